From an optimization exercise on the open Yosys and OpenROAD flow, aimed at small area, a short achievable clock period and few clock cycles; shortcuts taken in it are not production practice. Only simulation tests tie the RTL to the original design; equivalence was not proved. Order is by start time. A run may have started before the one above it ended, and the first run may already hold edits. Not every run is shown, and edits may drop behaviour that the tests do not exercise.

$ cat flow/design.v
module saes_core (
    input  wire        clk,
    input  wire        rst,
    input  wire        bus_valid,
    input  wire        bus_write,
    input  wire [3:0]  bus_addr,
    input  wire [15:0] bus_wdata,
    output wire        bus_ready,
    output reg  [15:0] bus_rdata
);
    localparam [3:0] A_CMD    = 4'd0,
                     A_STATUS = 4'd1,
                     A_DIN    = 4'd2,
                     A_DOUT   = 4'd3,
                     A_KEY1   = 4'd4,
                     A_KEY2   = 4'd5,
                     A_KEY3   = 4'd6,
                     A_KEYLEN = 4'd7,
                     A_IV     = 4'd8,
                     A_CHAIN  = 4'd9,
                     A_PBUF   = 4'd10;
    localparam [4:0] OP_NOP     = 5'h00,
                     OP_GFMUL   = 5'h01,
                     OP_SUBNIB  = 5'h02,
                     OP_SUBBYTE = 5'h03,
                     OP_ROTNIB  = 5'h04,
                     OP_SUBNIBS = 5'h05,
                     OP_SHIFT   = 5'h06,
                     OP_MIXCOL  = 5'h07,
                     OP_ADDKEY  = 5'h08,
                     OP_KEYEXP  = 5'h09,
                     OP_ENC     = 5'h0A,
                     OP_DEC     = 5'h0B,
                     OP_DENC    = 5'h10,
                     OP_DDEC    = 5'h11,
                     OP_EDEENC  = 5'h12,
                     OP_EDEDEC  = 5'h13,
                     OP_EEEENC  = 5'h14,
                     OP_EEEDEC  = 5'h15,
                     OP_CBCEI   = 5'h18,
                     OP_CBCEB   = 5'h19,
                     OP_CBCEK   = 5'h1A,
                     OP_CBCEF   = 5'h1B,
                     OP_CBCDI   = 5'h1C,
                     OP_CBCDB   = 5'h1D,
                     OP_CBCDL   = 5'h1E;
    localparam [2:0] E_OK      = 3'd0,
                     E_KEYLEN  = 3'd1,
                     E_PADDING = 3'd2,
                     E_SEQ     = 3'd3,
                     E_ILLEGAL = 3'd4;
    localparam [1:0] M_IDLE = 2'd0,
                     M_ENC  = 2'd1,
                     M_DEC  = 2'd2;
    localparam [1:0] K_1 = 2'd0,
                     K_2 = 2'd1,
                     K_3 = 2'd2,
                     K_CBC = 2'd3;
    function [3:0] gf_mul;
        input [3:0] a;
        input [3:0] b;
        reg   [3:0] p;
        reg   [4:0] aa;
        integer i;
        begin
            p  = 4'd0;
            aa = {1'b0, a};
            for (i = 0; i < 4; i = i + 1) begin
                if (b[i]) p = p ^ aa[3:0];
                aa = {aa[3:0], 1'b0};
                if (aa[4]) aa = aa ^ 5'b10011;
            end
            gf_mul = p;
        end
    endfunction
    function [3:0] sbox;
        input [3:0] n;
        begin
            case (n)
                4'h0: sbox = 4'h9; 4'h1: sbox = 4'h4; 4'h2: sbox = 4'hA; 4'h3: sbox = 4'hB;
                4'h4: sbox = 4'hD; 4'h5: sbox = 4'h1; 4'h6: sbox = 4'h8; 4'h7: sbox = 4'h5;
                4'h8: sbox = 4'h6; 4'h9: sbox = 4'h2; 4'hA: sbox = 4'h0; 4'hB: sbox = 4'h3;
                4'hC: sbox = 4'hC; 4'hD: sbox = 4'hE; 4'hE: sbox = 4'hF; default: sbox = 4'h7;
            endcase
        end
    endfunction
    function [3:0] sbox_inv;
        input [3:0] n;
        begin
            case (n)
                4'h0: sbox_inv = 4'hA; 4'h1: sbox_inv = 4'h5; 4'h2: sbox_inv = 4'h9; 4'h3: sbox_inv = 4'hB;
                4'h4: sbox_inv = 4'h1; 4'h5: sbox_inv = 4'h7; 4'h6: sbox_inv = 4'h8; 4'h7: sbox_inv = 4'hF;
                4'h8: sbox_inv = 4'h6; 4'h9: sbox_inv = 4'h0; 4'hA: sbox_inv = 4'h2; 4'hB: sbox_inv = 4'h3;
                4'hC: sbox_inv = 4'hC; 4'hD: sbox_inv = 4'h4; 4'hE: sbox_inv = 4'hD; default: sbox_inv = 4'hE;
            endcase
        end
    endfunction
    function [7:0] sub_byte;
        input [7:0] b;
        input       inv;
        begin
            sub_byte = inv ? {sbox_inv(b[7:4]), sbox_inv(b[3:0])}
                           : {sbox(b[7:4]), sbox(b[3:0])};
        end
    endfunction
    function [15:0] sub_nibs;
        input [15:0] s;
        input        inv;
        begin
            sub_nibs = {sub_byte(s[15:8], inv), sub_byte(s[7:0], inv)};
        end
    endfunction
    function [15:0] shift_rows;
        input [15:0] s;
        begin
            shift_rows = {s[15:8], s[3:0], s[7:4]};
        end
    endfunction
    function [15:0] mix_cols;
        input [15:0] s;
        input        inv;
        reg   [3:0]  m0, m1;
        begin
            m0 = inv ? 4'h9 : 4'h1;
            m1 = inv ? 4'h2 : 4'h4;
            mix_cols = {gf_mul(m0, s[15:12]) ^ gf_mul(m1, s[7:4]),
                        gf_mul(m0, s[11:8])  ^ gf_mul(m1, s[3:0]),
                        gf_mul(m1, s[15:12]) ^ gf_mul(m0, s[7:4]),
                        gf_mul(m1, s[11:8])  ^ gf_mul(m0, s[3:0])};
        end
    endfunction
    function [15:0] round_key;
        input [15:0] key;
        input [1:0]  n;
        reg   [7:0]  w0, w1, w2, w3, w4, w5;
        begin
            w0 = key[15:8];
            w1 = key[7:0];
            w2 = w0 ^ 8'h80 ^ sub_byte({w1[3:0], w1[7:4]}, 1'b0);
            w3 = w2 ^ w1;
            w4 = w2 ^ 8'h30 ^ sub_byte({w3[3:0], w3[7:4]}, 1'b0);
            w5 = w4 ^ w3;
            case (n)
                2'd0:    round_key = key;
                2'd1:    round_key = {w2, w3};
                default: round_key = {w4, w5};
            endcase
        end
    endfunction
    reg [15:0] cmd_q;
    reg [15:0] din_q;
    reg [15:0] dout_q;
    reg [15:0] key1_q, key2_q, key3_q;
    reg [2:0]  keylen_q;
    reg [15:0] iv_q;
    reg [15:0] chain_q;
    reg [7:0]  pbuf_q;
    reg [15:0] cbckey_q;
    reg [2:0]  err_q;
    reg [1:0]  outn_q;
    reg [1:0]  mode_q;
    reg        pbv_q;
    reg        busy_q;      
    reg [1:0]  pass_q;      
    reg        round_q;     
    reg [15:0] st_q;        
    wire [15:0] status_w = {8'h00, pbv_q, mode_q, outn_q, err_q};
    wire is_cmd_wr = bus_valid & bus_write & (bus_addr == A_CMD);
    wire reg_wr    = bus_valid & bus_write & (bus_addr != A_CMD);
    wire [15:0] cw  = busy_q ? cmd_q : bus_wdata;
    wire [4:0]  op  = cw[4:0];
    wire        inv = cw[5];
    wire [1:0]  idx = cw[7:6];
    reg op_known;
    always @(*) begin
        case (op)
            OP_NOP, OP_GFMUL, OP_SUBNIB, OP_SUBBYTE, OP_ROTNIB, OP_SUBNIBS,
            OP_SHIFT, OP_MIXCOL, OP_ADDKEY, OP_KEYEXP, OP_ENC, OP_DEC,
            OP_DENC, OP_DDEC, OP_EDEENC, OP_EDEDEC, OP_EEEENC, OP_EEEDEC,
            OP_CBCEI, OP_CBCEB, OP_CBCEK, OP_CBCEF, OP_CBCDI, OP_CBCDB,
            OP_CBCDL: op_known = 1'b1;
            default:  op_known = 1'b0;
        endcase
    end
    wire inv_ok = !inv || (op == OP_SUBNIB) || (op == OP_SUBBYTE) ||
                  (op == OP_SUBNIBS) || (op == OP_MIXCOL);
    wire idx_ok = (idx == 2'd0) || ((op == OP_KEYEXP) && (idx != 2'd3));
    wire legal  = (cw[15:8] == 8'h00) && op_known && inv_ok && idx_ok;
    reg [1:0] keys_needed;
    always @(*) begin
        case (op)
            OP_ADDKEY, OP_KEYEXP, OP_ENC, OP_DEC,
            OP_CBCEI, OP_CBCDI:                  keys_needed = 2'd1;
            OP_DENC, OP_DDEC, OP_EDEENC, OP_EDEDEC: keys_needed = 2'd2;
            OP_EEEENC, OP_EEEDEC:                keys_needed = 2'd3;
            default:                             keys_needed = 2'd0;
        endcase
    end
    wire key_err = (keys_needed != 2'd0) && (keylen_q != {1'b0, keys_needed});
    reg seq_err;
    always @(*) begin
        case (op)
            OP_CBCEB, OP_CBCEF: seq_err = (mode_q != M_ENC);
            OP_CBCEK:           seq_err = (mode_q != M_ENC) || pbv_q;
            OP_CBCDB, OP_CBCDL: seq_err = (mode_q != M_DEC);
            default:            seq_err = 1'b0;
        endcase
    end
    reg uses_cipher;
    always @(*) begin
        case (op)
            OP_ENC, OP_DEC, OP_DENC, OP_DDEC, OP_EDEENC, OP_EDEDEC,
            OP_EEEENC, OP_EEEDEC, OP_CBCEK, OP_CBCEF, OP_CBCDB,
            OP_CBCDL:  uses_cipher = 1'b1;
            OP_CBCEB:  uses_cipher = pbv_q;    
            default:   uses_cipher = 1'b0;
        endcase
    end
    wire cmd_ok      = legal && !seq_err && !key_err;
    wire start       = is_cmd_wr && !busy_q;
    wire start_multi = start && cmd_ok && uses_cipher;
    wire start_one   = start && !(cmd_ok && uses_cipher);
    reg [1:0] last_pass;
    reg       pass_dec;     
    reg [1:0] pass_key;
    always @(*) begin
        last_pass = 2'd0;
        pass_dec  = 1'b0;
        pass_key  = K_1;
        case (op)
            OP_ENC: ;
            OP_DEC: pass_dec = 1'b1;
            OP_DENC: begin
                last_pass = 2'd1;
                pass_key  = (pass_q == 2'd0) ? K_1 : K_2;
            end
            OP_DDEC: begin
                last_pass = 2'd1;
                pass_dec  = 1'b1;
                pass_key  = (pass_q == 2'd0) ? K_2 : K_1;
            end
            OP_EDEENC: begin
                last_pass = 2'd2;
                pass_dec  = (pass_q == 2'd1);
                pass_key  = (pass_q == 2'd1) ? K_2 : K_1;
            end
            OP_EDEDEC: begin
                last_pass = 2'd2;
                pass_dec  = (pass_q != 2'd1);
                pass_key  = (pass_q == 2'd1) ? K_2 : K_1;
            end
            OP_EEEENC: begin
                last_pass = 2'd2;
                pass_key  = (pass_q == 2'd0) ? K_1 : (pass_q == 2'd1) ? K_2 : K_3;
            end
            OP_EEEDEC: begin
                last_pass = 2'd2;
                pass_dec  = 1'b1;
                pass_key  = (pass_q == 2'd0) ? K_3 : (pass_q == 2'd1) ? K_2 : K_1;
            end
            OP_CBCEB, OP_CBCEK, OP_CBCEF: pass_key = K_CBC;
            OP_CBCDB, OP_CBCDL: begin
                pass_dec = 1'b1;
                pass_key = K_CBC;
            end
            default: ;
        endcase
    end
    reg [15:0] key_sel;
    always @(*) begin
        case (pass_key)
            K_1:     key_sel = key1_q;
            K_2:     key_sel = key2_q;
            K_3:     key_sel = key3_q;
            default: key_sel = cbckey_q;
        endcase
    end
    wire [15:0] rk0 = round_key(key_sel, 2'd0);
    wire [15:0] rk1 = round_key(key_sel, 2'd1);
    wire [15:0] rk2 = round_key(key_sel, 2'd2);
    reg [15:0] st_next;
    always @(*) begin
        if (!pass_dec) begin
            if (!round_q)
                st_next = mix_cols(shift_rows(sub_nibs(st_q ^ rk0, 1'b0)), 1'b0) ^ rk1;
            else
                st_next = shift_rows(sub_nibs(st_q, 1'b0)) ^ rk2;
        end else begin
            if (!round_q)
                st_next = sub_nibs(shift_rows(st_q ^ rk2), 1'b1) ^ rk1;
            else
                st_next = sub_nibs(shift_rows(mix_cols(st_q, 1'b1)), 1'b1) ^ rk0;
        end
    end
    wire finish = busy_q && round_q && (pass_q == last_pass);
    reg [15:0] st_init;
    always @(*) begin
        case (op)
            OP_CBCEB: st_init = {pbuf_q, din_q[7:0]} ^ chain_q;
            OP_CBCEK: st_init = din_q ^ chain_q;
            OP_CBCEF: st_init = (pbv_q ? {pbuf_q, 8'h01} : 16'h0202) ^ chain_q;
            default:  st_init = din_q;
        endcase
    end
    reg [15:0] simple_res;
    always @(*) begin
        case (op)
            OP_GFMUL:   simple_res = {12'h000, gf_mul(din_q[7:4], din_q[3:0])};
            OP_SUBNIB:  simple_res = {12'h000, inv ? sbox_inv(din_q[3:0]) : sbox(din_q[3:0])};
            OP_SUBBYTE: simple_res = {8'h00, sub_byte(din_q[7:0], inv)};
            OP_ROTNIB:  simple_res = {8'h00, din_q[3:0], din_q[7:4]};
            OP_SUBNIBS: simple_res = sub_nibs(din_q, inv);
            OP_SHIFT:   simple_res = shift_rows(din_q);
            OP_MIXCOL:  simple_res = mix_cols(din_q, inv);
            OP_ADDKEY:  simple_res = din_q ^ key1_q;
            default:    simple_res = round_key(key1_q, idx);    
        endcase
    end
    wire [15:0] cbc_plain = st_next ^ chain_q;
    assign bus_ready = !is_cmd_wr || (busy_q ? finish : start_one);
    always @(*) begin
        case (bus_addr)
            A_CMD:    bus_rdata = cmd_q;
            A_STATUS: bus_rdata = status_w;
            A_DIN:    bus_rdata = din_q;
            A_DOUT:   bus_rdata = dout_q;
            A_KEY1:   bus_rdata = key1_q;
            A_KEY2:   bus_rdata = key2_q;
            A_KEY3:   bus_rdata = key3_q;
            A_KEYLEN: bus_rdata = {13'h0000, keylen_q};
            A_IV:     bus_rdata = iv_q;
            A_CHAIN:  bus_rdata = chain_q;
            A_PBUF:   bus_rdata = {8'h00, pbuf_q};
            default:  bus_rdata = 16'h0000;
        endcase
    end
    always @(posedge clk) begin
        if (rst) begin
            cmd_q    <= 16'h0000;
            din_q    <= 16'h0000;
            dout_q   <= 16'h0000;
            key1_q   <= 16'h0000;
            key2_q   <= 16'h0000;
            key3_q   <= 16'h0000;
            keylen_q <= 3'd0;
            iv_q     <= 16'h0000;
            chain_q  <= 16'h0000;
            pbuf_q   <= 8'h00;
            cbckey_q <= 16'h0000;
            err_q    <= E_OK;
            outn_q   <= 2'd0;
            mode_q   <= M_IDLE;
            pbv_q    <= 1'b0;
            busy_q   <= 1'b0;
            pass_q   <= 2'd0;
            round_q  <= 1'b0;
            st_q     <= 16'h0000;
        end else begin
            if (reg_wr) begin
                case (bus_addr)
                    A_DIN:    din_q    <= bus_wdata;
                    A_KEY1:   key1_q   <= bus_wdata;
                    A_KEY2:   key2_q   <= bus_wdata;
                    A_KEY3:   key3_q   <= bus_wdata;
                    A_KEYLEN: keylen_q <= bus_wdata[2:0];
                    A_IV:     iv_q     <= bus_wdata;
                    default: ;
                endcase
            end
            if (start)
                cmd_q <= bus_wdata;
            if (start_one) begin
                if (!legal) begin
                    err_q  <= E_ILLEGAL;
                    outn_q <= 2'd0;
                end else if (seq_err) begin
                    err_q  <= E_SEQ;
                    outn_q <= 2'd0;
                end else if (key_err) begin
                    err_q  <= E_KEYLEN;
                    outn_q <= 2'd0;
                end else begin
                    err_q <= E_OK;
                    case (op)
                        OP_NOP: ;
                        OP_CBCEI, OP_CBCDI: begin
                            cbckey_q <= key1_q;
                            chain_q  <= iv_q;
                            pbv_q    <= 1'b0;
                            pbuf_q   <= 8'h00;
                            mode_q   <= (op == OP_CBCEI) ? M_ENC : M_DEC;
                            outn_q   <= 2'd0;
                        end
                        OP_CBCEB: begin    
                            pbuf_q <= din_q[7:0];
                            pbv_q  <= 1'b1;
                            outn_q <= 2'd0;
                        end
                        default: begin
                            dout_q <= simple_res;
                            outn_q <= 2'd2;
                        end
                    endcase
                end
            end
            if (start_multi) begin
                busy_q  <= 1'b1;
                pass_q  <= 2'd0;
                round_q <= 1'b0;
                st_q    <= st_init;
            end else if (busy_q) begin
                st_q    <= st_next;
                round_q <= !round_q;
                if (round_q)
                    pass_q <= pass_q + 2'd1;
                if (finish) begin
                    busy_q <= 1'b0;
                    err_q  <= E_OK;
                    case (op)
                        OP_CBCEB, OP_CBCEK, OP_CBCEF: begin
                            chain_q <= st_next;
                            dout_q  <= st_next;
                            outn_q  <= 2'd2;
                            pbv_q   <= 1'b0;
                            pbuf_q  <= 8'h00;
                            if (op == OP_CBCEF)
                                mode_q <= M_IDLE;
                        end
                        OP_CBCDB: begin
                            chain_q <= din_q;
                            dout_q  <= cbc_plain;
                            outn_q  <= 2'd2;
                        end
                        OP_CBCDL: begin
                            chain_q <= din_q;
                            mode_q  <= M_IDLE;
                            if (cbc_plain[7:0] == 8'h01) begin
                                dout_q <= {cbc_plain[15:8], 8'h00};
                                outn_q <= 2'd1;
                            end else if (cbc_plain == 16'h0202) begin
                                dout_q <= 16'h0000;
                                outn_q <= 2'd0;
                            end else begin
                                dout_q <= 16'h0000;
                                outn_q <= 2'd0;
                                err_q  <= E_PADDING;
                            end
                        end
                        default: begin
                            dout_q <= st_next;
                            outn_q <= 2'd2;
                        end
                    endcase
                end
            end
        end
    end
endmodule
$ cat flow/config.mk
export PLATFORM = sky130hd
export DESIGN_NAME = saes_core
export DESIGN_NICKNAME = saes_core
export VERILOG_FILES = /design/flow/design.v
export SDC_FILE = /design/flow/constraint.sdc
export NUM_CORES = 4
export LEC_CHECK = 0
export CAP_MARGIN = 20
export CORE_MARGIN = 2
export CORE_UTILIZATION = 40
export SLEW_MARGIN = 20
$ cat flow/constraint.sdc
create_clock -name core_clock -period 12.0 [get_ports {clk}]
set_input_delay 2.4000 -clock core_clock [delete_from_list [all_inputs] [get_ports {clk}]]
set_output_delay 2.4000 -clock core_clock [all_outputs]
set_load 0.01 [all_outputs]
$ cat flow/run.sh
#!/bin/bash
# synth_recipe.tcl (not shown) runs the flow's synth.tcl, then flattens the netlist and writes it again
# the make line also repeats each setting of config.mk as NAME=value (left out here)
make -C /OpenROAD-flow-scripts/flow DESIGN_CONFIG=/design/flow/config.mk WORK_HOME=/design/flow/orfs CLKGATE_MAP_FILE= SYNTH_SCRIPT=/design/flow/synth_recipe.tcl finish
==> results of run 1 <==
[through the flow]
step | instance area [µm²] | setup WS (ns) | hold WS (ns) | instances | utilization, %
final | 25400 | 0.873 | 0.455 | 3869 | 44.2
after floorplan | 23200 | 2.00 | 0.432 | 3149 | -
after global routing | 25400 | 0.189 | 0.478 | 3869 | 44.2
after global placement | 24400 | 0.784 | 0.440 | 3816 | 42.4
after detailed placement | 24400 | 0.477 | 0.446 | 3816 | 42.4
after CTS | 25400 | 1.01 | 0.456 | 3869 | 44.2
[metal layers]
metal	up-vias	track usage (%)
li1	11180	-
met1	12096	46.5
met2	1362	53.5
met3	249	6.99
met4	2	15.3
met5	-	0
[Yosys cell counts, types with 41 or more instances]
cell type	n	share of area, %
clkbuf_1	195	3.2
nand3_1	67	1.4
ha_1	163	8.8
dfxtp_1	239	21
mux2i_1	85	3.7
nor2_1	248	4.0
a22oi_1	66	2.1
a21oi_1	308	6.7
a211oi_1	41	1.3
xnor2_1	171	6.5
o21ai_0	142	3.1
nor3_1	68	1.5
xor2_1	79	3.0
inv_1	111	1.8
nand2_1	475	7.7
[final cells by class]
class / count / area (µm²) / area share [%]
inverters: 116 / 435 / 1.71
multi-input cells: 2558 / 17100 / 67.2
repair buffers: 138 / 1140 / 4.48
clock buffers: 38 / 831 / 3.27
flip-flops and latches: 239 / 4790 / 18.8
clock inverters: 15 / 189 / 0.744
well taps: 765 / 957 / 3.77
[path summary, 6_finish.rpt]
path | cells after the start | endpoint | slack [ns] | startpoint
worst min-delay path | 2 | cbckey_q[10] | 0.45 | cbckey_q[10]
worst max-delay path | 39 | flip-flop | 0.87 | bus_wdata[1]
worst max register to register | 38 | flip-flop | 2.05 | busy_q
worst min register to register | 2 | cbckey_q[10] | 0.45 | cbckey_q[10]
[cell families (layout without fill, tap and decap cells)]
group,after synthesis,in the layout,share of synthesized area (%)
and+or+nand+nor,1071,1071,21.0
AOI/OAI and AO/OA,941,941,27.5
buffers and inverters,352,307,6.06
xor gates and xnor gates,259,259,10.2
DFF,239,239,20.6
adders and majority gates,163,163,8.80
muxes,124,124,5.82
[critical path: cells and delay by family]
| kind | cells | cell delay (ns) |
|---|---|---|
| fa+ha+maj | 4 | 0.95 |
| buf+inv | 8 | 1.71 |
| compound gates | 15 | 4.41 |
| simple gates | 12 | 2.13 |
==> flow_summary.ini, run 1 <==
[outcome]
outcome = finished clean

[route]
wl_met1_mm = 44.4
vias_per_cell = 6.43
drt_iter0_markers = 3415
drc = 0
num_vias = 24889
dr_wl_met3_mm = 11.1
wl_per_cell_um = 27.8
routed_wl_mm = 107
wl_met2_mm = 46.6
drt_pass1_iterations = 9
postRouteAntennaNets = 0
highest_layer = met5

[cts]
cts_tree = built
clkSinkCount = 239
root_buffer = clkbuf_16
worstSkewPairLatency_ns = 0.61
clockBufferDepth = 3
path_clk_slew_ns = 0.06
cts_made_buffers = 30
cts_hold_buf = 0
htree_levels = 1
cts_resized = 0
post-cts-setup-buffers = 0

[floorplanning]
dieWidth_um = 245
placeableCoreArea_um2 = 57500
start_util_pct = 40.3
die_h_um = 245
fp.dieArea_um2 = 59900
io_pins = 41
rows = 88

[sta]
fmax_mhz = 89.9
hold_viol_final = 0
finalCritPeriodShare_pct = 92.7
layout_min_cycle_time_ns = 11.13
slew_headroom_pct = 25.4
skew_ns = 0.0175
rsz0062_at_grt = false
setup-tns-final_ns = 0
worst_pin_slew_ns = 1.11
maxSlewViolCount = 0
setup_viol = 0

[setup_path]
crit_type = input pin to flip-flop
slowest_delay_ns = 0.69
worstSetupStartpointType = input pin
worst_path_max_delay_cell = a221oi_1
required_ns = 12.50
cp_max_fo = 15
cp-end-kind = flip-flop
arrival_ns = 11.63

[synth]
ys_types = 117
yosysWarnings = 1
yosys_register_bits = 239
synth_ff_type = dfxtp_1
synth.avg_cell_area_um2 = 7.36
seq_area_frac_synth_pct = 20.6
async_flop_share_pct = 0
syn_area_um2 = 23200
syn_inst = 3149
synthesis.nets = 3336
synth_enable_flop_cells = 0

[finish]
num-nets-final = 3270
final_cell_mix = 475 x nand2_1, 308 x a21oi_1, 245 x nor2_1, 238 x dfxtp_1, 169 x xnor2_1
nFillCells = 5893
diodes = 0
layout-drive-gt1-share_pct = 9.38
final_common_cell = nand2_1
area_growth_pct = 9.58

[global_routing]
antenna_found_initial = 1
grt_usage_pct = 34.6
grt_pass1_vias = 23093
grt_pass1_wl_mm = 156
grt_max_degree = 79
overflow = 0

[placed_design]
io_buffers = 40
gp_congestion = 1.00
hpwl_mm = 82.4

[flow_run]
drv_cap = 0

[hold_path]
hold_path.class = flip-flop to flip-flop
Testbench counts, summed over its fixed seeds: cycles 26,208.
Power of run 1 is not shown: the default activity estimate is doubtful for this run.
==> run 2: changes to the inputs <==
==> flow/design.v (replaced) <==
module saes_core (
    input  wire        clk,
    input  wire        rst,
    input  wire        bus_valid,
    input  wire        bus_write,
    input  wire [3:0]  bus_addr,
    input  wire [15:0] bus_wdata,
    output wire        bus_ready,
    output reg  [15:0] bus_rdata
);
    localparam [3:0] A_CMD    = 4'd0,
                     A_STATUS = 4'd1,
                     A_DIN    = 4'd2,
                     A_DOUT   = 4'd3,
                     A_KEY1   = 4'd4,
                     A_KEY2   = 4'd5,
                     A_KEY3   = 4'd6,
                     A_KEYLEN = 4'd7,
                     A_IV     = 4'd8,
                     A_CHAIN  = 4'd9,
                     A_PBUF   = 4'd10;
    localparam [4:0] OP_NOP     = 5'h00,
                     OP_GFMUL   = 5'h01,
                     OP_SUBNIB  = 5'h02,
                     OP_SUBBYTE = 5'h03,
                     OP_ROTNIB  = 5'h04,
                     OP_SUBNIBS = 5'h05,
                     OP_SHIFT   = 5'h06,
                     OP_MIXCOL  = 5'h07,
                     OP_ADDKEY  = 5'h08,
                     OP_KEYEXP  = 5'h09,
                     OP_ENC     = 5'h0A,
                     OP_DEC     = 5'h0B,
                     OP_DENC    = 5'h10,
                     OP_DDEC    = 5'h11,
                     OP_EDEENC  = 5'h12,
                     OP_EDEDEC  = 5'h13,
                     OP_EEEENC  = 5'h14,
                     OP_EEEDEC  = 5'h15,
                     OP_CBCEI   = 5'h18,
                     OP_CBCEB   = 5'h19,
                     OP_CBCEK   = 5'h1A,
                     OP_CBCEF   = 5'h1B,
                     OP_CBCDI   = 5'h1C,
                     OP_CBCDB   = 5'h1D,
                     OP_CBCDL   = 5'h1E;
    localparam [2:0] E_OK      = 3'd0,
                     E_KEYLEN  = 3'd1,
                     E_PADDING = 3'd2,
                     E_SEQ     = 3'd3,
                     E_ILLEGAL = 3'd4;
    localparam [1:0] M_IDLE = 2'd0,
                     M_ENC  = 2'd1,
                     M_DEC  = 2'd2;
    localparam [1:0] K_1 = 2'd0,
                     K_2 = 2'd1,
                     K_3 = 2'd2,
                     K_CBC = 2'd3;
    function [3:0] gf_mul;
        input [3:0] a;
        input [3:0] b;
        reg   [3:0] p;
        reg   [4:0] aa;
        integer i;
        begin
            p  = 4'd0;
            aa = {1'b0, a};
            for (i = 0; i < 4; i = i + 1) begin
                if (b[i]) p = p ^ aa[3:0];
                aa = {aa[3:0], 1'b0};
                if (aa[4]) aa = aa ^ 5'b10011;
            end
            gf_mul = p;
        end
    endfunction
    function [3:0] sbox; input [3:0] n; begin
        case (n[3:1]) 3'd0: sbox[0] = ~n[0]; 3'd1: sbox[0] = n[0]; 3'd2: sbox[0] = 1'b1; 3'd3: sbox[0] = n[0]; 3'd4: sbox[0] = 1'b0; 3'd5: sbox[0] = n[0]; 3'd6: sbox[0] = 1'b0; 3'd7: sbox[0] = 1'b1; endcase
        case (n[3:1]) 3'd0: sbox[1] = 1'b0; 3'd1: sbox[1] = 1'b1; 3'd2: sbox[1] = 1'b0; 3'd3: sbox[1] = 1'b0; 3'd4: sbox[1] = 1'b1; 3'd5: sbox[1] = n[0]; 3'd6: sbox[1] = n[0]; 3'd7: sbox[1] = 1'b1; endcase
        case (n[3:1]) 3'd0: sbox[2] = n[0]; 3'd1: sbox[2] = 1'b0; 3'd2: sbox[2] = ~n[0]; 3'd3: sbox[2] = n[0]; 3'd4: sbox[2] = ~n[0]; 3'd5: sbox[2] = 1'b0; 3'd6: sbox[2] = 1'b1; 3'd7: sbox[2] = 1'b1; endcase
        case (n[3:1]) 3'd0: sbox[3] = ~n[0]; 3'd1: sbox[3] = 1'b1; 3'd2: sbox[3] = ~n[0]; 3'd3: sbox[3] = ~n[0]; 3'd4: sbox[3] = 1'b0; 3'd5: sbox[3] = 1'b0; 3'd6: sbox[3] = 1'b1; 3'd7: sbox[3] = ~n[0]; endcase
    end endfunction
    function [3:0] sbox_inv; input [3:0] n; begin
        case (n[3:1]) 3'd0: sbox_inv[0] = n[0]; 3'd1: sbox_inv[0] = 1'b1; 3'd2: sbox_inv[0] = 1'b1; 3'd3: sbox_inv[0] = n[0]; 3'd4: sbox_inv[0] = 1'b0; 3'd5: sbox_inv[0] = n[0]; 3'd6: sbox_inv[0] = 1'b0; 3'd7: sbox_inv[0] = ~n[0]; endcase
        case (n[3:1]) 3'd0: sbox_inv[1] = ~n[0]; 3'd1: sbox_inv[1] = n[0]; 3'd2: sbox_inv[1] = n[0]; 3'd3: sbox_inv[1] = n[0]; 3'd4: sbox_inv[1] = ~n[0]; 3'd5: sbox_inv[1] = 1'b1; 3'd6: sbox_inv[1] = 1'b0; 3'd7: sbox_inv[1] = n[0]; endcase
        case (n[3:1]) 3'd0: sbox_inv[2] = n[0]; 3'd1: sbox_inv[2] = 1'b0; 3'd2: sbox_inv[2] = n[0]; 3'd3: sbox_inv[2] = n[0]; 3'd4: sbox_inv[2] = ~n[0]; 3'd5: sbox_inv[2] = 1'b0; 3'd6: sbox_inv[2] = 1'b1; 3'd7: sbox_inv[2] = 1'b1; endcase
        case (n[3:1]) 3'd0: sbox_inv[3] = ~n[0]; 3'd1: sbox_inv[3] = 1'b1; 3'd2: sbox_inv[3] = 1'b0; 3'd3: sbox_inv[3] = 1'b1; 3'd4: sbox_inv[3] = 1'b0; 3'd5: sbox_inv[3] = 1'b0; 3'd6: sbox_inv[3] = ~n[0]; 3'd7: sbox_inv[3] = 1'b1; endcase
    end endfunction
    function [15:0] sub_nibs;
        input [15:0] s;
        begin
            sub_nibs = {sbox(s[15:12]), sbox(s[11:8]), sbox(s[7:4]), sbox(s[3:0])};
        end
    endfunction
    function [15:0] sub_nibs_inv;
        input [15:0] s;
        begin
            sub_nibs_inv = {sbox_inv(s[15:12]), sbox_inv(s[11:8]),
                            sbox_inv(s[7:4]), sbox_inv(s[3:0])};
        end
    endfunction
    function [15:0] shift_rows;
        input [15:0] s;
        begin
            shift_rows = {s[15:8], s[3:0], s[7:4]};
        end
    endfunction
    function [15:0] mix_cols;
        input [15:0] s;
        begin
            mix_cols = {s[15:12] ^ gf_mul(4'h4, s[7:4]),
                        s[11:8]  ^ gf_mul(4'h4, s[3:0]),
                        gf_mul(4'h4, s[15:12]) ^ s[7:4],
                        gf_mul(4'h4, s[11:8])  ^ s[3:0]};
        end
    endfunction
    function [15:0] mix_cols_inv;
        input [15:0] s;
        begin
            mix_cols_inv = {gf_mul(4'h9, s[15:12]) ^ gf_mul(4'h2, s[7:4]),
                            gf_mul(4'h9, s[11:8])  ^ gf_mul(4'h2, s[3:0]),
                            gf_mul(4'h2, s[15:12]) ^ gf_mul(4'h9, s[7:4]),
                            gf_mul(4'h2, s[11:8])  ^ gf_mul(4'h9, s[3:0])};
        end
    endfunction
    reg [15:0] cmd_q;
    reg [15:0] din_q;
    reg [15:0] dout_q;      
    reg [15:0] key1_q, key2_q, key3_q;
    reg [2:0]  keylen_q;
    reg [15:0] iv_q;
    reg [15:0] chain_q;
    reg [7:0]  pbuf_q;
    reg [15:0] cbckey_q;
    reg [2:0]  err_q;
    reg [1:0]  outn_q;
    reg [1:0]  mode_q;
    reg        pbv_q;
    reg        busy_q;      
    reg [1:0]  pass_q;      
    wire [15:0] status_w = {8'h00, pbv_q, mode_q, outn_q, err_q};
    wire is_cmd_wr = bus_valid & bus_write & (bus_addr == A_CMD);
    wire reg_wr    = bus_valid & bus_write & (bus_addr != A_CMD);
    wire [4:0] wop = bus_wdata[4:0];
    wire slow_w = ((wop[4:3] == 2'b10) && !(wop[2] && wop[1])) ||           
                  ((wop == OP_CBCEF) && (mode_q == M_ENC)) ||
                  ((wop[4:2] == 3'b010) && (mode_q != M_IDLE));              
    wire [15:0] cw  = busy_q ? cmd_q : bus_wdata;
    wire [4:0]  op  = cw[4:0];
    wire        inv = cw[5];
    wire [1:0]  idx = cw[7:6];
    reg op_known;
    always @(*) begin
        case (op)
            OP_NOP, OP_GFMUL, OP_SUBNIB, OP_SUBBYTE, OP_ROTNIB, OP_SUBNIBS,
            OP_SHIFT, OP_MIXCOL, OP_ADDKEY, OP_KEYEXP, OP_ENC, OP_DEC,
            OP_DENC, OP_DDEC, OP_EDEENC, OP_EDEDEC, OP_EEEENC, OP_EEEDEC,
            OP_CBCEI, OP_CBCEB, OP_CBCEK, OP_CBCEF, OP_CBCDI, OP_CBCDB,
            OP_CBCDL: op_known = 1'b1;
            default:  op_known = 1'b0;
        endcase
    end
    wire inv_ok = !inv || (op == OP_SUBNIB) || (op == OP_SUBBYTE) ||
                  (op == OP_SUBNIBS) || (op == OP_MIXCOL);
    wire idx_ok = (idx == 2'd0) || ((op == OP_KEYEXP) && (idx != 2'd3));
    wire legal  = (cw[15:8] == 8'h00) && op_known && inv_ok && idx_ok;
    reg [1:0] keys_needed;
    always @(*) begin
        case (op)
            OP_ADDKEY, OP_KEYEXP, OP_ENC, OP_DEC,
            OP_CBCEI, OP_CBCDI:                  keys_needed = 2'd1;
            OP_DENC, OP_DDEC, OP_EDEENC, OP_EDEDEC: keys_needed = 2'd2;
            OP_EEEENC, OP_EEEDEC:                keys_needed = 2'd3;
            default:                             keys_needed = 2'd0;
        endcase
    end
    wire key_err = (keys_needed != 2'd0) && (keylen_q != {1'b0, keys_needed});
    reg seq_err;
    always @(*) begin
        case (op)
            OP_CBCEB, OP_CBCEF: seq_err = (mode_q != M_ENC);
            OP_CBCEK:           seq_err = (mode_q != M_ENC) || pbv_q;
            OP_CBCDB, OP_CBCDL: seq_err = (mode_q != M_DEC);
            default:            seq_err = 1'b0;
        endcase
    end
    wire cmd_ok = legal && !seq_err && !key_err;
    reg [1:0] last_pass;
    reg       pass_dec;     
    always @(*) begin
        last_pass = 2'd0;
        pass_dec  = 1'b0;
        case (op)
            OP_DEC:    pass_dec = 1'b1;
            OP_DENC:   last_pass = 2'd1;
            OP_DDEC: begin
                last_pass = 2'd1;
                pass_dec  = 1'b1;
            end
            OP_EDEENC: begin
                last_pass = 2'd2;
                pass_dec  = (pass_q == 2'd1);
            end
            OP_EDEDEC: begin
                last_pass = 2'd2;
                pass_dec  = (pass_q != 2'd1);
            end
            OP_EEEENC: last_pass = 2'd2;
            OP_EEEDEC: begin
                last_pass = 2'd2;
                pass_dec  = 1'b1;
            end
            OP_CBCDB, OP_CBCDL: pass_dec = 1'b1;
            default: ;
        endcase
    end
    wire [4:0] cop = cmd_q[4:0];
    reg  [1:0] pass_key;
    always @(*) begin
        case (cop)
            OP_DENC:   pass_key = (pass_q == 2'd0) ? K_1 : K_2;
            OP_DDEC:   pass_key = (pass_q == 2'd0) ? K_2 : K_1;
            OP_EDEENC,
            OP_EDEDEC: pass_key = (pass_q == 2'd1) ? K_2 : K_1;
            OP_EEEENC: pass_key = (pass_q == 2'd0) ? K_1 : (pass_q == 2'd1) ? K_2 : K_3;
            OP_EEEDEC: pass_key = (pass_q == 2'd0) ? K_3 : (pass_q == 2'd1) ? K_2 : K_1;
            OP_CBCEF:  pass_key = K_CBC;
            default:   pass_key = K_1;
        endcase
    end
    reg [15:0] key_sel;
    always @(*) begin
        if (busy_q) begin
            case (pass_key)
                K_1:     key_sel = key1_q;
                K_2:     key_sel = key2_q;
                K_3:     key_sel = key3_q;
                default: key_sel = cbckey_q;
            endcase
        end else begin
            key_sel = (mode_q == M_IDLE) ? key1_q : cbckey_q;
        end
    end
    wire [7:0]  kw1 = key_sel[7:0];
    wire [7:0]  kw2 = key_sel[15:8] ^ 8'h80 ^ {sbox(kw1[3:0]), sbox(kw1[7:4])};
    wire [7:0]  kw3 = kw2 ^ kw1;
    wire [7:0]  kw4 = kw2 ^ 8'h30 ^ {sbox(kw3[3:0]), sbox(kw3[7:4])};
    wire [7:0]  kw5 = kw4 ^ kw3;
    wire [15:0] rk0 = key_sel;
    wire [15:0] rk1 = {kw2, kw3};
    wire [15:0] rk2 = {kw4, kw5};
    wire [15:0] cbc_in  = (pbv_q ? {pbuf_q, din_q[7:0]} : din_q) ^ chain_q;
    wire [15:0] cbc_pad = (pbv_q ? {pbuf_q, 8'h01} : 16'h0202) ^ chain_q;
    wire [15:0] e_in = busy_q ? dout_q : ((mode_q == M_ENC) ? cbc_in : din_q);
    wire [15:0] e_a  = e_in ^ rk0;
    wire [15:0] e_b  = mix_cols(shift_rows(sub_nibs(e_a))) ^ rk1;
    wire [15:0] e_out = shift_rows(sub_nibs(e_b)) ^ rk2;
    wire [15:0] d_in = busy_q ? dout_q : din_q;
    wire [15:0] d_b  = sub_nibs_inv(shift_rows(d_in ^ rk2)) ^ rk1;
    wire [15:0] d_out = sub_nibs_inv(shift_rows(mix_cols_inv(d_b))) ^ rk0;
    wire [15:0] pass_res  = pass_dec ? d_out : e_out;
    wire [15:0] cbc_plain = d_out ^ chain_q;
    reg [15:0] simple_res;
    always @(*) begin
        case (op)
            OP_GFMUL:   simple_res = {12'h000, gf_mul(din_q[7:4], din_q[3:0])};
            OP_SUBNIB:  simple_res = {12'h000, inv ? sbox_inv(din_q[3:0]) : sbox(din_q[3:0])};
            OP_SUBBYTE: simple_res = {8'h00, inv ? sub_nibs_inv(din_q) : sub_nibs(din_q)} & 16'h00FF;
            OP_ROTNIB:  simple_res = {8'h00, din_q[3:0], din_q[7:4]};
            OP_SUBNIBS: simple_res = inv ? sub_nibs_inv(din_q) : sub_nibs(din_q);
            OP_SHIFT:   simple_res = shift_rows(din_q);
            OP_MIXCOL:  simple_res = inv ? mix_cols_inv(din_q) : mix_cols(din_q);
            OP_ADDKEY:  simple_res = e_a;
            default:    simple_res = (idx == 2'd0) ? rk0 : (idx == 2'd1) ? rk1 : rk2;   
        endcase
    end
    wire first_done = (mode_q == M_IDLE) &&
                      ((op == OP_DENC) || (op == OP_EDEENC) || (op == OP_EDEDEC) ||
                       (op == OP_EEEENC));
    wire [15:0] st_init = (op == OP_CBCEF) ? cbc_pad : din_q;
    wire finish = busy_q && ((pass_q == last_pass) || !cmd_ok);
    wire start  = is_cmd_wr && !busy_q;
    wire start_slow = start && slow_w;
    wire act    = is_cmd_wr && (busy_q ? finish : !slow_w);
    assign bus_ready = !is_cmd_wr || (busy_q ? finish : !slow_w);
    always @(*) begin
        case (bus_addr)
            A_CMD:    bus_rdata = cmd_q;
            A_STATUS: bus_rdata = status_w;
            A_DIN:    bus_rdata = din_q;
            A_DOUT:   bus_rdata = dout_q;
            A_KEY1:   bus_rdata = key1_q;
            A_KEY2:   bus_rdata = key2_q;
            A_KEY3:   bus_rdata = key3_q;
            A_KEYLEN: bus_rdata = {13'h0000, keylen_q};
            A_IV:     bus_rdata = iv_q;
            A_CHAIN:  bus_rdata = chain_q;
            A_PBUF:   bus_rdata = {8'h00, pbuf_q};
            default:  bus_rdata = 16'h0000;
        endcase
    end
    always @(posedge clk) begin
        if (rst) begin
            cmd_q    <= 16'h0000;
            din_q    <= 16'h0000;
            dout_q   <= 16'h0000;
            key1_q   <= 16'h0000;
            key2_q   <= 16'h0000;
            key3_q   <= 16'h0000;
            keylen_q <= 3'd0;
            iv_q     <= 16'h0000;
            chain_q  <= 16'h0000;
            pbuf_q   <= 8'h00;
            cbckey_q <= 16'h0000;
            err_q    <= E_OK;
            outn_q   <= 2'd0;
            mode_q   <= M_IDLE;
            pbv_q    <= 1'b0;
            busy_q   <= 1'b0;
            pass_q   <= 2'd0;
        end else begin
            if (reg_wr) begin
                case (bus_addr)
                    A_DIN:    din_q    <= bus_wdata;
                    A_KEY1:   key1_q   <= bus_wdata;
                    A_KEY2:   key2_q   <= bus_wdata;
                    A_KEY3:   key3_q   <= bus_wdata;
                    A_KEYLEN: keylen_q <= bus_wdata[2:0];
                    A_IV:     iv_q     <= bus_wdata;
                    default: ;
                endcase
            end
            if (start)
                cmd_q <= bus_wdata;
            if (start_slow) begin
                busy_q <= 1'b1;
                if (cmd_ok) begin
                    dout_q <= first_done ? pass_res : st_init;
                    pass_q <= first_done ? 2'd1 : 2'd0;
                end
            end else if (busy_q && !finish) begin
                dout_q <= pass_res;
                pass_q <= pass_q + 2'd1;
            end
            if (act) begin
                busy_q <= 1'b0;
                pass_q <= 2'd0;
                if (!legal) begin
                    err_q  <= E_ILLEGAL;
                    outn_q <= 2'd0;
                end else if (seq_err) begin
                    err_q  <= E_SEQ;
                    outn_q <= 2'd0;
                end else if (key_err) begin
                    err_q  <= E_KEYLEN;
                    outn_q <= 2'd0;
                end else begin
                    err_q <= E_OK;
                    case (op)
                        OP_NOP: ;
                        OP_CBCEI, OP_CBCDI: begin
                            cbckey_q <= key1_q;
                            chain_q  <= iv_q;
                            pbv_q    <= 1'b0;
                            pbuf_q   <= 8'h00;
                            mode_q   <= (op == OP_CBCEI) ? M_ENC : M_DEC;
                            outn_q   <= 2'd0;
                        end
                        OP_CBCEB, OP_CBCEK, OP_CBCEF: begin
                            if (op == OP_CBCEB && !pbv_q) begin    
                                pbuf_q <= din_q[7:0];
                                pbv_q  <= 1'b1;
                                outn_q <= 2'd0;
                            end else begin
                                chain_q <= e_out;
                                dout_q  <= e_out;
                                outn_q  <= 2'd2;
                                pbv_q   <= 1'b0;
                                pbuf_q  <= 8'h00;
                                if (op == OP_CBCEF)
                                    mode_q <= M_IDLE;
                            end
                        end
                        OP_CBCDB: begin
                            chain_q <= din_q;
                            dout_q  <= cbc_plain;
                            outn_q  <= 2'd2;
                        end
                        OP_CBCDL: begin
                            chain_q <= din_q;
                            mode_q  <= M_IDLE;
                            if (cbc_plain[7:0] == 8'h01) begin
                                dout_q <= {cbc_plain[15:8], 8'h00};
                                outn_q <= 2'd1;
                            end else if (cbc_plain == 16'h0202) begin
                                dout_q <= 16'h0000;
                                outn_q <= 2'd0;
                            end else begin
                                dout_q <= 16'h0000;
                                outn_q <= 2'd0;
                                err_q  <= E_PADDING;
                            end
                        end
                        OP_ENC, OP_DEC, OP_DENC, OP_DDEC, OP_EDEENC, OP_EDEDEC,
                        OP_EEEENC, OP_EEEDEC: begin
                            dout_q <= pass_res;
                            outn_q <= 2'd2;
                        end
                        default: begin
                            dout_q <= simple_res;
                            outn_q <= 2'd2;
                        end
                    endcase
                end
            end
        end
    end
endmodule
==> flow_summary.ini, run 2 <==
[synth]
synth.area.top_cells = dfxtp_1 18%, xnor2_1 9.1%, nand2_1 8.3%
yosys-top-cells-count = 417 x nand2_1, 255 x a21oi_1, 198 x nor2_1
syn_area_um2 = 18800
ys_types = 111
seq_area_frac_synth_pct = 17.7
synth-compound-area-share_pct = 32.9
async_flop_share_pct = 0
synth_xor_area_share_pct = 15.2
synth.avg_cell_area_um2 = 7.08
synth_enable_flop_cells = 0
yosysMostFrequentCell = nand2_1
yosys_register_bits = 166
synth_fa_ha_area_share_pct = 1.15
synth.area.mux_share_pct = 5.14
synth_ff_type = dfxtp_1
synthesis.nets = 2689
synthDominantCellAreaShare_pct = 17.7
yosysTopAreaCell = dfxtp_1
syn_inst = 2651
synth_comb_area_leader = compound AO/OA/AOI/OAI gates
yosysWarnings = 1
synthSimpleGateAreaFrac_pct = 23.0

[cts]
cts_made_buffers = 17
path_clk_slew_ns = 0.07
clkSinkCount = 166
cts_tree = built
clockBufferDepth = 2
htree_levels = 4
cts_hold_buf = 0
root_buffer = clkbuf_16
cts_resized = 0
post-cts-setup-buffers = 0
worstSkewPairLatency_ns = 0.46

[finish]
regArea_um2 = 3330
layout.cells.non_filler = 3204
fin_util_pct = 44.0
final_cell_mix = 417 x nand2_1, 255 x a21oi_1, 195 x xnor2_1, 194 x nor2_1, 165 x dfxtp_1
nFillCells = 4846
layout-drive-gt1-share_pct = 7.93
area_growth_pct = 9.00
final_common_cell = nand2_1
num-nets-final = 2622
diodes = 0
multi_input_area_um2 = 14700

[sta]
layout_min_cycle_time_ns = 9.38
timing.hold.ws_ns = 0.462
worst_pin_slew_ns = 1.22
slew_headroom_pct = 18.6
finalCritPeriodShare_pct = 78.2
hold_viol_final = 0
setup-tns-final_ns = 0
setup_viol = 0
fmax_mhz = 107
rsz0062_at_grt = false
skew_ns = 0.0175
maxSlewViolCount = 0

[floorplanning]
fp.dieArea_um2 = 48700
placeableCoreArea_um2 = 46500
start_util_pct = 40.4
die_h_um = 221
dieWidth_um = 221
rows = 79
io_pins = 41

[setup_path]
r2r_setup_slack_ns = 2.71
worstSetupStartpointType = input pin
worst_path_max_delay_cell = clkdlybuf4s50_1
slowest_delay_ns = 0.96
crit_path_cell_trace = clkdlybuf4s50_1, mux2i_1, buf_4, nand2_1, nor2_1, o21ai_0, a311oi_1, and3_1, nand2_1, nand2_1, nand2b_1, clkdlybuf4s50_1
required_ns = 9.60
cp-end-kind = output port
crit_type = input pin to output port
cp_max_fo = 13
arrival_ns = 6.98
path_common_cell = nand2_1

[flow_run]
drv_cap = 0

[global_routing]
grt_pass1_vias = 19581
grt_pass1_wl_mm = 135
gr-usage-met2_pct = 57.6
grt_usage_pct = 38.3
grt_busiest_layer = met2
overflow = 0
grt_max_degree = 64
grt_use_met3_pct = 6.91
use_met1_pct = 50.6
antenna_found_initial = 2

[route]
vias_per_cell = 6.70
postRouteAntennaNets = 0
routed_wl_mm = 94.7
num_vias = 21466
drt_iter0_markers = 2924
wl_per_cell_um = 29.6
drc = 0
drt_pass1_iterations = 5

[placed_design]
io_buffers = 40
hpwl_mm = 72.2
gp_congestion = 1.04
dp.cells = 3172

[hold_path]
hold_path.class = flip-flop to flip-flop

[outcome]
outcome = finished clean
## run 2: changes by cell type after synthesis, moves of 16 or more
| cell | previous run | this run |
|---|---|---|
| and2_1 | 16 | 33 |
| ha_1 | 163 | 14 |
| xnor2_1 | 171 | 196 |
| nand2_1 | 475 | 417 |
| nand3_1 | 67 | 84 |
| clkbuf_1 | 195 | 155 |
| inv_1 | 111 | 35 |
| dfxtp_1 | 239 | 166 |
| nor2_1 | 248 | 198 |
| a221oi_1 | 27 | 43 |
| a21oi_1 | 308 | 255 |
| a22oi_1 | 66 | 95 |
## run 2: critical path, delay by kind of cell
family                 cells  cell delay (ns)
buffers and inverters      3             1.77
and+or+nand+nor            6             1.39
AOI/OAI and AO/OA          2             1.26
muxes                      1             0.15
## run 2: final cells by class
| class | instances | share of cell area (%) |
|---|---|---|
| inverters | 37 | 0.679 |
| well taps | 607 | 3.71 |
| flip-flops and latches | 166 | 16.3 |
| multi-input cells | 2255 | 71.8 |
| clock buffers | 17 | 2.08 |
| clock inverters | 15 | 0.997 |
| repair buffers | 107 | 4.42 |
## run 2: cells by family (layout without fill, tap and decap cells)
logic type	Yosys count	in the layout
and+or+nand+nor	946	946
AOI/OAI and AO/OA	905	905
xor gates and xnor gates	292	292
buffers and inverters	230	176
DFF	166	166
muxes	94	94
adders and majority gates	18	18
## run 2: final timing paths
check	startpoint	to	cells past startpoint
worst max register to register	pass_q[1]	err_q[1]	24
worst min register to register	din_q[0]	din_q[0]	2
worst max-delay path	bus_wdata[1]	bus_ready	12
worst min-delay path	din_q[0]	din_q[0]	2
## run 2: layer usage
layer	vias to the layer above	part of all wire, %	routed length, µm
li1	9634	-	-
met5	-	0.025	24
met3	266	9.9	9360
met1	10298	41	38600
met4	4	7.1	6740
met2	1264	42	40000
## run 2: metrics by stage
step | cell area (µm²) | setup WS, ns
floorplan | 18800 | 4.71
global placement | 19800 | 2.83
detailed placement | 19800 | 2.83
CTS | 20400 | 2.82
global route | 20500 | 2.31
finish | 20500 | 2.62
Testbench counts for the RTL of run 2, summed over its fixed seeds: cycles 20,015.
Power of run 2 is not shown: the default activity estimate is doubtful for this run.
==> run 3: changes to the inputs <==
--- a/flow/design.v
+++ b/flow/design.v
@@ -140,10 +140,19 @@
     wire [15:0] status_w = {8'h00, pbv_q, mode_q, outn_q, err_q};
     wire is_cmd_wr = bus_valid & bus_write & (bus_addr == A_CMD);
     wire reg_wr    = bus_valid & bus_write & (bus_addr != A_CMD);
+    wire [15:0] wd_r = rst ? 16'h0000 : bus_wdata;
     wire [4:0] wop = bus_wdata[4:0];
-    wire slow_w = ((wop[4:3] == 2'b10) && !(wop[2] && wop[1])) ||           
-                  ((wop == OP_CBCEF) && (mode_q == M_ENC)) ||
-                  ((wop[4:2] == 3'b010) && (mode_q != M_IDLE));              
+    reg slow_w;
+    always @(*) begin
+        case (wop)
+            OP_SUBNIB, OP_SUBBYTE, OP_SUBNIBS, OP_MIXCOL, OP_ADDKEY, OP_KEYEXP,
+            OP_DENC, OP_DDEC, OP_EDEENC, OP_EDEDEC, OP_EEEENC, OP_EEEDEC:
+                slow_w = 1'b1;
+            OP_ENC, OP_DEC: slow_w = (mode_q != M_IDLE);
+            OP_CBCEF:       slow_w = (mode_q == M_ENC);
+            default:        slow_w = 1'b0;
+        endcase
+    end
     wire [15:0] cw  = busy_q ? cmd_q : bus_wdata;
     wire [4:0]  op  = cw[4:0];
     wire        inv = cw[5];
@@ -191,6 +200,7 @@
         pass_dec  = 1'b0;
         case (op)
             OP_DEC:    pass_dec = 1'b1;
+            OP_MIXCOL: last_pass = 2'd1;
             OP_DENC:   last_pass = 2'd1;
             OP_DDEC: begin
                 last_pass = 2'd1;
@@ -213,28 +223,38 @@
             default: ;
         endcase
     end
-    wire [4:0] cop = cmd_q[4:0];
-    reg  [1:0] pass_key;
+    localparam [2:0] PK_1 = 3'd0, PK_2 = 3'd1, PK_3 = 3'd2, PK_CBC = 3'd3,
+                     PK_Z = 3'd4, PK_C1 = 3'd5, PK_C2 = 3'd6;
+    wire [4:0] cop  = cmd_q[4:0];
+    wire       cinv = cmd_q[5];
+    reg  [2:0] pass_key;
     always @(*) begin
         case (cop)
-            OP_DENC:   pass_key = (pass_q == 2'd0) ? K_1 : K_2;
-            OP_DDEC:   pass_key = (pass_q == 2'd0) ? K_2 : K_1;
+            OP_DENC:   pass_key = (pass_q == 2'd0) ? PK_1 : PK_2;
+            OP_DDEC:   pass_key = (pass_q == 2'd0) ? PK_2 : PK_1;
             OP_EDEENC,
-            OP_EDEDEC: pass_key = (pass_q == 2'd1) ? K_2 : K_1;
-            OP_EEEENC: pass_key = (pass_q == 2'd0) ? K_1 : (pass_q == 2'd1) ? K_2 : K_3;
-            OP_EEEDEC: pass_key = (pass_q == 2'd0) ? K_3 : (pass_q == 2'd1) ? K_2 : K_1;
-            OP_CBCEF:  pass_key = K_CBC;
-            default:   pass_key = K_1;
+            OP_EDEDEC: pass_key = (pass_q == 2'd1) ? PK_2 : PK_1;
+            OP_EEEENC: pass_key = (pass_q == 2'd0) ? PK_1 : (pass_q == 2'd1) ? PK_2 : PK_3;
+            OP_EEEDEC: pass_key = (pass_q == 2'd0) ? PK_3 : (pass_q == 2'd1) ? PK_2 : PK_1;
+            OP_CBCEF:  pass_key = PK_CBC;
+            OP_SUBNIB, OP_SUBBYTE, OP_SUBNIBS:
+                       pass_key = cinv ? PK_C1 : PK_Z;
+            OP_MIXCOL: pass_key = cinv ? ((pass_q == 2'd0) ? PK_C2 : PK_C1)
+                                       : ((pass_q == 2'd0) ? PK_C1 : PK_Z);
+            default:   pass_key = PK_1;
         endcase
     end
     reg [15:0] key_sel;
     always @(*) begin
         if (busy_q) begin
             case (pass_key)
-                K_1:     key_sel = key1_q;
-                K_2:     key_sel = key2_q;
-                K_3:     key_sel = key3_q;
-                default: key_sel = cbckey_q;
+                PK_1:    key_sel = key1_q;
+                PK_2:    key_sel = key2_q;
+                PK_3:    key_sel = key3_q;
+                PK_CBC:  key_sel = cbckey_q;
+                PK_C1:   key_sel = 16'h09A9;
+                PK_C2:   key_sel = 16'hA900;
+                default: key_sel = 16'h0000;
             endcase
         end else begin
             key_sel = (mode_q == M_IDLE) ? key1_q : cbckey_q;
@@ -248,39 +268,55 @@
     wire [15:0] rk0 = key_sel;
     wire [15:0] rk1 = {kw2, kw3};
     wire [15:0] rk2 = {kw4, kw5};
-    wire [15:0] cbc_in  = (pbv_q ? {pbuf_q, din_q[7:0]} : din_q) ^ chain_q;
-    wire [15:0] cbc_pad = (pbv_q ? {pbuf_q, 8'h01} : 16'h0202) ^ chain_q;
-    wire [15:0] e_in = busy_q ? dout_q : ((mode_q == M_ENC) ? cbc_in : din_q);
-    wire [15:0] e_a  = e_in ^ rk0;
-    wire [15:0] e_b  = mix_cols(shift_rows(sub_nibs(e_a))) ^ rk1;
-    wire [15:0] e_out = shift_rows(sub_nibs(e_b)) ^ rk2;
-    wire [15:0] d_in = busy_q ? dout_q : din_q;
-    wire [15:0] d_b  = sub_nibs_inv(shift_rows(d_in ^ rk2)) ^ rk1;
-    wire [15:0] d_out = sub_nibs_inv(shift_rows(mix_cols_inv(d_b))) ^ rk0;
+    wire        ef_run  = (cop == OP_CBCEF);
+    wire [7:0]  cbc_lo  = busy_q ? 8'h01 : din_q[7:0];
+    wire [15:0] cbc_blk = pbv_q ? {pbuf_q, cbc_lo} : (busy_q ? 16'h0202 : din_q);
+    wire [15:0] cbc_in  = cbc_blk ^ chain_q;
+    wire [15:0] e_in  = busy_q ? (ef_run ? cbc_in : dout_q)
+                               : ((mode_q == M_ENC) ? cbc_in : din_q);
+    wire [15:0] e_a   = e_in ^ rk0;
+    wire [15:0] e_t   = shift_rows(sub_nibs(e_a));
+    wire [15:0] e_m   = mix_cols(e_t);
+    wire [15:0] e_out = shift_rows(sub_nibs(e_m ^ rk1)) ^ rk2;
+    wire [15:0] d_in  = busy_q ? dout_q : din_q;
+    wire [15:0] d_s   = sub_nibs_inv(shift_rows(d_in ^ rk2));
+    wire [15:0] d_m   = mix_cols_inv(d_s ^ rk1);
+    wire [15:0] d_out = sub_nibs_inv(shift_rows(d_m)) ^ rk0;
     wire [15:0] pass_res  = pass_dec ? d_out : e_out;
     wire [15:0] cbc_plain = d_out ^ chain_q;
-    reg [15:0] simple_res;
+    wire [15:0] sub_res = cinv ? shift_rows(d_s) : e_t;
+    reg [15:0] res;
+    always @(*) begin
+        case (op)
+            OP_GFMUL:   res = {12'h000, gf_mul(din_q[7:4], din_q[3:0])};
+            OP_SUBNIB:  res = {12'h000, sub_res[3:0]};
+            OP_SUBBYTE: res = {8'h00, sub_res[7:0]};
+            OP_SUBNIBS: res = sub_res;
+            OP_ROTNIB:  res = {8'h00, din_q[3:0], din_q[7:4]};
+            OP_SHIFT:   res = shift_rows(din_q);
+            OP_MIXCOL:  res = cinv ? d_m : e_m;
+            OP_ADDKEY:  res = e_a;
+            OP_KEYEXP:  res = (idx == 2'd0) ? e_a : (idx == 2'd1) ? rk1 : rk2;
+            default:    res = pass_res;
+        endcase
+    end
+    reg [15:0] st_init;
     always @(*) begin
         case (op)
-            OP_GFMUL:   simple_res = {12'h000, gf_mul(din_q[7:4], din_q[3:0])};
-            OP_SUBNIB:  simple_res = {12'h000, inv ? sbox_inv(din_q[3:0]) : sbox(din_q[3:0])};
-            OP_SUBBYTE: simple_res = {8'h00, inv ? sub_nibs_inv(din_q) : sub_nibs(din_q)} & 16'h00FF;
-            OP_ROTNIB:  simple_res = {8'h00, din_q[3:0], din_q[7:4]};
-            OP_SUBNIBS: simple_res = inv ? sub_nibs_inv(din_q) : sub_nibs(din_q);
-            OP_SHIFT:   simple_res = shift_rows(din_q);
-            OP_MIXCOL:  simple_res = inv ? mix_cols_inv(din_q) : mix_cols(din_q);
-            OP_ADDKEY:  simple_res = e_a;
-            default:    simple_res = (idx == 2'd0) ? rk0 : (idx == 2'd1) ? rk1 : rk2;   
+            OP_SUBNIB, OP_SUBBYTE, OP_SUBNIBS, OP_MIXCOL:
+                     st_init = inv ? din_q : shift_rows(din_q);
+            OP_KEYEXP: st_init = 16'h0000;
+            default: st_init = din_q;
         endcase
     end
     wire first_done = (mode_q == M_IDLE) &&
                       ((op == OP_DENC) || (op == OP_EDEENC) || (op == OP_EDEDEC) ||
                        (op == OP_EEEENC));
-    wire [15:0] st_init = (op == OP_CBCEF) ? cbc_pad : din_q;
-    wire finish = busy_q && ((pass_q == last_pass) || !cmd_ok);
-    wire start  = is_cmd_wr && !busy_q;
+    wire [15:0] st_mid = (cop == OP_MIXCOL) ? (cinv ? e_t : shift_rows(d_s)) : pass_res;
+    wire finish     = busy_q && ((pass_q == last_pass) || !cmd_ok);
+    wire start      = is_cmd_wr && !busy_q;
     wire start_slow = start && slow_w;
-    wire act    = is_cmd_wr && (busy_q ? finish : !slow_w);
+    wire act        = is_cmd_wr && (busy_q ? finish : !slow_w);
     assign bus_ready = !is_cmd_wr || (busy_q ? finish : !slow_w);
     always @(*) begin
         case (bus_addr)
@@ -299,15 +335,17 @@
         endcase
     end
     always @(posedge clk) begin
+        if (rst || (reg_wr && bus_addr == A_DIN))    din_q    <= wd_r;
+        if (rst || (reg_wr && bus_addr == A_KEY1))   key1_q   <= wd_r;
+        if (rst || (reg_wr && bus_addr == A_KEY2))   key2_q   <= wd_r;
+        if (rst || (reg_wr && bus_addr == A_KEY3))   key3_q   <= wd_r;
+        if (rst || (reg_wr && bus_addr == A_KEYLEN)) keylen_q <= wd_r[2:0];
+        if (rst || (reg_wr && bus_addr == A_IV))     iv_q     <= wd_r;
+        if (rst || start)                            cmd_q    <= wd_r;
+    end
+    always @(posedge clk) begin
         if (rst) begin
-            cmd_q    <= 16'h0000;
-            din_q    <= 16'h0000;
             dout_q   <= 16'h0000;
-            key1_q   <= 16'h0000;
-            key2_q   <= 16'h0000;
-            key3_q   <= 16'h0000;
-            keylen_q <= 3'd0;
-            iv_q     <= 16'h0000;
             chain_q  <= 16'h0000;
             pbuf_q   <= 8'h00;
             cbckey_q <= 16'h0000;
@@ -318,19 +356,6 @@
             busy_q   <= 1'b0;
             pass_q   <= 2'd0;
         end else begin
-            if (reg_wr) begin
-                case (bus_addr)
-                    A_DIN:    din_q    <= bus_wdata;
-                    A_KEY1:   key1_q   <= bus_wdata;
-                    A_KEY2:   key2_q   <= bus_wdata;
-                    A_KEY3:   key3_q   <= bus_wdata;
-                    A_KEYLEN: keylen_q <= bus_wdata[2:0];
-                    A_IV:     iv_q     <= bus_wdata;
-                    default: ;
-                endcase
-            end
-            if (start)
-                cmd_q <= bus_wdata;
             if (start_slow) begin
                 busy_q <= 1'b1;
                 if (cmd_ok) begin
@@ -338,7 +363,7 @@
                     pass_q <= first_done ? 2'd1 : 2'd0;
                 end
             end else if (busy_q && !finish) begin
-                dout_q <= pass_res;
+                dout_q <= st_mid;
                 pass_q <= pass_q + 2'd1;
             end
             if (act) begin
@@ -400,13 +425,8 @@
                                 err_q  <= E_PADDING;
                             end
                         end
-                        OP_ENC, OP_DEC, OP_DENC, OP_DDEC, OP_EDEENC, OP_EDEDEC,
-                        OP_EEEENC, OP_EEEDEC: begin
-                            dout_q <= pass_res;
-                            outn_q <= 2'd2;
-                        end
                         default: begin
-                            dout_q <= simple_res;
+                            dout_q <= res;
                             outn_q <= 2'd2;
                         end
                     endcase
==> flow_summary.ini, run 3 <==
[finish]
nFillCells = 4569
final_common_cell = nand2_1
layout.cells.non_filler = 2885
final_cell_mix = 231 x nand2_1, 230 x nor2_1, 172 x xnor2_1, 163 x a21oi_1, 154 x o21ai_0
num-nets-final = 2298
area_growth_pct = 9.50
layout-drive-gt1-share_pct = 9.19

[cts]
worstSkewPairLatency_ns = 0.47
post-cts-setup-buffers = 0
clkSinkCount = 166
cts_resized = 0
path_clk_slew_ns = 0.08
clockBufferDepth = 2
root_buffer = clkbuf_16
cts_made_buffers = 17
cts_hold_buf = 0
htree_levels = 4
cts_tree = built

[global_routing]
grt_pass1_vias = 18201
grt_pass1_wl_mm = 128
grt_max_degree = 58
antenna_found_initial = 1
overflow = 0
grt_usage_pct = 37.1

[synth]
syn_area_um2 = 18100
synthDominantCellAreaShare_pct = 16.4
synthesis.nets = 2316
yosys_register_bits = 166
yosysMostFrequentCell = nor2_1
ys_types = 113
yosys-top-cells-count = 234 x nor2_1, 231 x nand2_1, 172 x xnor2_1
synth_ff_type = edfxtp_1
synth.avg_cell_area_um2 = 7.92
synth_enable_flop_cells = 99
yosysWarnings = 1
synth.area.top_cells = edfxtp_1 16%, xnor2_1 8.3%, dfxtp_1 7.4%
async_flop_share_pct = 0
seq_area_frac_synth_pct = 23.8
syn_inst = 2289
yosysTopAreaCell = edfxtp_1

[floorplanning]
io_pins = 41
start_util_pct = 40.2
fp.dieArea_um2 = 47000
die_h_um = 217
rows = 78
dieWidth_um = 217
placeableCoreArea_um2 = 45100

[setup_path]
worstSetupStartpointType = flip-flop
required_ns = 12.36
arrival_ns = 10.18
cp-end-kind = flip-flop
worst_path_max_delay_cell = a221oi_1
path_common_cell = a21oi_1
cp_max_fo = 13
slowest_delay_ns = 0.90
crit_type = flip-flop to flip-flop

[placed_design]
gp_congestion = 1.13
io_buffers = 40
hpwl_mm = 68.2
dp.cells = 2851

[hold_path]
hold_path.class = flip-flop to flip-flop

[outcome]
outcome = finished clean

[route]
drt_pass1_iterations = 6
vias_per_cell = 7.00
drt_iter0_markers = 3421
num_vias = 20193
postRouteAntennaNets = 0
drc = 0
wl_per_cell_um = 31.0
routed_wl_mm = 89.4

[sta]
worst_pin_slew_ns = 1.22
skew_ns = 0.0144
maxSlewViolCount = 0
fmax_mhz = 102
hold_viol_final = 0
rsz0062_at_grt = false
timing.hold.ws_ns = 0.513
setup_viol = 0
slew_headroom_pct = 16.6
layout_min_cycle_time_ns = 9.82
setup-tns-final_ns = 0
finalCritPeriodShare_pct = 81.8

[flow_run]
drv_cap = 0
==> run 3: cell count changes in the layout (fill, tap and decap cells not counted), sizes merged, moves of 36 or more <==
cell,before,now
nor2,201,237
dfxtp,166,67
nand2,418,233
edfxtp,0,99
a21oi,256,170
==> run 3: cell families after synthesis <==
logic type | synth area share, %
AOI/OAI and AO/OA | 30.0
and+or+nand+nor | 20.6
DFF | 23.8
adders and majority gates | 0.380
muxes | 6.72
xor gates and xnor gates | 14.6
buffers and inverters | 3.84
==> run 3: cell type report <==
class	instances	area [µm²]	area share, %
Timing Repair Buffer	102	861	4.34
Inverter	29	109	0.548
Tap cell	600	751	3.78
Multi-Input combinational cell	1955	13200	66.5
Clock buffer	17	425	2.14
Clock inverter	15	181	0.914
Sequential cell	166	4320	21.7
Antenna cell	1	2.50	0.0126
==> run 3: through the flow <==
step                utilization [%]  instance area [µm²]  worst slack, ns
floorplan                         -                18100             4.95
global placement               42.7                19200             2.64
detailed placement             42.7                19200             2.62
CTS                            44.0                19800             2.61
global route                   44.0                19900             1.89
finish                         44.0                19900             2.18
==> run 3: worst paths after layout <==
kind              startpoint   endpoint  slack, ns  cells past startpoint
hold / removal     pbuf_q[1]  pbuf_q[1]       0.51                      2
setup reg to reg   pass_q[0]  dout_q[9]       2.18                     26
setup / recovery   pass_q[0]  dout_q[9]       2.18                     26
hold reg to reg    pbuf_q[1]  pbuf_q[1]       0.51                      2
==> run 3: critical path: cells and delay by family, from the launching register on <==
kind            cells  cell delay, ns
xor+xnor            4            1.32
flops               1            0.42
buf+inv             1            0.07
fa+ha+maj           3            0.95
simple gates        8            3.56
compound gates     10            3.36
==> run 3: layer usage <==
layer	up-vias	wire length [µm]	GRT usage (%)
met5	-	61	1.25
met4	2	6700	23.1
met3	307	9930	7.66
met2	1563	37500	55.5
met1	9678	35200	48.7
li1	8643	-	-
Testbench counts for the RTL of run 3, summed over its fixed seeds: cycles 20,091.
Power of run 3 is not shown: the default activity estimate is doubtful for this run.
==> run 4: changes to the inputs <==
--- a/flow/design.v
+++ b/flow/design.v
@@ -137,22 +137,15 @@
     reg        pbv_q;
     reg        busy_q;      
     reg [1:0]  pass_q;      
+    reg        fin_q;       
     wire [15:0] status_w = {8'h00, pbv_q, mode_q, outn_q, err_q};
     wire is_cmd_wr = bus_valid & bus_write & (bus_addr == A_CMD);
     wire reg_wr    = bus_valid & bus_write & (bus_addr != A_CMD);
     wire [15:0] wd_r = rst ? 16'h0000 : bus_wdata;
     wire [4:0] wop = bus_wdata[4:0];
-    reg slow_w;
-    always @(*) begin
-        case (wop)
-            OP_SUBNIB, OP_SUBBYTE, OP_SUBNIBS, OP_MIXCOL, OP_ADDKEY, OP_KEYEXP,
-            OP_DENC, OP_DDEC, OP_EDEENC, OP_EDEDEC, OP_EEEENC, OP_EEEDEC:
-                slow_w = 1'b1;
-            OP_ENC, OP_DEC: slow_w = (mode_q != M_IDLE);
-            OP_CBCEF:       slow_w = (mode_q == M_ENC);
-            default:        slow_w = 1'b0;
-        endcase
-    end
+    wire fast_w = (wop[4] & wop[3] & ~(wop[1] & wop[0])) |
+                  (~wop[4] & wop[3] & ~wop[2] & wop[1] & (mode_q == M_IDLE));
+    wire slow_w = ~fast_w;
     wire [15:0] cw  = busy_q ? cmd_q : bus_wdata;
     wire [4:0]  op  = cw[4:0];
     wire        inv = cw[5];
@@ -312,12 +305,14 @@
     wire first_done = (mode_q == M_IDLE) &&
                       ((op == OP_DENC) || (op == OP_EDEENC) || (op == OP_EDEDEC) ||
                        (op == OP_EEEENC));
+    wire keeps_dout = (op == OP_NOP) || (op == OP_CBCEI) || (op == OP_CBCDI) ||
+                      (op == OP_CBCEB && !pbv_q);
     wire [15:0] st_mid = (cop == OP_MIXCOL) ? (cinv ? e_t : shift_rows(d_s)) : pass_res;
-    wire finish     = busy_q && ((pass_q == last_pass) || !cmd_ok);
+    wire finish     = busy_q && fin_q;
     wire start      = is_cmd_wr && !busy_q;
     wire start_slow = start && slow_w;
     wire act        = is_cmd_wr && (busy_q ? finish : !slow_w);
-    assign bus_ready = !is_cmd_wr || (busy_q ? finish : !slow_w);
+    assign bus_ready = !is_cmd_wr || (busy_q ? fin_q : fast_w);
     always @(*) begin
         case (bus_addr)
             A_CMD:    bus_rdata = cmd_q;
@@ -355,20 +350,24 @@
             pbv_q    <= 1'b0;
             busy_q   <= 1'b0;
             pass_q   <= 2'd0;
+            fin_q    <= 1'b0;
         end else begin
             if (start_slow) begin
                 busy_q <= 1'b1;
-                if (cmd_ok) begin
+                fin_q  <= !cmd_ok || (last_pass == (first_done ? 2'd1 : 2'd0));
+                if (cmd_ok && !keeps_dout)
                     dout_q <= first_done ? pass_res : st_init;
+                if (cmd_ok)
                     pass_q <= first_done ? 2'd1 : 2'd0;
-                end
             end else if (busy_q && !finish) begin
                 dout_q <= st_mid;
                 pass_q <= pass_q + 2'd1;
+                fin_q  <= (pass_q + 2'd1 == last_pass);
             end
             if (act) begin
                 busy_q <= 1'b0;
                 pass_q <= 2'd0;
+                fin_q  <= 1'b0;
                 if (!legal) begin
                     err_q  <= E_ILLEGAL;
                     outn_q <= 2'd0;
--- a/flow/config.mk
+++ b/flow/config.mk
@@ -8,4 +8,5 @@
 export CAP_MARGIN = 20
 export CORE_MARGIN = 2
 export CORE_UTILIZATION = 40
+export SETUP_SLACK_MARGIN = 5
 export SLEW_MARGIN = 20
==> flow_summary.ini, run 4 <==
[synth]
synth_ff_type = edfxtp_1
syn_area_um2 = 18600
seq_area_frac_synth_pct = 23.3
yosysMostFrequentCell = nand2_1
synth_enable_flop_cells = 99
yosys_register_bits = 167
synthesis.nets = 2407
yosysWarnings = 1
async_flop_share_pct = 0
synth.avg_cell_area_um2 = 7.83
synthDominantCellAreaShare_pct = 16.0
syn_inst = 2380
synth.area.top_cells = edfxtp_1 16%, dfxtp_1 7.3%, xnor2_1 7.3%
ys_types = 122
yosys-top-cells-count = 303 x nand2_1, 188 x nor2_1, 183 x a21oi_1
yosysTopAreaCell = edfxtp_1

[global_routing]
grt_pass1_wl_mm = 142
grt_max_degree = 65
overflow = 0
grt_pass1_vias = 20189
antenna_found_initial = 4
grt_usage_pct = 40.6

[route]
num_vias = 22355
drt_iter0_markers = 3409
routed_wl_mm = 101
highest_layer = met5
dr_wl_met3_mm = 12.5
wl_met1_mm = 36.0
drc = 0
vias_per_cell = 6.99
wl_per_cell_um = 31.6
wl_met2_mm = 43.7
postRouteAntennaNets = 0
drt_pass1_iterations = 7

[hold_path]
hold_start = cbckey_q[13]
holdPathStages = 2
min_to = cbckey_q[13]
hold_path.class = flip-flop to flip-flop

[setup_path]
r2r_start = cmd_q[4]
cp_max_fo = 14
worst_path_max_delay_cell = or3_2
worst-path-stages = 19
path_delay_family = simple AND/OR/NAND/NOR gates
cp-end-kind = flip-flop
cp_num_buf_inv = 2
slowest_delay_ns = 0.74
r2r_cells = 29
worstSetupStartpointType = input pin
path_common_cell = nand2_1
crit_type = input pin to flip-flop
required_ns = 12.38
r2r_setup_slack_ns = 4.75
crit_path_cell_trace = clkdlybuf4s50_1, mux2i_2, nand2_1, or3_2, nand2_1, o211ai_1, or2_2, inv_1, nand2_1, nor2_2, nand2_2, nor2_1, a221oi_2, and2_1, a31oi_1, nand3b_1, o221a_2, a22o_1, a311oi_1
r2r-end = dout_q[10]
arrival_ns = 7.64

[finish]
final_area_um2 = 24600
final_cell_mix = 295 x nand2_1, 246 x buf_4, 175 x nor2_1, 165 x a21oi_1, 129 x o21ai_0
num-nets-final = 2604
final_common_cell = nand2_1
area_growth_pct = 32.1
layout.cells.non_filler = 3200
layout-drive-gt1-share_pct = 27.5

[cts]
root_buffer = clkbuf_16
cts_tree = built
clkSinkCount = 167
path_clk_slew_ns = 0.09
htree_levels = 4
cts_hold_buf = 0
clockBufferDepth = 2
worstSkewPairLatency_ns = 0.47
cts_made_buffers = 17

[sta]
slew_headroom_pct = 22.1
skew_ns = 0.0184
setup-tns-final_ns = 0
finalCritPeriodShare_pct = 60.5
worst_pin_slew_ns = 1.16
hold_viol_final = 0
fmax_mhz = 138
setup_viol = 0
maxSlewViolCount = 0
layout_min_cycle_time_ns = 7.26
rsz0062_at_grt = true

[outcome]
outcome = finished clean

[flow_run]
drv_cap = 0

[floorplanning]
start_util_pct = 40.3
io_pins = 41
placeableCoreArea_um2 = 46300
dieWidth_um = 220
fp.dieArea_um2 = 48300
die_h_um = 220
rows = 79

[placed_design]
hpwl_mm = 72.9
dp.cells = 2933
gp_congestion = 1.03
place_area_um2 = 19600
io_buffers = 40
## run 4: cell types whose count changed after synthesis, moves of 19 or more
cell / before / now
a211oi_1: 63 / 37
a21oi_1: 164 / 183
mux2i_1: 93 / 56
nand2_1: 231 / 303
nor2_1: 234 / 188
o211ai_1: 30 / 56
## run 4: area by class of cell
class	instances	area, µm²
clock buffers	17	425
well taps	607	759
clock inverters	15	199
inverters	25	97.6
fillers	4187	21600
multi-input cells	2045	16000
repair buffers	321	2790
flip-flops and latches	167	4340
diodes	3	7.51
## run 4: kinds of logic (layout without fill, tap and decap cells)
| logic type | after synthesis | count (layout) | synth area share (%) |
|---|---|---|---|
| xor+xnor | 246 | 246 | 13.6 |
| buf+inv | 170 | 378 | 3.81 |
| mux | 79 | 79 | 4.41 |
| flops | 167 | 167 | 23.3 |
| simple gates | 860 | 861 | 22.5 |
| compound gates | 854 | 855 | 32.2 |
| other cells | 0 | 3 | 0 |
| fa+ha+maj | 4 | 4 | 0.255 |
## run 4: worst max path at each step
stage / from / endpoint / slack [ns]
finish: bus_wdata[4] / dout_q[9] / 4.74
global route: cmd_q[4] / dout_q[10] / 4.61
CTS: pass_q[1] / dout_q[10] / 4.77
global placement: pass_q[0] / dout_q[10] / 2.66
floorplan: pass_q[0] / dout_q[10] / 5.03
detailed placement: pass_q[0] / dout_q[10] / 2.56
## run 4: per-stage QoR
step,util (%),hold WS [ns],worst slack (ns)
final,53.2,0.477,4.74
after global routing,53.2,0.495,4.61
after CTS,49.7,0.481,4.77
after detailed placement,42.4,0.470,2.56
after global placement,42.4,0.460,2.66
after floorplan,-,0.446,5.03
## run 4: repair_timing
| item | 4_1_cts | 5_1_grt |
|---|---|---|
| pin swaps | 86 | 77 |
| endpoints found under the setup margin | 51 | 33 |
| resized for setup | 284 | 174 |
| cloned | 2 | 0 |
| setup buffers | 139 | 91 |
## run 4: per-layer routing
| metal | vias up | GRT usage (%) |
|---|---|---|
| met5 | - | 0 |
| met4 | 4 | 28.6 |
| met3 | 455 | 10.9 |
| met2 | 1761 | 62.0 |
| met1 | 10662 | 49.5 |
| li1 | 9473 | - |
## run 4: worst reg2reg max path, delay by kind of cell, from the launching register on
| family | cells | cell delay, ns |
|---|---|---|
| and+or+nand+nor | 7 | 2.28 |
| xor gates and xnor gates | 2 | 0.30 |
| AOI/OAI and AO/OA | 13 | 2.78 |
| buffers and inverters | 6 | 1.07 |
| muxes | 1 | 0.19 |
| DFF | 1 | 0.54 |
Testbench counts for the RTL of run 4, summed over its fixed seeds: cycles 20,102.
Power of run 4 is not shown: the default activity estimate is doubtful for this run.
==> run 5: changes to the inputs <==
--- a/flow/design.v
+++ b/flow/design.v
@@ -136,15 +136,20 @@
     reg [1:0]  mode_q;
     reg        pbv_q;
     reg        busy_q;      
+    reg        ph_q;        
     reg [1:0]  pass_q;      
     reg        fin_q;       
+    reg [2:0]  ks_q;        
+    reg [15:0] rk1_q, rk2_q;
+    reg        kv_q;        
     wire [15:0] status_w = {8'h00, pbv_q, mode_q, outn_q, err_q};
+    wire        idle_m   = (mode_q == M_IDLE);
     wire is_cmd_wr = bus_valid & bus_write & (bus_addr == A_CMD);
     wire reg_wr    = bus_valid & bus_write & (bus_addr != A_CMD);
     wire [15:0] wd_r = rst ? 16'h0000 : bus_wdata;
     wire [4:0] wop = bus_wdata[4:0];
-    wire fast_w = (wop[4] & wop[3] & ~(wop[1] & wop[0])) |
-                  (~wop[4] & wop[3] & ~wop[2] & wop[1] & (mode_q == M_IDLE));
+    wire fast_w = (wop[4] & wop[3] & ~(wop[1] & wop[0]) & (kv_q | ~(wop[1] | wop[0]))) |
+                  (~wop[4] & wop[3] & ~wop[2] & wop[1] & idle_m & kv_q);
     wire slow_w = ~fast_w;
     wire [15:0] cw  = busy_q ? cmd_q : bus_wdata;
     wire [4:0]  op  = cw[4:0];
@@ -218,40 +223,42 @@
     end
     localparam [2:0] PK_1 = 3'd0, PK_2 = 3'd1, PK_3 = 3'd2, PK_CBC = 3'd3,
                      PK_Z = 3'd4, PK_C1 = 3'd5, PK_C2 = 3'd6;
+    function [2:0] pass_key;
+        input [4:0] o;
+        input       iv;
+        input [1:0] p;
+        begin
+            case (o)
+                OP_DENC:   pass_key = (p == 2'd0) ? PK_1 : PK_2;
+                OP_DDEC:   pass_key = (p == 2'd0) ? PK_2 : PK_1;
+                OP_EDEENC,
+                OP_EDEDEC: pass_key = (p == 2'd1) ? PK_2 : PK_1;
+                OP_EEEENC: pass_key = (p == 2'd0) ? PK_1 : (p == 2'd1) ? PK_2 : PK_3;
+                OP_EEEDEC: pass_key = (p == 2'd0) ? PK_3 : (p == 2'd1) ? PK_2 : PK_1;
+                OP_CBCEB, OP_CBCEK, OP_CBCEF, OP_CBCDB, OP_CBCDL:
+                           pass_key = PK_CBC;
+                OP_SUBNIB, OP_SUBBYTE, OP_SUBNIBS:
+                           pass_key = iv ? PK_C1 : PK_Z;
+                OP_MIXCOL: pass_key = iv ? ((p == 2'd0) ? PK_C2 : PK_C1)
+                                         : ((p == 2'd0) ? PK_C1 : PK_Z);
+                default:   pass_key = PK_1;
+            endcase
+        end
+    endfunction
     wire [4:0] cop  = cmd_q[4:0];
     wire       cinv = cmd_q[5];
-    reg  [2:0] pass_key;
-    always @(*) begin
-        case (cop)
-            OP_DENC:   pass_key = (pass_q == 2'd0) ? PK_1 : PK_2;
-            OP_DDEC:   pass_key = (pass_q == 2'd0) ? PK_2 : PK_1;
-            OP_EDEENC,
-            OP_EDEDEC: pass_key = (pass_q == 2'd1) ? PK_2 : PK_1;
-            OP_EEEENC: pass_key = (pass_q == 2'd0) ? PK_1 : (pass_q == 2'd1) ? PK_2 : PK_3;
-            OP_EEEDEC: pass_key = (pass_q == 2'd0) ? PK_3 : (pass_q == 2'd1) ? PK_2 : PK_1;
-            OP_CBCEF:  pass_key = PK_CBC;
-            OP_SUBNIB, OP_SUBBYTE, OP_SUBNIBS:
-                       pass_key = cinv ? PK_C1 : PK_Z;
-            OP_MIXCOL: pass_key = cinv ? ((pass_q == 2'd0) ? PK_C2 : PK_C1)
-                                       : ((pass_q == 2'd0) ? PK_C1 : PK_Z);
-            default:   pass_key = PK_1;
-        endcase
-    end
+    wire [2:0] spec_ks = idle_m ? PK_1 : PK_CBC;
     reg [15:0] key_sel;
     always @(*) begin
-        if (busy_q) begin
-            case (pass_key)
-                PK_1:    key_sel = key1_q;
-                PK_2:    key_sel = key2_q;
-                PK_3:    key_sel = key3_q;
-                PK_CBC:  key_sel = cbckey_q;
-                PK_C1:   key_sel = 16'h09A9;
-                PK_C2:   key_sel = 16'hA900;
-                default: key_sel = 16'h0000;
-            endcase
-        end else begin
-            key_sel = (mode_q == M_IDLE) ? key1_q : cbckey_q;
-        end
+        case (busy_q ? ks_q : spec_ks)
+            PK_1:    key_sel = key1_q;
+            PK_2:    key_sel = key2_q;
+            PK_3:    key_sel = key3_q;
+            PK_CBC:  key_sel = cbckey_q;
+            PK_C1:   key_sel = 16'h09A9;
+            PK_C2:   key_sel = 16'hA900;
+            default: key_sel = 16'h0000;
+        endcase
     end
     wire [7:0]  kw1 = key_sel[7:0];
     wire [7:0]  kw2 = key_sel[15:8] ^ 8'h80 ^ {sbox(kw1[3:0]), sbox(kw1[7:4])};
@@ -259,13 +266,14 @@
     wire [7:0]  kw4 = kw2 ^ 8'h30 ^ {sbox(kw3[3:0]), sbox(kw3[7:4])};
     wire [7:0]  kw5 = kw4 ^ kw3;
     wire [15:0] rk0 = key_sel;
-    wire [15:0] rk1 = {kw2, kw3};
-    wire [15:0] rk2 = {kw4, kw5};
-    wire        ef_run  = (cop == OP_CBCEF);
-    wire [7:0]  cbc_lo  = busy_q ? 8'h01 : din_q[7:0];
-    wire [15:0] cbc_blk = pbv_q ? {pbuf_q, cbc_lo} : (busy_q ? 16'h0202 : din_q);
+    wire [15:0] rk1 = rk1_q;
+    wire [15:0] rk2 = rk2_q;
+    wire        ef      = busy_q && (cop == OP_CBCEF);
+    wire        cbc_run = (cop == OP_CBCEB) || (cop == OP_CBCEK) || (cop == OP_CBCEF);
+    wire [7:0]  cbc_lo  = ef ? 8'h01 : din_q[7:0];
+    wire [15:0] cbc_blk = pbv_q ? {pbuf_q, cbc_lo} : (ef ? 16'h0202 : din_q);
     wire [15:0] cbc_in  = cbc_blk ^ chain_q;
-    wire [15:0] e_in  = busy_q ? (ef_run ? cbc_in : dout_q)
+    wire [15:0] e_in  = busy_q ? (cbc_run ? cbc_in : dout_q)
                                : ((mode_q == M_ENC) ? cbc_in : din_q);
     wire [15:0] e_a   = e_in ^ rk0;
     wire [15:0] e_t   = shift_rows(sub_nibs(e_a));
@@ -297,21 +305,24 @@
     always @(*) begin
         case (op)
             OP_SUBNIB, OP_SUBBYTE, OP_SUBNIBS, OP_MIXCOL:
-                     st_init = inv ? din_q : shift_rows(din_q);
+                       st_init = inv ? din_q : shift_rows(din_q);
             OP_KEYEXP: st_init = 16'h0000;
-            default: st_init = din_q;
+            default:   st_init = din_q;
         endcase
     end
-    wire first_done = (mode_q == M_IDLE) &&
+    wire first_done = idle_m && kv_q &&
                       ((op == OP_DENC) || (op == OP_EDEENC) || (op == OP_EDEDEC) ||
                        (op == OP_EEEENC));
+    wire [1:0] p_first  = first_done ? 2'd1 : 2'd0;
+    wire [2:0] ks_first = pass_key(op, inv, p_first);
+    wire       skip_ld  = (ks_first == spec_ks);
     wire keeps_dout = (op == OP_NOP) || (op == OP_CBCEI) || (op == OP_CBCDI) ||
                       (op == OP_CBCEB && !pbv_q);
     wire [15:0] st_mid = (cop == OP_MIXCOL) ? (cinv ? e_t : shift_rows(d_s)) : pass_res;
     wire finish     = busy_q && fin_q;
     wire start      = is_cmd_wr && !busy_q;
     wire start_slow = start && slow_w;
-    wire act        = is_cmd_wr && (busy_q ? finish : !slow_w);
+    wire act        = is_cmd_wr && (busy_q ? fin_q : fast_w);
     assign bus_ready = !is_cmd_wr || (busy_q ? fin_q : fast_w);
     always @(*) begin
         case (bus_addr)
@@ -339,6 +350,13 @@
         if (rst || start)                            cmd_q    <= wd_r;
     end
     always @(posedge clk) begin
+        rk1_q <= {kw2, kw3};
+        rk2_q <= {kw4, kw5};
+        kv_q  <= !(rst || busy_q || (reg_wr && bus_addr == A_KEY1) ||
+                   (is_cmd_wr && ((wop == OP_CBCEI) || (wop == OP_CBCDI) ||
+                                  (wop == OP_CBCDL))));
+    end
+    always @(posedge clk) begin
         if (rst) begin
             dout_q   <= 16'h0000;
             chain_q  <= 16'h0000;
@@ -349,20 +367,30 @@
             mode_q   <= M_IDLE;
             pbv_q    <= 1'b0;
             busy_q   <= 1'b0;
+            ph_q     <= 1'b0;
             pass_q   <= 2'd0;
             fin_q    <= 1'b0;
+            ks_q     <= PK_1;
         end else begin
             if (start_slow) begin
                 busy_q <= 1'b1;
-                fin_q  <= !cmd_ok || (last_pass == (first_done ? 2'd1 : 2'd0));
+                ks_q   <= ks_first;
+                ph_q   <= skip_ld;
+                fin_q  <= !cmd_ok || (skip_ld && (last_pass == p_first));
                 if (cmd_ok && !keeps_dout)
                     dout_q <= first_done ? pass_res : st_init;
                 if (cmd_ok)
-                    pass_q <= first_done ? 2'd1 : 2'd0;
+                    pass_q <= p_first;
             end else if (busy_q && !finish) begin
-                dout_q <= st_mid;
-                pass_q <= pass_q + 2'd1;
-                fin_q  <= (pass_q + 2'd1 == last_pass);
+                if (!ph_q) begin
+                    ph_q  <= 1'b1;
+                    fin_q <= (pass_q == last_pass);
+                end else begin
+                    dout_q <= st_mid;
+                    pass_q <= pass_q + 2'd1;
+                    ks_q   <= pass_key(cop, cinv, pass_q + 2'd1);
+                    ph_q   <= 1'b0;
+                end
             end
             if (act) begin
                 busy_q <= 1'b0;
==> flow_summary.ini, run 5 <==
[setup_path]
cp-end-kind = output port
crit_type = input pin to output port
crit_path_cell_trace = clkdlybuf4s15_2, nand2b_2, nor3_4, buf_4, a22oi_1, nand3_1, a221o_1, clkdlybuf4s50_1
slowest_delay_ns = 0.56
cp_max_fo = 12
cp_num_buf_inv = 3
arrival_ns = 4.56
worst-path-stages = 8
path_delay_family = buffers and inverters
worst_path_max_delay_cell = clkdlybuf4s50_1
r2r_cells = 17
required_ns = 9.60
worstSetupStartpointType = input pin

[cts]
clkSinkCount = 204
htree_levels = 1
clockBufferDepth = 3
path_clk_slew_ns = 0.05
cts_tree = built
root_buffer = clkbuf_16
cts_hold_buf = 0
worstSkewPairLatency_ns = 0.59
cts_made_buffers = 25

[sta]
worst_pin_slew_ns = 1.20
setup-tns-final_ns = 0
skew_ns = 0.0268
timing.hold.ws_ns = 0.499
fmax_mhz = 144
hold_viol_final = 0
layout_min_cycle_time_ns = 6.96
setup_viol = 0
slew_headroom_pct = 19.7
maxSlewViolCount = 0
rsz0062_at_grt = false
finalCritPeriodShare_pct = 58.0

[finish]
layout.cells.non_filler = 2849
final_cell_mix = 242 x nor2_1, 186 x nand2_1, 147 x a21oi_1, 137 x xnor2_1, 126 x o21ai_0
area_growth_pct = 9.80
final_common_cell = nor2_1
fin_util_pct = 44.2
diodes = 0
layout-drive-gt1-share_pct = 10.4
num-nets-final = 2255

[synth]
synth_ff_type = dfxtp_1
yosys_register_bits = 204
syn_inst = 2254
yosysWarnings = 1
synth.area.top_cells = edfxtp_1 16%, dfxtp_1 11%, xnor2_1 6.5%
yosysTopAreaCell = edfxtp_1
synthDominantCellAreaShare_pct = 15.9
async_flop_share_pct = 0
seq_area_frac_synth_pct = 27.2
yosys-top-cells-count = 244 x nor2_1, 186 x nand2_1, 149 x a21oi_1
yosysMostFrequentCell = nor2_1
syn_area_um2 = 18700
synth_enable_flop_cells = 99
ys_types = 120
synthesis.nets = 2284
synth.avg_cell_area_um2 = 8.29

[floorplanning]
rows = 79
fp.dieArea_um2 = 48400
placeableCoreArea_um2 = 46400
dieWidth_um = 220
io_pins = 41
die_h_um = 220
start_util_pct = 40.3

[global_routing]
overflow = 0
grt_max_degree = 64
antenna_found_initial = 2
grt_pass1_wl_mm = 129
grt_pass1_vias = 18104
grt_usage_pct = 36.8

[route]
wl_per_cell_um = 31.8
postRouteAntennaNets = 0
drt_iter0_markers = 2669
vias_per_cell = 6.89
dr_wl_met3_mm = 8.70
wl_met1_mm = 36.4
routed_wl_mm = 90.7
drt_pass1_iterations = 9
highest_layer = met4
num_vias = 19637
wl_met2_mm = 39.7
drc = 0

[flow_run]
drv_cap = 0

[hold_path]
holdPathStages = 2
hold_path.class = flip-flop to flip-flop

[placed_design]
io_buffers = 40
dp.cells = 2800
gp_congestion = 1.04
hpwl_mm = 69.3

[outcome]
outcome = finished clean
==> run 5: logic make-up (layout without fill, tap and decap cells) <==
family | after synthesis | count (layout) | share of synthesized area (%)
DFF | 204 | 204 | 27.2
and+or+nand+nor | 731 | 731 | 18.8
buffers and inverters | 195 | 183 | 4.60
adders and majority gates | 6 | 6 | 0.402
muxes | 91 | 91 | 5.19
AOI/OAI and AO/OA | 788 | 788 | 30.5
xor gates and xnor gates | 239 | 239 | 13.4
==> run 5: per-layer routing <==
layer / up-vias / track usage [%]
met3: 307 / 6.72
met1: 9498 / 48.0
met5: - / 0
li1: 8523 / -
met2: 1309 / 57.0
met4: 0 / 20.6
==> run 5: through the flow <==
step                worst slack [ns]  instance area [µm²]
finish                          5.04                20500
global route                    5.00                20500
CTS                             5.05                20500
detailed placement              4.18                19600
global placement                4.07                19600
floorplan                       5.77                18700
==> run 5: cell type report <==
cell class              instances  area (µm²)
repair buffers                 97         848
fillers                      4666       25900
well taps                     607         759
clock inverters                13         124
inverters                      42         158
flip-flops and latches        204        5080
multi-input cells            1855       12900
clock buffers                  31         679
==> run 5: final timing paths <==
kind | startpoint | slack (ns) | end
max | bus_addr[3] | 5.04 | bus_rdata[7]
min | err_q[1] | 0.50 | err_q[1]
max reg2reg | busy_q | 5.14 | dout_q[7]
min reg2reg | err_q[1] | 0.50 | err_q[1]
==> run 5: worst min-delay path: cells and delay by family, from the launching register on <==
kind,cells,cell delay (ns)
AOI/OAI and AO/OA,1,0.06
DFF,1,0.32
and+or+nand+nor,1,0.08
==> run 5: repair_timing <==
action                                  in CTS  in global routing
pin swaps                                    2                  0
setup buffers                                5                  0
gates resized for setup                     24                 11
endpoints found under the setup margin      18                 29
Testbench counts for the RTL of run 5, summed over its fixed seeds: cycles 20,555.
Power of run 5 is not shown: the default activity estimate is doubtful for this run.
==> run 6: changes to the inputs <==
==> flow/flow/run.sh (new file) <==
#!/bin/bash
set -euo pipefail
MARGIN=${MARGIN:-6.0}
bash standard.sh \
    "SETUP_SLACK_MARGIN=${MARGIN}" \
    "BUFFER_PORTS_ARGS=-buffer_cell sky130_fd_sc_hd__buf_4" \
    finish > flow_make.log 2>&1
==> flow/standard.sh (new file) <==
#!/bin/bash
# synth_recipe.tcl (not shown) runs the flow's synth.tcl, then flattens the netlist and writes it again
# the make line also repeats each setting of config.mk as NAME=value (left out here)
make -C /OpenROAD-flow-scripts/flow DESIGN_CONFIG=/design/flow/config.mk WORK_HOME=/design/flow/orfs CLKGATE_MAP_FILE= SYNTH_SCRIPT=/design/flow/synth_recipe.tcl "${@:-finish}"
--- a/flow/config.mk
+++ b/flow/config.mk
@@ -8,5 +8,4 @@
 export CAP_MARGIN = 20
 export CORE_MARGIN = 2
 export CORE_UTILIZATION = 40
-export SETUP_SLACK_MARGIN = 5
 export SLEW_MARGIN = 20
removed: flow/run.sh
==> flow_summary.ini, run 6 <==
[cts]
htree_levels = 1
cts_hold_buf = 0
cts_made_buffers = 27
clockBufferDepth = 3
root_buffer = clkbuf_16
worstSkewPairLatency_ns = 0.59
clkSinkCount = 204
path_clk_slew_ns = 0.06
cts_tree = built

[setup_path]
r2r_cells = 16
crit_type = input pin to output port
cp-end-kind = output port
worst_path_max_delay_cell = a221oi_2
worstSetupStartpointType = input pin
arrival_ns = 3.71
r2r_start = busy_q
cp_max_fo = 8
crit_path_start = bus_addr[2]
slowest_delay_ns = 0.24
required_ns = 9.60
crit_path_cell_trace = buf_12, inv_2, nand2_4, nor3_4, buf_6, a22o_1, a221oi_2, o211ai_1, buf_4

[finish]
layout-drive-gt1-share_pct = 16.4
final_cell_mix = 234 x nor2_1, 185 x nand2_1, 147 x a21oi_1, 134 x xnor2_1, 126 x o21ai_0
num-nets-final = 2311
final_area_um2 = 21600
area_growth_pct = 15.6
final_common_cell = nor2_1

[hold_path]
hold_path.class = flip-flop to flip-flop
holdPathStages = 2
hold_start = cbckey_q[1]

[route]
routed_wl_mm = 91.4
drt_iter0_markers = 2837
wl_per_cell_um = 31.4
num_vias = 20305
drc = 0
postRouteAntennaNets = 0
vias_per_cell = 6.98
drt_pass1_iterations = 9

[global_routing]
grt_pass1_vias = 18239
grt_usage_pct = 36.6
grt_max_degree = 64
grt_pass1_wl_mm = 129
overflow = 0
antenna_found_initial = 1

[placed_design]
place_ws_ns = 5.22
place_area_um2 = 19500
io_buffers = 40
hpwl_mm = 68.0
gp_congestion = 1.05

[sta]
layout_min_cycle_time_ns = 6.11
worst_pin_slew_ns = 1.06
setup-tns-final_ns = 0
rsz0062_at_grt = true
setup_viol = 0
hold_viol_final = 0
finalCritPeriodShare_pct = 51.0
slew_headroom_pct = 29.0
fin_ws_ns = 5.89
fmax_mhz = 164
maxSlewViolCount = 0
skew_ns = 0.0272

[synth]
yosysMostFrequentCell = nor2_1
yosys_register_bits = 204
yosysWarnings = 1
async_flop_share_pct = 0
synth.avg_cell_area_um2 = 8.29
synth_ff_type = dfxtp_1
seq_area_frac_synth_pct = 27.2
yosys-top-cells-count = 244 x nor2_1, 186 x nand2_1, 149 x a21oi_1
synthesis.nets = 2284
synthDominantCellAreaShare_pct = 15.9
yosysTopAreaCell = edfxtp_1
ys_types = 120
synth_enable_flop_cells = 99
syn_inst = 2254
synth.area.top_cells = edfxtp_1 16%, dfxtp_1 11%, xnor2_1 6.5%
syn_area_um2 = 18700

[outcome]
outcome = finished clean

[floorplanning]
dieWidth_um = 220
rows = 79
fp.dieArea_um2 = 48400
start_util_pct = 40.3
placeableCoreArea_um2 = 46400
die_h_um = 220
io_pins = 41

[flow_run]
drv_cap = 0
run 6: routing by layer:
| layer | part of all wire (%) | global-route usage (%) |
|---|---|---|
| met5 | 0 | 0 |
| met4 | 6.8 | 18.1 |
| met3 | 11 | 8.94 |
| met2 | 43 | 57.0 |
| met1 | 38 | 47.1 |
run 6: area by class of cell:
cell class                      count  area, µm²
Tap cell                          607        759
Multi-Input combinational cell   1856      13200
Timing Repair Buffer              150       1400
Fill cell                        4463      24800
Sequential cell                   204       5080
Clock buffer                       30        707
Inverter                           42        158
Clock inverter                     20        299
Antenna cell                        2       5.00
run 6: cell families after synthesis:
logic type / share of synthesized area (%)
DFF: 27.2
and+or+nand+nor: 18.8
muxes: 5.19
adders and majority gates: 0.402
xor gates and xnor gates: 13.4
AOI/OAI and AO/OA: 30.5
buffers and inverters: 4.60
run 6: final timing paths:
check / endpoint / slack [ns]
worst max register to register: dout_q[11] / 6.10
worst max-delay path: bus_rdata[1] / 5.89
worst min-delay path: cbckey_q[1] / 0.50
worst min register to register: cbckey_q[1] / 0.50
run 6: through the flow:
step                cells  hold slack [ns]  utilization [%]
CTS                  2882            0.500             45.4
detailed placement   2800            0.483             42.0
floorplan            2254            0.454                -
finish               2911            0.496             46.6
global route         2910            0.515             46.6
global placement     2799            0.472             42.0
run 6: timing repair:
| action | in CTS | in global routing |
|---|---|---|
| setup buffers | 30 | 22 |
| setup endpoints to repair | 46 | 50 |
| gates resized for setup | 51 | 61 |
| gates cloned | 2 | 4 |
| pin swaps | 14 | 18 |
run 6: worst max-delay path, delay by kind of cell:
family | cells | cell delay (ns)
buffers and inverters | 4 | 0.51
AO/OA/AOI/OAI | 3 | 0.63
AND/OR/NAND/NOR | 2 | 0.16
Power of run 6 is not shown: the default activity estimate is doubtful for this run.
==> run 7: changes to the inputs <==
--- a/flow/design.v
+++ b/flow/design.v
@@ -73,6 +73,17 @@
             gf_mul = p;
         end
     endfunction
+    function [3:0] gfm;
+        input [3:0] a;
+        input [3:0] b;
+        reg [3:0] a1, a2, a3;
+        begin
+            a1 = {a[2], a[1], a[0] ^ a[3], a[3]};
+            a2 = {a1[2], a1[1], a1[0] ^ a1[3], a1[3]};
+            a3 = {a2[2], a2[1], a2[0] ^ a2[3], a2[3]};
+            gfm = ({4{b[0]}} & a) ^ ({4{b[1]}} & a1) ^ ({4{b[2]}} & a2) ^ ({4{b[3]}} & a3);
+        end
+    endfunction
     function [3:0] sbox; input [3:0] n; begin
         case (n[3:1]) 3'd0: sbox[0] = ~n[0]; 3'd1: sbox[0] = n[0]; 3'd2: sbox[0] = 1'b1; 3'd3: sbox[0] = n[0]; 3'd4: sbox[0] = 1'b0; 3'd5: sbox[0] = n[0]; 3'd6: sbox[0] = 1'b0; 3'd7: sbox[0] = 1'b1; endcase
         case (n[3:1]) 3'd0: sbox[1] = 1'b0; 3'd1: sbox[1] = 1'b1; 3'd2: sbox[1] = 1'b0; 3'd3: sbox[1] = 1'b0; 3'd4: sbox[1] = 1'b1; 3'd5: sbox[1] = n[0]; 3'd6: sbox[1] = n[0]; 3'd7: sbox[1] = 1'b1; endcase
@@ -140,7 +151,7 @@
     reg [1:0]  pass_q;      
     reg        fin_q;       
     reg [2:0]  ks_q;        
-    reg [15:0] rk1_q, rk2_q;
+    reg [15:0] rk2_q;
     reg        kv_q;        
     wire [15:0] status_w = {8'h00, pbv_q, mode_q, outn_q, err_q};
     wire        idle_m   = (mode_q == M_IDLE);
@@ -148,8 +159,8 @@
     wire reg_wr    = bus_valid & bus_write & (bus_addr != A_CMD);
     wire [15:0] wd_r = rst ? 16'h0000 : bus_wdata;
     wire [4:0] wop = bus_wdata[4:0];
-    wire fast_w = (wop[4] & wop[3] & ~(wop[1] & wop[0]) & (kv_q | ~(wop[1] | wop[0]))) |
-                  (~wop[4] & wop[3] & ~wop[2] & wop[1] & idle_m & kv_q);
+    wire fast_w = (wop[4] & wop[3] & ~(wop[1] & wop[0]) & (kv_q | ~wop[2] | ~(wop[1] | wop[0]))) |
+                  (~wop[4] & wop[3] & ~wop[2] & wop[1] & idle_m & (kv_q | ~wop[0]));
     wire slow_w = ~fast_w;
     wire [15:0] cw  = busy_q ? cmd_q : bus_wdata;
     wire [4:0]  op  = cw[4:0];
@@ -245,6 +256,23 @@
             endcase
         end
     endfunction
+    function dec_of;
+        input [4:0] o;
+        input       iv;
+        input [1:0] p;
+        begin
+            case (o)
+                OP_DEC, OP_CBCDB, OP_CBCDL,
+                OP_DDEC, OP_EEEDEC:   dec_of = 1'b1;
+                OP_EDEENC:            dec_of = (p == 2'd1);
+                OP_EDEDEC:            dec_of = (p != 2'd1);
+                OP_SUBNIB, OP_SUBBYTE,
+                OP_SUBNIBS:           dec_of = iv;
+                OP_MIXCOL:            dec_of = iv ? (p == 2'd1) : (p == 2'd0);
+                default:              dec_of = 1'b0;
+            endcase
+        end
+    endfunction
     wire [4:0] cop  = cmd_q[4:0];
     wire       cinv = cmd_q[5];
     wire [2:0] spec_ks = idle_m ? PK_1 : PK_CBC;
@@ -266,8 +294,8 @@
     wire [7:0]  kw4 = kw2 ^ 8'h30 ^ {sbox(kw3[3:0]), sbox(kw3[7:4])};
     wire [7:0]  kw5 = kw4 ^ kw3;
     wire [15:0] rk0 = key_sel;
-    wire [15:0] rk1 = rk1_q;
-    wire [15:0] rk2 = rk2_q;
+    wire [15:0] rk1 = {kw2, kw3};
+    wire [15:0] rk2 = {kw4, kw5};
     wire        ef      = busy_q && (cop == OP_CBCEF);
     wire        cbc_run = (cop == OP_CBCEB) || (cop == OP_CBCEK) || (cop == OP_CBCEF);
     wire [7:0]  cbc_lo  = ef ? 8'h01 : din_q[7:0];
@@ -280,7 +308,7 @@
     wire [15:0] e_m   = mix_cols(e_t);
     wire [15:0] e_out = shift_rows(sub_nibs(e_m ^ rk1)) ^ rk2;
     wire [15:0] d_in  = busy_q ? dout_q : din_q;
-    wire [15:0] d_s   = sub_nibs_inv(shift_rows(d_in ^ rk2));
+    wire [15:0] d_s   = sub_nibs_inv(shift_rows(d_in ^ rk2_q));
     wire [15:0] d_m   = mix_cols_inv(d_s ^ rk1);
     wire [15:0] d_out = sub_nibs_inv(shift_rows(d_m)) ^ rk0;
     wire [15:0] pass_res  = pass_dec ? d_out : e_out;
@@ -289,7 +317,7 @@
     reg [15:0] res;
     always @(*) begin
         case (op)
-            OP_GFMUL:   res = {12'h000, gf_mul(din_q[7:4], din_q[3:0])};
+            OP_GFMUL:   res = {12'h000, gfm(din_q[7:4], din_q[3:0])};
             OP_SUBNIB:  res = {12'h000, sub_res[3:0]};
             OP_SUBBYTE: res = {8'h00, sub_res[7:0]};
             OP_SUBNIBS: res = sub_res;
@@ -310,12 +338,13 @@
             default:   st_init = din_q;
         endcase
     end
-    wire first_done = idle_m && kv_q &&
-                      ((op == OP_DENC) || (op == OP_EDEENC) || (op == OP_EDEDEC) ||
-                       (op == OP_EEEENC));
+    wire first_done = idle_m &&
+                      ((op == OP_DENC) || (op == OP_EDEENC) || (op == OP_EEEENC) ||
+                       ((op == OP_EDEDEC) && kv_q));
     wire [1:0] p_first  = first_done ? 2'd1 : 2'd0;
     wire [2:0] ks_first = pass_key(op, inv, p_first);
-    wire       skip_ld  = (ks_first == spec_ks);
+    wire       skip_ld  = !dec_of(op, inv, p_first) || (ks_first == spec_ks);
+    wire       nx_dec   = dec_of(cop, cinv, pass_q + 2'd1);
     wire keeps_dout = (op == OP_NOP) || (op == OP_CBCEI) || (op == OP_CBCDI) ||
                       (op == OP_CBCEB && !pbv_q);
     wire [15:0] st_mid = (cop == OP_MIXCOL) ? (cinv ? e_t : shift_rows(d_s)) : pass_res;
@@ -350,7 +379,6 @@
         if (rst || start)                            cmd_q    <= wd_r;
     end
     always @(posedge clk) begin
-        rk1_q <= {kw2, kw3};
         rk2_q <= {kw4, kw5};
         kv_q  <= !(rst || busy_q || (reg_wr && bus_addr == A_KEY1) ||
                    (is_cmd_wr && ((wop == OP_CBCEI) || (wop == OP_CBCDI) ||
@@ -389,7 +417,8 @@
                     dout_q <= st_mid;
                     pass_q <= pass_q + 2'd1;
                     ks_q   <= pass_key(cop, cinv, pass_q + 2'd1);
-                    ph_q   <= 1'b0;
+                    ph_q   <= !nx_dec;
+                    fin_q  <= !nx_dec && (pass_q + 2'd1 == last_pass);
                 end
             end
             if (act) begin
==> flow_summary.ini, run 7 <==
[placed_design]
place_ws_ns = 4.38
gp_congestion = 1.07
hpwl_mm = 69.6
io_buffers = 40

[finish]
final_cell_mix = 233 x nand2_1, 210 x nor2_1, 155 x a21oi_1, 148 x buf_4, 142 x xnor2_1
final_common_cell = nand2_1
diodes = 0
layout-drive-gt1-share_pct = 17.7
num-nets-final = 2362
area_growth_pct = 17.7

[route]
vias_per_cell = 6.96
postRouteAntennaNets = 0
drt_iter0_markers = 3127
wl_per_cell_um = 31.8
drt_pass1_iterations = 8
num_vias = 20500
routed_wl_mm = 93.8
drc = 0

[synth]
synthesis.nets = 2318
synth.avg_cell_area_um2 = 8.02
yosysWarnings = 1
syn_inst = 2289
seq_area_frac_synth_pct = 25.9
ys_types = 95
syn_area_um2 = 18400
synth.area.top_cells = edfxtp_1 16%, dfxtp_1 9.7%, xnor2_1 8.2%
yosys-top-cells-count = 238 x nand2_1, 218 x nor2_1, 171 x xnor2_1
synth_ff_type = edfxtp_1
yosys_register_bits = 188
synth_enable_flop_cells = 99
yosysTopAreaCell = edfxtp_1
async_flop_share_pct = 0
synthDominantCellAreaShare_pct = 16.2
yosysMostFrequentCell = nand2_1

[global_routing]
grt_busiest_layer = met2
grt_use_met3_pct = 9.77
grt_pass1_wl_mm = 133
grt_max_degree = 71
grt_pass1_vias = 18390
use_met1_pct = 50.9
gr-usage-met2_pct = 57.2
grt_usage_pct = 38.6
antenna_found_initial = 2
overflow = 0

[cts]
htree_levels = 4
cts_hold_buf = 0
cts_made_buffers = 17
path_clk_slew_ns = 0.07
root_buffer = clkbuf_16
clockBufferDepth = 2
cts_tree = built
worstSkewPairLatency_ns = 0.52
clkSinkCount = 188

[flow_run]
drv_cap = 0

[floorplanning]
fp.dieArea_um2 = 47600
dieWidth_um = 218
die_h_um = 218
rows = 78
placeableCoreArea_um2 = 45400
io_pins = 41
start_util_pct = 40.5

[sta]
setup_viol = 0
setup-tns-final_ns = 0
maxSlewViolCount = 0
finalCritPeriodShare_pct = 50.7
timing.hold.ws_ns = 0.467
slew_headroom_pct = 21.3
rsz0062_at_grt = true
layout_min_cycle_time_ns = 6.09
fmax_mhz = 164
fin_ws_ns = 5.91
hold_viol_final = 0
worst_pin_slew_ns = 1.18
skew_ns = 0.0258

[outcome]
outcome = finished clean

[setup_path]
crit_type = input pin to output port
crit_path_cell_trace = buf_16, nand2b_4, nor2_4, buf_2, a22oi_1, o311a_1, nand3_1, buf_4
cp_max_fo = 6
worst_path_max_delay_cell = o311a_1
required_ns = 9.60
worstSetupStartpointType = input pin
cp_num_buf_inv = 3
arrival_ns = 3.69
path_delay_family = compound AO/OA/AOI/OAI gates
cp-end-kind = output port
slowest_delay_ns = 0.27

[hold_path]
hold_path.class = flip-flop to flip-flop
[run 7: cell families after synthesis]
kind of cell / count (synthesis) / share of synthesized area, %
muxes: 68 / 3.84
and+or+nand+nor: 739 / 18.8
buffers and inverters: 193 / 4.29
xor gates and xnor gates: 270 / 15.1
DFF: 188 / 25.9
adders and majority gates: 5 / 0.341
AOI/OAI and AO/OA: 826 / 31.7
[run 7: routing by layer]
metal | vias to the layer above | part of all wire, % | routed length (µm)
met3 | 362 | 12 | 11400
met5 | - | 0 | 0
met1 | 9732 | 39 | 36200
met2 | 1656 | 42 | 39600
met4 | 0 | 6.9 | 6510
li1 | 8750 | - | -
[run 7: what timing repair did]
action | CTS | global route
endpoints found under the setup margin | 52 | 48
pin swaps | 20 | 30
resized for setup | 123 | 83
setup buffers | 44 | 34
cloned | 2 | 2
[run 7: worst paths after layout]
path / from / endpoint / slack [ns] / cells after the start
hold reg to reg: cbckey_q[11] / cbckey_q[11] / 0.47 / 2
hold / removal: cbckey_q[11] / cbckey_q[11] / 0.47 / 2
setup reg to reg: busy_q / dout_q[9] / 6.08 / 17
setup / recovery: bus_addr[2] / bus_rdata[3] / 5.91 / 8
[run 7: cell type report]
type	count	area (µm²)
clock buffer	17	425
timing repair buffer	183	1630
multi-input combinational	1909	13800
inverter	34	136
clock inverter	14	161
tap	600	751
fill	4359	23800
sequential	188	4760
[run 7: metrics by stage]
step,util (%),instances,area (µm²)
6_report,47.6,2945,21600
5_1_grt,47.6,2945,21600
4_1_cts,46.0,2908,20900
3_5_place_dp,42.4,2831,19300
3_3_place_gp,42.4,2831,19300
2_1_floorplan,-,2289,18400
[run 7: worst register-to-register path, stage by stage, from the launching register on]
cell and delay [ns]:
dfxtp_4 0.42, buf_16 0.25, nand4b_1 0.40, or2_2 0.48, a211o_1 0.27, a31oi_1 0.34, xor2_4 0.41, a21boi_0 0.24
a21o_1 0.37, xor2_1 0.52, xnor2_1 0.37, o21bai_1 0.16, a22oi_1 0.23, xor2_1 0.56, a21oi_1 0.19, nor2_1 0.16
nor4b_1 0.07, o41a_1 0.34
Testbench counts for the RTL of run 7, summed over its fixed seeds: cycles 20,364.
Power of run 7 is not shown: the default activity estimate is doubtful for this run.
==> run 8: changes to the inputs <==
--- a/flow/design.v
+++ b/flow/design.v
@@ -313,31 +313,6 @@
     wire [15:0] d_out = sub_nibs_inv(shift_rows(d_m)) ^ rk0;
     wire [15:0] pass_res  = pass_dec ? d_out : e_out;
     wire [15:0] cbc_plain = d_out ^ chain_q;
-    wire [15:0] sub_res = cinv ? shift_rows(d_s) : e_t;
-    reg [15:0] res;
-    always @(*) begin
-        case (op)
-            OP_GFMUL:   res = {12'h000, gfm(din_q[7:4], din_q[3:0])};
-            OP_SUBNIB:  res = {12'h000, sub_res[3:0]};
-            OP_SUBBYTE: res = {8'h00, sub_res[7:0]};
-            OP_SUBNIBS: res = sub_res;
-            OP_ROTNIB:  res = {8'h00, din_q[3:0], din_q[7:4]};
-            OP_SHIFT:   res = shift_rows(din_q);
-            OP_MIXCOL:  res = cinv ? d_m : e_m;
-            OP_ADDKEY:  res = e_a;
-            OP_KEYEXP:  res = (idx == 2'd0) ? e_a : (idx == 2'd1) ? rk1 : rk2;
-            default:    res = pass_res;
-        endcase
-    end
-    reg [15:0] st_init;
-    always @(*) begin
-        case (op)
-            OP_SUBNIB, OP_SUBBYTE, OP_SUBNIBS, OP_MIXCOL:
-                       st_init = inv ? din_q : shift_rows(din_q);
-            OP_KEYEXP: st_init = 16'h0000;
-            default:   st_init = din_q;
-        endcase
-    end
     wire first_done = idle_m &&
                       ((op == OP_DENC) || (op == OP_EDEENC) || (op == OP_EEEENC) ||
                        ((op == OP_EDEDEC) && kv_q));
@@ -347,8 +322,9 @@
     wire       nx_dec   = dec_of(cop, cinv, pass_q + 2'd1);
     wire keeps_dout = (op == OP_NOP) || (op == OP_CBCEI) || (op == OP_CBCDI) ||
                       (op == OP_CBCEB && !pbv_q);
-    wire [15:0] st_mid = (cop == OP_MIXCOL) ? (cinv ? e_t : shift_rows(d_s)) : pass_res;
     wire finish     = busy_q && fin_q;
+    wire pad_one    = (cbc_plain[7:0] == 8'h01);
+    wire pad_two    = (cbc_plain == 16'h0202);
     wire start      = is_cmd_wr && !busy_q;
     wire start_slow = start && slow_w;
     wire act        = is_cmd_wr && (busy_q ? fin_q : fast_w);
@@ -378,6 +354,53 @@
         if (rst || (reg_wr && bus_addr == A_IV))     iv_q     <= wd_r;
         if (rst || start)                            cmd_q    <= wd_r;
     end
+    wire m_start  = !busy_q && slow_w;
+    wire m_mid    = busy_q && !fin_q;
+    wire m_act    = !m_start && !m_mid;
+    wire dout_we  = is_cmd_wr && ((cmd_ok && !keeps_dout && !m_mid) || (m_mid && ph_q));
+    wire is_cipher = (op == OP_ENC) || (op == OP_DEC) || (op == OP_DENC) ||
+                     (op == OP_DDEC) || (op == OP_EDEENC) || (op == OP_EDEDEC) ||
+                     (op == OP_EEEENC) || (op == OP_EEEDEC);
+    wire is_cbce  = (op == OP_CBCEB) || (op == OP_CBCEK) || (op == OP_CBCEF);
+    wire is_sub   = (op == OP_SUBNIB) || (op == OP_SUBBYTE) || (op == OP_SUBNIBS);
+    wire is_mix   = (op == OP_MIXCOL);
+    wire [15:0] sub_mask = (op == OP_SUBNIB) ? 16'h000F : (op == OP_SUBBYTE) ? 16'h00FF : 16'hFFFF;
+    wire s_pass  = (m_start && first_done) || (m_mid && !is_mix) || (m_act && is_cipher);
+    wire s_eout  = (s_pass && !pass_dec) || (m_act && is_cbce);
+    wire s_dout  = s_pass && pass_dec;
+    wire s_plain = m_act && (op == OP_CBCDB);
+    wire s_plhi  = m_act && (op == OP_CBCDL) && pad_one;
+    wire s_din   = m_start && !first_done && !((is_sub || is_mix) && !inv) && (op != OP_KEYEXP);
+    wire s_srdin = (m_start && (is_sub || is_mix) && !inv) || (m_act && (op == OP_SHIFT));
+    wire s_rot   = m_act && (op == OP_ROTNIB);
+    wire s_et    = (m_mid && is_mix && inv) || (m_act && is_sub && !inv);
+    wire s_srds  = (m_mid && is_mix && !inv) || (m_act && is_sub && inv);
+    wire s_em    = m_act && is_mix && !inv;
+    wire s_dm    = m_act && is_mix && inv;
+    wire s_ea    = m_act && ((op == OP_ADDKEY) || ((op == OP_KEYEXP) && (idx == 2'd0)));
+    wire s_rk1   = m_act && (op == OP_KEYEXP) && (idx == 2'd1);
+    wire s_rk2   = m_act && (op == OP_KEYEXP) && (idx == 2'd2);
+    wire s_gf    = m_act && (op == OP_GFMUL);
+    wire [15:0] dout_nx =
+        ({16{s_eout}}  & e_out) |
+        ({16{s_dout}}  & d_out) |
+        ({16{s_plain}} & cbc_plain) |
+        ({16{s_plhi}}  & {cbc_plain[15:8], 8'h00}) |
+        ({16{s_din}}   & din_q) |
+        ({16{s_srdin}} & shift_rows(din_q)) |
+        ({16{s_rot}}   & {8'h00, din_q[3:0], din_q[7:4]}) |
+        ({16{s_et}}    & e_t & sub_mask) |
+        ({16{s_srds}}  & shift_rows(d_s) & sub_mask) |
+        ({16{s_em}}    & e_m) |
+        ({16{s_dm}}    & d_m) |
+        ({16{s_ea}}    & e_a) |
+        ({16{s_rk1}}   & rk1) |
+        ({16{s_rk2}}   & rk2) |
+        ({16{s_gf}}    & {12'h000, gfm(din_q[7:4], din_q[3:0])});
+    always @(posedge clk) begin
+        if (rst || dout_we)
+            dout_q <= rst ? 16'h0000 : dout_nx;
+    end
     always @(posedge clk) begin
         rk2_q <= {kw4, kw5};
         kv_q  <= !(rst || busy_q || (reg_wr && bus_addr == A_KEY1) ||
@@ -386,7 +409,6 @@
     end
     always @(posedge clk) begin
         if (rst) begin
-            dout_q   <= 16'h0000;
             chain_q  <= 16'h0000;
             pbuf_q   <= 8'h00;
             cbckey_q <= 16'h0000;
@@ -405,8 +427,6 @@
                 ks_q   <= ks_first;
                 ph_q   <= skip_ld;
                 fin_q  <= !cmd_ok || (skip_ld && (last_pass == p_first));
-                if (cmd_ok && !keeps_dout)
-                    dout_q <= first_done ? pass_res : st_init;
                 if (cmd_ok)
                     pass_q <= p_first;
             end else if (busy_q && !finish) begin
@@ -414,7 +434,6 @@
                     ph_q  <= 1'b1;
                     fin_q <= (pass_q == last_pass);
                 end else begin
-                    dout_q <= st_mid;
                     pass_q <= pass_q + 2'd1;
                     ks_q   <= pass_key(cop, cinv, pass_q + 2'd1);
                     ph_q   <= !nx_dec;
@@ -453,7 +472,6 @@
                                 outn_q <= 2'd0;
                             end else begin
                                 chain_q <= e_out;
-                                dout_q  <= e_out;
                                 outn_q  <= 2'd2;
                                 pbv_q   <= 1'b0;
                                 pbuf_q  <= 8'h00;
@@ -463,28 +481,16 @@
                         end
                         OP_CBCDB: begin
                             chain_q <= din_q;
-                            dout_q  <= cbc_plain;
                             outn_q  <= 2'd2;
                         end
                         OP_CBCDL: begin
                             chain_q <= din_q;
                             mode_q  <= M_IDLE;
-                            if (cbc_plain[7:0] == 8'h01) begin
-                                dout_q <= {cbc_plain[15:8], 8'h00};
-                                outn_q <= 2'd1;
-                            end else if (cbc_plain == 16'h0202) begin
-                                dout_q <= 16'h0000;
-                                outn_q <= 2'd0;
-                            end else begin
-                                dout_q <= 16'h0000;
-                                outn_q <= 2'd0;
-                                err_q  <= E_PADDING;
-                            end
-                        end
-                        default: begin
-                            dout_q <= res;
-                            outn_q <= 2'd2;
+                            outn_q  <= pad_one ? 2'd1 : 2'd0;
+                            if (!pad_one && !pad_two)
+                                err_q <= E_PADDING;
                         end
+                        default: outn_q <= 2'd2;
                     endcase
                 end
             end
==> flow_summary.ini, run 8 <==
[synth]
synthSimpleGateAreaFrac_pct = 17.7
syn_inst = 1945
synth.avg_cell_area_um2 = 8.59
synthDominantCellAreaShare_pct = 20.7
synth.area.mux_share_pct = 3.82
synth.area.top_cells = edfxtp_1 21%, dfxtp_1 8.7%, xnor2_1 8.4%
synth-compound-area-share_pct = 28.5
synth_xor_area_share_pct = 16.6
yosysWarnings = 1
yosys-top-cells-count = 161 x nand2_1, 161 x xnor2_1, 150 x nor2_1
async_flop_share_pct = 0
synth_ff_type = edfxtp_1
seq_area_frac_synth_pct = 29.4
synthesis.nets = 1974
yosysTopAreaCell = edfxtp_1
yosys_register_bits = 188
syn_area_um2 = 16700
synth_comb_area_leader = compound AO/OA/AOI/OAI gates
ys_types = 99
synth_enable_flop_cells = 115
synth_fa_ha_area_share_pct = 0.434

[sta]
setup-tns-final_ns = 0
skew_ns = 0.0205
slew_headroom_pct = 28.4
worst_pin_slew_ns = 1.07
layout_min_cycle_time_ns = 6.09
setup_viol = 0
fmax_mhz = 164
hold_viol_final = 0
maxSlewViolCount = 0
finalCritPeriodShare_pct = 50.7
rsz0062_at_grt = true

[route]
drt_iter0_markers = 2683
drc = 0
postRouteAntennaNets = 0
drt_pass1_iterations = 7
vias_per_cell = 6.91
wl_per_cell_um = 30.1
routed_wl_mm = 76.1
num_vias = 17485

[global_routing]
antenna_found_initial = 1
use_met1_pct = 45.5
gr-usage-met2_pct = 50.9
grt_max_degree = 61
grt_pass1_wl_mm = 109
grt_busiest_layer = met2
grt_usage_pct = 34.1
overflow = 0
grt_use_met3_pct = 8.44
grt_pass1_vias = 15759

[finish]
nFillCells = 3976
final_common_cell = nand2_1
final_cell_mix = 159 x nand2_1, 151 x xnor2_1, 145 x nor2_1, 115 x edfxtp_1, 113 x buf_4
num-nets-final = 2015
diodes = 0
area_growth_pct = 16.9
layout-drive-gt1-share_pct = 15.7

[floorplanning]
io_pins = 41
fp.dieArea_um2 = 43400
dieWidth_um = 208
start_util_pct = 40.7
placeableCoreArea_um2 = 41000
rows = 74
die_h_um = 208

[placed_design]
io_buffers = 40
gp_congestion = 1.07
hpwl_mm = 57.0

[setup_path]
crit_type = input pin to output port
r2r_cells = 15
r2r-end = err_q[1]
worstSetupStartpointType = input pin
cp-end-kind = output port
r2r_setup_slack_ns = 6.12
required_ns = 9.60
arrival_ns = 3.69
cp_max_fo = 7
r2r_start = busy_q

[hold_path]
min_to = pbuf_q[5]
hold_start = pbuf_q[5]
hold_path.class = flip-flop to flip-flop
holdPathStages = 2

[outcome]
outcome = finished clean

[cts]
cts_made_buffers = 17
clockBufferDepth = 2
root_buffer = clkbuf_16
worstSkewPairLatency_ns = 0.48
htree_levels = 4
clkSinkCount = 188
path_clk_slew_ns = 0.08
cts_tree = built
cts_hold_buf = 0

[flow_run]
drv_cap = 0
## run 8: cell count changes after synthesis, moves of 20 or more
cell	delta
a21oi_1	-54
a22oi_1	-20
clkbuf_1	-21
nand2_1	-77
nor2_1	-68
o21ai_0	-28
## run 8: cells by family after synthesis
family          count (synthesis)
compound gates                671
fa+ha+maj                       6
simple gates                  603
buf+inv                       148
mux                            63
xor+xnor                      266
flops                         188
## run 8: stage by stage
step           hold slack [ns]  util, %  setup slack, ns  cells  cell area, µm²
4_1_cts                  0.491     46.0             5.95   2501           18900
5_1_grt                  0.528     47.6             5.91   2531           19500
3_3_place_gp             0.471     42.9             5.20   2440           17600
3_5_place_dp             0.477     43.0             5.12   2440           17600
6_report                 0.500     47.6             5.91   2531           19500
2_1_floorplan            0.444        -             6.01   1945           16800
## run 8: layer usage
metal,vias up,wire length (µm)
li1,7523,-
met1,8519,30200
met2,1217,32400
met3,226,9150
met4,0,4380
met5,-,0
## run 8: worst max-delay path by stage
stage                      from           end  slack, ns  cells after the start
CTS                 bus_addr[3]  bus_rdata[0]       5.95                      9
finish              bus_addr[3]  bus_rdata[2]       5.91                      8
global route        bus_addr[3]  bus_rdata[2]       5.91                      8
global placement    bus_addr[1]  bus_rdata[0]       5.20                      7
floorplan           bus_addr[2]  bus_rdata[7]       6.01                      6
detailed placement      ks_q[2]     dout_q[8]       5.12                     15
## run 8: cell type report
class | instances | area (µm²) | area share (%)
Timing Repair Buffer | 145 | 1380 | 7.04
Clock buffer | 18 | 429 | 2.20
Inverter | 23 | 90.1 | 0.461
Clock inverter | 14 | 151 | 0.775
Timing Repair inverter | 1 | 5.00 | 0.0256
Tap cell | 532 | 666 | 3.41
Multi-Input combinational cell | 1610 | 11900 | 60.9
Sequential cell | 188 | 4920 | 25.2
## run 8: worst max-delay path: stages
cell and delay (ns):
buf_16 0.11, buf_12 0.14, nand2b_4 0.09, nor2_4 0.06, buf_4 0.16, a222oi_1 0.40, nand3_1 0.16, buf_6 0.15
## run 8: repair_timing
item,CTS,global route
cloned,1,4
setup endpoints to repair,46,49
resized for setup,65,67
pin swaps,16,15
setup buffers,28,26
Testbench counts for the RTL of run 8, summed over its fixed seeds: cycles 20,364.
Power of run 8 is not shown: the default activity estimate is doubtful for this run.
==> run 9: changes to the inputs <==
--- a/flow/config.mk
+++ b/flow/config.mk
@@ -7,5 +7,6 @@
 export LEC_CHECK = 0
 export CAP_MARGIN = 20
 export CORE_MARGIN = 2
-export CORE_UTILIZATION = 40
+export CORE_UTILIZATION = 70
+export PLACE_DENSITY = 0.8
 export SLEW_MARGIN = 20
==> flow_summary.ini, run 9 <==
[outcome]
outcome = stopped before the end
stop_stage = 5_1_grt
stop_error = [ERROR GRT-0232] Routing congestion too high. Check the congestion heatmap in the GUI.

[synth]
yosys-top-cells-count = 161 x nand2_1, 161 x xnor2_1, 150 x nor2_1
seq_area_frac_synth_pct = 29.4
yosysWarnings = 1
synth.avg_cell_area_um2 = 8.59
synthDominantCellAreaShare_pct = 20.7
async_flop_share_pct = 0
synthesis.nets = 1974
syn_area_um2 = 16700
ys_types = 99
synth_enable_flop_cells = 115
yosys_register_bits = 188
yosysTopAreaCell = edfxtp_1
synth.area.top_cells = edfxtp_1 21%, dfxtp_1 8.7%, xnor2_1 8.4%
syn_inst = 1945
synth_ff_type = edfxtp_1

[global_routing]
grt_max_degree = 59
grt_usage_pct = 67.7
overflow = 1

[cts]
htree_levels = 4
clkSinkCount = 188
cts_made_buffers = 17
clockBufferDepth = 2
root_buffer = clkbuf_16

[floorplanning]
start_util_pct = 71.2
dieWidth_um = 158
rows = 56
io_pins = 41
die_h_um = 158

[placed_design]
io_buffers = 40
gp_congestion = 1.19
hpwl_mm = 51.3
==> run 9: what timing repair did <==
item | 4_1_cts
resized for setup | 68
setup endpoints to repair | 51
pin swaps | 21
hold buffers | 0
setup buffers | 41
==> run 9: logic make-up after synthesis <==
group                    share of synthesized area, %
buffers and inverters                            3.57
multiplexers                                     3.82
AO/OA/AOI/OAI                                    28.5
adder cells (fa/ha/maj)                         0.434
XOR/XNOR                                         16.6
AND/OR/NAND/NOR                                  17.7
flip-flops                                       29.4
==> run 9: metrics by stage <==
step,utilization (%),worst slack [ns],hold WS [ns],cells,cell area (µm²)
2_1_floorplan,-,6.01,0.444,1945,16800
3_3_place_gp,73.3,5.15,0.471,2211,17200
3_5_place_dp,73.5,5.24,0.489,2213,17300
4_1_cts,79.2,5.93,0.510,2286,18600
==> run 9: worst min-delay path by stage <==
stage / to / slack (ns) / cells past startpoint
after floorplan: pbuf_q[0] / 0.44 / 2
after global placement: cbckey_q[13] / 0.47 / 2
after detailed placement: cbckey_q[11] / 0.49 / 2
after CTS: cbckey_q[11] / 0.51 / 2
==> run 9: metal layers <==
layer	track usage (%)	overflow
met4	60.1	1
met5	11.2	0
met2	86.0	0
met1	72.5	0
met3	48.4	0
==> run 10: changes to the inputs <==
==> flow/flow/run.sh (replaced) <==
#!/bin/bash
# Layout: the standard flow (standard synthesis, floorplan, placement,
# CTS, routing) with these changes to how the layout is made:
#  - every port is still buffered, with buf_4 cells instead of the slow
#    delay-cell buffers buffer_ports picks by default;
#  - the clock tree is built from clkbuf_8 cells in larger sink clusters
#    and without dummy loads (the tree stays balanced by CTS as usual).
# The SDC (clock period, I/O delays, loads) is unchanged. The make/ORFS
# output goes to flow_make.log here; ORFS keeps each tool's own log under
# orfs/logs/.
set -euo pipefail
MARGIN=${MARGIN:-6.0}
bash standard.sh \
    "SETUP_SLACK_MARGIN=${MARGIN}" \
    "BUFFER_PORTS_ARGS=-buffer_cell sky130_fd_sc_hd__buf_4" \
    "CTS_ARGS=-sink_clustering_enable -repair_clock_nets -dont_use_dummy_load -buf_list sky130_fd_sc_hd__clkbuf_8 -sink_clustering_size 20" \
    finish > flow_make.log 2>&1
--- a/flow/config.mk
+++ b/flow/config.mk
@@ -7,6 +7,5 @@
 export LEC_CHECK = 0
 export CAP_MARGIN = 20
 export CORE_MARGIN = 2
-export CORE_UTILIZATION = 70
-export PLACE_DENSITY = 0.8
+export CORE_UTILIZATION = 40
 export SLEW_MARGIN = 20
==> flow_summary.ini, run 10 <==
[outcome]
outcome = finished clean

[route]
drt_iter0_markers = 2576
postRouteAntennaNets = 0
wl_per_cell_um = 30.3
drc = 0
num_vias = 17408
vias_per_cell = 6.92
routed_wl_mm = 76.2
drt_pass1_iterations = 7

[synth]
ys_types = 99
yosys-top-cells-count = 161 x nand2_1, 161 x xnor2_1, 150 x nor2_1
synth.area.mux_share_pct = 3.82
synthDominantCellAreaShare_pct = 20.7
synth-compound-area-share_pct = 28.5
synth.area.top_cells = edfxtp_1 21%, dfxtp_1 8.7%, xnor2_1 8.4%
synth_comb_area_leader = compound AO/OA/AOI/OAI gates
synth_ff_type = edfxtp_1
syn_inst = 1945
synth.avg_cell_area_um2 = 8.59
yosysWarnings = 1
async_flop_share_pct = 0
yosysTopAreaCell = edfxtp_1
synth_xor_area_share_pct = 16.6
synthSimpleGateAreaFrac_pct = 17.7
synthesis.nets = 1974
synth_enable_flop_cells = 115
yosys_register_bits = 188
synth_fa_ha_area_share_pct = 0.434
seq_area_frac_synth_pct = 29.4
syn_area_um2 = 16700

[floorplanning]
dieWidth_um = 208
placeableCoreArea_um2 = 41000
die_h_um = 208
io_pins = 41
fp.dieArea_um2 = 43400
start_util_pct = 40.7
rows = 74

[global_routing]
overflow = 0
grt_usage_pct = 34.0
grt_pass1_wl_mm = 109
antenna_found_initial = 1
grt_pass1_vias = 15687
grt_max_degree = 61

[setup_path]
cp_max_fo = 16
crit_path_cell_trace = buf_16, nand2b_4, buf_4, nor2_4, a22o_1, a221oi_4, nand4_1, buf_4
cp-end-kind = output port
r2r_setup_slack_ns = 6.14
crit_type = input pin to output port
worst_path_max_delay_cell = a221oi_4
arrival_ns = 3.64
worstSetupStartpointType = input pin
required_ns = 9.60
slowest_delay_ns = 0.24
path_common_cell = buf_4

[cts]
cts_tree = built
path_clk_slew_ns = 0.09
worstSkewPairLatency_ns = 0.53
root_buffer = clkbuf_8
cts_made_buffers = 17
htree_levels = 4
clockBufferDepth = 2
cts_hold_buf = 0
clkSinkCount = 188

[placed_design]
gp_congestion = 1.07
io_buffers = 40
place_area_um2 = 17600
hpwl_mm = 57.0

[sta]
maxSlewViolCount = 0
slew_headroom_pct = 29.2
rsz0062_at_grt = true
hold_viol_final = 0
layout_min_cycle_time_ns = 6.04
worst_pin_slew_ns = 1.05
timing.hold.ws_ns = 0.498
fmax_mhz = 165
setup-tns-final_ns = 0
finalCritPeriodShare_pct = 50.4
setup_viol = 0
skew_ns = 0.0417

[finish]
area_growth_pct = 15.0
final_area_um2 = 19200
diodes = 0
final_common_cell = nand2_1
num-nets-final = 2013
fin_util_pct = 46.8
layout-drive-gt1-share_pct = 14.8
final_cell_mix = 159 x nand2_1, 148 x xnor2_1, 145 x nor2_1, 115 x edfxtp_1, 111 x o21ai_0

[flow_run]
drv_cap = 0

[hold_path]
hold_path.class = flip-flop to flip-flop
run 10: cell counts after synthesis:
No cell type changed its count.
run 10: final timing paths:
| check | from | to | depth (start not counted) |
|---|---|---|---|
| worst max-delay path | bus_addr[2] | bus_rdata[1] | 8 |
| worst max register to register | busy_q | dout_q[8] | 14 |
| worst min-delay path | pbuf_q[5] | pbuf_q[5] | 2 |
| worst min register to register | pbuf_q[5] | pbuf_q[5] | 2 |
run 10: cells by family (layout without fill, tap and decap cells):
kind of cell | after synthesis | count (layout)
xor gates and xnor gates | 266 | 266
muxes | 63 | 63
adders and majority gates | 6 | 6
and+or+nand+nor | 603 | 603
DFF | 188 | 188
AOI/OAI and AO/OA | 671 | 672
buffers and inverters | 148 | 184
run 10: timing repair:
item                                    in CTS  in global routing
setup buffers                               29                 23
cloned                                       1                  4
resized for setup                           66                 66
hold endpoints to repair                     0                  0
pin swaps                                   16                 18
endpoints found under the setup margin      46                 48
run 10: cell type report:
cell class	instances	area (µm²)
Clock buffer	17	234
Fill cell	3995	21800
Inverter	23	90.1
Multi-Input combinational cell	1610	11900
Sequential cell	188	4920
Tap cell	532	666
Timing Repair Buffer	143	1410
Timing Repair inverter	1	5.00
run 10: stage by stage:
| step | setup WS [ns] | cells |
|---|---|---|
| finish | 5.96 | 2514 |
| global route | 5.93 | 2514 |
| CTS | 5.97 | 2487 |
| detailed placement | 5.12 | 2440 |
| global placement | 5.20 | 2440 |
| floorplan | 6.01 | 1945 |
run 10: per-layer routing:
layer  share of wire, %  global-route usage, %  vias to the layer above
met1                 40                   45.4                     8432
met4                5.7                   17.5                        0
li1                   -                      -                     7501
met2                 43                   51.0                     1239
met3                 12                   8.12                      236
met5                  0                      0                        -
run 10: worst max-delay path: cells and delay by family:
family	cells	cell delay [ns]
simple gates	3	0.36
compound gates	2	0.45
buf+inv	3	0.43
Power of run 10 is not shown: the default activity estimate is doubtful for this run.
==> run 11: changes to the inputs <==
--- a/flow/flow/run.sh
+++ b/flow/flow/run.sh
@@ -9,7 +9,7 @@
 # output goes to flow_make.log here; ORFS keeps each tool's own log under
 # orfs/logs/.
 set -euo pipefail
-MARGIN=${MARGIN:-6.0}
+MARGIN=${MARGIN:-6.3}
 bash standard.sh \
     "SETUP_SLACK_MARGIN=${MARGIN}" \
     "BUFFER_PORTS_ARGS=-buffer_cell sky130_fd_sc_hd__buf_4" \
==> flow_summary.ini, run 11 <==
[route]
vias_per_cell = 6.88
drc = 0
routed_wl_mm = 75.6
wl_per_cell_um = 29.8
num_vias = 17483
postRouteAntennaNets = 0
drt_pass1_iterations = 6
drt_iter0_markers = 2863

[finish]
num-nets-final = 2040
layout-drive-gt1-share_pct = 18.0
area_growth_pct = 18.1
final_common_cell = nand2_1
fin_util_pct = 48.1
final_cell_mix = 158 x nand2_1, 143 x nor2_1, 143 x xnor2_1, 137 x buf_4, 115 x edfxtp_1

[sta]
maxSlewViolCount = 0
finalCritPeriodShare_pct = 51.0
slew_headroom_pct = 25.5
fmax_mhz = 163
skew_ns = 0.0294
layout_min_cycle_time_ns = 6.12
worst_pin_slew_ns = 1.12
setup-tns-final_ns = 0
rsz0062_at_grt = true
hold_viol_final = 0
setup_viol = 0

[synth]
synth.avg_cell_area_um2 = 8.59
yosys_register_bits = 188
ys_types = 99
yosys-top-cells-count = 161 x nand2_1, 161 x xnor2_1, 150 x nor2_1
seq_area_frac_synth_pct = 29.4
syn_inst = 1945
syn_area_um2 = 16700
synthesis.nets = 1974
synth_ff_type = edfxtp_1
synthDominantCellAreaShare_pct = 20.7
yosysTopAreaCell = edfxtp_1
yosysWarnings = 1
async_flop_share_pct = 0
synth_enable_flop_cells = 115
synth.area.top_cells = edfxtp_1 21%, dfxtp_1 8.7%, xnor2_1 8.4%

[floorplanning]
dieWidth_um = 208
io_pins = 41
die_h_um = 208
placeableCoreArea_um2 = 41000
fp.dieArea_um2 = 43400
start_util_pct = 40.7
rows = 74

[setup_path]
required_ns = 9.60
slowest_delay_ns = 0.53
worst_path_max_delay_cell = a222oi_1
cp_max_fo = 7
crit_path_cell_trace = buf_12, nand2b_4, nor3_4, buf_12, a222oi_1, nand3_1, buf_4
path_common_cell = buf_12
cp-end-kind = output port
arrival_ns = 3.72
crit_type = input pin to output port
worstSetupStartpointType = input pin

[placed_design]
io_buffers = 40
hpwl_mm = 55.9
gp_congestion = 1.09

[cts]
cts_hold_buf = 0
root_buffer = clkbuf_8
cts_made_buffers = 17
clkSinkCount = 188
clockBufferDepth = 2
cts_tree = built
worstSkewPairLatency_ns = 0.54
path_clk_slew_ns = 0.11
htree_levels = 4

[global_routing]
grt_pass1_wl_mm = 110
grt_max_degree = 66
grt_usage_pct = 34.0
antenna_found_initial = 3
overflow = 0
grt_pass1_vias = 15894

[flow_run]
drv_cap = 0

[outcome]
outcome = finished clean

[hold_path]
hold_path.class = flip-flop to flip-flop
-- run 11: cell types whose count changed in the layout (fill, tap and decap cells not counted), sizes merged --
cell    before  now
bufbuf       0    1
buf        140  168
clkbuf      20   18
diode        0    1
-- run 11: repair_timing --
| action | in CTS | in global routing |
|---|---|---|
| setup endpoints to repair | 94 | 90 |
| setup buffers | 49 | 30 |
| resized for setup | 94 | 81 |
| cloned | 5 | 1 |
| pin swaps | 28 | 13 |
-- run 11: cell families after synthesis --
| group | share of synthesized area (%) |
|---|---|
| adder cells (fa/ha/maj) | 0.434 |
| XOR/XNOR | 16.6 |
| AO/OA/AOI/OAI | 28.5 |
| multiplexers | 3.82 |
| buffers and inverters | 3.57 |
| flip-flops | 29.4 |
| AND/OR/NAND/NOR | 17.7 |
-- run 11: layout make-up --
type	count	area, µm²
fillers	3927	21300
multi-input cells	1610	12200
flip-flops and latches	188	4920
repair buffers	170	1650
well taps	532	666
clock buffers	17	234
inverters	23	90.1
repair inverters	1	5.00
diodes	1	2.50
-- run 11: final timing paths --
| path | startpoint | endpoint | slack (ns) | cells after the start |
|---|---|---|---|---|
| setup reg to reg | ks_q[2] | dout_q[8] | 6.30 | 17 |
| hold / removal | cbckey_q[13] | cbckey_q[13] | 0.51 | 2 |
| setup / recovery | bus_addr[0] | bus_rdata[2] | 5.88 | 7 |
| hold reg to reg | cbckey_q[13] | cbckey_q[13] | 0.51 | 2 |
-- run 11: per-layer routing --
metal  vias to the layer above  wire, µm  track usage (%)
li1                       7566         -                -
met1                      8346     29500             45.3
met2                      1311     31700             50.4
met3                       260      9490             8.54
met4                         0      4920             18.7
met5                         -         0                0
-- run 11: per-stage QoR --
step	cells	setup slack, ns	instance area [µm²]	hold slack (ns)
finish	2542	5.88	19700	0.506
global route	2541	5.88	19700	0.529
CTS	2510	5.97	19000	0.506
detailed placement	2439	5.12	17600	0.481
global placement	2439	5.17	17600	0.472
floorplan	1945	6.27	16900	0.444
-- run 11: worst max-delay path: cells and delay by family --
family                 cells  cell delay (ns)
AO/OA/AOI/OAI              1             0.53
AND/OR/NAND/NOR            3             0.36
buffers and inverters      3             0.42
Power of run 11 is not shown: the default activity estimate is doubtful for this run.
==> run 12: changes to the inputs <==
--- a/flow/flow/run.sh
+++ b/flow/flow/run.sh
@@ -9,7 +9,7 @@
 # output goes to flow_make.log here; ORFS keeps each tool's own log under
 # orfs/logs/.
 set -euo pipefail
-MARGIN=${MARGIN:-6.3}
+MARGIN=${MARGIN:-5.9}
 bash standard.sh \
     "SETUP_SLACK_MARGIN=${MARGIN}" \
     "BUFFER_PORTS_ARGS=-buffer_cell sky130_fd_sc_hd__buf_4" \
==> flow_summary.ini, run 12 <==
[sta]
setup-tns-final_ns = 0
timing.hold.ws_ns = 0.509
fmax_mhz = 163
finalCritPeriodShare_pct = 51.0
slew_headroom_pct = 22.2
maxSlewViolCount = 0
skew_ns = 0.0318
hold_viol_final = 0
setup_viol = 0
worst_pin_slew_ns = 1.17
rsz0062_at_grt = true
layout_min_cycle_time_ns = 6.12

[setup_path]
cp_max_fo = 9
required_ns = 12.22
r2r_setup_slack_ns = 6.00
path_common_cell = a221oi_1
cp-end-kind = flip-flop
crit_path_cell_trace = buf_4, mux2i_1, buf_2, a21oi_1, o21ai_0, nor2_1, nand2_1, nand2_1, a22o_1, a221oi_1, o221ai_1, a221oi_1, o21ai_0, a221oi_1, a21oi_1
r2r_cells = 13
worstSetupStartpointType = input pin
arrival_ns = 6.34
crit_type = input pin to flip-flop
slowest_delay_ns = 0.51
worst_path_max_delay_cell = a221oi_1

[floorplanning]
placeableCoreArea_um2 = 41000
die_h_um = 208
fp.dieArea_um2 = 43400
rows = 74
start_util_pct = 40.7
dieWidth_um = 208
io_pins = 41

[route]
drt_iter0_markers = 2468
num_vias = 16919
routed_wl_mm = 72.9
drc = 0
vias_per_cell = 6.85
wl_per_cell_um = 29.5
drt_pass1_iterations = 8
postRouteAntennaNets = 0

[synth]
synth_fa_ha_area_share_pct = 0.434
synthesis.nets = 1974
syn_area_um2 = 16700
synth_xor_area_share_pct = 16.6
synth.avg_cell_area_um2 = 8.59
synthDominantCellAreaShare_pct = 20.7
seq_area_frac_synth_pct = 29.4
synth_enable_flop_cells = 115
yosys_register_bits = 188
synth-compound-area-share_pct = 28.5
yosysWarnings = 1
synthSimpleGateAreaFrac_pct = 17.7
synth.area.top_cells = edfxtp_1 21%, dfxtp_1 8.7%, xnor2_1 8.4%
yosys-top-cells-count = 161 x nand2_1, 161 x xnor2_1, 150 x nor2_1
syn_inst = 1945
yosysTopAreaCell = edfxtp_1
ys_types = 99
synth_ff_type = edfxtp_1
synth.area.mux_share_pct = 3.82
synth_comb_area_leader = compound AO/OA/AOI/OAI gates
async_flop_share_pct = 0

[flow_run]
drv_cap = 0

[global_routing]
grt_max_degree = 65
grt_pass1_vias = 15737
overflow = 0
antenna_found_initial = 1
grt_pass1_wl_mm = 106
grt_usage_pct = 33.0

[cts]
root_buffer = clkbuf_8
worstSkewPairLatency_ns = 0.53
cts_made_buffers = 17
cts_tree = built
clockBufferDepth = 2
path_clk_slew_ns = 0.09
clkSinkCount = 188
htree_levels = 4

[finish]
final_cell_mix = 161 x nand2_1, 151 x xnor2_1, 147 x nor2_1, 115 x edfxtp_1, 111 x o21ai_0
diodes = 0
layout-drive-gt1-share_pct = 11.6
layout.cells.non_filler = 2471
final_common_cell = nand2_1
fin_util_pct = 44.9
area_growth_pct = 10.3
num-nets-final = 1970

[hold_path]
holdPathStages = 2
hold_path.class = flip-flop to flip-flop

[placed_design]
dp.cells = 2441
io_buffers = 40
gp_congestion = 1.08
hpwl_mm = 55.5

[outcome]
outcome = finished clean
## run 12: cell counts after synthesis
No cell type changed its count.
## run 12: cell type report
cell class	instances	area [µm²]
Fill cell	4041	22600
Timing Repair Buffer	101	876
Multi-Input combinational cell	1610	11600
Tap cell	532	666
Inverter	23	86.3
Sequential cell	188	4920
Clock buffer	17	234
## run 12: path summary, 6_finish.rpt
check / start / end
setup / recovery: bus_wdata[0] / dout_q[0]
hold / removal: cbckey_q[15] / cbckey_q[15]
setup reg to reg: ks_q[0] / dout_q[2]
hold reg to reg: cbckey_q[15] / cbckey_q[15]
## run 12: cells by family after synthesis
kind of cell / Yosys count
buffers and inverters: 148
AOI/OAI and AO/OA: 671
xor gates and xnor gates: 266
DFF: 188
and+or+nand+nor: 603
muxes: 63
adders and majority gates: 6
## run 12: per-layer routing
metal	track usage, %	vias to the layer above	share of wire (%)
met4	16.3	2	5.5
met1	43.6	8130	40
met5	0	-	0.015
met3	9.06	221	12
li1	-	7409	-
met2	49.8	1157	42
## run 12: worst max-delay path, delay by kind of cell
family | cells | cell delay (ns)
AO/OA/AOI/OAI | 9 | 2.47
AND/OR/NAND/NOR | 3 | 0.51
multiplexers | 1 | 0.50
buffers and inverters | 2 | 0.46
## run 12: timing repair
action	4_1_cts	5_1_grt
setup endpoints to repair	47	63
setup buffers	2	10
cloned	1	0
hold buffers	0	0
gates resized for setup	36	45
pin swaps	6	10
## run 12: through the flow
step / worst slack (ns) / area, µm²
after global routing: 5.84 / 18400
final: 5.88 / 18400
after floorplan: 5.95 / 16700
after CTS: 5.81 / 18000
after detailed placement: 5.32 / 17600
after global placement: 5.24 / 17600
Power of run 12 is not shown: the default activity estimate is doubtful for this run.
==> run 13: changes to the inputs <==
--- a/flow/flow/run.sh
+++ b/flow/flow/run.sh
@@ -9,7 +9,7 @@
 # output goes to flow_make.log here; ORFS keeps each tool's own log under
 # orfs/logs/.
 set -euo pipefail
-MARGIN=${MARGIN:-5.9}
+MARGIN=${MARGIN:-5.6}
 bash standard.sh \
     "SETUP_SLACK_MARGIN=${MARGIN}" \
     "BUFFER_PORTS_ARGS=-buffer_cell sky130_fd_sc_hd__buf_4" \
==> flow_summary.ini, run 13 <==
[synth]
synth.avg_cell_area_um2 = 8.59
yosys_register_bits = 188
synth.area.top_cells = edfxtp_1 21%, dfxtp_1 8.7%, xnor2_1 8.4%
synth_ff_type = edfxtp_1
synthDominantCellAreaShare_pct = 20.7
synthesis.nets = 1974
seq_area_frac_synth_pct = 29.4
syn_area_um2 = 16700
async_flop_share_pct = 0
syn_inst = 1945
yosys-top-cells-count = 161 x nand2_1, 161 x xnor2_1, 150 x nor2_1
yosysWarnings = 1
ys_types = 99
synth_enable_flop_cells = 115
yosysTopAreaCell = edfxtp_1

[finish]
nFillCells = 4113
num-nets-final = 1963
final_common_cell = nand2_1
area_growth_pct = 8.15
diodes = 0
layout-drive-gt1-share_pct = 9.78
final_cell_mix = 161 x nand2_1, 160 x xnor2_1, 148 x nor2_1, 115 x edfxtp_1, 113 x o21ai_0

[setup_path]
r2r_setup_slack_ns = 5.82
crit_path_cell_trace = buf_4, nor2b_1, o21ai_0, o21ai_0, a211oi_2, mux2i_2, nand2_1, buf_4
worstSetupStartpointType = input pin
r2r_start = busy_q
crit_type = input pin to output port
cp-end-kind = output port
path_delay_family = compound AO/OA/AOI/OAI gates
worst-path-stages = 8
slowest_delay_ns = 0.39
worst_path_max_delay_cell = a211oi_2
r2r-end = dout_q[8]
crit_path_start = bus_wdata[2]
cp-endpoint = bus_ready
r2r_cells = 16
cp_max_fo = 8
required_ns = 9.60
arrival_ns = 3.90
cp_num_buf_inv = 2

[placed_design]
gp_congestion = 1.04
hpwl_mm = 56.5
io_buffers = 40

[hold_path]
hold_path.class = flip-flop to flip-flop
holdPathStages = 2

[sta]
worst_pin_slew_ns = 1.24
skew_ns = 0.0451
fmax_mhz = 159
hold_viol_final = 0
timing.hold.ws_ns = 0.488
setup_viol = 0
slew_headroom_pct = 16.7
maxSlewViolCount = 0
finalCritPeriodShare_pct = 52.5
layout_min_cycle_time_ns = 6.30
rsz0062_at_grt = true
setup-tns-final_ns = 0

[cts]
cts_made_buffers = 17
worstSkewPairLatency_ns = 0.53
clockBufferDepth = 2
cts_tree = built
htree_levels = 4
root_buffer = clkbuf_8
path_clk_slew_ns = 0.07
clkSinkCount = 188

[flow_run]
drv_cap = 0

[floorplanning]
rows = 74
fp.dieArea_um2 = 43400
start_util_pct = 40.7
io_pins = 41
dieWidth_um = 208
die_h_um = 208
placeableCoreArea_um2 = 41000

[route]
vias_per_cell = 6.90
drt_pass1_iterations = 9
routed_wl_mm = 74.1
drc = 0
drt_iter0_markers = 2901
postRouteAntennaNets = 0
num_vias = 17005
wl_per_cell_um = 30.1

[global_routing]
grt_usage_pct = 33.3
grt_pass1_wl_mm = 107
grt_pass1_vias = 15445
antenna_found_initial = 0
overflow = 0
grt_max_degree = 52

[outcome]
outcome = finished clean
## run 13: cell counts after synthesis
No cell type changed its count.
## run 13: cell families after synthesis
kind of cell	count (synthesis)	synth area share [%]
xor+xnor	266	16.6
mux	63	3.82
buf+inv	148	3.57
fa+ha+maj	6	0.434
compound gates	671	28.5
flops	188	29.4
simple gates	603	17.7
## run 13: cell type report
class	instances	area (µm²)	area share (%)
sequential	188	4920	27.2
timing repair buffer	94	756	4.18
inverter	23	86.3	0.478
tap	532	666	3.68
clock buffer	17	234	1.30
multi-input combinational	1610	11400	63.1
## run 13: worst register-to-register path, delay by kind of cell, from the launching register on
family,cells,cell delay (ns)
AND/OR/NAND/NOR,6,1.79
AO/OA/AOI/OAI,4,1.30
flip-flops,1,0.65
buffers and inverters,1,0.25
XOR/XNOR,5,2.07
## run 13: per-stage QoR
stage | instances | instance area [µm²] | setup slack, ns | util (%)
floorplan | 1945 | 16700 | 5.78 | -
global placement | 2438 | 17600 | 5.20 | 42.8
detailed placement | 2438 | 17600 | 5.08 | 42.8
CTS | 2456 | 17900 | 5.58 | 43.6
global route | 2464 | 18100 | 5.58 | 44.0
finish | 2464 | 18100 | 5.70 | 44.0
## run 13: how the worst min path moves through the flow
stage | start | endpoint
after floorplan | pbuf_q[0] | pbuf_q[0]
after global placement | cbckey_q[13] | cbckey_q[13]
after detailed placement | pbuf_q[2] | pbuf_q[2]
after CTS | pbuf_q[2] | pbuf_q[2]
after global routing | err_q[2] | err_q[2]
final | pbuf_q[2] | pbuf_q[2]
## run 13: what timing repair did
| item | in CTS | in global routing |
|---|---|---|
| resized for setup | 9 | 15 |
| pin swaps | 1 | 3 |
| hold buffers | 0 | 0 |
| setup endpoints to repair | 24 | 34 |
| endpoints found under the hold margin | 0 | 0 |
| setup buffers | 0 | 7 |
| gates cloned | 1 | 0 |
## run 13: layer usage
layer	wire length, µm	track usage, %	share of wire, %
met1	30400	46.5	41
met2	31600	49.5	43
met3	8600	6.76	12
met4	3550	15.0	4.8
met5	0	0	0
Power of run 13 is not shown: the default activity estimate is doubtful for this run.
==> run 14: changes to the inputs <==
--- a/flow/flow/run.sh
+++ b/flow/flow/run.sh
@@ -9,7 +9,7 @@
 # output goes to flow_make.log here; ORFS keeps each tool's own log under
 # orfs/logs/.
 set -euo pipefail
-MARGIN=${MARGIN:-5.6}
+MARGIN=${MARGIN:-5.9}
 bash standard.sh \
     "SETUP_SLACK_MARGIN=${MARGIN}" \
     "BUFFER_PORTS_ARGS=-buffer_cell sky130_fd_sc_hd__buf_4" \
--- a/flow/config.mk
+++ b/flow/config.mk
@@ -7,5 +7,6 @@
 export LEC_CHECK = 0
 export CAP_MARGIN = 20
 export CORE_MARGIN = 2
-export CORE_UTILIZATION = 40
+export CORE_UTILIZATION = 50
+export PLACE_DENSITY = 0.7
 export SLEW_MARGIN = 20
==> flow_summary.ini, run 14 <==
[cts]
cts_made_buffers = 17
path_clk_slew_ns = 0.08
cts_tree = built
cts_hold_buf = 0
clkSinkCount = 188
worstSkewPairLatency_ns = 0.49
root_buffer = clkbuf_8
clockBufferDepth = 2
htree_levels = 4

[sta]
setup-tns-final_ns = 0
maxSlewViolCount = 0
worst_pin_slew_ns = 1.09
slew_headroom_pct = 27.3
hold_viol_final = 0
rsz0062_at_grt = true
layout_min_cycle_time_ns = 6.12
fmax_mhz = 163
finalCritPeriodShare_pct = 51.0
setup_viol = 0
skew_ns = 0.0406

[finish]
layout-drive-gt1-share_pct = 12.4
final_common_cell = nand2_1
diodes = 0
area_growth_pct = 11.1
num-nets-final = 1996
final_cell_mix = 159 x nand2_1, 157 x xnor2_1, 146 x nor2_1, 115 x edfxtp_1, 113 x o21ai_0

[global_routing]
grt_pass1_vias = 15755
grt_usage_pct = 38.1
grt_max_degree = 65
antenna_found_initial = 0
overflow = 0
grt_pass1_wl_mm = 101

[placed_design]
gp_congestion = 1.06
io_buffers = 40
hpwl_mm = 51.2

[synth]
synth_ff_type = edfxtp_1
synth.area.top_cells = edfxtp_1 21%, dfxtp_1 8.7%, xnor2_1 8.4%
seq_area_frac_synth_pct = 29.4
synthDominantCellAreaShare_pct = 20.7
yosysWarnings = 1
syn_area_um2 = 16700
yosys-top-cells-count = 161 x nand2_1, 161 x xnor2_1, 150 x nor2_1
async_flop_share_pct = 0
yosysTopAreaCell = edfxtp_1
yosys_register_bits = 188
ys_types = 99
syn_inst = 1945
synth_enable_flop_cells = 115
synth.avg_cell_area_um2 = 8.59
synthesis.nets = 1974

[hold_path]
holdPathStages = 2
hold_start = cbckey_q[12]
min_to = cbckey_q[12]
hold_path.class = flip-flop to flip-flop

[floorplanning]
dieWidth_um = 187
start_util_pct = 51.1
io_pins = 41
placeableCoreArea_um2 = 32700
rows = 66
fp.dieArea_um2 = 34900
die_h_um = 187

[setup_path]
crit_type = input pin to output port
arrival_ns = 3.72
r2r_cells = 17
crit_path_start = bus_addr[0]
r2r-end = dout_q[13]
r2r_setup_slack_ns = 6.07
cp_max_fo = 8
r2r_start = busy_q
worstSetupStartpointType = input pin
required_ns = 9.60
cp-end-kind = output port

[route]
drt_pass1_iterations = 9
postRouteAntennaNets = 0
num_vias = 17554
vias_per_cell = 7.29
routed_wl_mm = 69.7
wl_per_cell_um = 29.0
drt_iter0_markers = 3201
drc = 0

[flow_run]
drv_cap = 0

[outcome]
outcome = finished clean
## run 14: cell counts after synthesis
Identical to the previous run, type by type.
## run 14: worst max path at each step
stage / end / slack [ns] / cells past startpoint
after floorplan: bus_rdata[7] / 5.95 / 6
after global placement: bus_rdata[1] / 5.06 / 7
after detailed placement: dout_q[8] / 5.03 / 14
after CTS: bus_rdata[6] / 5.89 / 8
after global routing: bus_rdata[0] / 5.87 / 9
final: bus_rdata[2] / 5.88 / 7
## run 14: timing repair
item	CTS	global route
setup buffers	26	16
resized for setup	39	40
pin swaps	10	8
endpoints found under the setup margin	51	85
cloned	1	1
## run 14: layer usage
| layer | track usage, % | vias up | share of wire, % | wire (µm) |
|---|---|---|---|---|
| met4 | 20.0 | 0 | 7.2 | 5000 |
| met1 | 49.8 | 8247 | 37 | 25700 |
| met5 | 0 | - | 0 | 0 |
| li1 | - | 7446 | - | - |
| met2 | 55.6 | 1496 | 40 | 28200 |
| met3 | 12.9 | 365 | 16 | 10800 |
## run 14: area by class of cell
cell class                      instances  area, µm²
Fill cell                            3031      14100
Timing Repair Buffer                  127       1120
Multi-Input combinational cell       1610      11600
Clock buffer                           17        234
Sequential cell                       188       4920
Inverter                               23       86.3
Tap cell                              442        553
## run 14: kinds of logic (layout without fill, tap and decap cells)
group / after synthesis / in the layout / share of synthesized area [%]
buffers and inverters: 148 / 167 / 3.57
xor gates and xnor gates: 266 / 266 / 16.6
and+or+nand+nor: 603 / 603 / 17.7
adders and majority gates: 6 / 6 / 0.434
AOI/OAI and AO/OA: 671 / 672 / 28.5
DFF: 188 / 188 / 29.4
muxes: 63 / 63 / 3.82
## run 14: worst max-delay path, cell delays in order
cell and delay (ns):
buf_12 0.10, nand2b_4 0.14, nor3_2 0.05, buf_6 0.14
a222oi_1 0.55, nand3_1 0.18, buf_6 0.17
## run 14: stage by stage
step / hold slack (ns) / utilization [%] / cells / setup slack [ns] / instance area [µm²]
finish: 0.506 / 56.7 / 2407 / 5.88 / 18600
global route: 0.535 / 56.7 / 2407 / 5.87 / 18600
CTS: 0.505 / 55.5 / 2390 / 5.89 / 18100
detailed placement: 0.488 / 53.4 / 2346 / 5.03 / 17500
global placement: 0.472 / 53.3 / 2346 / 5.06 / 17400
floorplan: 0.444 / - / 1945 / 5.95 / 16700
Power of run 14 is not shown: the default activity estimate is doubtful for this run.
==> run 15: changes to the inputs <==
--- a/flow/design.v
+++ b/flow/design.v
@@ -162,7 +162,7 @@
     wire fast_w = (wop[4] & wop[3] & ~(wop[1] & wop[0]) & (kv_q | ~wop[2] | ~(wop[1] | wop[0]))) |
                   (~wop[4] & wop[3] & ~wop[2] & wop[1] & idle_m & (kv_q | ~wop[0]));
     wire slow_w = ~fast_w;
-    wire [15:0] cw  = busy_q ? cmd_q : bus_wdata;
+    wire [15:0] cw  = bus_wdata;
     wire [4:0]  op  = cw[4:0];
     wire        inv = cw[5];
     wire [1:0]  idx = cw[7:6];
@@ -371,8 +371,8 @@
     wire s_plain = m_act && (op == OP_CBCDB);
     wire s_plhi  = m_act && (op == OP_CBCDL) && pad_one;
     wire s_din   = m_start && !first_done && !((is_sub || is_mix) && !inv) && (op != OP_KEYEXP);
-    wire s_srdin = (m_start && (is_sub || is_mix) && !inv) || (m_act && (op == OP_SHIFT));
-    wire s_rot   = m_act && (op == OP_ROTNIB);
+    wire s_srdin = (m_start && (is_sub || is_mix) && !inv) || (m_act && ((op == OP_SHIFT) || (op == OP_ROTNIB)));
+    wire [15:0] sr_mask = (op == OP_ROTNIB) ? 16'h00FF : 16'hFFFF;
     wire s_et    = (m_mid && is_mix && inv) || (m_act && is_sub && !inv);
     wire s_srds  = (m_mid && is_mix && !inv) || (m_act && is_sub && inv);
     wire s_em    = m_act && is_mix && !inv;
@@ -387,8 +387,7 @@
         ({16{s_plain}} & cbc_plain) |
         ({16{s_plhi}}  & {cbc_plain[15:8], 8'h00}) |
         ({16{s_din}}   & din_q) |
-        ({16{s_srdin}} & shift_rows(din_q)) |
-        ({16{s_rot}}   & {8'h00, din_q[3:0], din_q[7:4]}) |
+        ({16{s_srdin}} & shift_rows(din_q) & sr_mask) |
         ({16{s_et}}    & e_t & sub_mask) |
         ({16{s_srds}}  & shift_rows(d_s) & sub_mask) |
         ({16{s_em}}    & e_m) |
--- a/flow/config.mk
+++ b/flow/config.mk
@@ -7,6 +7,5 @@
 export LEC_CHECK = 0
 export CAP_MARGIN = 20
 export CORE_MARGIN = 2
-export CORE_UTILIZATION = 50
-export PLACE_DENSITY = 0.7
+export CORE_UTILIZATION = 40
 export SLEW_MARGIN = 20
==> flow_summary.ini, run 15 <==
[finish]
final_cell_mix = 152 x nor2_1, 147 x xnor2_1, 138 x a21oi_1, 135 x nand2_1, 115 x edfxtp_1
num-nets-final = 2044
area_growth_pct = 12.6
nFillCells = 4215
layout.cells.non_filler = 2599
layout-drive-gt1-share_pct = 15.4
final_common_cell = nor2_1

[synth]
yosysWarnings = 1
synth_enable_flop_cells = 115
yosysTopAreaCell = edfxtp_1
synth_ff_type = edfxtp_1
yosys_register_bits = 188
yosys-top-cells-count = 155 x nor2_1, 153 x xnor2_1, 139 x a21oi_1
synth.avg_cell_area_um2 = 8.79
yosysMostFrequentCell = nor2_1
syn_inst = 1987
synthesis.nets = 2016
async_flop_share_pct = 0
synth.area.top_cells = edfxtp_1 20%, dfxtp_1 8.4%, xnor2_1 7.7%
syn_area_um2 = 17500
seq_area_frac_synth_pct = 28.1
ys_types = 100
synthDominantCellAreaShare_pct = 19.8

[sta]
setup-tns-final_ns = 0
timing.hold.ws_ns = 0.511
setup_viol = 0
worst_pin_slew_ns = 1.20
slew_headroom_pct = 19.3
maxSlewViolCount = 0
skew_ns = 0.0248
layout_min_cycle_time_ns = 6.19
rsz0062_at_grt = true
hold_viol_final = 0
finalCritPeriodShare_pct = 51.6
fmax_mhz = 162

[floorplanning]
dieWidth_um = 213
rows = 76
die_h_um = 213
placeableCoreArea_um2 = 43100
start_util_pct = 40.5
io_pins = 41
fp.dieArea_um2 = 45300

[cts]
clkSinkCount = 188
cts_hold_buf = 0
root_buffer = clkbuf_8
path_clk_slew_ns = 0.09
htree_levels = 4
clockBufferDepth = 2
cts_tree = built
worstSkewPairLatency_ns = 0.57
cts_made_buffers = 17

[flow_run]
drv_cap = 0

[placed_design]
gp_congestion = 1.09
hpwl_mm = 57.7
dp.cells = 2528
io_buffers = 40

[setup_path]
required_ns = 9.60
cp-end-kind = output port
arrival_ns = 3.79
slowest_delay_ns = 0.24
r2r_setup_slack_ns = 5.96
worst_path_max_delay_cell = nor2_2
worstSetupStartpointType = input pin
cp_max_fo = 10
crit_type = input pin to output port
crit_path_cell_trace = buf_12, nand2b_4, nor2_2, buf_6, a22o_1, a221oi_2, and3_1, nand2_1, buf_4

[route]
drt_iter0_markers = 2596
wl_per_cell_um = 29.3
drc = 0
drt_pass1_iterations = 7
num_vias = 17705
vias_per_cell = 6.81
postRouteAntennaNets = 0
routed_wl_mm = 76.1

[outcome]
outcome = finished clean

[global_routing]
grt_pass1_vias = 15836
antenna_found_initial = 2
overflow = 0
grt_max_degree = 58
grt_usage_pct = 33.1
grt_pass1_wl_mm = 109

[hold_path]
hold_path.class = flip-flop to flip-flop
-- run 15: metrics by stage --
stage / setup slack (ns) / area [µm²] / utilization (%)
2_1_floorplan: 5.87 / 17500 / -
3_3_place_gp: 5.18 / 18300 / 42.5
3_5_place_dp: 5.08 / 18300 / 42.5
4_1_cts: 5.85 / 19100 / 44.3
5_1_grt: 5.83 / 19700 / 45.6
6_report: 5.81 / 19700 / 45.6
-- run 15: metal layers --
metal	global-route usage (%)	wire [µm]	share of wire, %	vias to the layer above
met5	0	8	0.011	-
met4	16.0	4220	5.5	2
met3	8.94	8390	11	217
met2	48.6	32100	42	1107
met1	45.0	31500	41	8621
li1	-	-	-	7758
-- run 15: cell families (layout without fill, tap and decap cells) --
| group | Yosys count | in the layout | synth area share [%] |
|---|---|---|---|
| AOI/OAI and AO/OA | 731 | 731 | 30.9 |
| and+or+nand+nor | 598 | 598 | 17.3 |
| xor gates and xnor gates | 252 | 252 | 16.5 |
| DFF | 188 | 188 | 28.1 |
| buffers and inverters | 165 | 191 | 4.04 |
| muxes | 47 | 47 | 2.73 |
| adders and majority gates | 6 | 6 | 0.416 |
| other | 0 | 1 | 0 |
-- run 15: critical path: cells and delay by family --
family | cells | cell delay [ns]
and+or+nand+nor | 4 | 0.72
buffers and inverters | 3 | 0.46
AOI/OAI and AO/OA | 2 | 0.18
-- run 15: worst paths after layout --
kind,to,cells after the start,start
max reg2reg,dout_q[2],15,cmd_q[4]
max,bus_rdata[5],9,bus_addr[3]
min reg2reg,cbckey_q[14],2,cbckey_q[14]
min,cbckey_q[14],2,cbckey_q[14]
-- run 15: timing repair --
action	4_1_cts	5_1_grt
pin swaps	11	15
cloned	0	2
endpoints found under the hold margin	0	0
resized for setup	65	44
endpoints found under the setup margin	50	49
setup buffers	19	31
-- run 15: final cells by class --
cell class / instances / area (µm²) / share of cell area [%]
Multi-Input combinational cell: 1634 / 12300 / 62.6
Sequential cell: 188 / 4920 / 25.0
Timing Repair Buffer: 143 / 1350 / 6.87
Tap cell: 585 / 732 / 3.72
Clock buffer: 17 / 234 / 1.19
Inverter: 31 / 116 / 0.592
Antenna cell: 1 / 2.50 / 0.0127
Testbench counts for the RTL of run 15, summed over its fixed seeds: cycles 20,364.
Power of run 15 is not shown: the default activity estimate is doubtful for this run.
==> run 16: changes to the inputs <==
--- a/flow/design.v
+++ b/flow/design.v
@@ -162,7 +162,7 @@
     wire fast_w = (wop[4] & wop[3] & ~(wop[1] & wop[0]) & (kv_q | ~wop[2] | ~(wop[1] | wop[0]))) |
                   (~wop[4] & wop[3] & ~wop[2] & wop[1] & idle_m & (kv_q | ~wop[0]));
     wire slow_w = ~fast_w;
-    wire [15:0] cw  = bus_wdata;
+    wire [15:0] cw  = busy_q ? cmd_q : bus_wdata;
     wire [4:0]  op  = cw[4:0];
     wire        inv = cw[5];
     wire [1:0]  idx = cw[7:6];
@@ -371,8 +371,8 @@
     wire s_plain = m_act && (op == OP_CBCDB);
     wire s_plhi  = m_act && (op == OP_CBCDL) && pad_one;
     wire s_din   = m_start && !first_done && !((is_sub || is_mix) && !inv) && (op != OP_KEYEXP);
-    wire s_srdin = (m_start && (is_sub || is_mix) && !inv) || (m_act && ((op == OP_SHIFT) || (op == OP_ROTNIB)));
-    wire [15:0] sr_mask = (op == OP_ROTNIB) ? 16'h00FF : 16'hFFFF;
+    wire s_srdin = (m_start && (is_sub || is_mix) && !inv) || (m_act && (op == OP_SHIFT));
+    wire s_rot   = m_act && (op == OP_ROTNIB);
     wire s_et    = (m_mid && is_mix && inv) || (m_act && is_sub && !inv);
     wire s_srds  = (m_mid && is_mix && !inv) || (m_act && is_sub && inv);
     wire s_em    = m_act && is_mix && !inv;
@@ -387,7 +387,8 @@
         ({16{s_plain}} & cbc_plain) |
         ({16{s_plhi}}  & {cbc_plain[15:8], 8'h00}) |
         ({16{s_din}}   & din_q) |
-        ({16{s_srdin}} & shift_rows(din_q) & sr_mask) |
+        ({16{s_srdin}} & shift_rows(din_q)) |
+        ({16{s_rot}}   & {8'h00, din_q[3:0], din_q[7:4]}) |
         ({16{s_et}}    & e_t & sub_mask) |
         ({16{s_srds}}  & shift_rows(d_s) & sub_mask) |
         ({16{s_em}}    & e_m) |
--- a/flow/config.mk
+++ b/flow/config.mk
@@ -5,7 +5,8 @@
 export SDC_FILE = /design/flow/constraint.sdc
 export NUM_CORES = 4
 export LEC_CHECK = 0
-export CAP_MARGIN = 20
+export CAP_MARGIN = 10
 export CORE_MARGIN = 2
 export CORE_UTILIZATION = 40
-export SLEW_MARGIN = 20
+export SLEW_MARGIN = 10
+export TNS_END_PERCENT = 0
==> flow_summary.ini, run 16 <==
[outcome]
outcome = failed layout checks
failed_checks = capacitance limit, slew limit

[sta]
timing.hold.ws_ns = 0.502
slew_headroom_pct = -3.71
setup_viol = 0
layout_min_cycle_time_ns = 6.17
setup-tns-final_ns = 0
fmax_mhz = 162
skew_ns = 0.0332
maxSlewViolCount = 6
worst_pin_slew_ns = 1.54
finalCritPeriodShare_pct = 51.4
hold_viol_final = 0
rsz0062_at_grt = true

[finish]
layout-drive-gt1-share_pct = 11.3
final_common_cell = nand2_1
area_growth_pct = 9.98
final_area_um2 = 18400
diodes = 0
nFillCells = 4022
final_cell_mix = 161 x nand2_1, 154 x xnor2_1, 147 x nor2_1, 115 x edfxtp_1, 112 x o21ai_0
num-nets-final = 1970

[setup_path]
cp_num_buf_inv = 2
crit_path_cell_trace = buf_4, nand2b_1, a21boi_1, buf_4, nor2_1, nand2_1, o21ai_0, nand2_1, nor4_1, a211oi_1, o211ai_1
path_delay_family = simple AND/OR/NAND/NOR gates
crit_type = input pin to flip-flop
r2r_start = mode_q[1]
worstSetupStartpointType = input pin
worst_path_max_delay_cell = o21ai_0
cp_max_fo = 16
cp-end-kind = flip-flop
required_ns = 12.35
arrival_ns = 6.52
slowest_delay_ns = 1.37
crit_path_start = bus_wdata[4]

[synth]
syn_area_um2 = 16700
yosysTopAreaCell = edfxtp_1
synth.area.top_cells = edfxtp_1 21%, dfxtp_1 8.7%, xnor2_1 8.4%
synth_enable_flop_cells = 115
synthesis.nets = 1974
yosysWarnings = 1
seq_area_frac_synth_pct = 29.4
yosys-top-cells-count = 161 x nand2_1, 161 x xnor2_1, 150 x nor2_1
syn_inst = 1945
ys_types = 99
async_flop_share_pct = 0
synthDominantCellAreaShare_pct = 20.7
synth.avg_cell_area_um2 = 8.59
yosys_register_bits = 188
synth_ff_type = edfxtp_1

[cts]
clkSinkCount = 188
cts_made_buffers = 17
cts_hold_buf = 0
clockBufferDepth = 2
path_clk_slew_ns = 0.08
worstSkewPairLatency_ns = 0.54
cts_tree = built
root_buffer = clkbuf_8
htree_levels = 4

[global_routing]
antenna_found_initial = 1
grt_pass1_wl_mm = 106
grt_max_degree = 65
overflow = 0
grt_usage_pct = 32.9
grt_pass1_vias = 15623

[floorplanning]
start_util_pct = 40.7
die_h_um = 208
placeableCoreArea_um2 = 41000
dieWidth_um = 208
io_pins = 41
rows = 74
fp.dieArea_um2 = 43400

[route]
num_vias = 17139
drt_iter0_markers = 2630
postRouteAntennaNets = 0
routed_wl_mm = 73.0
wl_per_cell_um = 29.5
vias_per_cell = 6.94
drt_pass1_iterations = 9
drc = 0

[hold_path]
hold_path.class = flip-flop to flip-flop
hold_start = cbckey_q[10]

[flow_run]
drv_cap = 1

[placed_design]
place_area_um2 = 17600
hpwl_mm = 55.4
io_buffers = 40
gp_congestion = 1.08
## run 16: final timing paths
path                        to  slack (ns)  depth (start not counted)
hold / removal    cbckey_q[10]        0.50                          2
setup / recovery    dout_q[10]        5.83                         11
hold reg to reg   cbckey_q[10]        0.50                          2
setup reg to reg     dout_q[2]        5.85                         13
## run 16: layout make-up
| cell class | instances | area [µm²] | share of cell area (%) |
|---|---|---|---|
| Tap cell | 532 | 666 | 3.62 |
| Inverter | 23 | 86.3 | 0.470 |
| Timing Repair Buffer | 101 | 841 | 4.58 |
| Clock buffer | 17 | 234 | 1.27 |
| Sequential cell | 188 | 4920 | 26.8 |
| Multi-Input combinational cell | 1610 | 11600 | 63.3 |
## run 16: logic make-up (layout without fill, tap and decap cells)
family          Yosys count  after routing  synth area share, %
compound gates          671            672                 28.5
simple gates            603            603                 17.7
xor+xnor                266            266                 16.6
flops                   188            188                 29.4
buf+inv                 148            141                 3.57
mux                      63             63                 3.82
fa+ha+maj                 6              6                0.434
## run 16: per-stage QoR
stage / util, % / cells / worst slack (ns)
final: 44.8 / 2471 / 5.83
after global routing: 44.8 / 2471 / 5.85
after CTS: 43.9 / 2459 / 5.86
after detailed placement: 42.9 / 2440 / 5.17
after global placement: 42.9 / 2440 / 5.24
after floorplan: - / 1945 / 5.95
## run 16: routing by layer
layer,up-vias,global-route usage (%),wire length [µm]
met5,-,0,11
met4,2,15.5,3800
met3,225,8.06,8740
met2,1245,49.9,31300
met1,8256,44.1,29200
li1,7411,-,-
## run 16: what timing repair did
| item | in CTS | in global routing |
|---|---|---|
| cloned | 1 | 0 |
| setup endpoints to repair | 47 | 87 |
| gates resized for setup | 34 | 43 |
| pin swaps | 4 | 6 |
| setup buffers | 1 | 12 |
## run 16: worst reg2reg max path, cell delays in order, from the launching register on
cell	delay, ns
dfxtp_1	0.48
nor2_4	0.42
o22ai_4	0.21
buf_4	0.21
a221o_1	0.61
xnor2_1	0.64
xor2_1	0.63
xnor2_1	0.16
a22oi_1	0.44
xor2_1	0.75
xnor2_1	0.45
a221o_1	0.48
a311oi_1	0.28
o22ai_1	0.11
Testbench counts for the RTL of run 16, summed over its fixed seeds: cycles 20,364.
Power of run 16 is not shown: the default activity estimate is doubtful for this run.
==> run 17: changes to the inputs <==
--- a/flow/config.mk
+++ b/flow/config.mk
@@ -5,8 +5,8 @@
 export SDC_FILE = /design/flow/constraint.sdc
 export NUM_CORES = 4
 export LEC_CHECK = 0
-export CAP_MARGIN = 10
+export CAP_MARGIN = 20
 export CORE_MARGIN = 2
 export CORE_UTILIZATION = 40
-export SLEW_MARGIN = 10
+export SLEW_MARGIN = 20
 export TNS_END_PERCENT = 0
==> flow_summary.ini, run 17 <==
[outcome]
outcome = finished clean

[cts]
cts_hold_buf = 0
worstSkewPairLatency_ns = 0.53
cts_made_buffers = 17
path_clk_slew_ns = 0.09
htree_levels = 4
clkSinkCount = 188
root_buffer = clkbuf_8
clockBufferDepth = 2
cts_tree = built

[sta]
setup-tns-final_ns = 0
fin_ws_ns = 5.82
hold_viol_final = 0
rsz0062_at_grt = true
fmax_mhz = 162
layout_min_cycle_time_ns = 6.18
setup_viol = 0
slew_headroom_pct = 22.1
skew_ns = 0.0311
worst_pin_slew_ns = 1.17
finalCritPeriodShare_pct = 51.5
maxSlewViolCount = 0

[route]
routed_wl_mm = 72.7
wl_per_cell_um = 29.5
postRouteAntennaNets = 0
drt_iter0_markers = 2327
vias_per_cell = 6.88
drt_pass1_iterations = 9
num_vias = 16951
drc = 0

[floorplanning]
rows = 74
fp.dieArea_um2 = 43400
dieWidth_um = 208
placeableCoreArea_um2 = 41000
die_h_um = 208
io_pins = 41
start_util_pct = 40.7

[finish]
area_growth_pct = 9.28
diodes = 0
nFillCells = 4056
final_cell_mix = 161 x nand2_1, 152 x xnor2_1, 147 x nor2_1, 115 x edfxtp_1, 111 x o21ai_0
layout-drive-gt1-share_pct = 10.9
num-nets-final = 1964
final_common_cell = nand2_1

[synth]
synthesis.nets = 1974
synth.avg_cell_area_um2 = 8.59
yosysTopAreaCell = edfxtp_1
ys_types = 99
yosys-top-cells-count = 161 x nand2_1, 161 x xnor2_1, 150 x nor2_1
synth_enable_flop_cells = 115
synth.area.top_cells = edfxtp_1 21%, dfxtp_1 8.7%, xnor2_1 8.4%
yosysWarnings = 1
yosys_register_bits = 188
synth_ff_type = edfxtp_1
seq_area_frac_synth_pct = 29.4
synthDominantCellAreaShare_pct = 20.7
syn_area_um2 = 16700
async_flop_share_pct = 0
syn_inst = 1945

[global_routing]
grt_pass1_vias = 15744
grt_usage_pct = 33.0
antenna_found_initial = 1
grt_pass1_wl_mm = 106
grt_max_degree = 65
overflow = 0

[placed_design]
place_ws_ns = 5.32
io_buffers = 40
hpwl_mm = 55.5
gp_congestion = 1.08

[setup_path]
worstSetupStartpointType = flip-flop
arrival_ns = 6.41
cp-end-kind = flip-flop
r2r_start = ks_q[0]
crit_path_start = ks_q[0]
r2r_setup_slack_ns = 5.82
required_ns = 12.23
cp_max_fo = 16
crit_type = flip-flop to flip-flop

[flow_run]
drv_cap = 0

[hold_path]
hold_start = pbuf_q[5]
hold_path.class = flip-flop to flip-flop
-- run 17: cell counts after synthesis --
Identical to the previous run, type by type.
-- run 17: worst paths after layout --
path	endpoint	depth (start not counted)
setup / recovery	dout_q[2]	13
hold / removal	pbuf_q[5]	2
setup reg to reg	dout_q[2]	13
hold reg to reg	pbuf_q[5]	2
-- run 17: cell families (layout without fill, tap and decap cells) --
| family | after synthesis | after routing | synth area share (%) |
|---|---|---|---|
| buf+inv | 148 | 135 | 3.57 |
| flops | 188 | 188 | 29.4 |
| xor+xnor | 266 | 266 | 16.6 |
| compound gates | 671 | 672 | 28.5 |
| mux | 63 | 63 | 3.82 |
| fa+ha+maj | 6 | 6 | 0.434 |
| simple gates | 603 | 603 | 17.7 |
-- run 17: per-stage QoR --
| step | cell area (µm²) | std cells | util, % | hold slack (ns) |
|---|---|---|---|---|
| after global placement | 17600 | 2440 | 42.9 | 0.472 |
| final | 18300 | 2465 | 44.5 | 0.501 |
| after detailed placement | 17600 | 2441 | 42.9 | 0.476 |
| after CTS | 18000 | 2459 | 43.8 | 0.497 |
| after floorplan | 16700 | 1945 | - | 0.444 |
| after global routing | 18300 | 2465 | 44.5 | 0.514 |
-- run 17: routing by layer --
layer	vias to the layer above	track usage, %	wire [µm]
met4	2	16.2	4090
li1	7393	-	-
met5	-	0	11
met3	230	9.10	8910
met1	8136	43.4	28900
met2	1190	49.7	30800
-- run 17: final cells by class --
type / count / area (µm²) / share of cell area (%)
Multi-Input combinational cell: 1610 / 11600 / 63.4
Sequential cell: 188 / 4920 / 26.9
Timing Repair Buffer: 95 / 769 / 4.22
Tap cell: 532 / 666 / 3.65
Clock buffer: 17 / 234 / 1.28
Inverter: 23 / 86.3 / 0.473
-- run 17: critical path, stage by stage, from the launching register on --
cell and delay, ns:
dfxtp_1 0.69, nand2_1 0.32, o22ai_4 0.40, buf_12 0.17
a221o_1 0.60, xnor2_1 0.37, xor2_1 0.65, xnor2_1 0.15
a22oi_1 0.44, xor2_1 0.76, xnor2_1 0.45, a221o_1 0.48
a311oi_1 0.28, o22ai_1 0.11
-- run 17: timing repair --
action | CTS | global route
gates cloned | 1 | 0
gates resized for setup | 24 | 41
setup buffers | 0 | 6
endpoints found under the setup margin | 47 | 63
pin swaps | 3 | 8
endpoints found under the hold margin | 0 | 0
Power of run 17 is not shown: the default activity estimate is doubtful for this run.
==> run 18: changes to the inputs <==
--- a/flow/flow/run.sh
+++ b/flow/flow/run.sh
@@ -9,7 +9,7 @@
 # output goes to flow_make.log here; ORFS keeps each tool's own log under
 # orfs/logs/.
 set -euo pipefail
-MARGIN=${MARGIN:-5.9}
+MARGIN=${MARGIN:-5.8}
 bash standard.sh \
     "SETUP_SLACK_MARGIN=${MARGIN}" \
     "BUFFER_PORTS_ARGS=-buffer_cell sky130_fd_sc_hd__buf_4" \
==> flow/config.mk (replaced) <==
export PLATFORM = sky130hd
export DESIGN_NAME = saes_core
export DESIGN_NICKNAME = saes_core
export VERILOG_FILES = /design/flow/design.v
export SDC_FILE = /design/flow/constraint.sdc
export NUM_CORES = 4
export LEC_CHECK = 0
export CAP_MARGIN = 10
export CORE_MARGIN = 2
export CORE_UTILIZATION = 40
export SLEW_MARGIN = 10
==> flow_summary.ini, run 18 <==
[outcome]
outcome = finished clean

[synth]
yosysTopAreaCell = edfxtp_1
seq_area_frac_synth_pct = 29.4
synth-compound-area-share_pct = 28.5
yosys_register_bits = 188
yosys-top-cells-count = 161 x nand2_1, 161 x xnor2_1, 150 x nor2_1
synth.area.mux_share_pct = 3.82
syn_inst = 1945
synthSimpleGateAreaFrac_pct = 17.7
synth_xor_area_share_pct = 16.6
synth_enable_flop_cells = 115
synth_comb_area_leader = compound AO/OA/AOI/OAI gates
async_flop_share_pct = 0
synth_fa_ha_area_share_pct = 0.434
syn_area_um2 = 16700
synthDominantCellAreaShare_pct = 20.7
synth.area.top_cells = edfxtp_1 21%, dfxtp_1 8.7%, xnor2_1 8.4%
ys_types = 99
synth_ff_type = edfxtp_1
synth.avg_cell_area_um2 = 8.59
yosysWarnings = 1
synthesis.nets = 1974

[floorplanning]
rows = 74
placeableCoreArea_um2 = 41000
start_util_pct = 40.7
die_h_um = 208
io_pins = 41
fp.dieArea_um2 = 43400
dieWidth_um = 208

[sta]
worst_pin_slew_ns = 1.06
hold_viol_final = 0
skew_ns = 0.0434
setup-tns-final_ns = 0
layout_min_cycle_time_ns = 6.16
maxSlewViolCount = 0
slew_headroom_pct = 29.5
rsz0062_at_grt = true
finalCritPeriodShare_pct = 51.4
setup_viol = 0
fmax_mhz = 162

[global_routing]
grt_pass1_wl_mm = 108
grt_max_degree = 67
overflow = 0
grt_usage_pct = 33.7
antenna_found_initial = 0
grt_pass1_vias = 15666

[hold_path]
holdPathStages = 2
hold_start = pbuf_q[7]
hold_path.class = flip-flop to flip-flop
min_to = pbuf_q[7]

[route]
wl_per_cell_um = 30.1
postRouteAntennaNets = 0
num_vias = 17211
drt_iter0_markers = 2681
vias_per_cell = 6.93
drt_pass1_iterations = 6
drc = 0
routed_wl_mm = 74.7

[cts]
htree_levels = 4
cts_tree = built
cts_hold_buf = 0
clkSinkCount = 188
root_buffer = clkbuf_8
cts_made_buffers = 17
path_clk_slew_ns = 0.09
clockBufferDepth = 2
worstSkewPairLatency_ns = 0.53

[finish]
final_cell_mix = 161 x nand2_1, 156 x xnor2_1, 148 x nor2_1, 115 x edfxtp_1, 114 x o21ai_0
final_common_cell = nand2_1
num-nets-final = 1984
area_growth_pct = 10.9
layout-drive-gt1-share_pct = 11.9
diodes = 0

[setup_path]
cp-end-kind = output port
r2r_cells = 15
required_ns = 9.60
arrival_ns = 3.76
cp_max_fo = 17
r2r_setup_slack_ns = 5.89
crit_type = input pin to output port
r2r-end = dout_q[2]
worstSetupStartpointType = input pin
r2r_start = mode_q[0]

[flow_run]
drv_cap = 0

[placed_design]
gp_congestion = 1.13
hpwl_mm = 56.0
io_buffers = 40
## run 18: changes by cell type in the layout (fill, tap and decap cells not counted), sizes merged
cell,previous run,this run
buf,95,115
## run 18: timing repair
| action | 4_1_cts | 5_1_grt |
|---|---|---|
| pin swaps | 9 | 7 |
| setup buffers | 11 | 10 |
| cloned | 1 | 0 |
| resized for setup | 42 | 28 |
| endpoints found under the setup margin | 51 | 31 |
## run 18: cell families after synthesis
| group | count (synthesis) |
|---|---|
| adders and majority gates | 6 |
| xor gates and xnor gates | 266 |
| DFF | 188 |
| and+or+nand+nor | 603 |
| AOI/OAI and AO/OA | 671 |
| muxes | 63 |
| buffers and inverters | 148 |
## run 18: metal layers
layer	vias up	share of wire, %	wire length, µm	GRT usage [%]
li1	7445	-	-	-
met1	8293	41	30300	46.6
met2	1292	43	32000	50.2
met3	181	12	9080	7.98
met4	0	4.4	3250	14.5
met5	-	0	0	0
## run 18: worst max-delay path by stage
stage / end / cells after the start / from
3_5_place_dp: dout_q[8] / 15 / busy_q
5_1_grt: dout_q[9] / 16 / mode_q[0]
2_1_floorplan: bus_rdata[9] / 6 / bus_addr[2]
4_1_cts: bus_rdata[4] / 8 / bus_addr[0]
3_3_place_gp: dout_q[9] / 15 / busy_q
6_report: bus_rdata[1] / 8 / bus_addr[3]
## run 18: stage by stage
step	cells	util [%]	hold slack, ns	cell area [µm²]	worst slack, ns
6_report	2485	45.2	0.497	18500	5.84
5_1_grt	2485	45.2	0.517	18500	5.79
4_1_cts	2475	44.6	0.496	18300	5.80
3_5_place_dp	2446	43.0	0.481	17600	4.88
3_3_place_gp	2445	43.0	0.472	17600	4.86
2_1_floorplan	1945	-	0.444	16700	5.87
## run 18: area by class of cell
class                   instances  area [µm²]
inverters                      23        86.3
clock buffers                  17         234
repair buffers                115         981
well taps                     532         666
fillers                      3960       22500
multi-input cells            1610       11600
flip-flops and latches        188        4920
## run 18: worst max-delay path, cell delays in order
cell	delay, ns
buf_12	0.13
nand2b_4	0.16
nor3_2	0.04
buf_6	0.18
a22o_1	0.26
a221oi_2	0.19
nand4_1	0.20
buf_4	0.20
Power of run 18 is not shown: the default activity estimate is doubtful for this run.
==> run 19: changes to the inputs <==
--- a/flow/flow/run.sh
+++ b/flow/flow/run.sh
@@ -9,7 +9,7 @@
 # output goes to flow_make.log here; ORFS keeps each tool's own log under
 # orfs/logs/.
 set -euo pipefail
-MARGIN=${MARGIN:-5.8}
+MARGIN=${MARGIN:-5.9}
 bash standard.sh \
     "SETUP_SLACK_MARGIN=${MARGIN}" \
     "BUFFER_PORTS_ARGS=-buffer_cell sky130_fd_sc_hd__buf_4" \
--- a/flow/config.mk
+++ b/flow/config.mk
@@ -5,6 +5,7 @@
 export SDC_FILE = /design/flow/constraint.sdc
 export NUM_CORES = 4
 export LEC_CHECK = 0
+export ABC_AREA = 1
 export CAP_MARGIN = 10
 export CORE_MARGIN = 2
 export CORE_UTILIZATION = 40
==> flow_summary.ini, run 19 <==
[synth]
seq_area_frac_synth_pct = 29.0
yosysMostFrequentCell = nand2_1
syn_area_um2 = 17000
synth.avg_cell_area_um2 = 6.35
yosysWarnings = 1
synthesis.nets = 2698
yosys-top-cells-count = 826 x nand2_1, 341 x nand3_1, 314 x inv_1
synth.area.top_cells = edfxtp_1 20%, nand2_1 18%, nand3_1 10%
ys_types = 63
async_flop_share_pct = 0
syn_inst = 2669
yosys_register_bits = 188
synthDominantCellAreaShare_pct = 20.4
synth_enable_flop_cells = 115
synth_ff_type = edfxtp_1
yosysTopAreaCell = edfxtp_1

[global_routing]
overflow = 0
grt_pass1_vias = 17844
grt_max_degree = 58
grt_usage_pct = 37.3
antenna_found_initial = 1
grt_pass1_wl_mm = 120

[cts]
cts_tree = built
cts_made_buffers = 17
clkSinkCount = 188
cts_hold_buf = 0
htree_levels = 4
path_clk_slew_ns = 0.11
root_buffer = clkbuf_8
clockBufferDepth = 2
worstSkewPairLatency_ns = 0.57

[setup_path]
worstSetupStartpointType = input pin
cp-endpoint = bus_rdata[2]
cp_max_fo = 8
slowest_delay_ns = 0.47
r2r-end = dout_q[0]
r2r_cells = 19
crit_type = input pin to output port
cp-end-kind = output port
r2r_setup_slack_ns = 6.26
worst_path_max_delay_cell = nor2_2
r2r_start = ks_q[2]
arrival_ns = 3.74
required_ns = 9.60
crit_path_start = bus_addr[2]
crit_path_cell_trace = buf_8, inv_4, nand2_2, nor2_2, nand2_1, o21ai_0, a221oi_1, nand3_1, buf_4

[finish]
multi_input_area_um2 = 10800
diodes = 0
regArea_um2 = 4920
final_cell_mix = 813 x nand2_1, 341 x nand3_1, 301 x inv_1, 193 x nor2_1, 128 x a21oi_1
area_growth_pct = 10.5
layout-drive-gt1-share_pct = 11.5
nFillCells = 4494
final_common_cell = nand2_1
num-nets-final = 2752

[sta]
rsz0062_at_grt = true
slew_headroom_pct = 23.8
layout_min_cycle_time_ns = 6.14
skew_ns = 0.0410
finalCritPeriodShare_pct = 51.2
setup-tns-final_ns = 0
hold_viol_final = 0
worst_pin_slew_ns = 1.14
fmax_mhz = 163
maxSlewViolCount = 0
setup_viol = 0

[route]
num_vias = 19717
wl_per_cell_um = 25.4
drt_pass1_iterations = 5
postRouteAntennaNets = 0
routed_wl_mm = 82.7
drt_iter0_markers = 2529
vias_per_cell = 6.05
drc = 0

[floorplanning]
rows = 75
fp.dieArea_um2 = 44000
placeableCoreArea_um2 = 41900
start_util_pct = 40.5
io_pins = 41
die_h_um = 210
dieWidth_um = 210

[outcome]
outcome = finished clean

[flow_run]
drv_cap = 0

[placed_design]
io_buffers = 40
hpwl_mm = 66.8
gp_congestion = 1.08

[hold_path]
hold_path.class = flip-flop to flip-flop
==> run 19: cell types whose count changed after synthesis, moves of 26 or more <==
cell,change
clkbuf_1,-63
nand2_1,+665
nor2_1,+52
nor2b_1,-31
nand3_1,+286
inv_1,+293
xnor2_1,-139
a22oi_1,-75
inv_2,+26
a21oi_1,+26
nand2_2,+42
mux2i_1,-57
nor3_1,-34
==> run 19: worst max-delay path, delay by kind of cell <==
kind,cells,cell delay [ns]
and+or+nand+nor,4,0.83
buffers and inverters,3,0.31
AOI/OAI and AO/OA,2,0.20
==> run 19: what timing repair did <==
item                       4_1_cts  5_1_grt
pin swaps                       16       17
setup buffers                   18       14
setup endpoints to repair       17       48
gates resized for setup         69       53
gates cloned                     1        0
==> run 19: routing by layer <==
layer / global-route usage (%) / part of all wire [%] / up-vias
met2: 57.1 / 43 / 1220
li1: - / - / 9082
met5: 0 / 0 / -
met4: 19.9 / 6.0 / 0
met1: 49.6 / 41 / 9185
met3: 7.69 / 10 / 230
==> run 19: worst min-delay path by stage <==
stage | start | to | slack, ns | depth (start not counted)
after global routing | cbckey_q[11] | cbckey_q[11] | 0.50 | 2
after floorplan | cbckey_q[11] | cbckey_q[11] | 0.43 | 2
final | cbckey_q[11] | cbckey_q[11] | 0.47 | 2
after CTS | cbckey_q[11] | cbckey_q[11] | 0.47 | 2
after global placement | cbckey_q[11] | cbckey_q[11] | 0.45 | 2
after detailed placement | cbckey_q[11] | cbckey_q[11] | 0.45 | 2
==> run 19: kinds of logic after synthesis <==
family	Yosys count	synth area share (%)
AOI/OAI and AO/OA	482	17.7
adders and majority gates	5	0.369
buffers and inverters	406	9.44
DFF	188	29.0
xor gates and xnor gates	77	4.31
and+or+nand+nor	1511	39.2
==> run 19: layout make-up <==
cell class / count / share of cell area [%]
Multi-Input combinational cell: 2076 / 57.5
Sequential cell: 188 / 26.2
Inverter: 345 / 7.14
Timing Repair Buffer: 95 / 4.23
Tap cell: 539 / 3.60
Clock buffer: 17 / 1.25
==> run 19: stage by stage <==
stage               instances  util [%]  setup slack, ns  hold slack [ns]  area, µm²
floorplan                2669         -             6.12            0.430      17000
global placement         3210      42.5             4.74            0.445      17800
detailed placement       3210      42.5             4.85            0.454      17800
CTS                      3246      44.0             5.82            0.470      18400
global route             3260      44.8             5.81            0.503      18700
finish                   3260      44.8             5.86            0.468      18700
Power of run 19 is not shown: the default activity estimate is doubtful for this run.
==> run 20: changes to the inputs <==
==> flow/run.sh (new file) <==
#!/bin/bash
# synth_recipe.tcl (not shown) runs the flow's synth.tcl, then flattens the netlist and writes it again
# the make line also repeats each setting of config.mk as NAME=value (left out here)
make -C /OpenROAD-flow-scripts/flow DESIGN_CONFIG=/design/flow/config.mk WORK_HOME=/design/flow/orfs CLKGATE_MAP_FILE= SYNTH_SCRIPT=/design/flow/synth_recipe.tcl finish
--- a/flow/config.mk
+++ b/flow/config.mk
@@ -5,8 +5,8 @@
 export SDC_FILE = /design/flow/constraint.sdc
 export NUM_CORES = 4
 export LEC_CHECK = 0
-export ABC_AREA = 1
-export CAP_MARGIN = 10
+export CAP_MARGIN = 20
 export CORE_MARGIN = 2
 export CORE_UTILIZATION = 40
-export SLEW_MARGIN = 10
+export SETUP_SLACK_MARGIN = 5
+export SLEW_MARGIN = 20
removed: flow/flow/run.sh
removed: flow/standard.sh
==> flow_summary.ini, run 20 <==
[outcome]
outcome = finished clean

[setup_path]
crit_type = input pin to output port
crit_path_cell_trace = clkdlybuf4s50_1, nor2b_1, o21ai_0, o21ai_0, a211oi_2, mux2i_4, nand2_1, clkdlybuf4s50_1
r2r_cells = 15
required_ns = 9.60
slowest_delay_ns = 0.54
r2r-end = dout_q[9]
arrival_ns = 4.60
worstSetupStartpointType = input pin
cp-endpoint = bus_ready
worst_path_max_delay_cell = clkdlybuf4s50_1
r2r_setup_slack_ns = 5.21
cp_max_fo = 8
cp-end-kind = output port
r2r_start = ks_q[0]
crit_path_start = bus_wdata[2]

[sta]
fmax_mhz = 143
hold_viol_final = 0
skew_ns = 0.0125
layout_min_cycle_time_ns = 7.00
worst_pin_slew_ns = 1.13
slew_headroom_pct = 22.8
rsz0062_at_grt = true
setup-tns-final_ns = 0
setup_viol = 0
maxSlewViolCount = 0
finalCritPeriodShare_pct = 58.3

[cts]
htree_levels = 4
cts_made_buffers = 17
clkSinkCount = 188
cts_tree = built
clockBufferDepth = 2
path_clk_slew_ns = 0.08
root_buffer = clkbuf_16
worstSkewPairLatency_ns = 0.46

[route]
vias_per_cell = 6.85
postRouteAntennaNets = 0
wl_per_cell_um = 28.4
num_vias = 17033
drt_iter0_markers = 2857
drt_pass1_iterations = 10
drc = 0
routed_wl_mm = 70.6

[floorplanning]
rows = 74
start_util_pct = 40.7
die_h_um = 208
placeableCoreArea_um2 = 41000
dieWidth_um = 208
io_pins = 41
fp.dieArea_um2 = 43400

[global_routing]
use_met1_pct = 43.3
antenna_found_initial = 0
grt_pass1_wl_mm = 102
grt_max_degree = 69
gr-usage-met2_pct = 47.5
grt_busiest_layer = met2
grt_use_met3_pct = 7.05
grt_usage_pct = 31.5
overflow = 0
grt_pass1_vias = 15141

[finish]
layout.cells.non_filler = 2485
num-nets-final = 1969
diodes = 0
final_cell_mix = 161 x nand2_1, 161 x xnor2_1, 148 x nor2_1, 115 x edfxtp_1, 113 x o21ai_0
area_growth_pct = 10.3
final_area_um2 = 18400
layout-drive-gt1-share_pct = 8.40

[placed_design]
gp_congestion = 1.07
place_area_um2 = 17700
dp.cells = 2445
hpwl_mm = 53.8
io_buffers = 40

[flow_run]
drv_cap = 0

[synth]
yosysWarnings = 1
async_flop_share_pct = 0
synthDominantCellAreaShare_pct = 20.7
synth_ff_type = edfxtp_1
synthesis.nets = 1974
syn_inst = 1945
seq_area_frac_synth_pct = 29.4
yosysTopAreaCell = edfxtp_1
yosys-top-cells-count = 161 x nand2_1, 161 x xnor2_1, 150 x nor2_1
synth.area.top_cells = edfxtp_1 21%, dfxtp_1 8.7%, xnor2_1 8.4%
ys_types = 99
yosys_register_bits = 188
synth_enable_flop_cells = 115
synth.avg_cell_area_um2 = 8.59
syn_area_um2 = 16700

[hold_path]
hold_path.class = flip-flop to flip-flop
## run 20: worst max-delay path: cells and delay by family
kind            cells  cell delay (ns)
simple gates        2             0.30
buf+inv             2             1.07
compound gates      3             0.70
mux                 1             0.12
## run 20: logic make-up (layout without fill, tap and decap cells)
group	after synthesis	count (layout)	share of synthesized area, %
adders and majority gates	6	6	0.434
and+or+nand+nor	603	603	17.7
xor gates and xnor gates	266	266	16.6
buffers and inverters	148	156	3.57
muxes	63	63	3.82
DFF	188	188	29.4
AOI/OAI and AO/OA	671	671	28.5
## run 20: worst min-delay path by stage
stage | startpoint | endpoint | cells after the start
final | cbckey_q[8] | cbckey_q[8] | 2
after floorplan | pbuf_q[0] | pbuf_q[0] | 2
after global routing | cbckey_q[11] | cbckey_q[11] | 2
after CTS | cbckey_q[3] | cbckey_q[3] | 2
after global placement | cbckey_q[13] | cbckey_q[13] | 2
after detailed placement | cbckey_q[3] | cbckey_q[3] | 2
## run 20: routing by layer
layer  up-vias  wire [µm]
met2      1217      30300
met1      8199      28400
met4         0       3310
li1       7432          -
met5         -          0
met3       185       8540
## run 20: through the flow
step	utilization (%)	setup WS [ns]	hold slack, ns
6_report	44.9	5.00	0.506
5_1_grt	44.9	4.85	0.529
4_1_cts	44.8	5.02	0.503
3_5_place_dp	43.2	4.43	0.485
3_3_place_gp	43.2	4.10	0.472
2_1_floorplan	-	5.78	0.444
## run 20: final cells by class
cell class | instances | area, µm²
Timing Repair Buffer | 101 | 861
Clock buffer | 17 | 425
Fill cell | 4039 | 22600
Inverter | 23 | 86.3
Clock inverter | 15 | 186
Tap cell | 532 | 666
Sequential cell | 188 | 4920
Multi-Input combinational cell | 1609 | 11300
## run 20: repair_timing
action	in CTS	in global routing
resized for setup	16	7
hold buffers	0	0
pin swaps	2	1
endpoints found under the setup margin	17	11
setup buffers	3	1
Power of run 20 is not shown: the default activity estimate is doubtful for this run.

-- separate check: timing with driven ports --
The results above use ideal ports. As a check the final layouts listed here were re-extracted and re-timed, cells and wires unchanged.
Step 1: set_driving_cell puts a clkbuf_16 on clk and a buf_2 on each other input, an assumption about the parent block.
Step 2 also shifts input and output timing later by t, the mid clock arrival at the registers, as if the neighbouring blocks saw the same clock.
Three values: ideal, step 1, step 2; two values: the first two.
run | shift t [ns] | slack for setup (ns) | worst slew at a driven data input, ns | cell pins on the clock port's net
run 1 | 0.663 | 0.873 / 0.904 / 0.240 | 0.04 | 1
run 2 | 0.507 | 2.616 / 2.594 / 2.594 | 0.04 | 1
run 3 | 0.515 | 2.180 / 2.180 / 2.180 | 0.06 | 1
run 4 | 0.516 | 4.740 / 4.750 / 4.246 | 0.04 | 1
run 5 | 0.635 | 5.038 / 4.996 / 4.774 | 0.05 | 1
run 6 | 0.630 | 5.886 / 5.770 / 5.560 | 0.14 | 1
run 7 | 0.568 | 5.915 / 5.832 / 5.565 | 0.09 | 1
run 8 | 0.530 | 5.915 / 5.838 / 5.511 | 0.14 | 1
run 10 | 0.561 | 5.957 / 5.825 / 5.503 | 0.13 | 1
run 11 | 0.574 | 5.878 / 5.818 / 5.741 | 0.11 | 1
run 12 | 0.564 | 5.881 / 5.872 / 5.345 | 0.06 | 1
run 13 | 0.565 | 5.700 / 5.674 / 5.363 | 0.04 | 1
run 14 | 0.514 | 5.879 / 5.813 / 5.494 | 0.12 | 1
run 15 | 0.607 | 5.809 / 5.754 / 5.376 | 0.09 | 1
run 16 | 0.572 | 5.832 / 5.853 / 5.287 | 0.05 | 1
run 17 | 0.565 | 5.819 / 5.819 / 5.375 | 0.05 | 1
run 18 | 0.562 | 5.837 / 5.775 / 5.417 | 0.06 | 1
run 19 | 0.609 | 5.858 / 5.802 / 5.505 | 0.06 | 1
run 20 | 0.505 | 5.001 / 4.981 / 4.810 | 0.04 | 1
For run 1, which loses most, drivers alone change the setup slack by +0.031 ns; drivers and shift together by -0.633 ns.
